Context: an optimization exercise on an open-source flow, tuned for small area. The choices shown serve that exercise and are no tape-out recipe.
Where RTL was checked, it was by simulation tests only, not by an equivalence proof against the original.
Order is by start time. A run may have started before the one above it ended, and the first run may already hold edits.
Not every run is shown, and edits may drop behaviour that the tests do not exercise.
Only the layout flow was run in runs 2 to 7; the RTL was not checked for function there.
Power and IR drop assume default switching activity. The clock port is modelled as an ideal driver; clocking choices that lean on that would not hold on a real chip.

<file path="flow/run.sh">
#!/bin/bash
# synth_recipe.tcl (not shown) runs the flow's synth.tcl, then flattens the netlist and writes it again
# the make line also repeats each setting of config.mk as NAME=value (left out here)
make -C /OpenROAD-flow-scripts/flow DESIGN_CONFIG=/design/flow/config.mk WORK_HOME=/design/flow/orfs CLKGATE_MAP_FILE= SYNTH_SCRIPT=/design/flow/synth_recipe.tcl finish
</file>
<file path="flow/config.mk">
export PLATFORM = sky130hd
export DESIGN_NAME = hmv3_engine
export DESIGN_NICKNAME = hmv3_engine
export VERILOG_FILES = /design/flow/design.v
export SDC_FILE = /design/flow/constraint.sdc
export NUM_CORES = 4
export LEC_CHECK = 0
export CAP_MARGIN = 20
export CORE_MARGIN = 2
export CORE_UTILIZATION = 40
export SLEW_MARGIN = 20
</file>
<file path="flow/constraint.sdc">
create_clock -name core_clock -period 8.0 [get_ports {clk}]
set_input_delay 1.6000 -clock core_clock [delete_from_list [all_inputs] [get_ports {clk}]]
set_output_delay 1.6000 -clock core_clock [all_outputs]
set_load 0.01 [all_outputs]
</file>
<file path="flow/design.v">
module hmv3_engine (
    input  wire        clk,
    input  wire        rst,
    input  wire        in_valid,
    output wire        in_ready,
    input  wire [7:0]  in_op,
    input  wire [7:0]  in_a,
    input  wire [15:0] in_b,
    input  wire [15:0] in_c,
    input  wire        in_model,
    output wire        out_valid,
    input  wire        out_ready,
    output wire        out_last,
    output wire [3:0]  out_code,
    output wire [15:0] out_data
);
    localparam [3:0] R_OK       = 4'd0;
    localparam [3:0] R_INVRANGE = 4'd2;
    localparam [3:0] R_UNKNOWN  = 4'd3;
    localparam [3:0] R_TRUNC    = 4'd4;
    localparam [3:0] R_TOOLONG  = 4'd5;
    localparam [3:0] R_DCBSHORT = 4'd6;
    localparam [3:0] R_ILLEGAL  = 4'd7;
    localparam [3:0] R_MORE     = 4'd8;
    function [7:0] map_roff(input [3:0] id);
        case (id)
            4'd0:  map_roff = 8'd4;   4'd1:  map_roff = 8'd18;
            4'd2:  map_roff = 8'd23;  4'd3:  map_roff = 8'd17;
            4'd4:  map_roff = 8'd32;  4'd5:  map_roff = 8'd35;
            4'd6:  map_roff = 8'd35;  4'd7:  map_roff = 8'd36;
            4'd8:  map_roff = 8'd37;  4'd9:  map_roff = 8'd24;
            4'd10: map_roff = 8'd40;  4'd11: map_roff = 8'd52;
            4'd12: map_roff = 8'd64;  4'd13: map_roff = 8'd80;
            default: map_roff = 8'd0;
        endcase
    endfunction
    function [7:0] map_waddr(input [3:0] id);
        case (id)
            4'd1:  map_waddr = 8'd18;  4'd2:  map_waddr = 8'd23;
            4'd3:  map_waddr = 8'd17;  4'd6:  map_waddr = 8'd42;
            4'd7:  map_waddr = 8'd43;  4'd8:  map_waddr = 8'd44;
            4'd9:  map_waddr = 8'd24;  4'd10: map_waddr = 8'd47;
            4'd11: map_waddr = 8'd59;  4'd12: map_waddr = 8'd71;
            4'd13: map_waddr = 8'd87;
            default: map_waddr = 8'd0;
        endcase
    endfunction
    function [4:0] map_width(input [3:0] id);
        case (id)
            4'd4, 4'd9:   map_width = 5'd2;
            4'd8:         map_width = 5'd3;
            4'd10, 4'd11: map_width = 5'd12;
            4'd12, 4'd13: map_width = 5'd16;
            default:      map_width = 5'd1;
        endcase
    endfunction
    function map_shift(input [3:0] id);
        map_shift = (id == 4'd6) || (id == 4'd7) || (id == 4'd8) ||
                    (id == 4'd12) || (id == 4'd13);
    endfunction
    function map_hwonly(input [3:0] id);
        map_hwonly = (id == 4'd6) || (id == 4'd12) || (id == 4'd13);
    endfunction
    function map_writable(input [3:0] id);
        map_writable = (id <= 4'd13) && (id != 4'd0) && (id != 4'd4) && (id != 4'd5);
    endfunction
    function get_is_seq(input [3:0] id);
        get_is_seq = (id == 4'd8) || (id >= 4'd10);
    endfunction
    function [4:0] put_len(input [3:0] id);
        case (id)
            4'd7:         put_len = 5'd4;
            4'd9:         put_len = 5'd2;
            4'd10, 4'd11: put_len = 5'd12;
            4'd12, 4'd13: put_len = 5'd16;
            default:      put_len = 5'd1;
        endcase
    endfunction
    function put_from_in(input [3:0] id);
        put_from_in = (id == 4'd7) || (id >= 4'd10);
    endfunction
    function put_valid(input [3:0] id);
        put_valid = (id == 4'd1) || (id == 4'd2) || (id == 4'd3) || (id == 4'd6) ||
                    (id == 4'd7) || (id == 4'd9) || ((id >= 4'd10) && (id <= 4'd13));
    endfunction
    localparam [3:0] S_IDLE = 4'd0;
    localparam [3:0] S_BITW = 4'd1;    
    localparam [3:0] S_BIT  = 4'd2;    
    localparam [3:0] S_DW   = 4'd3;    
    localparam [3:0] S_FO   = 4'd4;    
    localparam [3:0] S_ZERO = 4'd5;    
    localparam [3:0] S_GW   = 4'd6;    
    localparam [3:0] S_GO   = 4'd7;    
    localparam [3:0] S_SLOT = 4'd8;    
    localparam [3:0] S_FIN  = 4'd9;    
    localparam [3:0] S_RDW  = 4'd10;   
    localparam [3:0] S_RDO  = 4'd11;   
    localparam [3:0] S_RES  = 4'd12;   
    localparam [3:0] S_SKIP = 4'd13;   
    localparam [2:0] OC_CRC  = 3'd0;   
    localparam [2:0] OC_SUM  = 3'd1;
    localparam [2:0] OC_CHK  = 3'd2;   
    localparam [2:0] OC_DRD  = 3'd3;   
    localparam [2:0] OC_FRM  = 3'd4;   
    localparam [2:0] OC_RX   = 3'd5;   
    localparam [1:0] D_ZERO = 2'd0;
    localparam [1:0] D_CRC  = 2'd1;
    localparam [1:0] D_MAP  = 2'd2;
    localparam [1:0] D_GET  = 2'd3;
    reg [3:0]  st;
    reg [2:0]  oc;
    reg        nib;
    reg        datap;      
    reg [3:0]  rc;         
    reg [1:0]  dsel;
    reg        bad;
    reg [15:0] rem;        
    reg [6:0]  pos;
    reg [7:0]  hold;
    reg [3:0]  gid;
    reg        gm;
    reg [15:0] crc;        
    reg [7:0]  q;          
    reg        kind;
    reg        hdr;        
    reg [8:0]  rl;         
    reg [7:0]  rx_n;
    reg [15:0] xc;         
    reg        xbad;
    reg [2047:0] ring;     
    wire [3:0] cid     = in_op[3:0];
    wire [3:0] op_hi   = in_op[7:4];
    wire       c_crc   = (op_hi == 4'h1);
    wire       c_enc   = (op_hi == 4'h2);
    wire       c_map   = (op_hi == 4'h3) && (cid[3:1] == 3'd0);
    wire       c_get   = (op_hi == 4'h4);
    wire       c_put   = (op_hi == 4'h5);
    wire       is_encrd = c_enc && (cid == 4'h0);
    wire       is_encwr = c_enc && (cid == 4'h1);
    wire [7:0] plen_c  = is_encwr ? in_c[7:0] : c_put ? {3'd0, put_len(cid)} : 8'd0;
    wire [7:0] get_off = map_roff(cid) + {7'd0, map_shift(cid) & in_model};
    wire [7:0] get_end = get_off + {3'd0, map_width(cid)};
    reg [7:0] fb;
    always @(*) begin
        case (pos[3:0])
            4'd0:  fb = in_a;
            4'd1:  fb = plen_c + 8'd10;
            4'd2:  fb = 8'h81;
            4'd3:  fb = {7'd0, !is_encrd};
            4'd4:  fb = c_put ? map_waddr(cid) : in_b[7:0];
            4'd5:  fb = c_put ? 8'd0 : in_b[15:8];
            4'd6:  fb = c_put ? plen_c : in_c[7:0];
            4'd7:  fb = c_put ? 8'd0 : in_c[15:8];
            4'd8:  fb = datap ? in_a : in_b[7:0];
            4'd9:  fb = in_b[15:8];
            4'd10: fb = crc[7:0];
            default: fb = crc[15:8];
        endcase
    end
    function [15:0] bstep(input [15:0] r, input b, input rot);
        reg e;
        begin
            e = !rot & (r[15] ^ b);
            bstep = {r[14:12], r[11] ^ e, r[10:5], r[4] ^ e, r[3:0], r[15] ^ (b & !rot)};
        end
    endfunction
    wire [7:0] hb    = (oc == OC_FRM) ? fb : in_a;
    wire       hbit  = hb[~q[2:0]];
    wire       q7    = (q[2:0] == 3'd7);
    wire       use_x = (oc == OC_RX);
    wire       rl_lt3 = (rl[8:2] == 7'd0) && !(rl[1] & rl[0]);
    wire       rem_lt2 = (rem[15:1] == 15'd0);
    wire       rem_z   = (rem == 16'd0);
    wire       cmp_c = ((oc == OC_CHK) || (oc == OC_DRD)) && rem_lt2;
    wire       cmp   = use_x ? rl_lt3 : cmp_c;
    wire       step  = !(nib && !q[2]);
    wire       slot_hit = (q == rl[7:0]);
    wire       g_sh   = gm & ((gid == 4'd6) | (gid == 4'd7) | (gid == 4'd8) |
                              (gid == 4'd12) | (gid == 4'd13));
    wire [6:0] g_roff = (gid == 4'd0)  ? 7'd4  : (gid == 4'd1)  ? 7'd18 :
                        (gid == 4'd2)  ? 7'd23 : (gid == 4'd3)  ? 7'd17 :
                        (gid == 4'd4)  ? 7'd32 : (gid == 4'd5)  ? 7'd35 :
                        (gid == 4'd6)  ? 7'd35 : (gid == 4'd7)  ? 7'd36 :
                        (gid == 4'd8)  ? 7'd37 : (gid == 4'd9)  ? 7'd24 :
                        (gid == 4'd10) ? 7'd40 : (gid == 4'd11) ? 7'd52 :
                        (gid == 4'd12) ? 7'd64 : 7'd80;
    wire [6:0] g_wm1  = (gid == 4'd4 || gid == 4'd9) ? 7'd1 :
                        (gid == 4'd8) ? 7'd2 :
                        (gid == 4'd10 || gid == 4'd11) ? 7'd11 :
                        (gid == 4'd12 || gid == 4'd13) ? 7'd15 : 7'd0;
    wire [6:0] g_off  = g_roff + {6'd0, g_sh};
    wire [6:0] g_last = g_off + g_wm1;
    wire       g_inw  = (pos >= g_off);
    wire       g_end  = (pos == g_last);
    wire       g_seq  = (gid == 4'd8) || (gid >= 4'd10);
    wire       g_w2   = (gid == 4'd4) || (gid == 4'd9);
    reg        rdy;
    always @(*) begin
        rdy = 1'b0;
        case (st)
            S_IDLE: rdy = (c_crc && (cid == 4'h4) && in_c != 16'd0) ||
                          (c_crc && (cid == 4'h5) && in_c[15:1] != 15'd0) ||
                          (c_enc && (cid == 4'h2 || cid == 4'h3)) ||
                          (c_get && cid <= 4'd13 && !in_b[0] &&
                           !(map_hwonly(cid) && !in_model) && {8'd0, get_end} <= in_c);
            S_BIT:  rdy = q7 && (oc == OC_SUM || oc == OC_CHK || oc == OC_DRD) && !rem_z;
            S_FO:   rdy = out_ready && datap && !rem_z && (pos[3:0] == 4'd7 || pos[3:0] == 4'd8);
            S_GW:   rdy = !g_inw || (!g_seq && !g_end);
            S_GO:   rdy = out_ready && !g_end;
            S_SKIP: rdy = 1'b1;
            S_RES:  rdy = out_ready;
            default: rdy = 1'b0;
        endcase
    end
    assign in_ready = rdy;
    assign out_valid = (st == S_FO) || (st == S_ZERO) || (st == S_GO) ||
                       (st == S_RDO) || (st == S_RES);
    assign out_last  = (st == S_RES);
    assign out_code  = (st == S_RES) ? {rc[3:1], rc[0] | bad} : 4'd0;
    reg [15:0] od;
    always @(*) begin
        case (st)
            S_FO:  od = {8'd0, fb};
            S_GO:  od = {8'd0, in_a};
            S_RDO: od = {8'd0, hold};
            S_RES: case (dsel)
                       D_CRC: od = crc;
                       D_MAP: od = {8'd0, cid[0] ? map_waddr(in_a[3:0]) :
                                    (map_roff(in_a[3:0]) +
                                     {7'd0, map_shift(in_a[3:0]) & in_model})};
                       D_GET: od = {g_w2 ? hold : 8'd0, in_a};
                       default: od = 16'd0;
                   endcase
            default: od = 16'd0;
        endcase
    end
    assign out_data = od;
    wire out_fire = out_ready;    
    wire ring_wr = (st == S_SLOT) && slot_hit;
    always @(posedge clk)
        ring <= {ring_wr ? in_a : ring[7:0], ring[2047:8]};
    always @(posedge clk) begin
        if (rst) q <= 8'd0;
        else     q <= q + 8'd1;
    end
    wire [8:0] n_plus2 = {1'b0, rx_n} + 9'd2;
    always @(posedge clk) begin
        if (rst) begin
            st   <= S_IDLE;
            crc  <= 16'hFFFF;
            kind <= 1'b0;
            hdr  <= 1'b1;
            rl   <= 9'd11;
            xc   <= 16'hFFFF;
            xbad <= 1'b0;
        end else begin
            case (st)
            S_IDLE: if (in_valid) begin
                rc    <= R_OK;
                dsel  <= D_ZERO;
                bad   <= 1'b0;
                nib   <= 1'b0;
                datap <= 1'b0;
                pos   <= 7'd0;
                rem   <= 16'd0;
                st    <= S_RES;
                if (c_crc) begin
                    case (cid)
                    4'h0: crc <= 16'hFFFF;
                    4'h1: begin oc <= OC_CRC; nib <= 1'b1; st <= S_BITW; end
                    4'h2: begin oc <= OC_CRC; st <= S_BITW; end
                    4'h3: dsel <= D_CRC;
                    4'h4: begin
                        oc   <= OC_SUM;
                        crc  <= 16'hFFFF;
                        dsel <= D_CRC;
                        rem  <= in_c;
                        if (in_c != 16'd0) st <= S_DW;
                    end
                    4'h5: begin
                        oc  <= OC_CHK;
                        rem <= in_c;
                        if (in_c[15:1] == 15'd0) rc <= R_TRUNC;
                        else begin crc <= 16'hFFFF; st <= S_DW; end
                    end
                    default: rc <= R_ILLEGAL;
                    endcase
                end else if (c_enc) begin
                    case (cid)
                    4'h0: begin oc <= OC_FRM; crc <= 16'hFFFF; st <= S_BITW; end
                    4'h1: begin
                        oc    <= OC_FRM;
                        datap <= 1'b1;
                        rem   <= in_c;
                        if (in_c > 16'd245) rc <= R_TOOLONG;
                        else begin crc <= 16'hFFFF; st <= S_BITW; end
                    end
                    4'h2: begin oc <= OC_DRD; crc <= 16'hFFFF; rem <= 16'h800B; st <= S_DW; end
                    4'h3: begin oc <= OC_CHK; crc <= 16'hFFFF; rem <= 16'd7; st <= S_DW; end
                    4'h4: begin
                        kind <= in_a[0];
                        hdr  <= 1'b1;
                        rl   <= in_a[0] ? 9'd7 : 9'd11;
                        xc   <= 16'hFFFF;
                        xbad <= 1'b0;
                    end
                    4'h5: begin
                        oc <= OC_RX;
                        if (!kind && hdr && rl == 9'd4) rx_n <= in_a;
                        if (rl != 9'd1) rc <= R_MORE;
                        st <= S_BITW;
                    end
                    default: rc <= R_ILLEGAL;
                    endcase
                end else if (c_map) begin
                    if (in_a[3:0] > 4'd13)
                        rc <= R_ILLEGAL;
                    else if ((map_hwonly(in_a[3:0]) && !in_model) ||
                             (cid[0] && !map_writable(in_a[3:0])))
                        rc <= R_UNKNOWN;
                    else
                        dsel <= D_MAP;
                end else if (c_get && cid <= 4'd13) begin
                    gid <= cid;
                    gm  <= in_model;
                    rem <= in_b[0] ? 16'd0 : in_c;
                    if (in_b[0] || (map_hwonly(cid) && !in_model)) begin
                        rc <= R_UNKNOWN;
                        if (get_is_seq(cid)) st <= S_ZERO;
                    end else if ({8'd0, get_end} > in_c) begin
                        rc <= R_DCBSHORT;
                    end else begin
                        if (!get_is_seq(cid)) dsel <= D_GET;
                        hold <= 8'd0;
                        st   <= S_GW;
                    end
                end else if (c_put && put_valid(cid)) begin
                    oc    <= OC_FRM;
                    datap <= put_from_in(cid);
                    rem   <= put_from_in(cid) ? {11'd0, put_len(cid)} : 16'd0;
                    if ((map_hwonly(cid) && !in_model) ||
                        (cid == 4'd1 && (in_b[7:0] < 8'd5 || in_b[7:0] > 8'd35)))
                        rc <= R_INVRANGE;
                    else begin
                        crc <= 16'hFFFF;
                        st  <= S_BITW;
                    end
                end else begin
                    rc <= R_ILLEGAL;
                end
            end
            S_DW: if (in_valid) begin
                if (oc == OC_DRD && rem[15] && rem[2:0] == 3'b100)
                    rem <= {8'd0, in_a} + 16'd3;
                else
                    rem <= rem - 16'd1;
                st <= S_BITW;
            end
            S_BITW: if (q7) st <= S_BIT;
            S_BIT: begin
                if (step) begin
                    if (use_x) xc  <= bstep(xc, hbit, cmp);
                    else       crc <= bstep(crc, hbit, cmp);
                end
                if (cmp) begin
                    if (use_x && rl[1]) xbad <= xbad | (xc[7] ^ hbit);
                    else                bad  <= bad | ((use_x ? xc[7] : crc[7]) ^ hbit);
                end
                if (q7) begin
                    case (oc)
                    OC_CRC: st <= S_RES;
                    OC_FRM: st <= S_FO;
                    OC_RX: begin
                        if (rl_lt3) begin
                            if (rl[1]) begin
                                rl <= rl - 9'd1;
                                st <= S_RES;
                            end else
                                st <= S_FIN;
                        end else if (!hdr) begin
                            st <= S_SLOT;
                        end else begin
                            if (!kind && rl == 9'd3) begin
                                rl  <= n_plus2;
                                hdr <= 1'b0;
                            end else
                                rl <= rl - 9'd1;
                            st <= S_RES;
                        end
                    end
                    default: st <= rem_z ? S_RES : S_DW;    
                    endcase
                end
            end
            S_FO: if (out_fire) begin
                case (pos[3:0])
                4'd7: begin
                    if (datap) begin
                        if (rem_z) begin pos <= 7'd10; st <= S_FO; end
                        else       begin pos <= 7'd8;  st <= S_DW; end
                    end else if (is_encrd) begin
                        pos <= 7'd10;
                    end else begin
                        pos <= 7'd8;
                        st  <= S_BITW;
                    end
                end
                4'd8: begin
                    if (datap) begin
                        if (rem_z) pos <= 7'd10;
                        else       st  <= S_DW;
                    end else if (cid == 4'd9) begin
                        pos <= 7'd9;
                        st  <= S_BITW;
                    end else
                        pos <= 7'd10;
                end
                4'd9:  pos <= 7'd10;
                4'd10: pos <= 7'd11;
                4'd11: st  <= S_RES;
                default: begin
                    pos <= pos + 7'd1;
                    st  <= S_BITW;
                end
                endcase
            end
            S_ZERO: if (out_fire) begin
                pos <= pos + 7'd1;
                if (pos[4:0] == map_width(cid) - 5'd1) st <= S_RES;
            end
            S_GW: if (in_valid) begin
                if (!g_inw) begin
                    rem <= rem - 16'd1;
                    pos <= pos + 7'd1;
                end else if (g_seq) begin
                    rem <= rem - 16'd1;
                    st  <= S_GO;
                end else if (g_end) begin
                    rem <= rem - 16'd1;
                    st  <= S_RES;
                end else begin
                    rem  <= rem - 16'd1;
                    pos  <= pos + 7'd1;
                    hold <= in_a;
                end
            end
            S_GO: if (out_fire) begin
                if (g_end) st <= S_RES;
                else begin
                    pos <= pos + 7'd1;
                    st  <= S_GW;
                end
            end
            S_SLOT: if (slot_hit) begin
                rl <= rl - 9'd1;
                st <= S_RES;
            end
            S_FIN: begin
                crc  <= xc;
                xc   <= 16'hFFFF;
                xbad <= 1'b0;
                bad  <= bad | xbad;
                if (!(bad | xbad) && !kind) begin
                    rl <= n_plus2;
                    st <= S_RDW;
                end else begin
                    hdr <= 1'b1;
                    rl  <= kind ? 9'd7 : 9'd11;
                    st  <= S_RES;
                end
            end
            S_RDW: begin
                if (rl_lt3) begin
                    hdr <= 1'b1;
                    rl  <= 9'd11;
                    st  <= S_RES;
                end else if (slot_hit) begin
                    hold <= ring[7:0];
                    st   <= S_RDO;
                end
            end
            S_RDO: if (out_fire) begin
                rl <= rl - 9'd1;
                st <= S_RDW;
            end
            S_RES: if (out_fire) st <= rem_z ? S_IDLE : S_SKIP;
            S_SKIP: if (in_valid) begin
                rem <= rem - 16'd1;
                if (rem == 16'd1) st <= S_IDLE;
            end
            default: st <= S_IDLE;
            endcase
        end
    end
endmodule
</file>
==> impl_metrics.env, run 1 <==
export IMPL_drc=0
export IMPL_crit_buf_inv=7
export IMPL_fin_crit_ns=7.68
export IMPL_die_area_um2=134000
export IMPL_maxSlewViolCount=0
export IMPL_rsz0062_at_grt="false"
export IMPL_overflow=0
export IMPL_critPathKind="in -> out"
export IMPL_min_path_type="reg -> reg"
export IMPL_htree_levels=4
export IMPL_wl_met3_mm=6.37
export IMPL_drt_total_wl_mm=89.7
export IMPL_clock_root_buffer="clkbuf_16"
export IMPL_worstPathRequired_ns=6.40
export IMPL_post_cts_setup_buffers=0
export IMPL_ys_ff_latch=2160
export IMPL_crit_arrival_ns=6.08
export IMPL_cp_slowest_stage_delay_ns=0.59
export IMPL_hold_viol_final=0
export IMPL_crit_top_cell="a21o_1"
export IMPL_max_freq_mhz=130
export IMPL_syn_area_per_cell_um2=14.8
export IMPL_synth_flop_cell="dfxtp_1"
export IMPL_postRouteAntennaNets=0
export IMPL_synth_cell_types=94
export IMPL_syn_nets=3662
export IMPL_cts_hold_fix_buffers=0
export IMPL_leakage_nw=24.6
export IMPL_relSlewSlack_pct=25.9
export IMPL_port_buffers=75
export IMPL_synth_xor_area_share_pct=1.09
export IMPL_rrSetupSlack_ns=3.13
export IMPL_clk_path_buf_depth=3
export IMPL_worstSetupEndpointType="output port"
export IMPL_met2_length_mm=35.0
export IMPL_top_layer="met5"
export IMPL_clk_latency_ns=0.78
export IMPL_vias=25453
export IMPL_synth_edf_count=56
export IMPL_critPathSlowestCell="clkdlybuf4s50_1"
export IMPL_cts_buffers=193
export IMPL_grt_pass1_vias=24857
export IMPL_max_cap_violations=0
export IMPL_core_um2=130000
export IMPL_layout_commonest_cell="dfxtp_1"
export IMPL_setup_violations_final=0
export IMPL_total_power_mw=21.7
export IMPL_critical_path_top_delay_family="buffers and inverters"
export IMPL_tightestPinTransition_ns=1.11
export IMPL_die_h_um=366
export IMPL_tritoncts="done"
export IMPL_ys_async_sr_fraction_pct=0
export IMPL_synth_adder_area_share_pct=1.64
export IMPL_critPathLaunchType="input pin"
export IMPL_synth_area_mux_share_pct=0.521
export IMPL_grt_max_degree=67
export IMPL_cts_num_sinks=2160
export IMPL_grt_pass1_wl_mm=142
export IMPL_fp_dieW_um=366
export IMPL_wl_met1_mm=45.1
export IMPL_critical_path_cell_chain="clkdlybuf4s50_1, inv_1, buf_4, nor3_1, nor2_1, inv_1, buf_4, ha_1, a21o_1, a21o_1, a21o_1, a21o_1, and3_1, ha_1, nand3_1, nor2_1, a31oi_1, o31ai_1, buf_4, nor3b_2, o21ai_2, nand4_1, buf_2"
export IMPL_antenna_found_initial=3
export IMPL_status="finished clean"
export IMPL_synth_compound_area_share_pct=6.14
export IMPL_place_gp_congestion=0.937
export IMPL_grt_usage_pct=13.6
export IMPL_placement_cell_area_um2=55600
export IMPL_fin_crit_sh_pct=96.0
export IMPL_syn_to_final_growth_pct=19.0
export IMPL_row_count=132
export IMPL_synth_warnings=1
export IMPL_viasPerCell=4.46
export IMPL_fin_skew_ns=0.0239
export IMPL_dpl_hpwl_mm=54.5
export IMPL_ir_worst_vdd_v=0.000190
export IMPL_cts_clk_slew_worst_paths_ns=0.07
export IMPL_diodes=0
export IMPL_fin_area_um2=62300
export IMPL_drt_initial_drc_count=1864
export IMPL_layout_nets=3928
export IMPL_synth_area_um2=52300
export IMPL_yosys_area_share_simple_pct=5.70
export IMPL_syn_inst=3543
export IMPL_dr_pass1_iters=8
export IMPL_layout_drive_gt1_share_pct=11.6
export IMPL_start_util_pct=40.3
export IMPL_ys_seq_area_share_pct=83.7
export IMPL_layout_common_cells="2,104 x dfxtp_1, 200 x clkbuf_16, 148 x nand2_1"
export IMPL_worst_path_max_fanout=6
export IMPL_boundaryPins=76
export IMPL_power_density_nw_per_um2=348
export IMPL_holdWs_ns=0.311
export IMPL_synth_comb_area_leader="compound AO/OA/AOI/OAI gates"
export IMPL_wl_per_cell_um=15.7
-- where the power goes --
group	switching (mW)	leakage [nW]	internal (mW)	total, mW
Sequential	0.0825	17.5	10.9	11.0
Clock	3.84	3.31	5.53	9.37
Combinational	0.876	3.86	0.475	1.35
-- cell families (layout without fill, tap and decap cells) --
logic type,after synthesis,after routing
AOI/OAI and AO/OA,474,474
xor gates and xnor gates,65,65
adders and majority gates,67,67
buffers and inverters,155,579
DFF,2160,2160
muxes,26,26
and+or+nand+nor,596,596
-- flip-flops by register name, summed over array words and instances, names as in the netlist, 2 cells and up --
name,cells
xc,16
st,4
rx_n,8
gid,4
pos,7
q,8
dsel,2
rem,16
hold,8
rc,4
ring,2048
rl,9
crc,16
oc,3
-- layout make-up --
| class | instances | area, µm² |
|---|---|---|
| Clock inverter | 78 | 1000 |
| Fill cell | 11170 | 67400 |
| Sequential cell | 2160 | 43800 |
| Clock buffer | 275 | 5690 |
| Timing Repair Buffer | 168 | 1430 |
| Tap cell | 1742 | 2180 |
| Inverter | 58 | 218 |
| Multi-Input combinational cell | 1228 | 7950 |
-- worst reg2reg max path: stages (launching register included) --
cell and delay [ns]:
edfxtp_1 0.67, nand2b_1 0.31, o21ai_0 0.62, a21oi_1 0.18, fa_1 0.50, a21o_1 0.19
a21oi_1 0.18, xnor2_1 0.12, or3_1 0.32, a31oi_1 0.49, a21boi_1 0.52, nand2_1 0.18
a221o_1 0.34
-- timing repair --
item	CTS	global route
endpoints found under the setup margin	1	1
pin swaps	1	2
endpoints found under the hold margin	0	0
gates resized for setup	9	7
gates cloned	0	0
-- path summary, 6_finish.rpt --
check,start,endpoint,cells after the start
setup reg to reg,gid[1],pos[1],12
hold reg to reg,ring[328],ring[320],0
hold / removal,ring[328],ring[320],0
setup / recovery,in_op[2],in_ready,23
-- cells in the mapped netlist, types with 14 or more instances --
| cell | count | share of area, % |
|---|---|---|
| nor3_1 | 55 | 0.53 |
| a31oi_1 | 17 | 0.20 |
| o21ai_0 | 122 | 1.2 |
| ha_1 | 63 | 1.5 |
| a22oi_1 | 24 | 0.34 |
| and3_1 | 21 | 0.25 |
| clkbuf_1 | 73 | 0.52 |
| nor2_1 | 148 | 1.1 |
| dfxtp_1 | 2104 | 81 |
| a21oi_1 | 91 | 0.87 |
| buf_1 | 14 | 0.10 |
| edfxtp_1 | 56 | 3.2 |
| nor4_1 | 18 | 0.22 |
| a22o_1 | 19 | 0.32 |
| xor2_1 | 18 | 0.30 |
| o21bai_1 | 15 | 0.22 |
| nand4_1 | 14 | 0.17 |
| inv_1 | 55 | 0.39 |
| nor2b_1 | 26 | 0.31 |
| nand2_1 | 148 | 1.1 |
| a211oi_1 | 18 | 0.26 |
| nand2b_1 | 41 | 0.49 |
| a21o_1 | 19 | 0.27 |
| mux2i_1 | 16 | 0.31 |
| nand3_1 | 53 | 0.51 |
| xnor2_1 | 47 | 0.79 |
-- per-stage QoR --
| step | util [%] | setup TNS [ns] | worst slack, ns | instances |
|---|---|---|---|---|
| floorplan | - | 0 | 0.642 | 3543 |
| global placement | 42.9 | -0.566 | -0.566 | 5356 |
| detailed placement | 42.9 | -0.570 | -0.570 | 5356 |
| CTS | 48.0 | 0 | 0.169 | 5709 |
| global route | 48.0 | 0 | 0.0897 | 5709 |
| finish | 48.0 | 0 | 0.319 | 5709 |
-- metal layers --
metal	global-route usage, %	up-vias
li1	-	12475
met1	19.9	11958
met2	18.5	804
met3	3.58	214
met4	6.15	2
met5	0	-
==> run 2: changes to the inputs <==
--- a/flow/design.v
+++ b/flow/design.v
@@ -24,63 +24,2 @@
     localparam [3:0] R_MORE     = 4'd8;
-    function [7:0] map_roff(input [3:0] id);
-        case (id)
-            4'd0:  map_roff = 8'd4;   4'd1:  map_roff = 8'd18;
-            4'd2:  map_roff = 8'd23;  4'd3:  map_roff = 8'd17;
-            4'd4:  map_roff = 8'd32;  4'd5:  map_roff = 8'd35;
-            4'd6:  map_roff = 8'd35;  4'd7:  map_roff = 8'd36;
-            4'd8:  map_roff = 8'd37;  4'd9:  map_roff = 8'd24;
-            4'd10: map_roff = 8'd40;  4'd11: map_roff = 8'd52;
-            4'd12: map_roff = 8'd64;  4'd13: map_roff = 8'd80;
-            default: map_roff = 8'd0;
-        endcase
-    endfunction
-    function [7:0] map_waddr(input [3:0] id);
-        case (id)
-            4'd1:  map_waddr = 8'd18;  4'd2:  map_waddr = 8'd23;
-            4'd3:  map_waddr = 8'd17;  4'd6:  map_waddr = 8'd42;
-            4'd7:  map_waddr = 8'd43;  4'd8:  map_waddr = 8'd44;
-            4'd9:  map_waddr = 8'd24;  4'd10: map_waddr = 8'd47;
-            4'd11: map_waddr = 8'd59;  4'd12: map_waddr = 8'd71;
-            4'd13: map_waddr = 8'd87;
-            default: map_waddr = 8'd0;
-        endcase
-    endfunction
-    function [4:0] map_width(input [3:0] id);
-        case (id)
-            4'd4, 4'd9:   map_width = 5'd2;
-            4'd8:         map_width = 5'd3;
-            4'd10, 4'd11: map_width = 5'd12;
-            4'd12, 4'd13: map_width = 5'd16;
-            default:      map_width = 5'd1;
-        endcase
-    endfunction
-    function map_shift(input [3:0] id);
-        map_shift = (id == 4'd6) || (id == 4'd7) || (id == 4'd8) ||
-                    (id == 4'd12) || (id == 4'd13);
-    endfunction
-    function map_hwonly(input [3:0] id);
-        map_hwonly = (id == 4'd6) || (id == 4'd12) || (id == 4'd13);
-    endfunction
-    function map_writable(input [3:0] id);
-        map_writable = (id <= 4'd13) && (id != 4'd0) && (id != 4'd4) && (id != 4'd5);
-    endfunction
-    function get_is_seq(input [3:0] id);
-        get_is_seq = (id == 4'd8) || (id >= 4'd10);
-    endfunction
-    function [4:0] put_len(input [3:0] id);
-        case (id)
-            4'd7:         put_len = 5'd4;
-            4'd9:         put_len = 5'd2;
-            4'd10, 4'd11: put_len = 5'd12;
-            4'd12, 4'd13: put_len = 5'd16;
-            default:      put_len = 5'd1;
-        endcase
-    endfunction
-    function put_from_in(input [3:0] id);
-        put_from_in = (id == 4'd7) || (id >= 4'd10);
-    endfunction
-    function put_valid(input [3:0] id);
-        put_valid = (id == 4'd1) || (id == 4'd2) || (id == 4'd3) || (id == 4'd6) ||
-                    (id == 4'd7) || (id == 4'd9) || ((id >= 4'd10) && (id <= 4'd13));
-    endfunction
     localparam [3:0] S_IDLE = 4'd0;
@@ -139,5 +78,37 @@
     wire       is_encwr = c_enc && (cid == 4'h1);
-    wire [7:0] plen_c  = is_encwr ? in_c[7:0] : c_put ? {3'd0, put_len(cid)} : 8'd0;
-    wire [7:0] get_off = map_roff(cid) + {7'd0, map_shift(cid) & in_model};
-    wire [7:0] get_end = get_off + {3'd0, map_width(cid)};
+    wire       g_act  = (st == S_GW) || (st == S_GO);
+    wire [3:0] tid    = g_act ? gid : (c_map ? in_a[3:0] : cid);
+    wire       tm     = g_act ? gm : in_model;
+    wire       t_sh   = tm & ((tid == 4'd6) | (tid == 4'd7) | (tid == 4'd8) |
+                              (tid == 4'd12) | (tid == 4'd13));
+    wire [6:0] t_roff = (tid == 4'd0)  ? 7'd4  : (tid == 4'd1)  ? 7'd18 :
+                        (tid == 4'd2)  ? 7'd23 : (tid == 4'd3)  ? 7'd17 :
+                        (tid == 4'd4)  ? 7'd32 : (tid == 4'd5)  ? 7'd35 :
+                        (tid == 4'd6)  ? 7'd35 : (tid == 4'd7)  ? 7'd36 :
+                        (tid == 4'd8)  ? 7'd37 : (tid == 4'd9)  ? 7'd24 :
+                        (tid == 4'd10) ? 7'd40 : (tid == 4'd11) ? 7'd52 :
+                        (tid == 4'd12) ? 7'd64 : 7'd80;
+    wire [6:0] t_wm1  = (tid == 4'd4 || tid == 4'd9) ? 7'd1 :
+                        (tid == 4'd8) ? 7'd2 :
+                        (tid == 4'd10 || tid == 4'd11) ? 7'd11 :
+                        (tid == 4'd12 || tid == 4'd13) ? 7'd15 : 7'd0;
+    wire [6:0] t_off  = t_roff + {6'd0, t_sh};
+    wire [6:0] t_last = t_off + t_wm1;
+    wire [7:0] t_wad  = (tid == 4'd1)  ? 8'd18 : (tid == 4'd2)  ? 8'd23 :
+                        (tid == 4'd3)  ? 8'd17 : (tid == 4'd6)  ? 8'd42 :
+                        (tid == 4'd7)  ? 8'd43 : (tid == 4'd8)  ? 8'd44 :
+                        (tid == 4'd9)  ? 8'd24 : (tid == 4'd10) ? 8'd47 :
+                        (tid == 4'd11) ? 8'd59 : (tid == 4'd12) ? 8'd71 : 8'd87;
+    wire       t_hw   = (tid == 4'd6) || (tid == 4'd12) || (tid == 4'd13);
+    wire       t_seq  = (tid == 4'd8) || (tid >= 4'd10);
+    wire       t_fin  = (tid == 4'd7) || (tid >= 4'd10);
+    wire [4:0] t_plen = (tid == 4'd7) ? 5'd4 : (tid == 4'd9) ? 5'd2 :
+                        (tid == 4'd10 || tid == 4'd11) ? 5'd12 :
+                        (tid == 4'd12 || tid == 4'd13) ? 5'd16 : 5'd1;
+    wire       t_ok   = (tid == 4'd1) || (tid == 4'd2) || (tid == 4'd3) || (tid == 4'd6) ||
+                        (tid == 4'd7) || (tid == 4'd9) || ((tid >= 4'd10) && (tid <= 4'd13));
+    wire       g_inw  = (pos >= t_off);
+    wire       g_end  = (pos == t_last);
+    wire       g_seq  = t_seq;
+    wire [7:0] plen_c  = is_encwr ? in_c[7:0] : c_put ? {3'd0, t_plen} : 8'd0;
     reg [7:0] fb;
@@ -149,3 +120,3 @@
             4'd3:  fb = {7'd0, !is_encrd};
-            4'd4:  fb = c_put ? map_waddr(cid) : in_b[7:0];
+            4'd4:  fb = c_put ? t_wad : in_b[7:0];
             4'd5:  fb = c_put ? 8'd0 : in_b[15:8];
@@ -177,20 +148,2 @@
     wire       slot_hit = (q == rl[7:0]);
-    wire       g_sh   = gm & ((gid == 4'd6) | (gid == 4'd7) | (gid == 4'd8) |
-                              (gid == 4'd12) | (gid == 4'd13));
-    wire [6:0] g_roff = (gid == 4'd0)  ? 7'd4  : (gid == 4'd1)  ? 7'd18 :
-                        (gid == 4'd2)  ? 7'd23 : (gid == 4'd3)  ? 7'd17 :
-                        (gid == 4'd4)  ? 7'd32 : (gid == 4'd5)  ? 7'd35 :
-                        (gid == 4'd6)  ? 7'd35 : (gid == 4'd7)  ? 7'd36 :
-                        (gid == 4'd8)  ? 7'd37 : (gid == 4'd9)  ? 7'd24 :
-                        (gid == 4'd10) ? 7'd40 : (gid == 4'd11) ? 7'd52 :
-                        (gid == 4'd12) ? 7'd64 : 7'd80;
-    wire [6:0] g_wm1  = (gid == 4'd4 || gid == 4'd9) ? 7'd1 :
-                        (gid == 4'd8) ? 7'd2 :
-                        (gid == 4'd10 || gid == 4'd11) ? 7'd11 :
-                        (gid == 4'd12 || gid == 4'd13) ? 7'd15 : 7'd0;
-    wire [6:0] g_off  = g_roff + {6'd0, g_sh};
-    wire [6:0] g_last = g_off + g_wm1;
-    wire       g_inw  = (pos >= g_off);
-    wire       g_end  = (pos == g_last);
-    wire       g_seq  = (gid == 4'd8) || (gid >= 4'd10);
     wire       g_w2   = (gid == 4'd4) || (gid == 4'd9);
@@ -204,3 +157,3 @@
                           (c_get && cid <= 4'd13 && !in_b[0] &&
-                           !(map_hwonly(cid) && !in_model) && {8'd0, get_end} <= in_c);
+                           !(t_hw && !in_model) && {9'd0, t_last} < in_c);
             S_BIT:  rdy = q7 && (oc == OC_SUM || oc == OC_CHK || oc == OC_DRD) && !rem_z;
@@ -227,5 +180,3 @@
                        D_CRC: od = crc;
-                       D_MAP: od = {8'd0, cid[0] ? map_waddr(in_a[3:0]) :
-                                    (map_roff(in_a[3:0]) +
-                                     {7'd0, map_shift(in_a[3:0]) & in_model})};
+                       D_MAP: od = {8'd0, cid[0] ? t_wad : {1'b0, t_off}};
                        D_GET: od = {g_w2 ? hold : 8'd0, in_a};
@@ -317,4 +268,4 @@
                         rc <= R_ILLEGAL;
-                    else if ((map_hwonly(in_a[3:0]) && !in_model) ||
-                             (cid[0] && !map_writable(in_a[3:0])))
+                    else if ((t_hw && !in_model) ||
+                             (cid[0] && (in_a[3:0] == 4'd0 || in_a[3:0] == 4'd4 || in_a[3:0] == 4'd5)))
                         rc <= R_UNKNOWN;
@@ -326,9 +277,9 @@
                     rem <= in_b[0] ? 16'd0 : in_c;
-                    if (in_b[0] || (map_hwonly(cid) && !in_model)) begin
+                    if (in_b[0] || (t_hw && !in_model)) begin
                         rc <= R_UNKNOWN;
-                        if (get_is_seq(cid)) st <= S_ZERO;
-                    end else if ({8'd0, get_end} > in_c) begin
+                        if (t_seq) st <= S_ZERO;
+                    end else if ({9'd0, t_last} >= in_c) begin
                         rc <= R_DCBSHORT;
                     end else begin
-                        if (!get_is_seq(cid)) dsel <= D_GET;
+                        if (!t_seq) dsel <= D_GET;
                         hold <= 8'd0;
@@ -336,7 +287,7 @@
                     end
-                end else if (c_put && put_valid(cid)) begin
+                end else if (c_put && t_ok) begin
                     oc    <= OC_FRM;
-                    datap <= put_from_in(cid);
-                    rem   <= put_from_in(cid) ? {11'd0, put_len(cid)} : 16'd0;
-                    if ((map_hwonly(cid) && !in_model) ||
+                    datap <= t_fin;
+                    rem   <= t_fin ? {11'd0, t_plen} : 16'd0;
+                    if ((t_hw && !in_model) ||
                         (cid == 4'd1 && (in_b[7:0] < 8'd5 || in_b[7:0] > 8'd35)))
@@ -428,3 +379,3 @@
                 pos <= pos + 7'd1;
-                if (pos[4:0] == map_width(cid) - 5'd1) st <= S_RES;
+                if (pos == t_wm1) st <= S_RES;
             end
--- a/flow/config.mk
+++ b/flow/config.mk
@@ -9,3 +9,7 @@
 export CORE_MARGIN = 2
-export CORE_UTILIZATION = 40
+export CORE_UTILIZATION = 60
+export CTS_BUF_LIST = sky130_fd_sc_hd__clkbuf_16
+export CTS_CLUSTER_DIAMETER = 60
+export CTS_CLUSTER_SIZE = 25
+export PLACE_DENSITY = 0.7
 export SLEW_MARGIN = 20
==> impl_metrics.env, run 2 <==
export IMPL_status="finished clean"
export IMPL_synth_xor_area_share_pct=1.11
export IMPL_cts_num_sinks=2160
export IMPL_critPathKind="in -> out"
export IMPL_reg2reg_to="pos[2]"
export IMPL_dr_pass1_iters=6
export IMPL_cts_buffers=103
export IMPL_holdWs_ns=0.292
export IMPL_grt_pass1_wl_mm=184
export IMPL_tritoncts="done"
export IMPL_grt_usage_pct=27.7
export IMPL_row_count=107
export IMPL_rrSetupSlack_ns=1.94
export IMPL_dp_slack_ns=-0.848
export IMPL_place_gp_congestion=0.924
export IMPL_synth_adder_area_share_pct=1.01
export IMPL_syn_nets=3551
export IMPL_start_util_pct=60.7
export IMPL_grt_pass1_vias=27675
export IMPL_wl_per_cell_um=25.2
export IMPL_hold_viol_final=0
export IMPL_synth_comb_area_leader="compound AO/OA/AOI/OAI gates"
export IMPL_critPathLaunchType="input pin"
export IMPL_min_to="ring[213]"
export IMPL_relSlewSlack_pct=21.7
export IMPL_cts_clk_slew_worst_paths_ns=0.10
export IMPL_layout_drive_gt1_share_pct=9.30
export IMPL_yosys_area_share_simple_pct=5.28
export IMPL_ys_seq_area_share_pct=84.7
export IMPL_synth_flop_cell="dfxtp_1"
export IMPL_crit_start="in_a[1]"
export IMPL_worstSetupEndpointType="output port"
export IMPL_vias=26122
export IMPL_overflow=0
export IMPL_leakage_nw=22.6
export IMPL_core_um2=85300
export IMPL_synth_cell_types=99
export IMPL_placement_cell_area_um2=54500
export IMPL_synth_edf_count=56
export IMPL_synth_area_um2=51700
export IMPL_reg2reg_depth=28
export IMPL_synth_warnings=1
export IMPL_synth_most_common_cell="dfxtp_1"
export IMPL_cts_hold_fix_buffers=0
export IMPL_max_cap_violations=0
export IMPL_antenna_found_initial=3
export IMPL_power_density_nw_per_um2=325
export IMPL_maxSlewViolCount=0
export IMPL_fin_crit_sh_pct=97.0
export IMPL_boundaryPins=76
export IMPL_hp_start="ring[221]"
export IMPL_viasPerCell=5.38
export IMPL_die_h_um=298
export IMPL_syn_inst=3457
export IMPL_drt_initial_drc_count=2368
export IMPL_max_freq_mhz=129
export IMPL_worst_path_max_fanout=4
export IMPL_setup_violations_final=0
export IMPL_fin_area_um2=57800
export IMPL_largest_reg_flops=2048
export IMPL_whs_path_depth=0
export IMPL_fin_skew_ns=0.0738
export IMPL_r2r_start="st[2]"
export IMPL_grt_max_degree=35
export IMPL_netlist_top_cells_count="2,104 x dfxtp_1, 148 x nor2_1, 131 x nand2_1"
export IMPL_port_buffers=75
export IMPL_tightestPinTransition_ns=1.17
export IMPL_regMostFlops="ring"
export IMPL_drt_total_wl_mm=122
export IMPL_synth_area_mux_share_pct=0.525
export IMPL_synthTopCellsByArea="dfxtp_1 81%, edfxtp_1 3.3%, o21ai_0 1.1%"
export IMPL_ys_ff_latch=2160
export IMPL_netlist_area_leader_share_pct=81.4
export IMPL_dpl_hpwl_mm=71.6
export IMPL_syn_to_final_growth_pct=11.8
export IMPL_layout_setup_ws_ns=0.238
export IMPL_die_area_um2=88600
export IMPL_layout_nets=3775
export IMPL_fin_crit_ns=7.76
export IMPL_crit_arrival_ns=6.16
export IMPL_synth_compound_area_share_pct=6.32
export IMPL_clk_path_buf_depth=3
export IMPL_rsz0062_at_grt="false"
export IMPL_htree_levels=3
export IMPL_worstPathRequired_ns=6.40
export IMPL_postRouteAntennaNets=0
export IMPL_drc=0
export IMPL_fp_dieW_um=298
export IMPL_clk_latency_ns=0.72
export IMPL_syn_area_per_cell_um2=15.0
export IMPL_ys_async_sr_fraction_pct=0
export IMPL_layout_commonest_cell="dfxtp_1"
export IMPL_ir_worst_vdd_v=0.000288
export IMPL_min_path_type="reg -> reg"
export IMPL_clock_root_buffer="clkbuf_16"
export IMPL_synth_top_area_cell="dfxtp_1"
export IMPL_layout_common_cells="2,104 x dfxtp_1, 144 x nor2_1, 139 x buf_4"
[run 2: cell count changes in the layout (fill, tap and decap cells not counted), moves of 16 or more]
cell,delta
a22oi_1,+18
nand2b_1,-26
clkinv_2,-32
nand2_1,-18
bufinv_16,-16
clkbuf_8,-40
ha_1,-27
clkbuf_1,-35
clkbuf_16,-97
buf_4,+46
[run 2: cells by family after synthesis]
logic type	after synthesis
buffers and inverters	137
muxes	25
AOI/OAI and AO/OA	480
DFF	2160
and+or+nand+nor	550
adders and majority gates	41
xor gates and xnor gates	64
[run 2: stage by stage]
step | cells | TNS [ns] | utilization [%] | power, mW
after floorplan | 3457 | 0 | - | 12.3
after global placement | 4706 | -0.806 | 63.9 | 13.0
after detailed placement | 4706 | -0.848 | 63.9 | 13.0
after CTS | 4850 | 0 | 67.7 | 18.8
after global routing | 4852 | 0 | 67.8 | 19.3
final | 4853 | 0 | 67.8 | 18.8
[run 2: layout make-up]
| class | instances | area (µm²) |
|---|---|---|
| Antenna cell | 1 | 2.50 |
| Clock buffer | 103 | 2580 |
| Clock inverter | 29 | 435 |
| Fill cell | 5233 | 27400 |
| Inverter | 38 | 143 |
| Multi-Input combinational cell | 1160 | 7600 |
| Sequential cell | 2160 | 43800 |
| Tap cell | 1144 | 1430 |
| Timing Repair Buffer | 218 | 1840 |
[run 2: repair_timing]
item / 4_1_cts / 5_1_grt
setup buffers: 12 / 2
pin swaps: 19 / 26
endpoints found under the setup margin: 1 / 1
resized for setup: 35 / 26
[run 2: worst max-delay path by stage]
| stage | end | slack (ns) | cells after the start |
|---|---|---|---|
| CTS | in_ready | 0.03 | 26 |
| detailed placement | in_ready | -0.85 | 26 |
| global placement | in_ready | -0.81 | 26 |
| global route | in_ready | 0.07 | 26 |
| floorplan | in_ready | 0.44 | 25 |
| finish | in_ready | 0.24 | 26 |
[run 2: layer usage]
metal	vias up	global-route usage, %	wire (µm)
met1	12842	36.9	51500
met2	1024	46.6	59600
li1	11971	-	-
met5	-	0	11
met4	2	9.84	4520
met3	283	3.88	6580
[run 2: power breakdown]
part,switching [mW],leakage [nW],internal (mW),total (mW)
Combinational,1.26,3.69,0.699,1.96
Sequential,0.120,17.5,10.9,11.0
Clock,3.39,1.48,2.44,5.84
Total,4.78,22.6,14.0,18.8
[run 2: critical path, stage by stage]
cell and delay (ns):
dlymetal6s2s_1 0.10, buf_6 0.14, nor4bb_4 0.30, a211oi_2 0.12
or2_1 0.29, nor3_2 0.22, a21oi_2 0.07, nor3_2 0.19
ha_2 0.23, ha_4 0.23, ha_1 0.27, a21o_1 0.17
a21o_1 0.17, a21o_1 0.23, a21oi_2 0.14, o211ai_1 0.15
ha_1 0.35, o21a_1 0.13, o21ai_1 0.07, buf_4 0.15
a21oi_4 0.14, o21ai_2 0.07, a221oi_2 0.23, o21ai_1 0.09
buf_4 0.16, buf_2 0.14
==> run 3: changes to the inputs <==
==> flow/flow/run.sh (new file) <==
#!/bin/bash
# Standard synthesis, then an area re-mapping of its combinational logic
# (registers untouched), then the standard layout from that netlist.
set -euo pipefail
HERE=$(pwd)
R=$HERE/orfs/results/$FLOW_PLATFORM/hmv3_engine/base
bash standard.sh synth > std_synth.log 2>&1
cp $R/1_2_yosys.v $HERE/std_synth_netlist.v
IN=$HERE/std_synth_netlist.v OUT=$R/1_2_yosys.v TOP=$FLOW_TOP \
LIB=$FLOW_HOME/platforms/sky130hd/lib/sky130_fd_sc_hd__tt_025C_1v80.lib \
SCRIPT=$HERE/flow/area.abc yosys -c $HERE/flow/reopt.tcl > reopt.log 2>&1
rm -f $R/1_synth.odb $R/1_synth.sdc
bash standard.sh > std_layout.log 2>&1
==> flow/flow/area.abc (new file) <==
strash
balance -l; resub -K 6 -l; rewrite -l; resub -K 6 -N 2 -l; refactor -l; resub -K 8 -l; balance -l; resub -K 8 -N 2 -l; rewrite -l; resub -K 10 -l; rewrite -z -l; resub -K 10 -N 2 -l; balance -l; resub -K 12 -l; refactor -z -l; resub -K 12 -N 2 -l; rewrite -z -l; balance -l
dch -f
map -a
strash
balance -l; resub -K 6 -l; rewrite -l; resub -K 6 -N 2 -l; refactor -l; resub -K 8 -l; balance -l; resub -K 8 -N 2 -l; rewrite -l; resub -K 10 -l; rewrite -z -l; resub -K 10 -N 2 -l; balance -l; resub -K 12 -l; refactor -z -l; resub -K 12 -N 2 -l; rewrite -z -l; balance -l
dch -f
map -a
==> flow/flow/reopt.tcl (new file) <==
# Re-map the combinational logic of the standard synthesis netlist for area.
# Registers (and their names and cell types) are left exactly as they are:
# sequential cells stay black boxes, only the combinational cells are
# flattened into gates and mapped again by ABC with an area script.
# env: IN OUT LIB SCRIPT TOP
yosys -import
set lib $::env(LIB)
read_liberty -ignore_miss_func $lib
blackbox sky130_fd_sc_hd__*df* sky130_fd_sc_hd__*dl* sky130_fd_sc_hd__*sdf*
read_verilog $::env(IN)
hierarchy -top $::env(TOP)
flatten
opt_clean -purge
abc -liberty $lib -dont_use sky130_fd_sc_hd__lpflow_bleeder_1 -dont_use sky130_fd_sc_hd__lpflow_clkbufkapwr_1 -dont_use sky130_fd_sc_hd__lpflow_clkbufkapwr_16 -dont_use sky130_fd_sc_hd__lpflow_clkbufkapwr_2 -dont_use sky130_fd_sc_hd__lpflow_clkbufkapwr_4 -dont_use sky130_fd_sc_hd__lpflow_clkbufkapwr_8 -dont_use sky130_fd_sc_hd__lpflow_clkinvkapwr_1 -dont_use sky130_fd_sc_hd__lpflow_clkinvkapwr_16 -dont_use sky130_fd_sc_hd__lpflow_clkinvkapwr_2 -dont_use sky130_fd_sc_hd__lpflow_clkinvkapwr_4 -dont_use sky130_fd_sc_hd__lpflow_clkinvkapwr_8 -dont_use sky130_fd_sc_hd__lpflow_decapkapwr_12 -dont_use sky130_fd_sc_hd__lpflow_decapkapwr_3 -dont_use sky130_fd_sc_hd__lpflow_decapkapwr_4 -dont_use sky130_fd_sc_hd__lpflow_decapkapwr_6 -dont_use sky130_fd_sc_hd__lpflow_decapkapwr_8 -dont_use sky130_fd_sc_hd__lpflow_inputiso0n_1 -dont_use sky130_fd_sc_hd__lpflow_inputiso0p_1 -dont_use sky130_fd_sc_hd__lpflow_inputiso1n_1 -dont_use sky130_fd_sc_hd__lpflow_inputiso1p_1 -dont_use sky130_fd_sc_hd__lpflow_inputisolatch_1 -dont_use sky130_fd_sc_hd__lpflow_isobufsrc_1 -dont_use sky130_fd_sc_hd__lpflow_isobufsrc_16 -dont_use sky130_fd_sc_hd__lpflow_isobufsrc_2 -dont_use sky130_fd_sc_hd__lpflow_isobufsrc_4 -dont_use sky130_fd_sc_hd__lpflow_isobufsrc_8 -dont_use sky130_fd_sc_hd__lpflow_isobufsrckapwr_16 -dont_use sky130_fd_sc_hd__lpflow_lsbuf_lh_hl_isowell_tap_1 -dont_use sky130_fd_sc_hd__lpflow_lsbuf_lh_hl_isowell_tap_2 -dont_use sky130_fd_sc_hd__lpflow_lsbuf_lh_hl_isowell_tap_4 -dont_use sky130_fd_sc_hd__lpflow_lsbuf_lh_isowell_4 -dont_use sky130_fd_sc_hd__lpflow_lsbuf_lh_isowell_tap_1 -dont_use sky130_fd_sc_hd__lpflow_lsbuf_lh_isowell_tap_2 -dont_use sky130_fd_sc_hd__lpflow_lsbuf_lh_isowell_tap_4 -dont_use sky130_fd_sc_hd__probe_p_8 -dont_use sky130_fd_sc_hd__probec_p_8  -script $::env(SCRIPT)
opt_clean -purge
hilomap -singleton -hicell sky130_fd_sc_hd__conb_1 HI -locell sky130_fd_sc_hd__conb_1 LO
insbuf -buf sky130_fd_sc_hd__buf_4 A X
opt_clean -purge
stat -liberty $lib
write_verilog -noattr -noexpr -nohex -nodec $::env(OUT)
==> flow/standard.sh (new file) <==
#!/bin/bash
# synth_recipe.tcl (not shown) runs the flow's synth.tcl, then flattens the netlist and writes it again
# the make line also repeats each setting of config.mk as NAME=value (left out here)
make -C /OpenROAD-flow-scripts/flow DESIGN_CONFIG=/design/flow/config.mk WORK_HOME=/design/flow/orfs CLKGATE_MAP_FILE= SYNTH_SCRIPT=/design/flow/synth_recipe.tcl "${@:-finish}"
removed: flow/run.sh
==> impl_metrics.env, run 3 <==
export IMPL_top_layer="met4"
export IMPL_tns_ns=0
export IMPL_htree_levels=3
export IMPL_clk_latency_ns=0.67
export IMPL_min_to="ring[1963]"
export IMPL_synth_warnings=1
export IMPL_layout_drive_gt1_share_pct=7.58
export IMPL_final_cells=4789
export IMPL_largest_reg_flops=2048
export IMPL_postRouteAntennaNets=0
export IMPL_grt_max_degree=41
export IMPL_die_area_um2=85100
export IMPL_fp_dieW_um=292
export IMPL_syn_inst=3382
export IMPL_antenna_found_initial=0
export IMPL_drc=0
export IMPL_wl_met3_mm=6.39
export IMPL_postLayoutCoreUtil_pct=68.1
export IMPL_met2_length_mm=36.2
export IMPL_worstSetupEndpointType="output port"
export IMPL_cp_slowest_stage_delay_ns=0.44
export IMPL_fin_crit_sh_pct=97.3
export IMPL_die_h_um=292
export IMPL_fin_skew_ns=0.0409
export IMPL_ir_worst_vdd_v=0.000208
export IMPL_layout_commonest_cell="dfxtp_1"
export IMPL_dp_slack_ns=-0.505
export IMPL_leakage_nw=21.8
export IMPL_power_density_nw_per_um2=322
export IMPL_whs_path_depth=0
export IMPL_max_freq_mhz=129
export IMPL_core_um2=82000
export IMPL_cts_clk_slew_worst_paths_ns=0.09
export IMPL_cts_num_sinks=2160
export IMPL_fillers=5717
export IMPL_worstPathRequired_ns=6.40
export IMPL_maxSlewViolCount=0
export IMPL_vias=23749
export IMPL_clock_root_buffer="clkbuf_16"
export IMPL_r2r_start="pos[1]"
export IMPL_critPathKind="in -> out"
export IMPL_grt_pass1_vias=23205
export IMPL_syn_nets=3435
export IMPL_synth_area_um2=49700
export IMPL_holdWs_ns=0.308
export IMPL_port_buffers=75
export IMPL_dr_pass1_iters=6
export IMPL_rsz0062_at_grt="true"
export IMPL_crit_arrival_ns=6.18
export IMPL_worst_path_max_fanout=3
export IMPL_viasPerCell=4.96
export IMPL_grt_pass1_wl_mm=137
export IMPL_dpl_hpwl_mm=56.8
export IMPL_boundaryPins=76
export IMPL_syn_to_final_growth_pct=12.3
export IMPL_cts_hold_fix_buffers=0
export IMPL_row_count=105
export IMPL_overflow=0
export IMPL_status="finished clean"
export IMPL_setup_violations_final=0
export IMPL_reg2reg_to="xc[12]"
export IMPL_start_util_pct=60.6
export IMPL_reg2reg_depth=20
export IMPL_placedCellCount=4653
export IMPL_clk_path_buf_depth=3
export IMPL_layout_nets=3742
export IMPL_regMostFlops="ring"
export IMPL_cts_buffers=103
export IMPL_syn_area_per_cell_um2=14.7
export IMPL_rrSetupSlack_ns=2.20
export IMPL_wl_per_cell_um=18.5
export IMPL_hp_start="ring[1971]"
export IMPL_layout_common_cells="2,104 x dfxtp_1, 237 x nor2_1, 230 x clkinv_1"
export IMPL_relSlewSlack_pct=32.0
export IMPL_wl_met1_mm=42.8
export IMPL_regArea_um2=43800
export IMPL_fin_crit_ns=7.78
export IMPL_drt_initial_drc_count=1919
export IMPL_drt_total_wl_mm=88.7
export IMPL_min_path_type="reg -> reg"
export IMPL_crit_top_cell="nor2_2"
export IMPL_critPathLaunchType="input pin"
export IMPL_tritoncts="done"
export IMPL_tightestPinTransition_ns=1.01
export IMPL_critPathSlowestCell="clkdlybuf4s50_1"
export IMPL_grt_usage_pct=21.0
export IMPL_layout_setup_ws_ns=0.219
export IMPL_max_cap_violations=0
export IMPL_multi_input_area_um2=5110
export IMPL_hold_viol_final=0
export IMPL_place_gp_congestion=1.03
[run 3: layout make-up]
cell class	count	area share, %
clock buffers	103	4.62
diodes	1	0.00448
flip-flops and latches	2160	78.5
inverters	232	1.56
multi-input cells	990	9.15
repair buffers	202	3.06
clock inverters	31	0.749
well taps	1070	2.40
[run 3: per-layer routing]
| metal | track usage (%) | up-vias |
|---|---|---|
| met3 | 3.85 | 217 |
| met1 | 31.7 | 11117 |
| met5 | 0 | - |
| met4 | 8.02 | 0 |
| met2 | 30.1 | 852 |
| li1 | - | 11563 |
[run 3: report_power, final]
part / switching [mW] / internal (mW) / total [mW]
Clock: 3.18 / 2.41 / 5.58
Sequential: 0.0810 / 10.9 / 11.0
Combinational: 0.918 / 0.477 / 1.39
Total: 4.18 / 13.8 / 17.9
[run 3: worst max path at each step]
| stage | slack [ns] | from | to | depth (start not counted) |
|---|---|---|---|---|
| floorplan | 0.59 | in_op[3] | in_ready | 34 |
| global placement | -0.47 | in_op[3] | in_ready | 37 |
| detailed placement | -0.51 | in_op[3] | in_ready | 37 |
| CTS | 0.02 | in_op[3] | in_ready | 37 |
| global route | -0.23 | in_op[3] | in_ready | 34 |
| finish | 0.22 | in_op[3] | in_ready | 34 |
[run 3: per-stage QoR]
stage	power, mW	instance area [µm²]
after detailed placement	12.6	52700
after CTS	18.1	55800
final	17.9	55800
after floorplan	11.9	49700
after global placement	12.6	52700
after global routing	18.6	55800
[run 3: critical path, delay by kind of cell]
family	cells	cell delay, ns
simple gates	13	1.54
xor+xnor	1	0.16
buf+inv	10	1.53
compound gates	10	1.39
[run 3: what timing repair did]
item | 4_1_cts | 5_1_grt
gates resized for setup | 9 | 24
pin swaps | 0 | 8
setup endpoints to repair | 4 | 8
setup buffers | 0 | 1
==> run 4: changes to the inputs <==
--- a/flow/design.v
+++ b/flow/design.v
@@ -38,2 +38,3 @@
     localparam [3:0] S_SKIP = 4'd13;   
+    localparam [3:0] S_TAKE = 4'd14;   
     localparam [2:0] OC_CRC  = 3'd0;   
@@ -44,2 +45,3 @@
     localparam [2:0] OC_RX   = 3'd5;   
+    localparam [2:0] OC_GET  = 3'd6;   
     localparam [1:0] D_ZERO = 2'd0;
@@ -68,3 +70,4 @@
     reg        xbad;
-    reg [2047:0] ring;     
+    localparam NR = 256;   
+    reg [8*NR-1:0] ring;   
     wire [3:0] cid     = in_op[3:0];
@@ -153,7 +156,3 @@
         case (st)
-            S_IDLE: rdy = (c_crc && (cid == 4'h4) && in_c != 16'd0) ||
-                          (c_crc && (cid == 4'h5) && in_c[15:1] != 15'd0) ||
-                          (c_enc && (cid == 4'h2 || cid == 4'h3)) ||
-                          (c_get && cid <= 4'd13 && !in_b[0] &&
-                           !(t_hw && !in_model) && {9'd0, t_last} < in_c);
+            S_TAKE: rdy = 1'b1;
             S_BIT:  rdy = q7 && (oc == OC_SUM || oc == OC_CHK || oc == OC_DRD) && !rem_z;
@@ -191,3 +190,3 @@
     always @(posedge clk)
-        ring <= {ring_wr ? in_a : ring[7:0], ring[2047:8]};
+        ring <= {ring_wr ? in_a : ring[7:0], ring[8*NR-1:8]};
     always @(posedge clk) begin
@@ -228,3 +227,3 @@
                         rem  <= in_c;
-                        if (in_c != 16'd0) st <= S_DW;
+                        if (in_c != 16'd0) st <= S_TAKE;
                     end
@@ -234,3 +233,3 @@
                         if (in_c[15:1] == 15'd0) rc <= R_TRUNC;
-                        else begin crc <= 16'hFFFF; st <= S_DW; end
+                        else begin crc <= 16'hFFFF; st <= S_TAKE; end
                     end
@@ -248,4 +247,4 @@
                     end
-                    4'h2: begin oc <= OC_DRD; crc <= 16'hFFFF; rem <= 16'h800B; st <= S_DW; end
-                    4'h3: begin oc <= OC_CHK; crc <= 16'hFFFF; rem <= 16'd7; st <= S_DW; end
+                    4'h2: begin oc <= OC_DRD; crc <= 16'hFFFF; rem <= 16'h800B; st <= S_TAKE; end
+                    4'h3: begin oc <= OC_CHK; crc <= 16'hFFFF; rem <= 16'd7; st <= S_TAKE; end
                     4'h4: begin
@@ -284,4 +283,4 @@
                         if (!t_seq) dsel <= D_GET;
-                        hold <= 8'd0;
-                        st   <= S_GW;
+                        oc   <= OC_GET;
+                        st   <= S_TAKE;
                     end
@@ -310,2 +309,3 @@
             S_BITW: if (q7) st <= S_BIT;
+            S_TAKE: st <= (oc == OC_GET) ? S_GW : S_DW;
             S_BIT: begin
--- a/flow/flow/run.sh
+++ b/flow/flow/run.sh
@@ -2,3 +2,4 @@
 # Standard synthesis, then an area re-mapping of its combinational logic
-# (registers untouched), then the standard layout from that netlist.
+# (registers untouched), then the standard layout from that netlist, with
+# the smallest buffer on each port and no dummy clock loads.
 set -euo pipefail
@@ -6,2 +7,4 @@
 R=$HERE/orfs/results/$FLOW_PLATFORM/hmv3_engine/base
+export BUFFER_PORTS_ARGS="-buffer_cell sky130_fd_sc_hd__buf_1"
+export CTS_ARGS="-sink_clustering_enable -repair_clock_nets -sink_clustering_size 25 -sink_clustering_max_diameter 60 -buf_list sky130_fd_sc_hd__clkbuf_16 -dont_use_dummy_load"
 bash standard.sh synth > std_synth.log 2>&1
--- a/flow/config.mk
+++ b/flow/config.mk
@@ -13,2 +13,3 @@
 export CTS_CLUSTER_SIZE = 25
+export GPL_TIMING_DRIVEN = 0
 export PLACE_DENSITY = 0.7
==> impl_metrics.env, run 4 <==
export IMPL_setup_violations_final=0
export IMPL_cts_hold_fix_buffers=0
export IMPL_row_count=105
export IMPL_fin_crit_sh_pct=97.9
export IMPL_synth_area_um2=49800
export IMPL_max_freq_mhz=128
export IMPL_boundaryPins=76
export IMPL_port_buffers=75
export IMPL_worst_path_max_fanout=7
export IMPL_cts_clk_slew_worst_paths_ns=0.09
export IMPL_antenna_found_initial=0
export IMPL_worstSetupEndpointType="output port"
export IMPL_synth_warnings=1
export IMPL_leakage_nw=21.1
export IMPL_overflow=0
export IMPL_critical_path_top_delay_family="simple AND/OR/NAND/NOR gates"
export IMPL_tritoncts="done"
export IMPL_cts_buffers=105
export IMPL_layout_common_cells="2,104 x dfxtp_1, 274 x nor2_1, 206 x clkinv_1"
export IMPL_tightestPinTransition_ns=1.16
export IMPL_multi_input_area_um2=5490
export IMPL_grt_usage_pct=19.5
export IMPL_clk_latency_ns=0.66
export IMPL_drt_initial_drc_count=1807
export IMPL_postLayoutCoreUtil_pct=66.5
export IMPL_grt_pass1_wl_mm=129
export IMPL_largest_reg_flops=2048
export IMPL_layout_nets=3684
export IMPL_maxSlewViolCount=0
export IMPL_syn_area_per_cell_um2=14.5
export IMPL_fp_dieW_um=292
export IMPL_dp_slack_ns=-1.82
export IMPL_grt_max_degree=33
export IMPL_clock_root_buffer="clkbuf_16"
export IMPL_final_cells=4699
export IMPL_max_cap_violations=0
export IMPL_drc=0
export IMPL_viasPerCell=4.95
export IMPL_min_path_type="reg -> reg"
export IMPL_dr_pass1_iters=5
export IMPL_die_h_um=292
export IMPL_syn_to_final_growth_pct=9.48
export IMPL_syn_inst=3428
export IMPL_placedCellCount=4575
export IMPL_critPathLaunchType="input pin"
export IMPL_htree_levels=3
export IMPL_wl_per_cell_um=17.5
export IMPL_syn_nets=3481
export IMPL_crit_arrival_ns=6.23
export IMPL_cts_num_sinks=2160
export IMPL_diodes=0
export IMPL_hold_viol_final=0
export IMPL_critPathKind="in -> out"
export IMPL_layout_commonest_cell="dfxtp_1"
export IMPL_ir_worst_vdd_v=0.000203
export IMPL_regMostFlops="ring"
export IMPL_place_gp_congestion=0.998
export IMPL_holdWs_ns=0.269
export IMPL_core_um2=82100
export IMPL_vias=23280
export IMPL_cp_slowest_stage_delay_ns=0.29
export IMPL_layout_drive_gt1_share_pct=5.54
export IMPL_crit_buf_inv=9
export IMPL_placement_cell_area_um2=51500
export IMPL_relSlewSlack_pct=23.0
export IMPL_crit_start="in_op[5]"
export IMPL_drt_total_wl_mm=82.4
export IMPL_dpl_hpwl_mm=51.1
export IMPL_fin_skew_ns=0.0780
export IMPL_grt_pass1_vias=22413
export IMPL_die_area_um2=85400
export IMPL_clk_path_buf_depth=3
export IMPL_status="finished clean"
export IMPL_fin_crit_ns=7.83
export IMPL_power_density_nw_per_um2=324
export IMPL_path_depth=32
export IMPL_regArea_um2=43800
export IMPL_fillers=5763
export IMPL_postRouteAntennaNets=0
export IMPL_reg2reg_depth=27
export IMPL_critPathSlowestCell="o211ai_1"
export IMPL_rrSetupSlack_ns=1.13
export IMPL_crit_end="in_ready"
export IMPL_r2r_start="st[1]"
export IMPL_fin_area_um2=54600
export IMPL_worstPathRequired_ns=6.40
export IMPL_start_util_pct=60.7
export IMPL_layout_setup_ws_ns=0.170
export IMPL_reg2reg_to="st[1]"
[run 4: final cells by class]
class / count / share of cell area, %
clock buffer: 105 / 4.81
inverter: 220 / 1.55
multi-input combinational: 1048 / 10.1
tap: 1070 / 2.45
sequential: 2160 / 80.3
timing repair buffer: 96 / 0.848
[run 4: through the flow]
| stage | setup TNS [ns] | total power, mW |
|---|---|---|
| floorplan | 0 | 12.0 |
| global placement | -13.29 | 12.5 |
| detailed placement | -9.28 | 12.5 |
| CTS | -0.0244 | 17.7 |
| global route | -0.0340 | 18.3 |
| finish | 0 | 17.7 |
[run 4: worst min-delay path by stage]
stage,end,cells after the start,slack (ns),start
5_1_grt,ring[12],0,0.26,ring[20]
3_3_place_gp,ring[1458],0,0.31,ring[1466]
4_1_cts,ring[12],0,0.25,ring[20]
6_report,ring[12],0,0.27,ring[20]
2_1_floorplan,ring[0],0,0.31,ring[8]
3_5_place_dp,ring[1041],0,0.31,ring[1049]
[run 4: worst register-to-register path: stages (launching register included)]
cell,delay (ns)
dfxtp_1,0.53
nand2_1,0.16
nor2_1,0.48
clkinvlp_4,0.53
o21ai_4,0.44
clkinv_2,0.19
buf_4,0.18
nor2_2,0.20
inv_2,0.10
o21ai_2,0.18
a21oi_2,0.07
inv_2,0.08
o21ai_2,0.07
nand2_1,0.09
clkinv_1,0.12
nand2_1,0.13
nand2_1,0.12
nor2_2,0.19
nor3_4,0.08
nor3_2,0.18
nor3_2,0.09
buf_4,0.15
a22oi_1,0.18
a21oi_1,0.17
a2111oi_1,0.71
nor2_1,0.25
o41ai_1,0.82
a41oi_1,0.21
[run 4: timing repair]
action / in CTS / in global routing
setup buffers: 5 / 13
resized for setup: 39 / 43
setup endpoints to repair: 10 / 5
pin swaps: 5 / 10
[run 4: per-layer routing]
metal  share of wire, %  global-route usage, %  wire length, µm
met2                 40                   27.1            32700
met4                3.6                   7.53             2940
met1                 50                   30.3            40900
met5                  0                      0                0
met3                7.0                   3.46             5800
[run 4: power breakdown]
group	total [mW]	internal (mW)	switching, mW
Combinational	1.29	0.363	0.926
Sequential	11.1	10.9	0.153
Clock	5.29	2.33	2.96
==> run 5: changes to the inputs <==
--- a/flow/design.v
+++ b/flow/design.v
@@ -60,4 +60,4 @@
     reg [7:0]  hold;
-    reg [3:0]  gid;
-    reg        gm;
+    reg [3:0]  gwc;        
+    reg        gsq;        
     reg [15:0] crc;        
@@ -81,5 +81,4 @@
     wire       is_encwr = c_enc && (cid == 4'h1);
-    wire       g_act  = (st == S_GW) || (st == S_GO);
-    wire [3:0] tid    = g_act ? gid : (c_map ? in_a[3:0] : cid);
-    wire       tm     = g_act ? gm : in_model;
+    wire [3:0] tid    = c_map ? in_a[3:0] : cid;
+    wire       tm     = in_model;
     wire       t_sh   = tm & ((tid == 4'd6) | (tid == 4'd7) | (tid == 4'd8) |
@@ -112,5 +111,4 @@
                         (tid == 4'd7) || (tid == 4'd9) || ((tid >= 4'd10) && (tid <= 4'd13));
-    wire       g_inw  = (pos >= t_off);
-    wire       g_end  = (pos == t_last);
-    wire       g_seq  = t_seq;
+    wire       g_inw  = (pos == 7'd0);
+    wire       g_end  = (gwc == 4'd0);
     wire [7:0] plen_c  = is_encwr ? in_c[7:0] : c_put ? {3'd0, t_plen} : 8'd0;
@@ -151,3 +149,2 @@
     wire       slot_hit = (q == rl[7:0]);
-    wire       g_w2   = (gid == 4'd4) || (gid == 4'd9);
     reg        rdy;
@@ -159,3 +156,3 @@
             S_FO:   rdy = out_ready && datap && !rem_z && (pos[3:0] == 4'd7 || pos[3:0] == 4'd8);
-            S_GW:   rdy = !g_inw || (!g_seq && !g_end);
+            S_GW:   rdy = !g_inw || (!gsq && !g_end);
             S_GO:   rdy = out_ready && !g_end;
@@ -180,3 +177,3 @@
                        D_MAP: od = {8'd0, cid[0] ? t_wad : {1'b0, t_off}};
-                       D_GET: od = {g_w2 ? hold : 8'd0, in_a};
+                       D_GET: od = {hold, in_a};
                        default: od = 16'd0;
@@ -273,4 +270,6 @@
                 end else if (c_get && cid <= 4'd13) begin
-                    gid <= cid;
-                    gm  <= in_model;
+                    pos  <= t_off;
+                    gwc  <= t_wm1[3:0];
+                    gsq  <= t_seq;
+                    hold <= 8'd0;
                     rem <= in_b[0] ? 16'd0 : in_c;
@@ -378,18 +377,15 @@
             S_ZERO: if (out_fire) begin
-                pos <= pos + 7'd1;
-                if (pos == t_wm1) st <= S_RES;
+                gwc <= gwc - 4'd1;
+                if (g_end) st <= S_RES;
             end
             S_GW: if (in_valid) begin
-                if (!g_inw) begin
-                    rem <= rem - 16'd1;
-                    pos <= pos + 7'd1;
-                end else if (g_seq) begin
-                    rem <= rem - 16'd1;
-                    st  <= S_GO;
-                end else if (g_end) begin
-                    rem <= rem - 16'd1;
-                    st  <= S_RES;
-                end else begin
-                    rem  <= rem - 16'd1;
-                    pos  <= pos + 7'd1;
+                rem <= rem - 16'd1;
+                if (!g_inw)
+                    pos <= pos - 7'd1;
+                else if (gsq)
+                    st <= S_GO;
+                else if (g_end)
+                    st <= S_RES;
+                else begin
+                    gwc  <= gwc - 4'd1;
                     hold <= in_a;
@@ -400,3 +396,3 @@
                 else begin
-                    pos <= pos + 7'd1;
+                    gwc <= gwc - 4'd1;
                     st  <= S_GW;
--- a/flow/config.mk
+++ b/flow/config.mk
@@ -9,8 +9,5 @@
 export CORE_MARGIN = 2
-export CORE_UTILIZATION = 60
-export CTS_BUF_LIST = sky130_fd_sc_hd__clkbuf_16
-export CTS_CLUSTER_DIAMETER = 60
-export CTS_CLUSTER_SIZE = 25
+export CORE_UTILIZATION = 75
 export GPL_TIMING_DRIVEN = 0
-export PLACE_DENSITY = 0.7
+export PLACE_DENSITY = 0.85
 export SLEW_MARGIN = 20
==> impl_metrics.env, run 5 <==
export IMPL_status="did not finish"
export IMPL_crit_endpoint="in_ready"
export IMPL_clk_path_buf_depth=3
export IMPL_dp_slack_ns=-0.455
export IMPL_synth_area_um2=49600
export IMPL_grt_usage_pct=68.5
export IMPL_boundaryPins=76
export IMPL_syn_area_per_cell_um2=14.7
export IMPL_synth_warnings=1
export IMPL_clock_root_buffer="clkbuf_16"
export IMPL_syn_inst=3373
export IMPL_antenna_found_initial=59
export IMPL_row_count=94
export IMPL_overflow=27
export IMPL_post_cts_setup_buffers=0
export IMPL_syn_nets=3426
export IMPL_die_h_um=261
export IMPL_start_util_pct=75.6
export IMPL_place_gp_congestion=1.04
export IMPL_error="[ERROR GRT-0232] Routing congestion too high. Check the congestion heatmap in the GUI."
export IMPL_grt_max_degree=48
export IMPL_dpl_hpwl_mm=79.6
export IMPL_fp_dieW_um=261
export IMPL_placedCellCount=4317
export IMPL_stop_stage="global routing"
export IMPL_worstEpCategory="output port"
export IMPL_htree_levels=3
export IMPL_port_buffers=75
export IMPL_placement_cell_area_um2=51100
export IMPL_cts_buffers=99
==> run 5: how the worst min path moves through the flow <==
stage / start / to / cells after the start
3_3_place_gp: ring[2004] / ring[1996] / 0
2_1_floorplan: ring[8] / ring[0] / 0
4_1_cts: ring[1740] / ring[1732] / 0
3_5_place_dp: ring[1579] / ring[1571] / 0
==> run 5: per-layer routing <==
| metal | GRT usage, % | overflow |
|---|---|---|
| met1 | 69.0 | 2 |
| met2 | 84.9 | 12 |
| met3 | 56.1 | 2 |
| met4 | 58.7 | 11 |
| met5 | 38.5 | 0 |
==> run 5: power groups by stage <==
stage               logic (mW)  registers, mW  clock network [mW]
floorplan                0.676           11.2                   0
global placement          1.05           11.3                   0
detailed placement        1.20           11.3                   0
CTS                       1.31           11.1                5.43
==> run 5: repair_timing <==
action | CTS
gates cloned | 0
hold buffers | 0
gates resized for setup | 3
endpoints found under the setup margin | 14
pin swaps | 0
==> run 5: stage by stage <==
step / power [mW] / utilization (%)
after floorplan: 11.9 / -
after detailed placement: 12.5 / 77.8
after CTS: 17.8 / 81.6
after global placement: 12.3 / 77.7
==> run 6: changes to the inputs <==
--- a/flow/flow/run.sh
+++ b/flow/flow/run.sh
@@ -8,3 +8,3 @@
 export BUFFER_PORTS_ARGS="-buffer_cell sky130_fd_sc_hd__buf_1"
-export CTS_ARGS="-sink_clustering_enable -repair_clock_nets -sink_clustering_size 25 -sink_clustering_max_diameter 60 -buf_list sky130_fd_sc_hd__clkbuf_16 -dont_use_dummy_load"
+export CTS_ARGS="-sink_clustering_enable -repair_clock_nets -sink_clustering_size 32 -sink_clustering_max_diameter 60 -buf_list sky130_fd_sc_hd__clkbuf_16 -dont_use_dummy_load"
 bash standard.sh synth > std_synth.log 2>&1
--- a/flow/config.mk
+++ b/flow/config.mk
@@ -9,5 +9,5 @@
 export CORE_MARGIN = 2
-export CORE_UTILIZATION = 75
+export CORE_UTILIZATION = 60
 export GPL_TIMING_DRIVEN = 0
-export PLACE_DENSITY = 0.85
+export PLACE_DENSITY = 0.7
 export SLEW_MARGIN = 20
==> impl_metrics.env, run 6 <==
export IMPL_status="finished clean"
export IMPL_leakage_nw=20.7
export IMPL_drt_initial_drc_count=2270
export IMPL_dpl_hpwl_mm=49.5
export IMPL_critical_path_cell_chain="buf_1, clkinv_1, nor2_1, clkinv_1, nor2_1, clkinv_1, nor2_1, clkinv_1, o21ai_0, nand2_1, clkinv_1, nor2_1, clkinv_1, nor2_1, o32ai_1, clkinv_1, o211ai_1, buf_1"
export IMPL_cp_slowest_stage_delay_ns=0.60
export IMPL_port_buffers=75
export IMPL_overflow=0
export IMPL_cts_num_sinks=2160
export IMPL_cts_buffers=96
export IMPL_wl_per_cell_um=17.1
export IMPL_largest_reg_flops=2048
export IMPL_relSlewSlack_pct=33.8
export IMPL_grt_usage_pct=18.5
export IMPL_core_um2=82000
export IMPL_min_path_type="reg -> reg"
export IMPL_place_gp_congestion=1.06
export IMPL_synth_warnings=1
export IMPL_postRouteAntennaNets=0
export IMPL_setup_violations_final=0
export IMPL_tightestPinTransition_ns=0.985
export IMPL_cts_hold_fix_buffers=0
export IMPL_die_h_um=292
export IMPL_crit_start="in_op[0]"
export IMPL_layout_common_cells="2,104 x dfxtp_1, 262 x nor2_1, 225 x clkinv_1"
export IMPL_holdWs_ns=0.234
export IMPL_power_density_nw_per_um2=320
export IMPL_drc=0
export IMPL_critPathSlowestCell="clkinv_1"
export IMPL_clk_path_buf_depth=3
export IMPL_syn_nets=3426
export IMPL_regArea_um2=43800
export IMPL_vias=22848
export IMPL_crit_arrival_ns=6.05
export IMPL_multi_input_area_um2=5020
export IMPL_die_area_um2=85000
export IMPL_start_util_pct=60.5
export IMPL_rsz0062_at_grt="false"
export IMPL_syn_area_per_cell_um2=14.7
export IMPL_tritoncts="done"
export IMPL_postLayoutCoreUtil_pct=65.6
export IMPL_worstPathRequired_ns=6.40
export IMPL_syn_to_final_growth_pct=8.30
export IMPL_placedCellCount=4521
export IMPL_dr_pass1_iters=8
export IMPL_r2r_start="pos[0]"
export IMPL_final_cells=4619
export IMPL_htree_levels=3
export IMPL_layout_drive_gt1_share_pct=3.44
export IMPL_ir_worst_vdd_v=0.000216
export IMPL_layout_nets=3603
export IMPL_fin_crit_sh_pct=95.7
export IMPL_layout_commonest_cell="dfxtp_1"
export IMPL_syn_inst=3373
export IMPL_drt_total_wl_mm=78.9
export IMPL_clk_latency_ns=0.68
export IMPL_max_freq_mhz=131
export IMPL_critPathLaunchType="input pin"
export IMPL_row_count=105
export IMPL_grt_pass1_wl_mm=123
export IMPL_grt_max_degree=48
export IMPL_fin_skew_ns=0.0885
export IMPL_post_cts_setup_buffers=0
export IMPL_maxSlewViolCount=0
export IMPL_regMostFlops="ring"
export IMPL_antenna_found_initial=1
export IMPL_fillers=5902
export IMPL_fin_crit_ns=7.65
export IMPL_clock_root_buffer="clkbuf_16"
export IMPL_hp_start="ring[40]"
export IMPL_worst_path_max_fanout=14
export IMPL_worstSetupEndpointType="output port"
export IMPL_critPathKind="in -> out"
export IMPL_max_cap_violations=0
export IMPL_boundaryPins=76
export IMPL_cts_clk_slew_worst_paths_ns=0.10
export IMPL_viasPerCell=4.95
export IMPL_hold_viol_final=0
export IMPL_fp_dieW_um=292
export IMPL_crit_top_cell="clkinv_1"
export IMPL_grt_pass1_vias=21602
export IMPL_synth_area_um2=49600
run 6: stage by stage:
stage          power [mW]  cell area [µm²]  setup TNS, ns  setup slack, ns
2_1_floorplan        11.9            49600              0             2.13
3_3_place_gp         12.3            51300          -1.57           -0.164
3_5_place_dp         12.3            51300         -0.745          -0.0702
4_1_cts              17.3            53700              0            0.203
5_1_grt              17.8            53700              0          0.00380
6_report             17.2            53800              0            0.346
run 6: final cells by class:
class                           count  area share [%]
Sequential cell                  2160            81.5
Multi-Input combinational cell    987            9.34
Clock buffer                       96            4.47
Tap cell                         1070            2.49
Inverter                          226            1.58
Timing Repair Buffer               79           0.622
Antenna cell                        1         0.00466
run 6: critical path, delay by kind of cell:
| family | cells | cell delay, ns |
|---|---|---|
| compound gates | 3 | 1.03 |
| buf+inv | 9 | 2.27 |
| simple gates | 6 | 1.12 |
run 6: what timing repair did:
item,CTS,global route
endpoints found under the hold margin,0,0
gates resized for setup,0,2
endpoints found under the setup margin,0,16
run 6: metal layers:
metal | up-vias | routed length [µm] | global-route usage [%]
met5 | - | 0 | 0
met4 | 0 | 3990 | 9.20
met3 | 243 | 6300 | 3.79
met2 | 903 | 29500 | 24.4
met1 | 10469 | 39100 | 28.9
li1 | 11233 | - | -
run 6: final timing paths:
path                               endpoint  slack [ns]  cells after the start
worst max-delay path            out_data[4]        0.35                     18
worst min-delay path               ring[32]        0.23                      0
worst max register to register       crc[5]        2.38                     25
worst min register to register     ring[32]        0.23                      0
run 6: where the power goes:
| group | leakage (nW) | switching, mW | internal (mW) |
|---|---|---|---|
| clock network | 1.18 | 2.90 | 2.15 |
| registers | 17.5 | 0.122 | 10.9 |
| logic | 2.02 | 0.809 | 0.300 |
| total | 20.7 | 3.83 | 13.4 |
==> run 7: changes to the inputs <==
--- a/flow/flow/run.sh
+++ b/flow/flow/run.sh
@@ -8,3 +8,3 @@
 export BUFFER_PORTS_ARGS="-buffer_cell sky130_fd_sc_hd__buf_1"
-export CTS_ARGS="-sink_clustering_enable -repair_clock_nets -sink_clustering_size 32 -sink_clustering_max_diameter 60 -buf_list sky130_fd_sc_hd__clkbuf_16 -dont_use_dummy_load"
+export CTS_ARGS="-sink_clustering_enable -repair_clock_nets -sink_clustering_size 40 -sink_clustering_max_diameter 45 -buf_list sky130_fd_sc_hd__clkbuf_16 -dont_use_dummy_load"
 bash standard.sh synth > std_synth.log 2>&1
==> impl_metrics.env, run 7 <==
export IMPL_layout_setup_ws_ns=0.328
export IMPL_critPathLaunchType="input pin"
export IMPL_drt_total_wl_mm=80.3
export IMPL_syn_nets=3426
export IMPL_fin_crit_ns=7.67
export IMPL_start_util_pct=60.5
export IMPL_tightestPinTransition_ns=1.03
export IMPL_die_area_um2=85000
export IMPL_max_cap_violations=0
export IMPL_synth_warnings=1
export IMPL_critical_path_top_delay_family="buffers and inverters"
export IMPL_row_count=105
export IMPL_max_freq_mhz=130
export IMPL_maxSlewViolCount=0
export IMPL_critPathSlowestCell="clkinv_1"
export IMPL_cts_buffers=130
export IMPL_layout_nets=3637
export IMPL_postLayoutCoreUtil_pct=66.6
export IMPL_dpl_hpwl_mm=49.5
export IMPL_crit_arrival_ns=6.07
export IMPL_worst_path_max_fanout=14
export IMPL_core_um2=82000
export IMPL_cts_clk_slew_worst_paths_ns=0.09
export IMPL_grt_pass1_vias=22090
export IMPL_dp_slack_ns=-0.0702
export IMPL_crit_top_cell="clkinv_1"
export IMPL_hold_viol_final=0
export IMPL_worstPathRequired_ns=6.40
export IMPL_port_buffers=75
export IMPL_leakage_nw=21.1
export IMPL_postRouteAntennaNets=0
export IMPL_cts_num_sinks=2160
export IMPL_layout_commonest_cell="dfxtp_1"
export IMPL_status="finished clean"
export IMPL_power_density_nw_per_um2=331
export IMPL_drc=0
export IMPL_layout_drive_gt1_share_pct=4.36
export IMPL_grt_max_degree=48
export IMPL_cp_slowest_stage_delay_ns=0.59
export IMPL_clk_path_buf_depth=3
export IMPL_fin_crit_sh_pct=95.9
export IMPL_fin_area_um2=54600
export IMPL_grt_pass1_wl_mm=125
export IMPL_regMostFlops="ring"
export IMPL_min_path_type="reg -> reg"
export IMPL_placement_cell_area_um2=51300
export IMPL_wl_per_cell_um=17.3
export IMPL_syn_to_final_growth_pct=10.0
export IMPL_dr_pass1_iters=6
export IMPL_layout_common_cells="2,104 x dfxtp_1, 262 x nor2_1, 225 x clkinv_1"
export IMPL_drt_initial_drc_count=2211
export IMPL_clk_latency_ns=0.69
export IMPL_crit_buf_inv=9
export IMPL_cts_hold_fix_buffers=0
export IMPL_rsz0062_at_grt="false"
export IMPL_overflow=0
export IMPL_syn_area_per_cell_um2=14.7
export IMPL_fin_skew_ns=0.0704
export IMPL_antenna_found_initial=1
export IMPL_setup_violations_final=0
export IMPL_tritoncts="done"
export IMPL_post_cts_setup_buffers=0
export IMPL_vias=23137
export IMPL_critPathKind="in -> out"
export IMPL_ir_worst_vdd_v=0.000209
export IMPL_die_h_um=292
export IMPL_relSlewSlack_pct=30.8
export IMPL_grt_usage_pct=19.0
export IMPL_fp_dieW_um=292
export IMPL_viasPerCell=4.97
export IMPL_largest_reg_flops=2048
export IMPL_worstSetupEndpointType="output port"
export IMPL_critical_path_cell_chain="buf_1, clkinv_1, nor2_1, clkinv_1, nor2_1, clkinv_1, nor2_1, clkinv_1, o21ai_0, nand2_1, clkinv_1, nor2_1, clkinv_1, nor2_1, o32ai_1, clkinv_1, o211ai_1, buf_1"
export IMPL_place_gp_congestion=1.06
export IMPL_synth_area_um2=49600
export IMPL_htree_levels=4
export IMPL_boundaryPins=76
export IMPL_syn_inst=3373
export IMPL_clock_root_buffer="clkbuf_16"
[run 7: cell types whose count changed in the layout (fill, tap and decap cells not counted), sizes merged]
cell / before / now
clkbuf: 96 / 130
[run 7: final timing paths]
| check | endpoint | slack (ns) | startpoint | depth (start not counted) |
|---|---|---|---|---|
| min | ring[111] | 0.27 | ring[119] | 0 |
| max reg2reg | crc[5] | 2.41 | pos[0] | 25 |
| min reg2reg | ring[111] | 0.27 | ring[119] | 0 |
| max | out_data[4] | 0.33 | in_op[0] | 18 |
[run 7: worst register-to-register path, stage by stage, from the launching register on]
cell	delay, ns
edfxtp_1	0.37
clkinv_1	0.21
nor2_1	0.58
clkinv_1	0.41
nor2_1	0.73
clkinv_1	0.39
nor3_1	0.34
a211oi_1	0.08
o221ai_1	0.13
a211oi_1	0.08
o31ai_1	0.15
o21a_1	0.21
nand2_1	0.07
a21oi_1	0.15
o21ai_0	0.09
a31oi_1	0.26
nor2_1	0.18
clkinv_1	0.11
nand2_1	0.06
xor2_1	0.16
nor2_1	0.11
clkinv_1	0.11
a21oi_1	0.12
o21ai_0	0.12
o211ai_1	0.11
o211ai_1	0.11
[run 7: report_power, final]
group          internal [mW]  total, mW  switching, mW
Clock                   2.88       5.93           3.05
Combinational          0.300       1.11          0.810
Sequential              10.9       11.0          0.124
[run 7: per-layer routing]
| layer | global-route usage (%) | wire, µm |
|---|---|---|
| met1 | 28.8 | 39300 |
| met2 | 25.2 | 30700 |
| met5 | 0 | 0 |
| met4 | 9.66 | 3910 |
| met3 | 4.57 | 6400 |
[run 7: cell type report]
class | instances | area, µm²
clock buffer | 130 | 3250
multi-input combinational | 987 | 5020
sequential | 2160 | 43800
antenna | 1 | 2.50
inverter | 226 | 850
tap | 1070 | 1340
fill | 5791 | 27400
timing repair buffer | 79 | 334
[run 7: stage by stage]
stage               instances  setup TNS [ns]  hold slack [ns]  power [mW]
finish                   4653               0            0.266        18.1
global route             4652               0            0.248        18.7
CTS                      4651               0            0.249        18.2
detailed placement       4521          -0.745            0.312        12.3
global placement         4518           -1.57            0.310        12.3
floorplan                3373               0            0.310        11.9
[run 7: what timing repair did]
item / 4_1_cts / 5_1_grt
endpoints found under the setup margin: 0 / 18
resized for setup: 0 / 2
hold endpoints to repair: 0 / 0
==> run 8: changes to the inputs <==
--- a/flow/design.v
+++ b/flow/design.v
@@ -39,2 +39,3 @@
     localparam [3:0] S_TAKE = 4'd14;   
+    localparam [3:0] S_LDN  = 4'd15;   
     localparam [2:0] OC_CRC  = 3'd0;   
@@ -67,3 +68,2 @@
     reg [8:0]  rl;         
-    reg [7:0]  rx_n;
     reg [15:0] xc;         
@@ -185,3 +185,5 @@
     wire out_fire = out_ready;    
-    wire ring_wr = (st == S_SLOT) && slot_hit;
+    wire q_is2    = (q == 8'd2);
+    wire slot_go  = hdr ? q_is2 : slot_hit;
+    wire ring_wr  = (st == S_SLOT) && slot_go && !(hdr && rl[0]);
     always @(posedge clk)
@@ -192,3 +194,3 @@
     end
-    wire [8:0] n_plus2 = {1'b0, rx_n} + 9'd2;
+    wire [8:0] n_plus2 = {1'b0, ring[7:0]} + 9'd2;
     always @(posedge clk) begin
@@ -255,3 +257,2 @@
                         oc <= OC_RX;
-                        if (!kind && hdr && rl == 9'd4) rx_n <= in_a;
                         if (rl != 9'd1) rc <= R_MORE;
@@ -329,10 +330,6 @@
                                 st <= S_FIN;
-                        end else if (!hdr) begin
+                        end else if (!hdr || (!kind && (rl == 9'd4 || rl == 9'd3))) begin
                             st <= S_SLOT;
                         end else begin
-                            if (!kind && rl == 9'd3) begin
-                                rl  <= n_plus2;
-                                hdr <= 1'b0;
-                            end else
-                                rl <= rl - 9'd1;
+                            rl <= rl - 9'd1;
                             st <= S_RES;
@@ -400,6 +397,14 @@
             end
-            S_SLOT: if (slot_hit) begin
-                rl <= rl - 9'd1;
+            S_SLOT: if (slot_go) begin
+                if (hdr && rl[0]) begin
+                    rl  <= n_plus2;
+                    hdr <= 1'b0;
+                end else
+                    rl <= rl - 9'd1;
                 st <= S_RES;
             end
+            S_LDN: if (q_is2) begin
+                rl <= n_plus2;
+                st <= S_RDW;
+            end
             S_FIN: begin
@@ -410,4 +415,3 @@
                 if (!(bad | xbad) && !kind) begin
-                    rl <= n_plus2;
-                    st <= S_RDW;
+                    st <= S_LDN;
                 end else begin
@@ -437,3 +441,2 @@
             end
-            default: st <= S_IDLE;
             endcase
--- a/flow/flow/run.sh
+++ b/flow/flow/run.sh
@@ -8,3 +8,3 @@
 export BUFFER_PORTS_ARGS="-buffer_cell sky130_fd_sc_hd__buf_1"
-export CTS_ARGS="-sink_clustering_enable -repair_clock_nets -sink_clustering_size 40 -sink_clustering_max_diameter 45 -buf_list sky130_fd_sc_hd__clkbuf_16 -dont_use_dummy_load"
+export CTS_ARGS="-sink_clustering_enable -repair_clock_nets -sink_clustering_size 32 -sink_clustering_max_diameter 60 -buf_list sky130_fd_sc_hd__clkbuf_16 -dont_use_dummy_load"
 bash standard.sh synth > std_synth.log 2>&1
==> impl_metrics.env, run 8 <==
export IMPL_tightestPinTransition_ns=1.10
export IMPL_clk_latency_ns=0.67
export IMPL_fillers=5735
export IMPL_postRouteAntennaNets=0
export IMPL_synth_warnings=1
export IMPL_multi_input_area_um2=4970
export IMPL_clk_path_buf_depth=3
export IMPL_whs_path_depth=0
export IMPL_place_gp_congestion=1.01
export IMPL_tritoncts="done"
export IMPL_antenna_found_initial=1
export IMPL_htree_levels=3
export IMPL_layout_common_cells="2,104 x dfxtp_1, 268 x nor2_1, 211 x clkinv_1"
export IMPL_max_freq_mhz=132
export IMPL_row_count=105
export IMPL_layout_nets=3558
export IMPL_critPathKind="in -> out"
export IMPL_layout_commonest_cell="dfxtp_1"
export IMPL_drt_initial_drc_count=2009
export IMPL_relSlewSlack_pct=26.1
export IMPL_grt_usage_pct=18.8
export IMPL_status="finished clean"
export IMPL_critPathLaunchType="input pin"
export IMPL_rrSetupSlack_ns=2.05
export IMPL_crit_arrival_ns=5.96
export IMPL_ir_worst_vdd_v=0.000230
export IMPL_cts_hold_fix_buffers=0
export IMPL_min_to="ring[1992]"
export IMPL_fin_crit_ns=7.56
export IMPL_worstPathRequired_ns=6.40
export IMPL_cts_clk_slew_worst_paths_ns=0.09
export IMPL_start_util_pct=60.3
export IMPL_layout_setup_ws_ns=0.441
export IMPL_grt_pass1_vias=21292
export IMPL_power_density_nw_per_um2=329
export IMPL_fp_dieW_um=290
export IMPL_hp_start="ring[2000]"
export IMPL_die_h_um=290
export IMPL_clock_root_buffer="clkbuf_16"
export IMPL_worstSetupEndpointType="output port"
export IMPL_dp_slack_ns=-0.898
export IMPL_setup_violations_final=0
export IMPL_cts_num_sinks=2152
export IMPL_rsz0062_at_grt="false"
export IMPL_layout_drive_gt1_share_pct=4.05
export IMPL_regMostFlops="ring"
export IMPL_max_cap_violations=0
export IMPL_wl_per_cell_um=17.3
export IMPL_viasPerCell=4.88
export IMPL_die_area_um2=84300
export IMPL_grt_max_degree=33
export IMPL_hold_viol_final=0
export IMPL_maxSlewViolCount=0
export IMPL_grt_pass1_wl_mm=123
export IMPL_cp_slowest_stage_delay_ns=0.31
export IMPL_syn_nets=3380
export IMPL_core_um2=81600
export IMPL_critPathSlowestCell="o221ai_2"
export IMPL_postLayoutCoreUtil_pct=65.4
export IMPL_crit_top_cell="clkinv_1"
export IMPL_dpl_hpwl_mm=49.6
export IMPL_overflow=0
export IMPL_boundaryPins=76
export IMPL_drc=0
export IMPL_r2r_start="st[2]"
export IMPL_syn_area_per_cell_um2=14.8
export IMPL_fin_skew_ns=0.0807
export IMPL_vias=22337
export IMPL_syn_inst=3327
export IMPL_leakage_nw=20.6
export IMPL_reg2reg_to="st[3]"
export IMPL_diodes=0
export IMPL_syn_to_final_growth_pct=8.48
export IMPL_worst_path_max_fanout=5
export IMPL_cts_buffers=93
export IMPL_largest_reg_flops=2048
export IMPL_dr_pass1_iters=5
export IMPL_regArea_um2=43600
export IMPL_drt_total_wl_mm=79.1
export IMPL_synth_area_um2=49200
export IMPL_min_path_type="reg -> reg"
export IMPL_fin_crit_sh_pct=94.5
export IMPL_reg2reg_depth=17
export IMPL_port_buffers=75
[run 8: timing repair]
action	4_1_cts	5_1_grt
pin swaps	1	2
endpoints found under the hold margin	0	0
setup buffers	0	6
cloned	0	0
gates resized for setup	17	18
endpoints found under the setup margin	6	5
[run 8: metrics by stage]
| step | power [mW] | hold WS, ns | std cells | cell area (µm²) | TNS, ns |
|---|---|---|---|---|---|
| 2_1_floorplan | 12.2 | 0.310 | 3327 | 49200 | 0 |
| 3_3_place_gp | 12.7 | 0.310 | 4472 | 50800 | -5.52 |
| 3_5_place_dp | 12.7 | 0.312 | 4474 | 50900 | -3.55 |
| 4_1_cts | 17.7 | 0.275 | 4567 | 53300 | 0 |
| 5_1_grt | 18.2 | 0.277 | 4573 | 53400 | 0 |
| 6_report | 17.6 | 0.282 | 4573 | 53400 | 0 |
[run 8: critical path, delay by kind of cell]
kind | cells | cell delay (ns)
buffers and inverters | 12 | 1.54
AOI/OAI and AO/OA | 5 | 1.02
and+or+nand+nor | 13 | 1.75
[run 8: power breakdown]
| part | total [mW] | switching (mW) | internal [mW] |
|---|---|---|---|
| sequential | 11.2 | 0.151 | 11.1 |
| combinational | 1.38 | 1.01 | 0.372 |
| clock | 4.98 | 2.90 | 2.08 |
| total | 17.6 | 4.06 | 13.5 |
[run 8: worst max-delay path by stage]
stage,endpoint,depth (start not counted),from
2_1_floorplan,out_data[7],30,in_op[6]
3_3_place_gp,out_data[6],31,in_op[3]
3_5_place_dp,out_data[7],31,in_op[3]
4_1_cts,out_data[7],26,in_a[0]
5_1_grt,out_data[7],32,in_op[2]
6_report,out_data[6],30,in_op[2]
[run 8: area by class of cell]
class                      count  area share [%]
timing repair buffer          83           0.668
sequential                  2152            81.6
tap                         1070            2.51
clock buffer                  93            4.36
inverter                     217            1.55
multi-input combinational    958            9.31
[run 8: metal layers]
| layer | up-vias | track usage [%] | wire length, µm | part of all wire [%] |
|---|---|---|---|---|
| li1 | 11084 | - | - | - |
| met1 | 10333 | 29.1 | 39800 | 50 |
| met2 | 731 | 26.0 | 31100 | 39 |
| met3 | 189 | 3.33 | 5310 | 6.7 |
| met4 | 0 | 7.62 | 3000 | 3.8 |
| met5 | - | 0 | 0 | 0 |
==> run 9: changes to the inputs <==
--- a/flow/flow/run.sh
+++ b/flow/flow/run.sh
@@ -8,3 +8,3 @@
 export BUFFER_PORTS_ARGS="-buffer_cell sky130_fd_sc_hd__buf_1"
-export CTS_ARGS="-sink_clustering_enable -repair_clock_nets -sink_clustering_size 32 -sink_clustering_max_diameter 60 -buf_list sky130_fd_sc_hd__clkbuf_16 -dont_use_dummy_load"
+export CTS_ARGS="-sink_clustering_enable -repair_clock_nets -sink_clustering_size 36 -sink_clustering_max_diameter 70 -buf_list sky130_fd_sc_hd__clkbuf_16 -dont_use_dummy_load"
 bash standard.sh synth > std_synth.log 2>&1
==> impl_metrics.env, run 9 <==
export IMPL_ir_worst_vdd_v=0.000203
export IMPL_power_density_nw_per_um2=324
export IMPL_p_clk_share_pct=26.5
export IMPL_postLayoutCoreUtil_pct=64.9
export IMPL_critPathLaunchType="input pin"
export IMPL_worstSetupEndpointType="output port"
export IMPL_fin_crit_sh_pct=94.7
export IMPL_boundaryPins=76
export IMPL_min_path_type="reg -> reg"
export IMPL_synth_warnings=1
export IMPL_layout_common_cells="2,104 x dfxtp_1, 268 x nor2_1, 211 x clkinv_1"
export IMPL_tightestPinTransition_ns=1.09
export IMPL_fin_area_um2=53000
export IMPL_drt_initial_drc_count=1976
export IMPL_placement_cell_area_um2=50900
export IMPL_vias=22061
export IMPL_syn_nets=3380
export IMPL_place_gp_congestion=1.01
export IMPL_r2r_start="st[2]"
export IMPL_dp_slack_ns=-0.898
export IMPL_layout_setup_ws_ns=0.425
export IMPL_seqPwrFrac_pct=65.4
export IMPL_drc=0
export IMPL_grt_usage_pct=18.5
export IMPL_port_buffers=75
export IMPL_hp_start="ring[169]"
export IMPL_setup_violations_final=0
export IMPL_start_util_pct=60.3
export IMPL_layout_drive_gt1_share_pct=3.59
export IMPL_critPathKind="in -> out"
export IMPL_row_count=105
export IMPL_placedCellCount=4474
export IMPL_viasPerCell=4.84
export IMPL_rrSetupSlack_ns=2.13
export IMPL_final_cells=4557
export IMPL_fillers=5804
export IMPL_crit_arrival_ns=5.97
export IMPL_syn_area_per_cell_um2=14.8
export IMPL_holdWs_ns=0.233
export IMPL_switchingPower_mw=3.98
export IMPL_cts_clk_slew_worst_paths_ns=0.12
export IMPL_cp_slowest_stage_delay_ns=0.31
export IMPL_layout_nets=3541
export IMPL_cts_buffers=76
export IMPL_combPwrFrac_pct=8.0
export IMPL_total_power_mw=17.1
export IMPL_critPathSlowestCell="o2111ai_4"
export IMPL_crit_buf_inv=12
export IMPL_die_h_um=290
export IMPL_hold_viol_final=0
export IMPL_reg2reg_to="st[3]"
export IMPL_die_area_um2=84300
export IMPL_largest_reg_flops=2048
export IMPL_drt_total_wl_mm=78.2
export IMPL_whs_path_depth=0
export IMPL_syn_inst=3327
export IMPL_antenna_found_initial=2
export IMPL_dpl_hpwl_mm=49.6
export IMPL_overflow=0
export IMPL_clk_path_buf_depth=3
export IMPL_grt_pass1_vias=20909
export IMPL_core_um2=81600
export IMPL_grt_pass1_wl_mm=122
export IMPL_htree_levels=3
export IMPL_fin_skew_ns=0.119
export IMPL_p_sw_share_pct=23.2
export IMPL_clock_root_buffer="clkbuf_16"
export IMPL_status="finished clean"
export IMPL_maxSlewViolCount=0
export IMPL_max_cap_violations=0
export IMPL_synth_area_um2=49200
export IMPL_grt_max_degree=37
export IMPL_wl_per_cell_um=17.2
export IMPL_reg2reg_depth=17
export IMPL_cts_num_sinks=2152
export IMPL_cts_hold_fix_buffers=0
export IMPL_fin_crit_ns=7.57
export IMPL_min_to="ring[161]"
export IMPL_leakage_nw=20.4
export IMPL_tritoncts="done"
export IMPL_clk_latency_ns=0.66
export IMPL_worst_path_max_fanout=5
export IMPL_postRouteAntennaNets=0
export IMPL_layout_commonest_cell="dfxtp_1"
export IMPL_intPower_mw=13.2
export IMPL_tns_ns=0
export IMPL_max_freq_mhz=132
export IMPL_syn_to_final_growth_pct=7.62
export IMPL_dr_pass1_iters=7
export IMPL_relSlewSlack_pct=26.4
export IMPL_critical_path_top_delay_family="simple AND/OR/NAND/NOR gates"
export IMPL_crit_top_cell="clkinv_1"
export IMPL_regMostFlops="ring"
export IMPL_fp_dieW_um=290
export IMPL_worstPathRequired_ns=6.40
==> run 9: cell count changes in the layout (fill, tap and decap cells not counted) <==
cell	delta
clkbuf_16	-17
diode_2	+1
==> run 9: worst max path at each step <==
stage                   from          end  slack (ns)  depth (start not counted)
floorplan           in_op[6]  out_data[7]        1.32                         30
global placement    in_op[3]  out_data[6]       -1.09                         31
detailed placement  in_op[3]  out_data[7]       -0.90                         31
CTS                  in_a[0]  out_data[7]        0.01                         26
global route        in_op[2]  out_data[7]       -0.01                         32
finish              in_op[2]  out_data[7]        0.43                         32
==> run 9: what timing repair did <==
action                                 in CTS  in global routing
gates resized for setup                    17                 18
cloned                                      0                  0
endpoints found under the hold margin       0                  0
setup buffers                               0                  6
pin swaps                                   1                  3
setup endpoints to repair                   6                  5
==> run 9: area by class of cell <==
type	instances	area (µm²)	area share (%)
Inverter	217	826	1.56
Sequential cell	2152	43600	82.3
Tap cell	1070	1340	2.53
Multi-Input combinational cell	958	4970	9.38
Antenna cell	1	2.50	0.00473
Clock buffer	76	1900	3.59
Timing Repair Buffer	83	357	0.673
==> run 9: routing by layer <==
metal  track usage (%)  share of wire, %  up-vias
li1                  -                 -    11055
met1              29.0                51    10163
met2              25.2                38      662
met3              3.30               6.5      179
met4              7.79               4.0        2
met5                 0             0.017        -
==> run 9: power by group through the flow <==
stage	clock network [mW]	registers [mW]	logic [mW]
floorplan	0	11.4	0.823
global placement	0	11.4	1.29
detailed placement	0	11.4	1.30
CTS	4.68	11.2	1.33
global route	5.03	11.2	1.48
finish	4.54	11.2	1.38
==> run 10: changes to the inputs <==
--- a/flow/design.v
+++ b/flow/design.v
@@ -59,6 +59,7 @@
     reg [15:0] rem;        
-    reg [6:0]  pos;
-    reg [7:0]  hold;
+    reg [3:0]  pos;        
+    reg [7:0]  hold;       
     reg [3:0]  gwc;        
     reg        gsq;        
+    reg        gin;        
     reg [15:0] crc;        
@@ -111,3 +112,3 @@
                         (tid == 4'd7) || (tid == 4'd9) || ((tid >= 4'd10) && (tid <= 4'd13));
-    wire       g_inw  = (pos == 7'd0);
+    wire       g_inw  = (hold == 8'd0) || gin;
     wire       g_end  = (gwc == 4'd0);
@@ -116,3 +117,3 @@
     always @(*) begin
-        case (pos[3:0])
+        case (pos)
             4'd0:  fb = in_a;
@@ -155,3 +156,3 @@
             S_BIT:  rdy = q7 && (oc == OC_SUM || oc == OC_CHK || oc == OC_DRD) && !rem_z;
-            S_FO:   rdy = out_ready && datap && !rem_z && (pos[3:0] == 4'd7 || pos[3:0] == 4'd8);
+            S_FO:   rdy = out_ready && datap && !rem_z && (pos == 4'd7 || pos == 4'd8);
             S_GW:   rdy = !g_inw || (!gsq && !g_end);
@@ -176,3 +177,3 @@
                        D_CRC: od = crc;
-                       D_MAP: od = {8'd0, cid[0] ? t_wad : {1'b0, t_off}};
+                       D_MAP: od = {8'd0, hold};
                        D_GET: od = {hold, in_a};
@@ -212,3 +213,3 @@
                 datap <= 1'b0;
-                pos   <= 7'd0;
+                pos   <= 4'd0;
                 rem   <= 16'd0;
@@ -269,8 +270,11 @@
                     else
+                    begin
                         dsel <= D_MAP;
+                        hold <= cid[0] ? t_wad : {1'b0, t_off};
+                    end
                 end else if (c_get && cid <= 4'd13) begin
-                    pos  <= t_off;
+                    hold <= {1'b0, t_off};
+                    gin  <= 1'b0;
                     gwc  <= t_wm1[3:0];
                     gsq  <= t_seq;
-                    hold <= 8'd0;
                     rem <= in_b[0] ? 16'd0 : in_c;
@@ -342,11 +346,11 @@
             S_FO: if (out_fire) begin
-                case (pos[3:0])
+                case (pos)
                 4'd7: begin
                     if (datap) begin
-                        if (rem_z) begin pos <= 7'd10; st <= S_FO; end
-                        else       begin pos <= 7'd8;  st <= S_DW; end
+                        if (rem_z) begin pos <= 4'd10; st <= S_FO; end
+                        else       begin pos <= 4'd8;  st <= S_DW; end
                     end else if (is_encrd) begin
-                        pos <= 7'd10;
+                        pos <= 4'd10;
                     end else begin
-                        pos <= 7'd8;
+                        pos <= 4'd8;
                         st  <= S_BITW;
@@ -356,15 +360,15 @@
                     if (datap) begin
-                        if (rem_z) pos <= 7'd10;
+                        if (rem_z) pos <= 4'd10;
                         else       st  <= S_DW;
                     end else if (cid == 4'd9) begin
-                        pos <= 7'd9;
+                        pos <= 4'd9;
                         st  <= S_BITW;
                     end else
-                        pos <= 7'd10;
+                        pos <= 4'd10;
                 end
-                4'd9:  pos <= 7'd10;
-                4'd10: pos <= 7'd11;
+                4'd9:  pos <= 4'd10;
+                4'd10: pos <= 4'd11;
                 4'd11: st  <= S_RES;
                 default: begin
-                    pos <= pos + 7'd1;
+                    pos <= pos + 4'd1;
                     st  <= S_BITW;
@@ -380,3 +384,3 @@
                 if (!g_inw)
-                    pos <= pos - 7'd1;
+                    hold <= hold - 8'd1;
                 else if (gsq)
@@ -388,2 +392,3 @@
                     hold <= in_a;
+                    gin  <= 1'b1;
                 end
--- a/flow/flow/run.sh
+++ b/flow/flow/run.sh
@@ -8,3 +8,3 @@
 export BUFFER_PORTS_ARGS="-buffer_cell sky130_fd_sc_hd__buf_1"
-export CTS_ARGS="-sink_clustering_enable -repair_clock_nets -sink_clustering_size 36 -sink_clustering_max_diameter 70 -buf_list sky130_fd_sc_hd__clkbuf_16 -dont_use_dummy_load"
+export CTS_ARGS="-sink_clustering_enable -repair_clock_nets -sink_clustering_size 32 -sink_clustering_max_diameter 60 -buf_list sky130_fd_sc_hd__clkbuf_16 -dont_use_dummy_load"
 bash standard.sh synth > std_synth.log 2>&1
==> flow/flow/area.abc (replaced) <==
strash
balance -l; resub -K 6 -l; rewrite -l; resub -K 6 -N 2 -l; refactor -l; resub -K 8 -l; balance -l; resub -K 8 -N 2 -l; rewrite -l; resub -K 10 -l; rewrite -z -l; resub -K 10 -N 2 -l; balance -l; resub -K 12 -l; refactor -z -l; resub -K 12 -N 2 -l; rewrite -z -l; balance -l
balance -l; resub -K 6 -l; rewrite -l; resub -K 6 -N 2 -l; refactor -l; resub -K 8 -l; balance -l; resub -K 8 -N 2 -l; rewrite -l; resub -K 10 -l; rewrite -z -l; resub -K 10 -N 2 -l; balance -l; resub -K 12 -l; refactor -z -l; resub -K 12 -N 2 -l; rewrite -z -l; balance -l
dch -f
amap -F 20 -A 40
--- a/flow/config.mk
+++ b/flow/config.mk
@@ -12,2 +12,3 @@
 export PLACE_DENSITY = 0.7
+export SETUP_SLACK_MARGIN = 0.3
 export SLEW_MARGIN = 20
==> impl_metrics.env, run 10 <==
export IMPL_fp_dieW_um=289
export IMPL_holdWs_ns=0.207
export IMPL_tns_ns=0
export IMPL_leakage_nw=20.3
export IMPL_hp_start="ring[2037]"
export IMPL_top_layer="met5"
export IMPL_synth_warnings=1
export IMPL_layout_common_cells="2,104 x dfxtp_1, 208 x nor2_1, 181 x clkinv_1"
export IMPL_die_area_um2=83800
export IMPL_crit_start="in_op[2]"
export IMPL_wl_met1_mm=46.0
export IMPL_min_path_type="reg -> reg"
export IMPL_relSlewSlack_pct=26.9
export IMPL_rrSetupSlack_ns=1.55
export IMPL_wl_met3_mm=4.79
export IMPL_met2_length_mm=45.8
export IMPL_syn_to_final_growth_pct=8.47
export IMPL_core_um2=80500
export IMPL_port_buffers=75
export IMPL_largest_reg_flops=2048
export IMPL_setup_violations_final=0
export IMPL_clk_latency_ns=0.68
export IMPL_syn_inst=3178
export IMPL_layout_nets=3410
export IMPL_dpl_hpwl_mm=60.0
export IMPL_htree_levels=3
export IMPL_grt_pass1_wl_mm=149
export IMPL_antenna_found_initial=6
export IMPL_postRouteAntennaNets=0
export IMPL_start_util_pct=60.7
export IMPL_r2r_start="pos[3]"
export IMPL_grt_max_degree=33
export IMPL_rsz0062_at_grt="false"
export IMPL_fin_skew_ns=0.118
export IMPL_boundaryPins=76
export IMPL_reg2reg_depth=19
export IMPL_cts_hold_fix_buffers=0
export IMPL_vias=22393
export IMPL_status="finished clean"
export IMPL_drt_initial_drc_count=1464
export IMPL_place_gp_congestion=0.902
export IMPL_layout_setup_ws_ns=0.464
export IMPL_tritoncts="done"
export IMPL_min_to="ring[2029]"
export IMPL_clk_path_buf_depth=3
export IMPL_wl_per_cell_um=22.5
export IMPL_maxSlewViolCount=0
export IMPL_worst_path_max_fanout=8
export IMPL_power_density_nw_per_um2=326
export IMPL_grt_usage_pct=23.9
export IMPL_worstPathRequired_ns=6.40
export IMPL_regMostFlops="ring"
export IMPL_tightestPinTransition_ns=1.09
export IMPL_syn_area_per_cell_um2=15.4
export IMPL_cts_clk_slew_worst_paths_ns=0.11
export IMPL_overflow=0
export IMPL_critPathLaunchType="input pin"
export IMPL_reg2reg_to="crc[5]"
export IMPL_grt_pass1_vias=23434
export IMPL_fin_crit_sh_pct=94.2
export IMPL_die_h_um=289
export IMPL_hold_viol_final=0
export IMPL_cts_num_sinks=2150
export IMPL_critPathKind="in -> out"
export IMPL_viasPerCell=5.07
export IMPL_ir_worst_vdd_v=0.000240
export IMPL_clock_root_buffer="clkbuf_16"
export IMPL_layout_drive_gt1_share_pct=3.99
export IMPL_syn_nets=3231
export IMPL_max_freq_mhz=133
export IMPL_drt_total_wl_mm=99.2
export IMPL_dp_slack_ns=-1.42
export IMPL_whs_path_depth=0
export IMPL_drc=0
export IMPL_layout_commonest_cell="dfxtp_1"
export IMPL_row_count=104
export IMPL_synth_area_um2=48900
export IMPL_worstSetupEndpointType="output port"
export IMPL_crit_arrival_ns=5.94
export IMPL_dr_pass1_iters=7
export IMPL_max_cap_violations=0
export IMPL_fin_crit_ns=7.54
export IMPL_cts_buffers=92
[run 10: changes by cell type in the layout (fill, tap and decap cells not counted), sizes merged, moves of 16 or more]
cell and delta:
nand3 -34, nand2 -94, a22oi -16, a222oi +18, clkinv -31, nor2 -62
[run 10: how the worst max path moves through the flow]
stage / slack [ns] / end
2_1_floorplan: 1.15 / oc[0]
3_3_place_gp: -2.18 / crc[5]
3_5_place_dp: -1.42 / oc[0]
4_1_cts: 0.37 / out_data[7]
5_1_grt: 0.31 / oc[1]
6_report: 0.46 / out_data[3]
[run 10: layout make-up]
| cell class | count | area [µm²] |
|---|---|---|
| well taps | 1060 | 1330 |
| diodes | 1 | 2.50 |
| flip-flops and latches | 2150 | 43500 |
| repair buffers | 85 | 367 |
| clock buffers | 92 | 2300 |
| fillers | 5202 | 27500 |
| multi-input cells | 845 | 4830 |
| inverters | 183 | 689 |
[run 10: worst max-delay path: stages]
cell and delay, ns:
clkbuf_2 0.20, nor2_2 0.20, clkinv_1 0.19, or3_4 0.45, nor2_4 0.18, clkinv_2 0.17, o22ai_2 0.35, clkinv_1 0.24
a21oi_1 0.38, or3_1 0.22, o21ai_0 0.15, and2_2 0.25, nor2_1 0.17, a21oi_1 0.07, o21ai_1 0.39, o21ai_0 0.28
o21ai_0 0.26, buf_1 0.19
[run 10: what timing repair did]
action	in CTS	in global routing
pin swaps	1	3
setup buffers	0	4
endpoints found under the hold margin	0	0
resized for setup	27	9
setup endpoints to repair	23	11
[run 10: per-stage QoR]
stage	util [%]	cells	power (mW)	area [µm²]
after floorplan	-	3178	11.9	48900
after global placement	62.7	4313	12.4	50500
after detailed placement	62.8	4319	12.4	50600
after CTS	65.8	4411	17.3	53000
after global routing	65.8	4415	17.8	53000
final	65.8	4416	17.3	53000
[run 10: routing by layer]
metal | vias up | GRT usage, %
met5 | - | 0
met4 | 8 | 6.24
met3 | 160 | 4.02
met2 | 603 | 38.4
met1 | 10810 | 33.9
li1 | 10812 | -
[run 10: power breakdown]
part	switching (mW)	internal, mW
Combinational	0.797	0.319
Clock	3.00	2.06
Sequential	0.158	10.9
Total	3.96	13.3
==> run 11: changes to the inputs <==
--- a/flow/flow/run.sh
+++ b/flow/flow/run.sh
@@ -8,3 +8,3 @@
 export BUFFER_PORTS_ARGS="-buffer_cell sky130_fd_sc_hd__buf_1"
-export CTS_ARGS="-sink_clustering_enable -repair_clock_nets -sink_clustering_size 32 -sink_clustering_max_diameter 60 -buf_list sky130_fd_sc_hd__clkbuf_16 -dont_use_dummy_load"
+export CTS_ARGS='-sink_clustering_enable -repair_clock_nets -sink_clustering_size 32 -sink_clustering_max_diameter 60 -buf_list "sky130_fd_sc_hd__clkbuf_8 sky130_fd_sc_hd__clkbuf_16" -dont_use_dummy_load'
 bash standard.sh synth > std_synth.log 2>&1
==> flow/flow/area.abc (replaced) <==
strash
&get -n
&deepsyn -T 120
&put
balance -l; resub -K 6 -l; rewrite -l; resub -K 6 -N 2 -l; refactor -l; resub -K 8 -l; balance -l; resub -K 8 -N 2 -l; rewrite -l; resub -K 10 -l; rewrite -z -l; resub -K 10 -N 2 -l; balance -l; resub -K 12 -l; refactor -z -l; resub -K 12 -N 2 -l; rewrite -z -l; balance -l
dch -f
amap -F 20 -A 40
==> impl_metrics.env, run 11 <==
export IMPL_critPathKind="in -> out"
export IMPL_multi_input_area_um2=4190
export IMPL_power_density_nw_per_um2=324
export IMPL_max_freq_mhz=133
export IMPL_tritoncts="done"
export IMPL_syn_area_per_cell_um2=15.7
export IMPL_place_gp_congestion=0.901
export IMPL_worstPathRequired_ns=6.40
export IMPL_leakage_nw=20.0
export IMPL_grt_pass1_vias=23923
export IMPL_critPathSlowestCell="nor3_1"
export IMPL_syn_nets=3136
export IMPL_overflow=0
export IMPL_postLayoutCoreUtil_pct=65.3
export IMPL_grt_pass1_wl_mm=157
export IMPL_clk_latency_ns=0.68
export IMPL_postRouteAntennaNets=0
export IMPL_die_area_um2=82900
export IMPL_clk_path_buf_depth=3
export IMPL_relSlewSlack_pct=19.4
export IMPL_vias=22157
export IMPL_worst_path_max_fanout=12
export IMPL_cp_slowest_stage_delay_ns=0.72
export IMPL_crit_buf_inv=4
export IMPL_layout_drive_gt1_share_pct=3.38
export IMPL_boundaryPins=76
export IMPL_htree_levels=3
export IMPL_ir_worst_vdd_v=0.000303
export IMPL_syn_inst=3083
export IMPL_core_um2=80200
export IMPL_cts_clk_slew_worst_paths_ns=0.10
export IMPL_min_path_type="reg -> reg"
export IMPL_worstSetupEndpointType="output port"
export IMPL_port_buffers=75
export IMPL_wl_per_cell_um=24.0
export IMPL_dpl_hpwl_mm=61.9
export IMPL_fin_crit_sh_pct=93.9
export IMPL_maxSlewViolCount=0
export IMPL_fp_dieW_um=288
export IMPL_layout_nets=3307
export IMPL_clock_root_buffer="clkbuf_16"
export IMPL_layout_common_cells="2,104 x dfxtp_1, 202 x clkinv_1, 167 x nor2_1"
export IMPL_fin_skew_ns=0.141
export IMPL_cts_buffers=91
export IMPL_layout_commonest_cell="dfxtp_1"
export IMPL_synth_warnings=1
export IMPL_die_h_um=288
export IMPL_regMostFlops="ring"
export IMPL_placedCellCount=4221
export IMPL_fillers=5151
export IMPL_tightestPinTransition_ns=1.20
export IMPL_viasPerCell=5.14
export IMPL_setup_violations_final=0
export IMPL_drt_initial_drc_count=2138
export IMPL_grt_usage_pct=25.6
export IMPL_start_util_pct=60.4
export IMPL_drt_total_wl_mm=104
export IMPL_post_cts_setup_buffers=0
export IMPL_drc=0
export IMPL_crit_arrival_ns=5.91
export IMPL_row_count=104
export IMPL_dr_pass1_iters=6
export IMPL_diodes=0
export IMPL_rrSetupSlack_ns=1.93
export IMPL_critPathLaunchType="input pin"
export IMPL_rsz0062_at_grt="true"
export IMPL_hold_viol_final=0
export IMPL_critical_path_cell_chain="buf_1, clkinv_1, nor2_1, clkinv_1, nor3_1, nand2_1, o211ai_1, nand3_1, a221oi_1, a21oi_1, a222oi_1, o21ai_0, buf_1"
export IMPL_max_cap_violations=0
export IMPL_antenna_found_initial=4
export IMPL_grt_max_degree=33
export IMPL_status="finished clean"
export IMPL_synth_area_um2=48400
export IMPL_syn_to_final_growth_pct=8.24
export IMPL_final_cells=4312
export IMPL_cts_num_sinks=2150
export IMPL_fin_crit_ns=7.51
export IMPL_largest_reg_flops=2048
export IMPL_regArea_um2=43500
export IMPL_critical_path_top_delay_family="compound AO/OA/AOI/OAI gates"
## run 11: timing repair
action	4_1_cts	5_1_grt
endpoints found under the setup margin	4	5
hold buffers	0	0
endpoints found under the hold margin	0	0
gates resized for setup	5	7
## run 11: report_power, final
group | switching (mW) | leakage (nW) | internal [mW] | total, mW
registers | 0.111 | 17.4 | 10.9 | 11.0
logic | 0.676 | 1.52 | 0.259 | 0.935
clock network | 3.04 | 1.12 | 2.04 | 5.09
## run 11: metal layers
layer  global-route usage, %  vias up  wire length [µm]
met1                    34.3    10831             44700
li1                        -    10406                 -
met3                    3.91      212              5420
met5                       0        -                22
met2                    42.7      704             50000
met4                    8.74        4              3350
## run 11: path summary, 6_finish.rpt
kind         cells after the start      start          end
min                              0  ring[265]    ring[257]
max reg2reg                     19     pos[0]        xc[0]
max                             13   in_op[0]  out_data[1]
min reg2reg                      0  ring[265]    ring[257]
## run 11: layout make-up
type | instances | area share [%]
repair buffers | 78 | 0.590
well taps | 1060 | 2.53
multi-input cells | 730 | 8.00
inverters | 203 | 1.46
flip-flops and latches | 2150 | 83.1
clock buffers | 91 | 4.35
## run 11: per-stage QoR
| step | setup TNS [ns] | hold slack [ns] | setup WS, ns | power, mW | instance area (µm²) |
|---|---|---|---|---|---|
| final | 0 | 0.248 | 0.486 | 17.0 | 52400 |
| after global routing | 0 | 0.231 | 0.178 | 17.5 | 52400 |
| after CTS | 0 | 0.236 | 0.304 | 17.0 | 52300 |
| after detailed placement | -0.550 | 0.312 | -0.305 | 12.1 | 50000 |
| after global placement | -1.45 | 0.309 | -0.399 | 12.1 | 50000 |
| after floorplan | 0 | 0.310 | 1.70 | 11.7 | 48400 |
==> run 12: changes to the inputs <==
--- a/flow/flow/run.sh
+++ b/flow/flow/run.sh
@@ -8,3 +8,3 @@
 export BUFFER_PORTS_ARGS="-buffer_cell sky130_fd_sc_hd__buf_1"
-export CTS_ARGS='-sink_clustering_enable -repair_clock_nets -sink_clustering_size 32 -sink_clustering_max_diameter 60 -buf_list "sky130_fd_sc_hd__clkbuf_8 sky130_fd_sc_hd__clkbuf_16" -dont_use_dummy_load'
+export CTS_ARGS="-sink_clustering_enable -repair_clock_nets -sink_clustering_size 28 -sink_clustering_max_diameter 56 -buf_list sky130_fd_sc_hd__clkbuf_16 -dont_use_dummy_load"
 bash standard.sh synth > std_synth.log 2>&1
==> impl_metrics.env, run 12 <==
export IMPL_max_cap_violations=0
export IMPL_cts_hold_fix_buffers=0
export IMPL_critical_path_cell_chain="buf_1, clkinv_1, nor2_1, clkinv_1, nor3_1, a31oi_1, nand3_1, nor3_1, a21oi_1, o22ai_1, a311oi_1, o21ai_0, buf_1"
export IMPL_tritoncts="done"
export IMPL_dp_slack_ns=-0.457
export IMPL_grt_pass1_wl_mm=160
export IMPL_seqPwrFrac_pct=63.0
export IMPL_p_clk_share_pct=31.2
export IMPL_post_cts_setup_buffers=0
export IMPL_die_area_um2=82900
export IMPL_rsz0062_at_grt="true"
export IMPL_overflow=0
export IMPL_htree_levels=3
export IMPL_combPwrFrac_pct=5.8
export IMPL_switchingPower_mw=3.98
export IMPL_crit_arrival_ns=5.94
export IMPL_layout_nets=3333
export IMPL_placement_cell_area_um2=50000
export IMPL_leakage_nw=20.2
export IMPL_hold_viol_final=0
export IMPL_largest_reg_flops=2048
export IMPL_critPathSlowestCell="nor3_1"
export IMPL_syn_nets=3148
export IMPL_crit_buf_inv=4
export IMPL_power_density_nw_per_um2=331
export IMPL_clk_latency_ns=0.70
export IMPL_syn_area_per_cell_um2=15.6
export IMPL_status="finished clean"
export IMPL_cts_buffers=104
export IMPL_layout_setup_ws_ns=0.455
export IMPL_fp_dieW_um=288
export IMPL_worst_path_max_fanout=6
export IMPL_p_sw_share_pct=22.8
export IMPL_postRouteAntennaNets=0
export IMPL_dpl_hpwl_mm=62.6
export IMPL_clock_root_buffer="clkbuf_16"
export IMPL_clk_path_buf_depth=3
export IMPL_relSlewSlack_pct=16.2
export IMPL_cp_slowest_stage_delay_ns=1.01
export IMPL_start_util_pct=60.3
export IMPL_critPathKind="in -> out"
export IMPL_critical_path_top_delay_family="simple AND/OR/NAND/NOR gates"
export IMPL_drt_initial_drc_count=2009
export IMPL_cts_num_sinks=2150
export IMPL_drc=0
export IMPL_total_power_mw=17.4
export IMPL_worstPathRequired_ns=6.40
export IMPL_intPower_mw=13.4
export IMPL_ir_worst_vdd_v=0.000286
export IMPL_synth_warnings=1
export IMPL_fin_area_um2=52700
export IMPL_row_count=104
export IMPL_vias=22662
export IMPL_layout_drive_gt1_share_pct=3.90
export IMPL_regMostFlops="ring"
export IMPL_wl_per_cell_um=24.5
export IMPL_port_buffers=75
export IMPL_fin_crit_sh_pct=94.3
export IMPL_place_gp_congestion=0.961
export IMPL_tightestPinTransition_ns=1.24
export IMPL_layout_common_cells="2,104 x dfxtp_1, 180 x nor2_1, 178 x clkinv_1"
export IMPL_max_freq_mhz=133
export IMPL_fin_skew_ns=0.114
export IMPL_die_h_um=288
export IMPL_layout_commonest_cell="dfxtp_1"
export IMPL_holdWs_ns=0.274
export IMPL_worstSetupEndpointType="output port"
export IMPL_viasPerCell=5.22
export IMPL_core_um2=80200
export IMPL_setup_violations_final=0
export IMPL_syn_to_final_growth_pct=8.99
export IMPL_grt_max_degree=29
export IMPL_fin_crit_ns=7.54
export IMPL_boundaryPins=76
export IMPL_antenna_found_initial=4
export IMPL_min_path_type="reg -> reg"
export IMPL_syn_inst=3095
export IMPL_drt_total_wl_mm=106
export IMPL_grt_pass1_vias=24153
export IMPL_dr_pass1_iters=6
export IMPL_maxSlewViolCount=0
export IMPL_cts_clk_slew_worst_paths_ns=0.08
export IMPL_grt_usage_pct=26.2
export IMPL_tns_ns=0
export IMPL_critPathLaunchType="input pin"
export IMPL_synth_area_um2=48400
==> run 12: cell type report <==
type                    instances  area, µm²
diodes                          1       2.50
inverters                     181        682
multi-input cells             764       4270
clock buffers                 104       2600
fillers                      5088      27500
flip-flops and latches       2150      43500
well taps                    1060       1330
repair buffers                 79        313
==> run 12: worst paths after layout <==
check             depth (start not counted)       from     endpoint  slack, ns
setup / recovery                         13   in_op[4]  out_data[0]       0.46
hold / removal                            0  ring[126]    ring[118]       0.27
setup reg to reg                         26     rem[0]        st[0]       2.05
hold reg to reg                           0  ring[126]    ring[118]       0.27
==> run 12: metrics by stage <==
step,instances,utilization (%)
final,4339,65.7
after global placement,4230,62.3
after CTS,4338,65.7
after detailed placement,4234,62.4
after floorplan,3095,-
after global routing,4338,65.7
==> run 12: per-layer routing <==
metal	routed length [µm]	vias to the layer above	GRT usage, %	share of wire (%)
met5	0	-	0	0
met2	52500	892	44.7	49
met3	6080	223	4.27	5.7
li1	-	10450	-	-
met1	45000	11097	34.8	42
met4	2940	0	7.18	2.8
==> run 12: power by group through the flow <==
stage	clock network [mW]	registers [mW]	logic [mW]
global route	5.83	11.0	1.07
global placement	0	11.2	0.936
floorplan	0	11.2	0.552
CTS	5.52	11.0	0.972
detailed placement	0	11.2	0.945
finish	5.44	11.0	1.00
==> run 12: what timing repair did <==
item                                   4_1_cts  5_1_grt
setup endpoints to repair                    7        8
pin swaps                                    0        0
gates resized for setup                     10        7
endpoints found under the hold margin        0        0
==> run 13: changes to the inputs <==
==> flow/flow/area.abc (replaced) <==
strash
balance -l; resub -K 6 -l; rewrite -l; resub -K 6 -N 2 -l; refactor -l; resub -K 8 -l; balance -l; resub -K 8 -N 2 -l; rewrite -l; resub -K 10 -l; rewrite -z -l; resub -K 10 -N 2 -l; balance -l; resub -K 12 -l; refactor -z -l; resub -K 12 -N 2 -l; rewrite -z -l; balance -l
balance -l; resub -K 6 -l; rewrite -l; resub -K 6 -N 2 -l; refactor -l; resub -K 8 -l; balance -l; resub -K 8 -N 2 -l; rewrite -l; resub -K 10 -l; rewrite -z -l; resub -K 10 -N 2 -l; balance -l; resub -K 12 -l; refactor -z -l; resub -K 12 -N 2 -l; rewrite -z -l; balance -l
dch -f
amap -F 20 -A 40
==> impl_metrics.env, run 13 <==
export IMPL_fillers=5146
export IMPL_syn_inst=3178
export IMPL_die_area_um2=83800
export IMPL_hold_viol_final=0
export IMPL_leakage_nw=20.5
export IMPL_synth_area_um2=48900
export IMPL_critical_path_top_delay_family="simple AND/OR/NAND/NOR gates"
export IMPL_clk_path_buf_depth=3
export IMPL_layout_drive_gt1_share_pct=4.36
export IMPL_tritoncts="done"
export IMPL_port_buffers=75
export IMPL_drt_initial_drc_count=1582
export IMPL_total_power_mw=17.6
export IMPL_max_cap_violations=0
export IMPL_synth_warnings=1
export IMPL_htree_levels=3
export IMPL_power_density_nw_per_um2=330
export IMPL_placement_cell_area_um2=50600
export IMPL_largest_reg_flops=2048
export IMPL_cts_hold_fix_buffers=0
export IMPL_postRouteAntennaNets=0
export IMPL_path_depth=18
export IMPL_crit_top_cell="o21ai_0"
export IMPL_status="finished clean"
export IMPL_drc=0
export IMPL_core_um2=80500
export IMPL_clock_root_buffer="clkbuf_16"
export IMPL_cp_slowest_stage_delay_ns=0.45
export IMPL_grt_usage_pct=24.3
export IMPL_place_gp_congestion=0.902
export IMPL_grt_pass1_vias=23779
export IMPL_min_path_type="reg -> reg"
export IMPL_fin_crit_sh_pct=94.8
export IMPL_diodes=0
export IMPL_row_count=104
export IMPL_critPathKind="in -> out"
export IMPL_whs_path_depth=0
export IMPL_clk_latency_ns=0.70
export IMPL_cts_num_sinks=2150
export IMPL_worstPathRequired_ns=6.40
export IMPL_wl_per_cell_um=22.7
export IMPL_layout_commonest_cell="dfxtp_1"
export IMPL_syn_area_per_cell_um2=15.4
export IMPL_grt_max_degree=30
export IMPL_relSlewSlack_pct=23.6
export IMPL_regMostFlops="ring"
export IMPL_syn_nets=3231
export IMPL_die_h_um=289
export IMPL_critPathLaunchType="input pin"
export IMPL_fp_dieW_um=289
export IMPL_reg2reg_depth=19
export IMPL_worstSetupEndpointType="output port"
export IMPL_fin_skew_ns=0.148
export IMPL_grt_pass1_wl_mm=152
export IMPL_ir_worst_vdd_v=0.000247
export IMPL_layout_common_cells="2,104 x dfxtp_1, 208 x nor2_1, 181 x clkinv_1"
export IMPL_fin_crit_ns=7.58
export IMPL_drt_total_wl_mm=101
export IMPL_layout_nets=3423
export IMPL_setup_violations_final=0
export IMPL_fin_area_um2=53300
export IMPL_max_freq_mhz=132
export IMPL_dpl_hpwl_mm=60.0
export IMPL_cts_clk_slew_worst_paths_ns=0.08
export IMPL_worst_path_max_fanout=8
export IMPL_boundaryPins=76
export IMPL_vias=22732
export IMPL_critical_path_cell_chain="buf_1, nor2_2, clkinv_1, or3_4, nor2_4, clkinv_2, o21ai_4, clkinv_1, nor2_1, a21oi_2, or3_1, o21ai_0, and2_2, a21oi_1, o21ai_1, o21ai_0, o21ai_0, buf_1"
export IMPL_tightestPinTransition_ns=1.14
export IMPL_dr_pass1_iters=6
export IMPL_rsz0062_at_grt="false"
export IMPL_maxSlewViolCount=0
export IMPL_crit_arrival_ns=5.98
export IMPL_crit_buf_inv=5
export IMPL_critPathSlowestCell="or3_4"
export IMPL_tns_ns=0
export IMPL_viasPerCell=5.13
export IMPL_syn_to_final_growth_pct=9.14
export IMPL_start_util_pct=60.7
export IMPL_antenna_found_initial=5
export IMPL_overflow=0
export IMPL_cts_buffers=105
## run 13: layer usage
layer / part of all wire, % / routed length, µm / track usage, % / vias to the layer above
met4: 2.5 / 2500 / 6.06 / 4
met1: 46 / 46500 / 34.5 / 11049
met3: 4.8 / 4810 / 3.78 / 159
met5: 0.023 / 23 / 0 / -
li1: - / - / - / 10844
met2: 46 / 46700 / 39.4 / 676
## run 13: layout make-up
type                    instances  area (µm²)  share of cell area [%]
inverters                     183         689                    1.29
well taps                    1060        1330                    2.49
multi-input cells             845        4840                    9.07
clock buffers                 105        2630                    4.93
repair buffers                 85         365                   0.685
flip-flops and latches       2150       43500                    81.5
## run 13: worst paths after layout
path,from,to,slack [ns]
min reg2reg,ring[1941],ring[1933],0.19
max reg2reg,pos[3],crc[5],1.58
min,ring[1941],ring[1933],0.19
max,in_op[2],out_data[3],0.42
## run 13: power breakdown
part	total, mW	switching, mW	leakage, nW	internal, mW
clock network	5.40	3.07	1.29	2.33
logic	1.12	0.800	1.77	0.319
registers	11.1	0.160	17.4	10.9
total	17.6	4.03	20.5	13.6
## run 13: metrics by stage
step	util (%)	std cells	hold WS [ns]	worst slack, ns
finish	66.2	4428	0.193	0.418
detailed placement	62.8	4319	0.312	-1.42
global route	66.2	4428	0.180	0.283
floorplan	-	3178	0.310	1.15
global placement	62.7	4313	0.311	-2.18
CTS	66.2	4424	0.183	0.298
## run 13: timing repair
item | CTS | global route
resized for setup | 27 | 9
pin swaps | 1 | 3
setup endpoints to repair | 23 | 12
setup buffers | 0 | 4
==> run 14: changes to the inputs <==
--- a/flow/flow/run.sh
+++ b/flow/flow/run.sh
@@ -8,3 +8,3 @@
 export BUFFER_PORTS_ARGS="-buffer_cell sky130_fd_sc_hd__buf_1"
-export CTS_ARGS="-sink_clustering_enable -repair_clock_nets -sink_clustering_size 28 -sink_clustering_max_diameter 56 -buf_list sky130_fd_sc_hd__clkbuf_16 -dont_use_dummy_load"
+export CTS_ARGS="-sink_clustering_enable -repair_clock_nets -sink_clustering_size 30 -sink_clustering_max_diameter 58 -buf_list sky130_fd_sc_hd__clkbuf_16 -dont_use_dummy_load"
 bash standard.sh synth > std_synth.log 2>&1
==> flow/flow/area.abc (replaced) <==
strash
&get -n
&deepsyn -T 120
&put
balance -l; resub -K 6 -l; rewrite -l; resub -K 6 -N 2 -l; refactor -l; resub -K 8 -l; balance -l; resub -K 8 -N 2 -l; rewrite -l; resub -K 10 -l; rewrite -z -l; resub -K 10 -N 2 -l; balance -l; resub -K 12 -l; refactor -z -l; resub -K 12 -N 2 -l; rewrite -z -l; balance -l
dch -f
amap -F 20 -A 40
==> impl_metrics.env, run 14 <==
export IMPL_regMostFlops="ring"
export IMPL_boundaryPins=76
export IMPL_syn_area_per_cell_um2=15.6
export IMPL_min_path_type="reg -> reg"
export IMPL_worstSetupEndpointType="output port"
export IMPL_layout_commonest_cell="dfxtp_1"
export IMPL_post_cts_setup_buffers=0
export IMPL_fin_crit_sh_pct=93.1
export IMPL_die_area_um2=82900
export IMPL_vias=22333
export IMPL_dr_pass1_iters=6
export IMPL_syn_nets=3148
export IMPL_tightestPinTransition_ns=1.16
export IMPL_row_count=104
export IMPL_drt_initial_drc_count=2004
export IMPL_clock_root_buffer="clkbuf_16"
export IMPL_leakage_nw=20.1
export IMPL_power_density_nw_per_um2=328
export IMPL_critPathLaunchType="input pin"
export IMPL_hp_start="ring[1822]"
export IMPL_dpl_hpwl_mm=62.6
export IMPL_cts_num_sinks=2150
export IMPL_layout_drive_gt1_share_pct=3.67
export IMPL_layout_nets=3325
export IMPL_start_util_pct=60.3
export IMPL_max_freq_mhz=134
export IMPL_placedCellCount=4234
export IMPL_fillers=5119
export IMPL_crit_arrival_ns=5.85
export IMPL_wl_per_cell_um=24.3
export IMPL_status="finished clean"
export IMPL_cts_buffers=96
export IMPL_max_cap_violations=0
export IMPL_htree_levels=3
export IMPL_critPathKind="in -> out"
export IMPL_final_cells=4331
export IMPL_busiest_layer="met2"
export IMPL_synth_area_um2=48400
export IMPL_postRouteAntennaNets=0
export IMPL_grt_use_met1_pct=35.1
export IMPL_worstPathRequired_ns=6.40
export IMPL_clk_path_buf_depth=3
export IMPL_synth_warnings=1
export IMPL_grt_max_degree=31
export IMPL_drt_total_wl_mm=105
export IMPL_setup_violations_final=0
export IMPL_worst_path_max_fanout=8
export IMPL_gr_usage_met3_pct=3.69
export IMPL_syn_to_final_growth_pct=8.56
export IMPL_port_buffers=75
export IMPL_fin_crit_ns=7.45
export IMPL_use_met2_pct=43.6
export IMPL_core_um2=80200
export IMPL_die_h_um=288
export IMPL_r2r_start="rem[0]"
export IMPL_fp_dieW_um=288
export IMPL_hold_viol_final=0
export IMPL_place_gp_congestion=0.961
export IMPL_antenna_found_initial=7
export IMPL_grt_usage_pct=25.9
export IMPL_viasPerCell=5.16
export IMPL_crit_start="in_op[1]"
export IMPL_drc=0
export IMPL_layout_common_cells="2,104 x dfxtp_1, 180 x nor2_1, 178 x clkinv_1"
export IMPL_fin_skew_ns=0.100
export IMPL_clk_latency_ns=0.69
export IMPL_grt_pass1_wl_mm=158
export IMPL_relSlewSlack_pct=21.9
export IMPL_maxSlewViolCount=0
export IMPL_grt_pass1_vias=23856
export IMPL_syn_inst=3095
export IMPL_overflow=0
export IMPL_ir_worst_vdd_v=0.000248
export IMPL_cts_clk_slew_worst_paths_ns=0.10
export IMPL_total_power_mw=17.2
export IMPL_rsz0062_at_grt="true"
export IMPL_largest_reg_flops=2048
export IMPL_tritoncts="done"
-- run 14: cell types whose count changed in the layout (fill, tap and decap cells not counted), sizes merged, moves of 9 or more --
cell    delta
a221oi    -14
o21ai     -37
o22ai     +12
nand2     +14
a211oi    +10
nor2      -32
a222oi     +9
o221ai    -10
clkbuf     -9
-- run 14: per-stage QoR --
step / hold slack [ns] / setup slack, ns / utilization, % / setup TNS [ns] / area [µm²]
6_report: 0.255 / 0.554 / 65.5 / 0 / 52500
5_1_grt: 0.243 / 0.279 / 65.5 / 0 / 52500
4_1_cts: 0.244 / 0.270 / 65.5 / 0 / 52500
3_5_place_dp: 0.312 / -0.457 / 62.4 / -0.666 / 50000
3_3_place_gp: 0.312 / -0.691 / 62.3 / -3.10 / 50000
2_1_floorplan: 0.310 / 1.65 / - / 0 / 48400
-- run 14: path summary, 6_finish.rpt --
kind / endpoint / slack (ns) / depth (start not counted)
max: out_data[3] / 0.55 / 19
min: ring[1814] / 0.26 / 0
max reg2reg: st[0] / 2.15 / 26
min reg2reg: ring[1814] / 0.26 / 0
-- run 14: routing by layer --
metal | part of all wire [%] | vias up
met5 | 0 | -
met4 | 3.2 | 0
met3 | 5.0 | 191
met2 | 49 | 729
met1 | 43 | 10973
li1 | - | 10440
-- run 14: area by class of cell --
type	count	area (µm²)	area share (%)
Timing Repair Buffer	79	313	0.596
Antenna cell	1	2.50	0.00477
Multi-Input combinational cell	764	4270	8.13
Inverter	181	682	1.30
Clock buffer	96	2400	4.58
Sequential cell	2150	43500	82.9
Tap cell	1060	1330	2.53
-- run 14: power by group --
part	internal [mW]	switching, mW
combinational	0.265	0.726
clock	2.15	3.10
sequential	10.9	0.116
-- run 14: what timing repair did --
item                       4_1_cts  5_1_grt
gates resized for setup         10        7
hold buffers                     0        0
pin swaps                        0        0
gates cloned                     0        0
setup endpoints to repair        7        8
-- run 14: critical path, cell delays in order --
cell,delay (ns)
buf_1,0.18
nor2_1,0.24
clkinv_1,0.22
or3_1,0.41
nor4_4,0.25
inv_2,0.12
o21ai_1,0.28
clkinv_2,0.22
nor2_2,0.28
nand2_1,0.16
o22ai_1,0.31
nand2_1,0.11
a21oi_1,0.17
nor3_1,0.08
a2111oi_2,0.36
a21oi_2,0.14
a222oi_1,0.25
o21ai_0,0.26
buf_1,0.19
==> run 15: changes to the inputs <==
--- a/flow/flow/run.sh
+++ b/flow/flow/run.sh
@@ -8,3 +8,3 @@
 export BUFFER_PORTS_ARGS="-buffer_cell sky130_fd_sc_hd__buf_1"
-export CTS_ARGS="-sink_clustering_enable -repair_clock_nets -sink_clustering_size 30 -sink_clustering_max_diameter 58 -buf_list sky130_fd_sc_hd__clkbuf_16 -dont_use_dummy_load"
+export CTS_ARGS="-sink_clustering_enable -repair_clock_nets -sink_clustering_size 30 -sink_clustering_max_diameter 62 -buf_list sky130_fd_sc_hd__clkbuf_16 -dont_use_dummy_load"
 bash standard.sh synth > std_synth.log 2>&1
==> impl_metrics.env, run 15 <==
export IMPL_grt_use_met1_pct=34.2
export IMPL_postRouteAntennaNets=0
export IMPL_relSlewSlack_pct=18.4
export IMPL_layout_common_cells="2,104 x dfxtp_1, 202 x clkinv_1, 169 x nor2_1"
export IMPL_ir_worst_vdd_v=0.000254
export IMPL_cts_clk_slew_worst_paths_ns=0.10
export IMPL_r2r_start="st[3]"
export IMPL_clk_path_buf_depth=3
export IMPL_intPower_mw=13.1
export IMPL_layout_commonest_cell="dfxtp_1"
export IMPL_synth_area_um2=48400
export IMPL_crit_buf_inv=6
export IMPL_dr_pass1_iters=7
export IMPL_fin_area_um2=52300
export IMPL_clk_latency_ns=0.66
export IMPL_wl_per_cell_um=24.0
export IMPL_worstSetupEndpointType="output port"
export IMPL_hold_viol_final=0
export IMPL_syn_to_final_growth_pct=8.21
export IMPL_tightestPinTransition_ns=1.22
export IMPL_syn_area_per_cell_um2=15.7
export IMPL_drc=0
export IMPL_syn_inst=3083
export IMPL_max_cap_violations=0
export IMPL_cts_buffers=90
export IMPL_crit_arrival_ns=5.97
export IMPL_crit_end="out_data[2]"
export IMPL_critPathSlowestCell="or3_1"
export IMPL_crit_start="in_op[1]"
export IMPL_critPathKind="in -> out"
export IMPL_p_sw_share_pct=22.5
export IMPL_fin_skew_ns=0.124
export IMPL_layout_drive_gt1_share_pct=3.32
export IMPL_layout_nets=3306
export IMPL_rsz0062_at_grt="true"
export IMPL_place_gp_congestion=0.901
export IMPL_critical_path_cell_chain="buf_1, clkinv_1, nand2_1, or3_1, nor4_4, inv_2, o21ai_2, clkinv_1, nor2_1, clkinv_1, nor2_1, nor2_1, a222oi_1, o2111a_1, nor3_1, a21oi_2, a222oi_1, o21ai_0, buf_1"
export IMPL_cp_slowest_stage_delay_ns=0.40
export IMPL_holdWs_ns=0.235
export IMPL_status="finished clean"
export IMPL_die_h_um=288
export IMPL_fp_dieW_um=288
export IMPL_regMostFlops="ring"
export IMPL_largest_reg_flops=2048
export IMPL_dpl_hpwl_mm=61.9
export IMPL_drt_initial_drc_count=1948
export IMPL_syn_nets=3136
export IMPL_tns_ns=0
export IMPL_use_met2_pct=42.8
export IMPL_reg2reg_to="rl[8]"
export IMPL_fin_crit_sh_pct=94.6
export IMPL_cts_num_sinks=2150
export IMPL_hp_start="ring[265]"
export IMPL_grt_pass1_wl_mm=156
export IMPL_critical_path_top_delay_family="simple AND/OR/NAND/NOR gates"
export IMPL_gr_usage_met3_pct=4.00
export IMPL_vias=22033
export IMPL_combPwrFrac_pct=5.6
export IMPL_total_power_mw=17.0
export IMPL_grt_pass1_vias=23620
export IMPL_port_buffers=75
export IMPL_clock_root_buffer="clkbuf_16"
export IMPL_path_depth=19
export IMPL_min_path_type="reg -> reg"
export IMPL_switchingPower_mw=3.82
export IMPL_worst_path_max_fanout=8
export IMPL_antenna_found_initial=7
export IMPL_overflow=0
export IMPL_row_count=104
export IMPL_grt_usage_pct=25.4
export IMPL_max_freq_mhz=132
export IMPL_fin_crit_ns=7.57
export IMPL_seqPwrFrac_pct=64.6
export IMPL_maxSlewViolCount=0
export IMPL_grt_max_degree=31
export IMPL_rrSetupSlack_ns=1.73
export IMPL_busiest_layer="met2"
export IMPL_p_clk_share_pct=29.8
export IMPL_leakage_nw=20.0
export IMPL_dp_slack_ns=-0.305
export IMPL_htree_levels=3
export IMPL_worstPathRequired_ns=6.40
export IMPL_drt_total_wl_mm=103
export IMPL_layout_setup_ws_ns=0.433
export IMPL_setup_violations_final=0
export IMPL_start_util_pct=60.4
export IMPL_synth_warnings=1
export IMPL_core_um2=80200
export IMPL_reg2reg_depth=19
export IMPL_boundaryPins=76
export IMPL_tritoncts="done"
export IMPL_die_area_um2=82900
export IMPL_viasPerCell=5.11
export IMPL_critPathLaunchType="input pin"
export IMPL_placement_cell_area_um2=50000
export IMPL_power_density_nw_per_um2=324
==> run 15: final cells by class <==
class	count	area [µm²]
Tap cell	1060	1330
Sequential cell	2150	43500
Multi-Input combinational cell	730	4200
Timing Repair Buffer	78	309
Fill cell	5171	27800
Clock buffer	90	2250
Antenna cell	1	2.50
Inverter	203	762
==> run 15: layer usage <==
layer  wire length (µm)  vias up  part of all wire (%)
met5                 11        -                 0.011
met4               2940        2                   2.8
met3               5310      184                   5.1
met2              50300      698                    49
met1              44800    10760                    43
li1                   -    10389                     -
==> run 15: worst min-delay path by stage <==
stage,endpoint,slack (ns),cells past startpoint
after floorplan,ring[0],0.31,0
after global placement,ring[1869],0.31,0
after detailed placement,ring[1281],0.31,0
after CTS,ring[257],0.24,0
after global routing,ring[257],0.23,0
final,ring[257],0.23,0
==> run 15: timing repair <==
action                                  4_1_cts  5_1_grt
resized for setup                             5        8
hold buffers                                  0        0
pin swaps                                     0        0
endpoints found under the setup margin        4        5
setup buffers                                 0        0
endpoints found under the hold margin         0        0
==> run 15: stage by stage <==
| stage | cells | utilization (%) |
|---|---|---|
| after floorplan | 3083 | - |
| after global placement | 4218 | 62.4 |
| after detailed placement | 4221 | 62.4 |
| after CTS | 4311 | 65.3 |
| after global routing | 4311 | 65.3 |
| final | 4312 | 65.3 |
==> run 15: power by group through the flow <==
stage | logic (mW) | registers, mW | clock network, mW
after floorplan | 0.523 | 11.1 | 0
after global placement | 0.891 | 11.2 | 0
after detailed placement | 0.891 | 11.2 | 0
after CTS | 0.915 | 11.0 | 5.14
after global routing | 0.995 | 11.0 | 5.45
final | 0.943 | 11.0 | 5.05

-- separate check: timing with driven ports --
Ports are ideal in the flow. The routed layouts listed here were re-timed in OpenROAD. Step 1 (the two cells are an assumption about what drives the block):
set clk [get_ports {clk}]
set_driving_cell -lib_cell sky130_fd_sc_hd__clkbuf_16 $clk
set_driving_cell -lib_cell sky130_fd_sc_hd__buf_2 [delete_from_list [all_inputs] $clk]
Step 2 moves the port delays by t, midway between the first and last clock arrival at a register: inputs arrive t later, outputs are due t later. That takes back most of the time a late clock gives input paths. a / b / c = ideal / step 1 / step 2; a / b = the first two.
| run | t, ns | setup slack, ns | hold slack, ns | latest minus earliest clock arrival (ns) | worst slew at a driven data input, ns |
|---|---|---|---|---|---|
| run 1 | 0.830 | 0.319 / 0.289 / 0.289 | 0.311 / 0.311 / 0.311 | 0.030 / 0.030 | 0.10 |
| run 2 | 0.757 | 0.238 / 0.192 / 0.192 | 0.292 / 0.292 / 0.292 | 0.088 / 0.088 | 0.11 |
| run 3 | 0.729 | 0.219 / 0.196 / 0.196 | 0.308 / 0.308 / 0.308 | 0.063 / 0.064 | 0.10 |
| run 4 | 0.691 | 0.170 / 0.147 / 0.147 | 0.269 / 0.269 / 0.269 | 0.091 / 0.091 | 0.07 |
| run 6 | 0.698 | 0.346 / 0.309 / 0.088 | 0.234 / 0.234 / 0.234 | 0.105 / 0.106 | 0.12 |
| run 7 | 0.743 | 0.328 / 0.293 / -0.082 | 0.266 / 0.266 / 0.266 | 0.112 / 0.112 | 0.11 |
| run 8 | 0.700 | 0.441 / 0.411 / 0.411 | 0.282 / 0.282 / 0.282 | 0.101 / 0.100 | 0.09 |
| run 9 | 0.664 | 0.425 / 0.395 / 0.395 | 0.233 / 0.233 / 0.233 | 0.120 / 0.120 | 0.10 |
| run 10 | 0.694 | 0.464 / 0.443 / 0.032 | 0.207 / 0.207 / 0.207 | 0.147 / 0.147 | 0.12 |
| run 11 | 0.700 | 0.486 / 0.448 / 0.332 | 0.248 / 0.248 / 0.248 | 0.176 / 0.177 | 0.19 |
| run 12 | 0.717 | 0.455 / 0.424 / 0.424 | 0.274 / 0.274 / 0.274 | 0.144 / 0.144 | 0.10 |
| run 13 | 0.692 | 0.418 / 0.398 / 0.124 | 0.193 / 0.193 / 0.193 | 0.158 / 0.158 | 0.14 |
| run 14 | 0.729 | 0.554 / 0.524 / 0.480 | 0.255 / 0.255 / 0.255 | 0.139 / 0.139 | 0.10 |
| run 15 | 0.695 | 0.433 / 0.403 / 0.320 | 0.235 / 0.235 / 0.235 | 0.173 / 0.173 | 0.22 |
Met with ideal ports but missed after step 2: setup timing in run 7. For run 10, which loses most, drivers alone change the setup slack by -0.021 ns; drivers and shift together by -0.432 ns.
